Context: an optimization exercise on an open-source flow, tuned for small area, a short achievable clock period and few clock cycles per item. The choices shown serve that exercise and are no tape-out recipe.
At most, simulation tests tie the RTL to the original design; equivalence was not proved.
The runs stand in the order in which they began. Some may have run side by side, so a run need not build on the results above it, and the first need not be the original design.
Some runs may be left out. An edit can pass the tests and still lose a function that they never use.
Function not checked in runs 2 and 5: the RTL went through the layout flow alone.

==> flow/design.v <==
module wgdos_recon (
    input  wire [63:0] base,
    input  wire [30:0] k,
    input  wire [31:0] e,       
    output reg  [63:0] y
);
    function [6:0] clz64;
        input [63:0] v;
        reg [63:0] x;
        reg [6:0]  n;
        begin
            x = v;
            n = 7'd0;
            if (x[63:32] == 32'd0) begin n = n + 7'd32; x = x << 32; end
            if (x[63:48] == 16'd0) begin n = n + 7'd16; x = x << 16; end
            if (x[63:56] ==  8'd0) begin n = n + 7'd8;  x = x << 8;  end
            if (x[63:60] ==  4'd0) begin n = n + 7'd4;  x = x << 4;  end
            if (x[63:62] ==  2'd0) begin n = n + 7'd2;  x = x << 2;  end
            if (x[63]    ==  1'b0) begin n = n + 7'd1;  x = x << 1;  end
            if (x[63]    ==  1'b0) n = n + 7'd1;
            clz64 = n;
        end
    endfunction
    function [7:0] msb131;
        input [130:0] v;
        reg [255:0] x;
        reg [7:0]   n;
        begin
            x = {v, 125'd0};
            n = 8'd0;
            if (x[255:128] == 128'd0) begin n = n + 8'd128; x = x << 128; end
            if (x[255:192] ==  64'd0) begin n = n + 8'd64;  x = x << 64;  end
            if (x[255:224] ==  32'd0) begin n = n + 8'd32;  x = x << 32;  end
            if (x[255:240] ==  16'd0) begin n = n + 8'd16;  x = x << 16;  end
            if (x[255:248] ==   8'd0) begin n = n + 8'd8;   x = x << 8;   end
            if (x[255:252] ==   4'd0) begin n = n + 8'd4;   x = x << 4;   end
            if (x[255:254] ==   2'd0) begin n = n + 8'd2;   x = x << 2;   end
            if (x[255]     ==   1'b0) begin n = n + 8'd1;   end
            msb131 = (v == 131'd0) ? 8'd0 : 8'd130 - n;
        end
    endfunction
    wire        sb       = base[63];
    wire [10:0] eb_field = base[62:52];
    wire        b_nonfin = &eb_field;
    wire        b_zero   = (base[62:0] == 63'd0);
    wire [52:0] mb       = (eb_field == 11'd0) ? {1'b0, base[51:0]} : {1'b1, base[51:0]};
    wire [6:0]  lzb      = clz64({mb, 11'd0});
    wire [63:0] mb64     = {mb, 11'd0} << lzb;
    wire signed [13:0] exb = (eb_field == 11'd0) ? -14'sd1074
                                                 : $signed({3'b000, eb_field}) - 14'sd1075;
    wire signed [13:0] tb  = exb + 14'sd52 - $signed({7'd0, lzb});
    wire [6:0]  lzk  = clz64({k, 33'd0});
    wire [63:0] mk64 = {k, 33'd0} << lzk;
    wire signed [33:0] ta_wide = $signed({{2{e[31]}}, e}) + 34'sd30 - $signed({27'd0, lzk});
    wire        a_huge = (ta_wide >= 34'sd1025);
    wire        a_tiny = (ta_wide < -34'sd1200);
    wire signed [13:0] ta = ta_wide[13:0];
    wire        base_big = b_zero ? 1'b0 :
                           ((tb > ta) || ((tb == ta) && (mb64 >= mk64)));
    wire        sx   = base_big ? sb : 1'b0;
    wire        sy   = base_big ? 1'b0 : sb;
    wire [63:0] mx   = base_big ? mb64 : mk64;
    wire [63:0] my   = b_zero ? 64'd0 : (base_big ? mk64 : mb64);
    wire signed [13:0] tx = base_big ? tb : ta;
    wire signed [13:0] ty = base_big ? ta : tb;
    wire [13:0] d    = tx - ty;
    wire         d_far   = (d > 14'd128);
    wire [7:0]   d_sh    = d_far ? 8'd129 : d[7:0];
    wire [257:0] y_al    = {my, 194'd0} >> d_sh;
    wire [128:0] y_hi    = y_al[257:129];
    wire         y_st    = d_far ? (my != 64'd0) : (|y_al[128:0]);
    wire [129:0] x130    = {mx, 66'd0};
    wire [129:0] y130    = {y_hi, y_st};
    wire         eff_sub = sx ^ sy;
    wire [130:0] r       = eff_sub ? ({1'b0, x130} - {1'b0, y130})
                                   : ({1'b0, x130} + {1'b0, y130});
    wire [7:0]  p       = msb131(r);
    wire signed [14:0] tr     = $signed({tx[13], tx}) - 15'sd129 + $signed({7'd0, p});
    wire signed [14:0] lsb_n  = $signed({7'd0, p}) - 15'sd52;
    wire signed [14:0] lsb_s  = -15'sd945 - $signed({tx[13], tx});
    wire        subn    = (lsb_s > lsb_n);
    wire signed [14:0] lsb_pos = subn ? lsb_s : lsb_n;
    wire [8:0]  r_sh    = (lsb_pos > 15'sd262) ? 9'd262 : lsb_pos[8:0];
    wire [261:0] r_al   = {r, 131'd0} >> r_sh;
    wire [53:0] q       = r_al[184:131];
    wire        g       = r_al[130];
    wire        st      = |r_al[129:0];
    wire        rnd_up  = g & (st | q[0]);
    wire [54:0] qr      = {1'b0, q} + {54'd0, rnd_up};
    wire signed [14:0] e0 = subn ? 15'sd0 : (tr + 15'sd1022);
    wire [67:0] mag     = {e0[12:0], 52'd0} + {13'd0, qr};
    wire        ovf     = (mag >= 68'h7FF0000000000000);
    always @(*) begin
        if ((k == 31'd0) || b_nonfin)
            y = base;
        else if (a_huge)
            y = 64'h7FF0000000000000;
        else if (a_tiny)
            y = b_zero ? 64'd0 : base;
        else if (r == 131'd0)
            y = 64'd0;
        else if (ovf)
            y = 64'h7FF0000000000000;
        else
            y = {sx, mag[62:0]};
    end
endmodule
module wgdos_unpack_row (
    input  wire        clk,
    input  wire        rst,             
    input  wire        cmd_valid,
    output wire        cmd_ready,
    input  wire [31:0] cmd_cols,        
    input  wire [31:0] cmd_avail,       
    input  wire [31:0] cmd_e,           
    input  wire [63:0] cmd_mdi,         
    input  wire        in_valid,
    output wire        in_ready,
    input  wire [63:0] in_data,
    output wire        out_valid,
    input  wire        out_ready,
    output wire [63:0] out_data,
    output wire        done,
    output wire [7:0]  done_status,
    output wire [7:0]  done_kind,
    output wire [31:0] done_words
);
    localparam [7:0] ST_OK       = 8'h00;
    localparam [7:0] ST_SHAPE    = 8'h03;
    localparam [7:0] ST_TRUNC    = 8'h05;
    localparam [7:0] ST_CORRUPT  = 8'h06;
    localparam [7:0] K_MISSING   = 8'h01;
    localparam [7:0] K_CONSTANT  = 8'h02;
    localparam [7:0] K_NORMAL    = 8'h03;
    localparam [5:0] B_MAX       = 6'd31;
    localparam [2:0] S_IDLE = 3'd0;
    localparam [2:0] S_DESC = 3'd1;
    localparam [2:0] S_BASE = 3'd2;
    localparam [2:0] S_EMIT = 3'd3;
    localparam [2:0] S_LAST = 3'd4;
    localparam [2:0] S_FIN  = 3'd5;
    reg  [2:0]  state;
    reg  [30:0] cols_r;
    reg  [31:0] avail_r;
    reg  [31:0] e_r;
    reg  [63:0] mdi_r;
    reg  [7:0]  kind_r;
    reg  [4:0]  b_r;
    reg  [63:0] base_r;
    reg  [30:0] left_r;                 
    reg  [95:0] bits_r;                 
    reg  [6:0]  nbits_r;                
    reg  [7:0]  status_r;
    reg  [31:0] words_r;
    reg         ov_r;
    reg  [63:0] od_r;
    wire [7:0]  d_kind  = in_data[63:56];
    wire [7:0]  d_width = in_data[55:48];
    wire        d_rsvd0 = (in_data[47:0] == 48'd0);
    wire        d_legal = d_rsvd0 &&
                          (((d_kind == K_MISSING)  && (d_width == 8'd0)) ||
                           ((d_kind == K_CONSTANT) && (d_width == 8'd0)) ||
                           ((d_kind == K_NORMAL)   && (d_width != 8'd0) &&
                            (d_width <= {2'b00, B_MAX})));
    wire [35:0] n_bits  = cols_r * d_width[4:0];
    wire [32:0] n_words = {3'd0, n_bits[35:6]} + {32'd0, (n_bits[5:0] != 6'd0)} + 33'd2;
    wire [30:0] code_raw = bits_r[95:65];
    wire [30:0] code     = code_raw >> (5'd31 - b_r);
    wire [30:0] code_mis = (31'd1 << b_r) - 31'd1;
    wire        have_code = (nbits_r >= {2'b00, b_r});
    wire [63:0] recon_y;
    wgdos_recon u_recon (
        .base (base_r),
        .k    (code),
        .e    (e_r),
        .y    (recon_y)
    );
    reg  [63:0] cell_y;
    always @(*) begin
        case (kind_r)
            K_MISSING:  cell_y = mdi_r;
            K_CONSTANT: cell_y = base_r;
            default:    cell_y = (code == code_mis) ? mdi_r : recon_y;
        endcase
    end
    wire out_fire  = ov_r && out_ready;
    wire out_free  = !ov_r || out_ready;
    wire take      = (state == S_EMIT) && ((kind_r != K_NORMAL) || have_code) && out_free;
    wire fetch     = (state == S_EMIT) && (kind_r == K_NORMAL) && !have_code;
    assign cmd_ready   = (state == S_IDLE);
    assign in_ready    = (state == S_DESC) || (state == S_BASE) || fetch;
    assign out_valid   = ov_r;
    assign out_data    = od_r;
    assign done        = (state == S_FIN);
    assign done_status = status_r;
    assign done_kind   = kind_r;
    assign done_words  = words_r;
    wire in_fire  = in_valid && in_ready;
    always @(posedge clk) begin
        if (rst) begin
            ov_r <= 1'b0;
        end else if (take) begin
            ov_r <= 1'b1;
            od_r <= cell_y;
        end else if (out_fire) begin
            ov_r <= 1'b0;
        end
    end
    always @(posedge clk) begin
        if (rst) begin
            state <= S_IDLE;
        end else begin
            case (state)
                S_IDLE: begin
                    if (cmd_valid) begin
                        cols_r   <= cmd_cols[30:0];
                        avail_r  <= cmd_avail;
                        e_r      <= cmd_e;
                        mdi_r    <= cmd_mdi;
                        kind_r   <= 8'd0;
                        words_r  <= 32'd0;
                        if (cmd_cols[31] || (cmd_cols[30:0] == 31'd0)) begin
                            status_r <= ST_SHAPE;
                            state    <= S_FIN;
                        end else if (cmd_avail == 32'd0) begin
                            status_r <= ST_TRUNC;
                            state    <= S_FIN;
                        end else begin
                            state    <= S_DESC;
                        end
                    end
                end
                S_DESC: begin
                    if (in_fire) begin
                        words_r <= 32'd1;
                        b_r     <= d_width[4:0];
                        left_r  <= cols_r;
                        nbits_r <= 7'd0;
                        if (!d_legal) begin
                            status_r <= ST_CORRUPT;
                            state    <= S_FIN;
                        end else if (d_kind == K_MISSING) begin
                            kind_r   <= K_MISSING;
                            state    <= S_EMIT;
                        end else if (d_kind == K_CONSTANT) begin
                            if (avail_r < 32'd2) begin
                                status_r <= ST_TRUNC;
                                state    <= S_FIN;
                            end else begin
                                kind_r   <= K_CONSTANT;
                                state    <= S_BASE;
                            end
                        end else begin
                            if (n_words > {1'b0, avail_r}) begin
                                status_r <= ST_TRUNC;
                                state    <= S_FIN;
                            end else begin
                                kind_r   <= K_NORMAL;
                                state    <= S_BASE;
                            end
                        end
                    end
                end
                S_BASE: begin
                    if (in_fire) begin
                        base_r  <= in_data;
                        bits_r  <= 96'd0;
                        words_r <= 32'd2;
                        state   <= S_EMIT;
                    end
                end
                S_EMIT: begin
                    if (in_fire) begin
                        bits_r  <= bits_r | ({in_data, 32'd0} >> nbits_r);
                        nbits_r <= nbits_r + 7'd64;
                        words_r <= words_r + 32'd1;
                    end
                    if (take) begin
                        if (kind_r == K_NORMAL) begin
                            bits_r  <= bits_r << b_r;
                            nbits_r <= nbits_r - {2'b00, b_r};
                        end
                        left_r <= left_r - 31'd1;
                        if (left_r == 31'd1) begin
                            status_r <= ST_OK;
                            state    <= S_LAST;
                        end
                    end
                end
                S_LAST: begin
                    if (out_fire)
                        state <= S_FIN;
                end
                default: begin  
                    state <= S_IDLE;
                end
            endcase
        end
    end
endmodule
==> flow/constraint.sdc <==
create_clock -name core_clock -period 55.0 [get_ports {clk}]
set_input_delay 11.0000 -clock core_clock [delete_from_list [all_inputs] [get_ports {clk}]]
set_output_delay 11.0000 -clock core_clock [all_outputs]
set_load 0.01 [all_outputs]
==> flow/run.sh <==
#!/bin/bash
# synth_recipe.tcl (not shown) runs the flow's synth.tcl, then flattens the netlist and writes it again
# the make line also repeats each setting of config.mk as NAME=value (left out here)
make -C /OpenROAD-flow-scripts/flow DESIGN_CONFIG=/design/flow/config.mk WORK_HOME=/design/flow/orfs CLKGATE_MAP_FILE= SYNTH_SCRIPT=/design/flow/synth_recipe.tcl finish
==> flow/config.mk <==
export PLATFORM = sky130hd
export DESIGN_NAME = wgdos_unpack_row
export DESIGN_NICKNAME = wgdos_unpack_row
export VERILOG_FILES = /design/flow/design.v
export SDC_FILE = /design/flow/constraint.sdc
export NUM_CORES = 4
export LEC_CHECK = 0
export CAP_MARGIN = 20
export CORE_MARGIN = 2
export CORE_UTILIZATION = 25
export SETUP_SLACK_MARGIN = 2
export SLEW_MARGIN = 20
==> impl_metrics.yaml, run 1 <==
worst_setup_path:
  cp_slowest_stage_delay_ps: 1000
  crit_path_frequent_cell: "buf_4"
  cp-start-kind: "flip-flop"
  reg2reg_depth: 144
  worst_ep_arrival_time_ps: 45250
  cp-end-kind: "flip-flop"
  required_ps: 55470
  rrSetupSlack_ps: 10210
  regToRegEndpoint: "od_r[52]"
  path_max_fanout: 60
  r2r_start: "base_r[52]"
  crit_type: "flip-flop to flip-flop"
  critPathSlowestCell: "o21ai_0"
timing:
  fin_crit_sh: 0.8143
  setup-tns-final_ps: 0
  relSlewSlack: 0.08919
  tightest_slew_ps: 1366
  setup_viol: 0
  hold_viol_final: 0
  rsz0062_at_grt: "no"
  fmax_mhz: 22.33
  finalClockSkew_ps: 53.82
  drv_slew: 0
  fin_crit_ps: 44790
cts:
  cts_root_buf: "clkbuf_16"
  path_clk_slew_ps: 60
  cts_sinks: 467
  ctsHtreeMaxLevel: 2
  cts_resized: 0
  post-cts-setup-buffers: 0
  cts_buffer_depth: 3
  cts_inserted_buffers: 54
  cts_hold_buf: 0
  insertion_delay_ps: 720
  cts_tree: "built"
synthesis:
  ys_warn_count: 2
  synth.cell_area_mm2: 0.09977
  synth_cell_types: 141
  synth_cells: 14210
  syn_area_per_cell_um2: 7.019
  ys.flop_type: "edfxtp_1"
  async_reset_ff_frac: 0
  ys_seq_area_frac: 0.1402
  ys_ff_latch: 467
  synth_edf_count: 463
floorplan:
  core_mm2: 0.3965
  rows: 231
  io_pins: 345
  start_util: 0.2516
  dieWidth_um: 635.7
  dieHeight_um: 635.7
  die_area_mm2: 0.4041
cells_and_area:
  final_cells: 19510
  final_nets: 14820
  drive_gt1_frac: 0.1026
  post-route-util: 0.2840
  multi_input_area_mm2: 0.08006
  register_area_mm2: 0.01398
  fillers: 44020
  area_growth_syn_to_layout_pct: 12.86
outcome:
  outcome: "timing/DRC/antenna clean"
global_routing:
  antenna_found_initial: 65
  grt_pass1_vias: 120500
  track_usage: 0.3582
  gr-total-overflow: 0
  grt_max_degree: 158
  grt_pass1_wl_um: 1031000
hold_path:
  hp-class: "flip-flop to flip-flop"
  hold_depth: 2
  min_to: "od_r[60]"
  hp-start: "mdi_r[60]"
drt:
  via_per_inst: 6.728
  drt_first_pass_iters: 14
  wl_um: 766300
  drtIter0Drc: 22110
  drtAntennaViolNets: 0
  post_drt_wl_per_cell_um: 39.28
  vias: 131300
  drc: 0
placement:
  port_buffers: 333
  place_inst: 19360
  place.gp.congestion: 1.078
  hpwl_um: 603600
run:
  cap_violations: 0
[worst max-delay path: cells and delay by family (launching register included)]
family / cells / cell delay, ps
AOI/OAI and AO/OA: 63 / 19030
xor gates and xnor gates: 4 / 1070
adders and majority gates: 12 / 3580
buffers and inverters: 23 / 6610
DFF: 1 / 460
muxes: 1 / 280
and+or+nand+nor: 41 / 13170
[cell families after synthesis]
group / Yosys count / share of synthesized area
simple gates: 5830 / 0.2766
compound gates: 4858 / 0.3316
buf+inv: 1545 / 0.06919
mux: 677 / 0.08680
flops: 467 / 0.1402
xor+xnor: 428 / 0.03779
fa+ha+maj: 406 / 0.05784
other cells: 2 / 0.00007528
[final cells by class]
type	count	share of cell area
repair buffers	980	0.07345
diodes	40	0.0008890
flip-flops and latches	467	0.1242
well taps	5242	0.05825
clock inverters	40	0.004289
inverters	468	0.01562
multi-input cells	12210	0.7110
clock buffers	62	0.01227
[synth_stat cells, drive strengths merged, types with 208 or more instances]
library cell  instances  area (µm²)
a211oi              213        1624
nor4                218        1474
xnor2               284        2495
inv                 464        1742
edfxtp              463       13900
clkbuf              602        2266
buf                 469        2826
mux2i               421        4234
ha                  314        3929
o21ai              1071        5371
nand3               608        3048
o22ai               208        1301
and2                215        1345
nor2               1513        5697
nor3                495        2525
a21oi              1078        5421
nand4               232        1464
nand2              1794        6749
[placed cells by master, fill, tap and decap left out, drive strengths merged, types with 65 or more instances in the layout]
master         synthesis  final
nand2               1794   1794
nor2                1513   1513
a21oi               1078   1078
o21ai               1071   1071
buf                  469    647
nand3                608    608
nor3                 495    495
inv                  464    470
edfxtp               463    463
mux2i                421    421
clkdlybuf4s50          0    329
ha                   314    314
xnor2                284    284
nand4                232    232
nor4                 218    218
and2                 215    215
a211oi               213    213
o22ai                208    208
a31oi                206    206
o211ai               196    196
a221oi               173    173
xor2                 143    143
mux4                 137    137
a21o                 135    135
o31ai                131    131
mux2                 119    119
or3                  117    117
and3                 117    117
nand2b               116    116
a22oi                109    109
o21bai                99     99
or2                   99     99
o21a                  98     98
fa                    92     92
o2111ai               88     88
o221ai                86     86
a2111oi               71     71
clkbuf               602     65
[registers in the layout, summed over array words and instances (netlist names), 3 cells and up]
signal,cells
words_r,32
state,3
cols_r,31
mdi_r,64
e_r,32
nbits_r,7
left_r,31
od_r,64
bits_r,96
base_r,64
avail_r,32
status_r,3
b_r,5
[layer usage]
metal,track usage,vias to the layer above,wire (µm)
met2,0.5241,10450,313800
li1,-,54170,-
met4,0.2649,38,70870
met3,0.1177,2760,94640
met1,0.4361,63850,286700
met5,0,-,251
[per-stage QoR]
step                      setup WS [ps]  hold slack (ps)  instance area [µm²]
after floorplan                   22300            539.6                99800
after global placement            11510            626.3               110300
after detailed placement          12100            620.4               110400
after CTS                         11940            630.1               112300
after global routing               8216            662.8               112500
final                             10210            622.0               112600
[worst max path at each step]
stage | depth (start not counted) | startpoint | end | slack [ps]
floorplan | 154 | base_r[52] | od_r[11] | 22300
global placement | 133 | b_r[0] | od_r[52] | 11510
detailed placement | 142 | base_r[52] | od_r[52] | 12100
CTS | 134 | b_r[0] | od_r[44] | 11940
global route | 147 | base_r[52] | od_r[50] | 8220
finish | 144 | base_r[52] | od_r[52] | 10210
Testbench counts, summed over its fixed seeds: cycles 111,275, cells 86,298.
Power of run 1 is not shown: the default activity estimate is doubtful for this run.
==> run 2, diff against run 1 <==
==> flow/design.v (replaced) <==
module wgdos_zc128 #(parameter TRAIL = 0) (
    input  wire [127:0] x,
    output wire [7:0]   n
);
    wire [63:0]  v1; wire [63:0]  c1;
    wire [31:0]  v2; wire [63:0]  c2;
    wire [15:0]  v3; wire [47:0]  c3;
    wire [7:0]   v4; wire [31:0]  c4;
    wire [3:0]   v5; wire [19:0]  c5;
    wire [1:0]   v6; wire [11:0]  c6;
    wire         v7; wire [6:0]   c7;
    genvar i;
    generate
        for (i = 0; i < 64; i = i + 1) begin : l1
            wire hi = x[2*i+1], lo = x[2*i];
            assign v1[i] = hi | lo;
            assign c1[i] = TRAIL ? ~lo : ~hi;
        end
        for (i = 0; i < 32; i = i + 1) begin : l2
            wire vh = v1[2*i+1], vl = v1[2*i];
            wire p = TRAIL ? vl : vh;
            assign v2[i] = vh | vl;
            assign c2[2*i+1:2*i] = TRAIL ? (vl ? {1'b0, c1[2*i]} : {1'b1, c1[2*i+1]})
                                         : (vh ? {1'b0, c1[2*i+1]} : {1'b1, c1[2*i]});
        end
        for (i = 0; i < 16; i = i + 1) begin : l3
            wire vh = v2[2*i+1], vl = v2[2*i];
            assign v3[i] = vh | vl;
            assign c3[3*i+2:3*i] = TRAIL ? (vl ? {1'b0, c2[4*i+1:4*i]} : {1'b1, c2[4*i+3:4*i+2]})
                                         : (vh ? {1'b0, c2[4*i+3:4*i+2]} : {1'b1, c2[4*i+1:4*i]});
        end
        for (i = 0; i < 8; i = i + 1) begin : l4
            wire vh = v3[2*i+1], vl = v3[2*i];
            assign v4[i] = vh | vl;
            assign c4[4*i+3:4*i] = TRAIL ? (vl ? {1'b0, c3[6*i+2:6*i]} : {1'b1, c3[6*i+5:6*i+3]})
                                         : (vh ? {1'b0, c3[6*i+5:6*i+3]} : {1'b1, c3[6*i+2:6*i]});
        end
        for (i = 0; i < 4; i = i + 1) begin : l5
            wire vh = v4[2*i+1], vl = v4[2*i];
            assign v5[i] = vh | vl;
            assign c5[5*i+4:5*i] = TRAIL ? (vl ? {1'b0, c4[8*i+3:8*i]} : {1'b1, c4[8*i+7:8*i+4]})
                                         : (vh ? {1'b0, c4[8*i+7:8*i+4]} : {1'b1, c4[8*i+3:8*i]});
        end
        for (i = 0; i < 2; i = i + 1) begin : l6
            wire vh = v5[2*i+1], vl = v5[2*i];
            assign v6[i] = vh | vl;
            assign c6[6*i+5:6*i] = TRAIL ? (vl ? {1'b0, c5[10*i+4:10*i]} : {1'b1, c5[10*i+9:10*i+5]})
                                         : (vh ? {1'b0, c5[10*i+9:10*i+5]} : {1'b1, c5[10*i+4:10*i]});
        end
    endgenerate
    assign v7 = v6[1] | v6[0];
    assign c7 = TRAIL ? (v6[0] ? {1'b0, c6[5:0]} : {1'b1, c6[11:6]})
                      : (v6[1] ? {1'b0, c6[11:6]} : {1'b1, c6[5:0]});
    assign n  = v7 ? {1'b0, c7} : 8'd128;
endmodule
module wgdos_norm (
    input  wire [86:0]        s,
    input  wire               sgn,
    input  wire signed [13:0] fb,
    input  wire signed [6:0]  qs,
    output wire [63:0]        y
);
    wire [7:0] lz, tz;
    wgdos_zc128 #(.TRAIL(0)) u_lz (.x({s, 41'd0}), .n(lz));
    wgdos_zc128 #(.TRAIL(1)) u_tz (.x({41'd0, s}), .n(tz));
    wire        s_zero = lz[7];                                 
    wire signed [8:0] m52 = 9'sd34 - $signed({1'b0, lz});       
    wire        nrm    = (m52 >= $signed({{2{qs[6]}}, qs}));
    wire signed [8:0] rsh = nrm ? m52 : $signed({{2{qs[6]}}, qs});
    wire [6:0]  sh2    = rsh[6:0] + 7'd52;                        
    wire [139:0] sx = {s, 53'd0};
    wire [139:0] v  = sx >> sh2;
    wire [52:0]  mant = v[53:1];
    wire         g    = v[0];
    wire signed [8:0] tzs = $signed({1'b0, tz});
    wire         st   = (tzs <= rsh - 9'sd2);
    wire         rnd  = g & (st | mant[0]);
    wire signed [14:0] eo = $signed({fb[13], fb}) + $signed({{6{m52[8]}}, m52}) + 15'sd1;
    wire [11:0]  ef   = nrm ? eo[11:0] : 12'd0;
    wire [63:0]  mag  = {ef, mant[51:0]} + {63'd0, rnd};
    wire         ovf  = (mag[63:52] >= 12'h7FF);
    assign y = s_zero ? 64'd0 :
               ovf    ? 64'h7FF0000000000000 :
                        {sgn, mag[62:0]};
endmodule
module wgdos_unpack_row (
    input  wire        clk,
    input  wire        rst,             
    input  wire        cmd_valid,
    output wire        cmd_ready,
    input  wire [31:0] cmd_cols,        
    input  wire [31:0] cmd_avail,       
    input  wire [31:0] cmd_e,           
    input  wire [63:0] cmd_mdi,         
    input  wire        in_valid,
    output wire        in_ready,
    input  wire [63:0] in_data,
    output wire        out_valid,
    input  wire        out_ready,
    output wire [63:0] out_data,
    output wire        done,
    output wire [7:0]  done_status,
    output wire [7:0]  done_kind,
    output wire [31:0] done_words
);
    localparam [2:0] F_IDLE  = 3'd0;
    localparam [2:0] F_ERR   = 3'd1;
    localparam [2:0] F_DESC  = 3'd2;
    localparam [2:0] F_CHK   = 3'd3;
    localparam [2:0] F_BASE  = 3'd4;
    localparam [2:0] F_DERIV = 3'd5;
    localparam [2:0] F_ADJ   = 3'd6;
    localparam [2:0] F_EMIT  = 3'd7;
    localparam [1:0] K_MISSING  = 2'd1;
    localparam [1:0] K_CONSTANT = 2'd2;
    localparam [1:0] K_NORMAL   = 2'd3;
    localparam [1:0] R_NONE = 2'd0;     
    localparam [1:0] R_BASE = 2'd1;     
    localparam [1:0] R_ZERO = 2'd2;     
    localparam [1:0] R_INF  = 2'd3;     
    reg  [2:0]  st;
    reg  [30:0] left;                   
    reg  [31:0] avail_r;
    reg  [11:0] e_r;                    
    reg  [63:0] mdi_r;
    reg  [1:0]  kind_r;
    reg  [4:0]  b_r;
    reg  [63:0] base_r;
    reg  [29:0] wleft;                  
    reg  [2:0]  err_s;                  
    reg         err_w;                  
    reg  [63:0] w0, w1;
    reg         v0, v1;
    reg  [6:0]  sa;                     
    reg  [84:0] bw;                     
    reg  [5:0]  p_r;                    
    reg         sgn_r;                  
    reg  [1:0]  rmode;
    reg  signed [13:0] fb_r;
    reg  signed [6:0]  qs_r;
    reg  [5:0]  adj_n;                  
    reg         adj_l;                  
    reg         s_v, s_last, s_raw, s_sgn;
    reg  [86:0] s_sum;
    reg         o_v, o_last;
    reg  [63:0] o_d;
    reg         done_r;
    reg         dbusy;                  
    reg         ipend;                  
    reg  [2:0]  d_status;
    reg  [1:0]  d_kind;
    reg  [31:0] d_words;
    wire fetch_st  = (st == F_DERIV) || (st == F_ADJ) || (st == F_EMIT);
    wire want_word = fetch_st && (kind_r == K_NORMAL) && (wleft != 30'd0) && !(v0 && v1);
    assign cmd_ready = (st == F_IDLE) && !ipend;
    assign in_ready  = (st == F_DESC) || (st == F_BASE) || want_word;
    assign out_valid = o_v;
    assign out_data  = o_d;
    assign done        = done_r;
    assign done_status = {5'd0, d_status};
    assign done_kind   = {6'd0, d_kind};
    assign done_words  = d_words;
    wire cmd_fire = cmd_valid && cmd_ready;
    wire in_fire  = in_valid && in_ready;
    wire o_fire    = o_v && out_ready;
    wire o_load_ok = !o_v || (out_ready && !o_last);
    wire s_adv     = s_v && o_load_ok;
    wire s_load_ok = !s_v || o_load_ok;
    wire wr_ok = !dbusy || done_r;
    wire [7:0]  d_kind_f  = in_data[63:56];
    wire [7:0]  d_width   = in_data[55:48];
    wire        d_rsvd0   = (in_data[47:0] == 48'd0);
    wire        d_wzero   = (d_width == 8'd0);
    wire        d_is_miss = d_rsvd0 && d_wzero && (d_kind_f == 8'd1);
    wire        d_is_const= d_rsvd0 && d_wzero && (d_kind_f == 8'd2);
    wire        d_is_norm = d_rsvd0 && !d_wzero && (d_width[7:5] == 3'd0) &&
                            (d_width[4:0] != 5'd0) && (d_kind_f == 8'd3);
    wire [35:0] n_bits  = left * b_r;
    wire [29:0] n_code  = n_bits[35:6] + {29'd0, (n_bits[5:0] != 6'd0)};
    wire [31:0] n_words = {2'd0, n_code} + 32'd2;
    wire        n_trunc = (n_words > avail_r);
    wire [10:0] eb_f   = base_r[62:52];
    wire        b_fin  = !(&eb_f);
    wire        b_zero = (base_r[62:0] == 63'd0);
    wire signed [13:0] eb_s = $signed({3'd0, (eb_f == 11'd0) ? 11'd1 : eb_f}) - 14'sd1075;
    wire signed [13:0] e_s  = {{2{e_r[11]}}, e_r};
    wire signed [13:0] dd   = e_s - eb_s;
    wire        d_lo   = (dd < -14'sd3);
    wire        d_hi   = (dd > 14'sd52);
    wire [5:0]  p_new  = d_lo ? 6'd0 : d_hi ? 6'd55 : (dd[5:0] + 6'd3);
    wire signed [13:0] u_new  = e_s - $signed({8'd0, p_new});
    wire signed [13:0] fb_new = u_new + 14'sd1074;
    wire signed [13:0] nfb    = -fb_new;
    wire signed [6:0]  qs_new = (nfb < -14'sd53) ? -7'sd53 : (nfb > 14'sd63) ? 7'sd63 : nfb[6:0];
    wire [1:0]  rm_new = !b_fin ? R_BASE :
                         (e_s >= 14'sd1025) ? R_INF :
                         (dd <= -14'sd33) ? (b_zero ? R_ZERO : R_BASE) : R_NONE;
    wire signed [13:0] nl = -14'sd3 - dd;             
    wire signed [13:0] nr = dd - 14'sd52;             
    wire [5:0]  adj_new = d_lo ? nl[5:0] : (d_hi ? ((nr > 14'sd63) ? 6'd63 : nr[5:0]) : 6'd0);
    wire [127:0] wcat  = {w0, w1};
    wire [127:0] wsh   = wcat >> sa;
    wire [30:0]  codew = wsh[30:0];
    wire [30:0]  kmask = ~(31'h7FFFFFFF << b_r);
    wire [30:0]  k     = codew & kmask;
    wire         miss  = &(codew | ~kmask);
    wire         kz    = (k == 31'd0);
    wire         norm_row = (kind_r == K_NORMAL);
    wire         can_ext  = !norm_row || (v0 && (sa[6] || v1));
    wire         ext      = (st == F_EMIT) && can_ext && s_load_ok;
    wire         row_end  = ext && (left == 31'd1);
    wire [85:0]  kw   = {55'd0, k} << p_r;
    wire [87:0]  bop  = sgn_r ? ~{3'd0, bw} : {3'd0, bw};
    wire [87:0]  tsum = {2'd0, kw} + bop + {87'd0, sgn_r};
    wire         tneg = tsum[87];
    wire [86:0]  smag = tneg ? (~tsum[86:0] + 87'd1) : tsum[86:0];
    wire         c_mdi  = (kind_r == K_MISSING) || (norm_row && miss);
    wire         c_base = (kind_r == K_CONSTANT) || kz || (rmode == R_BASE);
    wire         c_raw  = !norm_row || miss || kz || (rmode != R_NONE);
    wire [63:0]  rawv   = c_mdi  ? mdi_r :
                          c_base ? base_r :
                          (rmode == R_ZERO) ? 64'd0 : 64'h7FF0000000000000;
    wire [63:0] ny;
    wgdos_norm u_norm (
        .s   (s_sum),
        .sgn (s_sgn),
        .fb  (fb_r),
        .qs  (qs_r),
        .y   (ny)
    );
    always @(posedge clk) begin
        if (rst) begin
            o_v <= 1'b0;
        end else if (s_adv) begin
            o_v    <= 1'b1;
            o_last <= s_last;
            o_d    <= s_raw ? s_sum[63:0] : ny;
        end else if (o_fire) begin
            o_v <= 1'b0;
        end
    end
    always @(posedge clk) begin
        if (rst) begin
            s_v <= 1'b0;
        end else if (ext) begin
            s_v    <= 1'b1;
            s_last <= (left == 31'd1);
            s_raw  <= c_raw;
            s_sgn  <= tneg;
            s_sum  <= c_raw ? {23'd0, rawv} : smag;
        end else if (s_adv) begin
            s_v <= 1'b0;
        end
    end
    wire err_wr  = (st == F_ERR) && wr_ok;
    wire chk_wr  = (st == F_CHK) && !n_trunc && wr_ok;
    wire ip_wr   = ipend && wr_ok;
    always @(posedge clk) begin
        if (rst) begin
            done_r <= 1'b0;
            dbusy  <= 1'b0;
        end else begin
            done_r <= (o_fire && o_last) || err_wr;
            dbusy  <= err_wr || chk_wr || ip_wr || (dbusy && !done_r);
        end
        if (err_wr) begin
            d_status <= err_s;
            d_kind   <= 2'd0;
            d_words  <= {31'd0, err_w};
        end else if (chk_wr) begin
            d_status <= 3'd0;
            d_kind   <= K_NORMAL;
            d_words  <= n_words;
        end else if (ip_wr) begin
            d_status <= 3'd0;
            d_kind   <= kind_r;
            d_words  <= {30'd0, kind_r};
        end
    end
    wire pop = ext && norm_row && (sa <= 7'd64);
    wire wf  = in_fire && fetch_st;
    always @(posedge clk) begin
        if (rst) begin
            st    <= F_IDLE;
            ipend <= 1'b0;
            v0    <= 1'b0;
            v1    <= 1'b0;
        end else begin
            if (ip_wr)
                ipend <= 1'b0;
            if (row_end) begin
                v0 <= 1'b0;
                v1 <= 1'b0;
            end else if (pop) begin
                if (wf) begin
                    w0 <= in_data;
                    v0 <= 1'b1;
                end else begin
                    w0 <= w1;
                    v0 <= v1;
                end
                v1 <= 1'b0;
            end else if (wf) begin
                if (!v0) begin
                    w0 <= in_data;
                    v0 <= 1'b1;
                end else begin
                    w1 <= in_data;
                    v1 <= 1'b1;
                end
            end
            if (wf)
                wleft <= wleft - 30'd1;
            if (ext) begin
                left <= left - 31'd1;
                sa   <= sa - {2'd0, b_r} + (pop ? 7'd64 : 7'd0);
            end
            case (st)
                F_IDLE: begin
                    if (cmd_fire) begin
                        left    <= cmd_cols[30:0];
                        avail_r <= cmd_avail;
                        mdi_r   <= cmd_mdi;
                        e_r     <= (cmd_e[31:11] == 21'h000000 || cmd_e[31:11] == 21'h1FFFFF) ? cmd_e[11:0] :
                                   (cmd_e[31] ? 12'h800 : 12'h7FF);
                        if (cmd_cols[31] || (cmd_cols[30:0] == 31'd0)) begin
                            err_s <= 3'd3;
                            err_w <= 1'b0;
                            st    <= F_ERR;
                        end else if (cmd_avail == 32'd0) begin
                            err_s <= 3'd5;
                            err_w <= 1'b0;
                            st    <= F_ERR;
                        end else begin
                            st    <= F_DESC;
                        end
                    end
                end
                F_ERR: begin
                    if (wr_ok)
                        st <= F_IDLE;
                end
                F_DESC: begin
                    if (in_fire) begin
                        b_r <= d_width[4:0];
                        err_w <= 1'b1;
                        if (d_is_miss) begin
                            kind_r <= K_MISSING;
                            ipend  <= 1'b1;
                            st     <= F_EMIT;
                        end else if (d_is_const) begin
                            kind_r <= K_CONSTANT;
                            if (avail_r < 32'd2) begin
                                err_s <= 3'd5;
                                st    <= F_ERR;
                            end else begin
                                st    <= F_BASE;
                            end
                        end else if (d_is_norm) begin
                            kind_r <= K_NORMAL;
                            st     <= F_CHK;
                        end else begin
                            err_s <= 3'd6;
                            st    <= F_ERR;
                        end
                    end
                end
                F_CHK: begin
                    wleft <= n_code;
                    sa    <= 7'd128 - {2'd0, b_r};
                    if (n_trunc) begin
                        err_s <= 3'd5;
                        st    <= F_ERR;
                    end else if (wr_ok) begin
                        st    <= F_BASE;
                    end
                end
                F_BASE: begin
                    if (in_fire) begin
                        base_r <= in_data;
                        bw     <= {29'd0, (in_data[62:52] != 11'd0), in_data[51:0], 3'd0};
                        if (kind_r == K_CONSTANT) begin
                            ipend <= 1'b1;
                            st    <= F_EMIT;
                        end else begin
                            st    <= F_DERIV;
                        end
                    end
                end
                F_DERIV: begin
                    if (!s_v) begin
                        p_r   <= p_new;
                        sgn_r <= base_r[63];
                        rmode <= rm_new;
                        fb_r  <= fb_new;
                        qs_r  <= qs_new;
                        adj_n <= adj_new;
                        adj_l <= d_lo;
                        st    <= ((rm_new != R_NONE) || (adj_new == 6'd0)) ? F_EMIT : F_ADJ;
                    end
                end
                F_ADJ: begin
                    begin
                        adj_n <= adj_n - 6'd1;
                        if (adj_n == 6'd1)
                            st <= F_EMIT;
                        if (adj_l)
                            bw <= {bw[83:0], 1'b0};
                        else
                            bw <= {1'b0, bw[84:2], bw[1] | bw[0]};
                    end
                end
                default: begin  
                    if (row_end)
                        st <= F_IDLE;
                end
            endcase
        end
    end
endmodule
==> impl_metrics.yaml, run 2 <==
cts:
  insertion_delay_ps: 750
  path_clk_slew_ps: 70
  cts_inserted_buffers: 81
  cts_buffer_depth: 3
  cts_resized: 0
  cts_root_buf: "clkbuf_16"
  post-cts-setup-buffers: 0
  cts_sinks: 700
  cts_tree: "built"
  ctsHtreeMaxLevel: 3
  cts_hold_buf: 0
synthesis:
  ys_seq_area_frac: 0.2942
  yosysMostFrequentCell: "nand2_1"
  synth_edf_count: 658
  synth_top_area_frac: 0.2822
  synth_cells: 8091
  ys_warn_count: 2
  ys_ff_latch: 700
  synth.cell_area_mm2: 0.07003
  syn_area_per_cell_um2: 8.655
  synth_cell_types: 121
  synth_commonest_cells: "845 x nand2_1, 811 x nor2_1, 658 x edfxtp_1"
  async_reset_ff_frac: 0
  ys.flop_type: "edfxtp_1"
  yosys-top-cells-area: "edfxtp_1 28%, mux2i_1 7.3%, ha_1 4.6%, nand2_1 4.5%, nor2_1 4.3%"
  synth.largest_area_cell: "edfxtp_1"
timing:
  finalClockSkew_ps: 43.81
  drv_slew: 0
  setup_viol: 0
  rsz0062_at_grt: "no"
  fmax_mhz: 64.11
  fin_crit_sh: 0.2836
  setup-tns-final_ps: 0
  hold_viol_final: 0
  fin_crit_ps: 15600
  tightest_slew_ps: 1201
  relSlewSlack: 0.1921
floorplan:
  start_util: 0.2511
  rows: 194
  core_mm2: 0.2789
  die_area_mm2: 0.2844
  io_pins: 345
  dieWidth_um: 533.3
  dieHeight_um: 533.3
drt:
  drc: 0
  post_drt_wl_per_cell_um: 24.67
  drt_first_pass_iters: 6
  drtAntennaViolNets: 0
  via_per_inst: 5.488
  drtIter0Drc: 8699
  wl_um: 291700
  vias: 64890
worst_setup_path:
  rrSetupSlack_ps: 40940
  cp-end-kind: "output port"
  worst_ep_arrival_time_ps: 4600
  reg2reg_depth: 33
  cp-start-kind: "flip-flop"
  worstSetupStartpoint: "wleft[0]"
  regToRegEndpoint: "o_d[20]"
  required_ps: 44000
  crit_path_end: "in_ready"
  crit_type: "flip-flop to output port"
  path_max_fanout: 5
  r2r_start: "s_sum[75]"
global_routing:
  grt_pass1_wl_um: 419400
  track_usage: 0.1962
  grt_pass1_vias: 60060
  gr-total-overflow: 0
  antenna_found_initial: 12
  grt_max_degree: 145
cells_and_area:
  final_nets: 8605
  regMostFlops: "s_sum"
  largest_reg_flops: 87
  fillers: 29650
  reg.largest.list: "s_sum x87, bw x85"
  layout_common_cells: "843 x nand2_1, 805 x nor2_1, 658 x edfxtp_1"
  drive_gt1_frac: 0.08217
  final_common_cell: "nand2_1"
  post-route-util: 0.2834
  area_growth_syn_to_layout_pct: 12.88
hold_path:
  hp-class: "flip-flop to flip-flop"
  hp-start: "s_last"
placement:
  hpwl_um: 231600
  place.gp.congestion: 1.035
  port_buffers: 332
run:
  cap_violations: 0
outcome:
  outcome: "timing/DRC/antenna clean"
## run 2: changes by cell type after synthesis, moves of 128 or more
cell	previous run	this run
nand2_1	1788	845
nor2_1	1506	811
o21ai_0	931	381
a21oi_1	1071	546
nand3_1	607	189
nor3_1	488	196
clkbuf_1	599	364
edfxtp_1	463	658
nand4_1	230	73
o211ai_1	193	36
o22ai_1	208	51
o21ai_1	137	9
## run 2: layout make-up
cell class	count	area [µm²]	share of cell area
diodes	7	17.52	0.0002216
clock buffers	104	2133	0.02699
clock inverters	47	593.1	0.007503
inverters	349	1330	0.01683
multi-input cells	6460	45620	0.5771
flip-flops and latches	700	20600	0.2606
well taps	3724	4659	0.05895
repair buffers	433	4094	0.05179
## run 2: worst min path at each step
stage	end	slack, ps	cells past startpoint
floorplan	o_last	400	0
global placement	o_last	410	0
detailed placement	o_last	420	0
CTS	o_last	400	0
global route	o_last	420	0
finish	o_last	400	0
## run 2: per-stage QoR
step,hold slack (ps),cells,setup slack (ps),cell area [µm²]
6_report,404.9,11820,39400,79040
5_1_grt,422.0,11820,39010,79040
4_1_cts,397.2,11820,39380,79020
3_5_place_dp,421.4,11670,40110,76300
3_3_place_gp,410.8,11670,39970,76300
2_1_floorplan,400.3,8102,36870,70070
## run 2: cell families after synthesis
family,Yosys count,share of synthesized area
simple gates,2797,0.1887
compound gates,2028,0.1921
buf+inv,942,0.05761
mux,774,0.1320
flops,700,0.2942
xor+xnor,498,0.06280
fa+ha+maj,351,0.07258
other cells,1,0.00005355
## run 2: critical path, cell delays in order, from the launching register on
cell and delay (ps):
edfxtp_1 410, inv_1 100, ha_1 180, nand2_1 90
or3_1 370, nor4_1 510, nand2_1 160, or4_1 550
nand2b_1 310, o311ai_0 510, nand2_1 120, clkdlybuf4s50_1 580
## run 2: metal layers
metal / wire length (µm) / share of wire / global-route usage
met1: 121700 / 0.42 / 0.2643
met2: 122000 / 0.42 / 0.2872
met3: 29600 / 0.10 / 0.04791
met4: 18290 / 0.063 / 0.1052
met5: 48 / 0.00016 / 0
Power of run 2 is not shown: the default activity estimate is doubtful for this run.
==> run 3, diff against run 2 <==
--- a/flow/design.v
+++ b/flow/design.v
@@ -1,4 +1,69 @@
-module wgdos_zc128 #(parameter TRAIL = 0) (
+module wgdos_add #(parameter W = 8) (
+    input  wire [W-1:0] a,
+    input  wire [W-1:0] b,
+    input  wire         ci,
+    output wire [W-1:0] s,
+    output wire         co
+);
+    reg [W-1:0] p, g;
+    integer i, j;
+    always @(*) begin
+        p = a ^ b;
+        g = a & b;
+        g[0] = g[0] | (p[0] & ci);
+        for (i = 1; (1 << i) <= 2 * W; i = i + 1)
+            for (j = (1 << i) - 1; j < W; j = j + (1 << i)) begin
+                g[j] = g[j] | (p[j] & g[j - (1 << (i - 1))]);
+                p[j] = p[j] & p[j - (1 << (i - 1))];
+            end
+        for (i = 16; i > 0; i = i - 1)
+            if ((1 << i) <= 2 * W)
+                for (j = (1 << i) + (1 << (i - 1)) - 1; j < W; j = j + (1 << i)) begin
+                    g[j] = g[j] | (p[j] & g[j - (1 << (i - 1))]);
+                    p[j] = p[j] & p[j - (1 << (i - 1))];
+                end
+    end
+    assign s  = (a ^ b) ^ {g[W-2:0], ci};
+    assign co = g[W-1];
+endmodule
+module wgdos_rsh_lvl #(parameter IW = 8, parameter OW = 8, parameter SH = 1) (
+    input  wire [IW-1:0] x,
+    input  wire          en,
+    output wire [OW-1:0] y,
+    output wire          s
+);
+    genvar i;
+    generate
+        for (i = 0; i < OW; i = i + 1) begin : b
+            wire hi = (i + SH < IW) ? x[(i + SH < IW) ? i + SH : 0] : 1'b0;
+            wire lo = (i < IW) ? x[(i < IW) ? i : 0] : 1'b0;
+            assign y[i] = en ? hi : lo;
+        end
+    endgenerate
+    assign s = en & (|x[SH-1:0]);
+endmodule
+module wgdos_rsh #(parameter IW = 8, parameter OW = 8) (
+    input  wire [IW-1:0] x,
+    input  wire [6:0]    a,
+    output wire [OW-1:0] y,
+    output wire          st
+);
+    localparam W6 = OW + 63, W5 = OW + 31, W4 = OW + 15, W3 = OW + 7,
+               W2 = OW + 3,  W1 = OW + 1;
+    wire [W6-1:0] l6; wire [W5-1:0] l5; wire [W4-1:0] l4; wire [W3-1:0] l3;
+    wire [W2-1:0] l2; wire [W1-1:0] l1;
+    wire [6:0] s;
+    wgdos_rsh_lvl #(.IW(IW), .OW(W6), .SH(64)) u6 (.x(x),  .en(a[6]), .y(l6), .s(s[6]));
+    wgdos_rsh_lvl #(.IW(W6), .OW(W5), .SH(32)) u5 (.x(l6), .en(a[5]), .y(l5), .s(s[5]));
+    wgdos_rsh_lvl #(.IW(W5), .OW(W4), .SH(16)) u4 (.x(l5), .en(a[4]), .y(l4), .s(s[4]));
+    wgdos_rsh_lvl #(.IW(W4), .OW(W3), .SH(8))  u3 (.x(l4), .en(a[3]), .y(l3), .s(s[3]));
+    wgdos_rsh_lvl #(.IW(W3), .OW(W2), .SH(4))  u2 (.x(l3), .en(a[2]), .y(l2), .s(s[2]));
+    wgdos_rsh_lvl #(.IW(W2), .OW(W1), .SH(2))  u1 (.x(l2), .en(a[1]), .y(l1), .s(s[1]));
+    wgdos_rsh_lvl #(.IW(W1), .OW(OW), .SH(1))  u0 (.x(l1), .en(a[0]), .y(y),  .s(s[0]));
+    assign st = |s;
+endmodule
+module wgdos_msb128 (
     input  wire [127:0] x,
-    output wire [7:0]   n
+    output wire [6:0]   n,
+    output wire         z
 );
@@ -10,3 +75,2 @@
     wire [1:0]   v6; wire [11:0]  c6;
-    wire         v7; wire [6:0]   c7;
     genvar i;
@@ -14,42 +78,28 @@
         for (i = 0; i < 64; i = i + 1) begin : l1
-            wire hi = x[2*i+1], lo = x[2*i];
-            assign v1[i] = hi | lo;
-            assign c1[i] = TRAIL ? ~lo : ~hi;
+            assign v1[i] = x[2*i+1] | x[2*i];
+            assign c1[i] = x[2*i+1];
         end
         for (i = 0; i < 32; i = i + 1) begin : l2
-            wire vh = v1[2*i+1], vl = v1[2*i];
-            wire p = TRAIL ? vl : vh;
-            assign v2[i] = vh | vl;
-            assign c2[2*i+1:2*i] = TRAIL ? (vl ? {1'b0, c1[2*i]} : {1'b1, c1[2*i+1]})
-                                         : (vh ? {1'b0, c1[2*i+1]} : {1'b1, c1[2*i]});
+            assign v2[i] = v1[2*i+1] | v1[2*i];
+            assign c2[2*i+1:2*i] = v1[2*i+1] ? {1'b1, c1[2*i+1]} : {1'b0, c1[2*i]};
         end
         for (i = 0; i < 16; i = i + 1) begin : l3
-            wire vh = v2[2*i+1], vl = v2[2*i];
-            assign v3[i] = vh | vl;
-            assign c3[3*i+2:3*i] = TRAIL ? (vl ? {1'b0, c2[4*i+1:4*i]} : {1'b1, c2[4*i+3:4*i+2]})
-                                         : (vh ? {1'b0, c2[4*i+3:4*i+2]} : {1'b1, c2[4*i+1:4*i]});
+            assign v3[i] = v2[2*i+1] | v2[2*i];
+            assign c3[3*i+2:3*i] = v2[2*i+1] ? {1'b1, c2[4*i+3:4*i+2]} : {1'b0, c2[4*i+1:4*i]};
         end
         for (i = 0; i < 8; i = i + 1) begin : l4
-            wire vh = v3[2*i+1], vl = v3[2*i];
-            assign v4[i] = vh | vl;
-            assign c4[4*i+3:4*i] = TRAIL ? (vl ? {1'b0, c3[6*i+2:6*i]} : {1'b1, c3[6*i+5:6*i+3]})
-                                         : (vh ? {1'b0, c3[6*i+5:6*i+3]} : {1'b1, c3[6*i+2:6*i]});
+            assign v4[i] = v3[2*i+1] | v3[2*i];
+            assign c4[4*i+3:4*i] = v3[2*i+1] ? {1'b1, c3[6*i+5:6*i+3]} : {1'b0, c3[6*i+2:6*i]};
         end
         for (i = 0; i < 4; i = i + 1) begin : l5
-            wire vh = v4[2*i+1], vl = v4[2*i];
-            assign v5[i] = vh | vl;
-            assign c5[5*i+4:5*i] = TRAIL ? (vl ? {1'b0, c4[8*i+3:8*i]} : {1'b1, c4[8*i+7:8*i+4]})
-                                         : (vh ? {1'b0, c4[8*i+7:8*i+4]} : {1'b1, c4[8*i+3:8*i]});
+            assign v5[i] = v4[2*i+1] | v4[2*i];
+            assign c5[5*i+4:5*i] = v4[2*i+1] ? {1'b1, c4[8*i+7:8*i+4]} : {1'b0, c4[8*i+3:8*i]};
         end
         for (i = 0; i < 2; i = i + 1) begin : l6
-            wire vh = v5[2*i+1], vl = v5[2*i];
-            assign v6[i] = vh | vl;
-            assign c6[6*i+5:6*i] = TRAIL ? (vl ? {1'b0, c5[10*i+4:10*i]} : {1'b1, c5[10*i+9:10*i+5]})
-                                         : (vh ? {1'b0, c5[10*i+9:10*i+5]} : {1'b1, c5[10*i+4:10*i]});
+            assign v6[i] = v5[2*i+1] | v5[2*i];
+            assign c6[6*i+5:6*i] = v5[2*i+1] ? {1'b1, c5[10*i+9:10*i+5]} : {1'b0, c5[10*i+4:10*i]};
         end
     endgenerate
-    assign v7 = v6[1] | v6[0];
-    assign c7 = TRAIL ? (v6[0] ? {1'b0, c6[5:0]} : {1'b1, c6[11:6]})
-                      : (v6[1] ? {1'b0, c6[11:6]} : {1'b1, c6[5:0]});
-    assign n  = v7 ? {1'b0, c7} : 8'd128;
+    assign z = !(v6[1] | v6[0]);
+    assign n = v6[1] ? {1'b1, c6[11:6]} : {1'b0, c6[5:0]};
 endmodule
@@ -58,25 +108,27 @@
     input  wire               sgn,
-    input  wire signed [13:0] fb,
-    input  wire signed [6:0]  qs,
+    input  wire [13:0]        fbm,
+    input  wire [6:0]         qsh,
     output wire [63:0]        y
 );
-    wire [7:0] lz, tz;
-    wgdos_zc128 #(.TRAIL(0)) u_lz (.x({s, 41'd0}), .n(lz));
-    wgdos_zc128 #(.TRAIL(1)) u_tz (.x({41'd0, s}), .n(tz));
-    wire        s_zero = lz[7];                                 
-    wire signed [8:0] m52 = 9'sd34 - $signed({1'b0, lz});       
-    wire        nrm    = (m52 >= $signed({{2{qs[6]}}, qs}));
-    wire signed [8:0] rsh = nrm ? m52 : $signed({{2{qs[6]}}, qs});
-    wire [6:0]  sh2    = rsh[6:0] + 7'd52;                        
-    wire [139:0] sx = {s, 53'd0};
-    wire [139:0] v  = sx >> sh2;
+    wire [6:0] mi;
+    wire       s_zero;
+    wgdos_msb128 u_msb (.x({s, 41'd0}), .n(mi), .z(s_zero));
+    wire [6:0] qn;
+    wire       nrm;                                    
+    wgdos_add #(.W(7)) u_cmp (.a(mi), .b(~qsh), .ci(1'b1), .s(qn), .co(nrm));
+    wire [6:0] sh2 = nrm ? mi : qsh;
+    wire [53:0] v;
+    wire        st;
+    wgdos_rsh #(.IW(181), .OW(54)) u_sh (.x({s, 94'd0}), .a(sh2), .y(v), .st(st));
     wire [52:0]  mant = v[53:1];
     wire         g    = v[0];
-    wire signed [8:0] tzs = $signed({1'b0, tz});
-    wire         st   = (tzs <= rsh - 9'sd2);
     wire         rnd  = g & (st | mant[0]);
-    wire signed [14:0] eo = $signed({fb[13], fb}) + $signed({{6{m52[8]}}, m52}) + 15'sd1;
+    wire [13:0]  eo;
+    wire         eo_c;
+    wgdos_add #(.W(14)) u_eo (.a(fbm), .b({7'd0, mi}), .ci(1'b0), .s(eo), .co(eo_c));
     wire [11:0]  ef   = nrm ? eo[11:0] : 12'd0;
-    wire [63:0]  mag  = {ef, mant[51:0]} + {63'd0, rnd};
-    wire         ovf  = (mag[63:52] >= 12'h7FF);
+    wire [63:0]  mag;
+    wire         mag_c;
+    wgdos_add #(.W(64)) u_rnd (.a({ef, mant[51:0]}), .b(64'd0), .ci(rnd), .s(mag), .co(mag_c));
+    wire         ovf  = mag[63] | (&mag[62:52]);
     assign y = s_zero ? 64'd0 :
@@ -122,4 +174,4 @@
     reg  [30:0] left;                   
-    reg  [31:0] avail_r;
-    reg  [11:0] e_r;                    
+    reg  [12:0] e_r;                    
+    reg         e_inf;                  
     reg  [63:0] mdi_r;
@@ -128,3 +180,5 @@
     reg  [63:0] base_r;
-    reg  [29:0] wleft;                  
+    reg  [31:0] wleft;                  
+    reg         wmore;                  
+    reg  [4:0]  bb;                     
     reg  [2:0]  err_s;                  
@@ -133,3 +187,3 @@
     reg         v0, v1;
-    reg  [6:0]  sa;                     
+    reg  [6:0]  ra;                     
     reg  [84:0] bw;                     
@@ -138,4 +192,4 @@
     reg  [1:0]  rmode;
-    reg  signed [13:0] fb_r;
-    reg  signed [6:0]  qs_r;
+    reg  [13:0] fbm_r;
+    reg  [6:0]  qsh_r;
     reg  [5:0]  adj_n;                  
@@ -153,3 +207,3 @@
     wire fetch_st  = (st == F_DERIV) || (st == F_ADJ) || (st == F_EMIT);
-    wire want_word = fetch_st && (kind_r == K_NORMAL) && (wleft != 30'd0) && !(v0 && v1);
+    wire want_word = fetch_st && (kind_r == K_NORMAL) && wmore && !(v0 && v1);
     assign cmd_ready = (st == F_IDLE) && !ipend;
@@ -175,8 +229,8 @@
     wire        d_is_const= d_rsvd0 && d_wzero && (d_kind_f == 8'd2);
-    wire        d_is_norm = d_rsvd0 && !d_wzero && (d_width[7:5] == 3'd0) &&
+    wire        d_is_norm = d_rsvd0 && (d_width[7:5] == 3'd0) &&
                             (d_width[4:0] != 5'd0) && (d_kind_f == 8'd3);
-    wire [35:0] n_bits  = left * b_r;
-    wire [29:0] n_code  = n_bits[35:6] + {29'd0, (n_bits[5:0] != 6'd0)};
-    wire [31:0] n_words = {2'd0, n_code} + 32'd2;
-    wire        n_trunc = (n_words > avail_r);
+    function [2:0] low1;
+        input [4:0] v;
+        low1 = v[0] ? 3'd0 : v[1] ? 3'd1 : v[2] ? 3'd2 : v[3] ? 3'd3 : 3'd4;
+    endfunction
     wire [10:0] eb_f   = base_r[62:52];
@@ -184,21 +238,25 @@
     wire        b_zero = (base_r[62:0] == 63'd0);
-    wire signed [13:0] eb_s = $signed({3'd0, (eb_f == 11'd0) ? 11'd1 : eb_f}) - 14'sd1075;
-    wire signed [13:0] e_s  = {{2{e_r[11]}}, e_r};
-    wire signed [13:0] dd   = e_s - eb_s;
-    wire        d_lo   = (dd < -14'sd3);
-    wire        d_hi   = (dd > 14'sd52);
-    wire [5:0]  p_new  = d_lo ? 6'd0 : d_hi ? 6'd55 : (dd[5:0] + 6'd3);
-    wire signed [13:0] u_new  = e_s - $signed({8'd0, p_new});
-    wire signed [13:0] fb_new = u_new + 14'sd1074;
-    wire signed [13:0] nfb    = -fb_new;
-    wire signed [6:0]  qs_new = (nfb < -14'sd53) ? -7'sd53 : (nfb > 14'sd63) ? 7'sd63 : nfb[6:0];
+    wire [10:0] ebx    = (eb_f == 11'd0) ? 11'd1 : eb_f;           
+    wire [13:0] pd;
+    wire        pd_c;
+    wgdos_add #(.W(14)) u_pd (.a({e_r[12], e_r}), .b(~{3'd0, ebx}), .ci(1'b1), .s(pd), .co(pd_c));
+    wire        d_lo   = pd[13];                                    
+    wire        d_hi   = !pd[13] && (pd[12:6] != 7'd0 || pd[5:3] == 3'd7);    
+    wire        d_triv = pd[13] && (pd[12:5] != 8'hFF || pd[4:0] < 5'd3);     
+    wire [5:0]  p_new  = d_lo ? 6'd0 : d_hi ? 6'd55 : pd[5:0];
+    wire [13:0] fb_lo  = {e_r[12], e_r} - 14'd3;                    
+    wire [13:0] fb_hi  = {e_r[12], e_r} - 14'd58;                   
+    wire [13:0] fb1    = d_lo ? fb_lo : d_hi ? fb_hi : {3'd0, ebx} - 14'd3;
+    wire [13:0] qsx    = 14'd94 - fb1;
+    wire [6:0]  qsh_new = qsx[13] ? 7'd40 : (qsx[12:7] != 6'd0) ? 7'd127 :
+                          (qsx[6:0] < 7'd40) ? 7'd40 : qsx[6:0];
     wire [1:0]  rm_new = !b_fin ? R_BASE :
-                         (e_s >= 14'sd1025) ? R_INF :
-                         (dd <= -14'sd33) ? (b_zero ? R_ZERO : R_BASE) : R_NONE;
-    wire signed [13:0] nl = -14'sd3 - dd;             
-    wire signed [13:0] nr = dd - 14'sd52;             
-    wire [5:0]  adj_new = d_lo ? nl[5:0] : (d_hi ? ((nr > 14'sd63) ? 6'd63 : nr[5:0]) : 6'd0);
-    wire [127:0] wcat  = {w0, w1};
-    wire [127:0] wsh   = wcat >> sa;
-    wire [30:0]  codew = wsh[30:0];
+                         e_inf ? R_INF :
+                         d_triv ? (b_zero ? R_ZERO : R_BASE) : R_NONE;
+    wire [13:0] nl     = 14'd0 - pd;                                
+    wire [13:0] nr     = pd - 14'd55;                               
+    wire [5:0]  adj_new = d_lo ? nl[5:0] : ((nr[13:6] != 8'd0) ? 6'd63 : nr[5:0]);
+    wire [30:0]  codew;
+    wire         unused_st;
+    wgdos_rsh #(.IW(94), .OW(31)) u_ext (.x({w0, w1[63:34]}), .a(ra), .y(codew), .st(unused_st));
     wire [30:0]  kmask = ~(31'h7FFFFFFF << b_r);
@@ -208,10 +266,17 @@
     wire         norm_row = (kind_r == K_NORMAL);
-    wire         can_ext  = !norm_row || (v0 && (sa[6] || v1));
+    wire         can_ext  = !norm_row || (v0 && ((ra >= 7'd30) || v1));
     wire         ext      = (st == F_EMIT) && can_ext && s_load_ok;
-    wire         row_end  = ext && (left == 31'd1);
-    wire [85:0]  kw   = {55'd0, k} << p_r;
-    wire [87:0]  bop  = sgn_r ? ~{3'd0, bw} : {3'd0, bw};
-    wire [87:0]  tsum = {2'd0, kw} + bop + {87'd0, sgn_r};
+    wire         lastc    = (left == 31'd1);
+    wire         row_end  = ext && lastc;
+    wire         chk  = (st == F_CHK);
+    wire [30:0]  kin  = chk ? left : k;
+    wire [85:0]  kw   = {55'd0, kin} << p_r;
+    wire [87:0]  tsum;
+    wire         tsum_c;
+    wgdos_add #(.W(88)) u_sum (.a({2'd0, kw}), .b({{3{sgn_r}}, bw}), .ci(sgn_r), .s(tsum), .co(tsum_c));
     wire         tneg = tsum[87];
-    wire [86:0]  smag = tneg ? (~tsum[86:0] + 87'd1) : tsum[86:0];
+    wire [86:0]  tneg_v;
+    wire         tneg_c;
+    wgdos_add #(.W(87)) u_neg (.a(~tsum[86:0]), .b(87'd0), .ci(1'b1), .s(tneg_v), .co(tneg_c));
+    wire [86:0]  smag = tneg ? tneg_v : tsum[86:0];
     wire         c_mdi  = (kind_r == K_MISSING) || (norm_row && miss);
@@ -226,4 +291,4 @@
         .sgn (s_sgn),
-        .fb  (fb_r),
-        .qs  (qs_r),
+        .fbm (fbm_r),
+        .qsh (qsh_r),
         .y   (ny)
@@ -246,3 +311,3 @@
             s_v    <= 1'b1;
-            s_last <= (left == 31'd1);
+            s_last <= lastc;
             s_raw  <= c_raw;
@@ -254,4 +319,12 @@
     end
+    wire [4:0]  bb_n    = bb & (bb - 5'd1);
+    wire        chk_end = chk && (bb_n == 5'd0);
+    wire [37:0] acc     = (bb != 5'd0) ? tsum[37:0] : bw[37:0];
+    wire [31:0] n_words = acc[37:6];
+    wire [31:0] n_cmp;
+    wire        n_fit;                                    
+    wgdos_add #(.W(32)) u_ncmp (.a(wleft), .b(~n_words), .ci(1'b1), .s(n_cmp), .co(n_fit));
+    wire        n_trunc = !n_fit;
     wire err_wr  = (st == F_ERR) && wr_ok;
-    wire chk_wr  = (st == F_CHK) && !n_trunc && wr_ok;
+    wire chk_wr  = chk_end && !n_trunc && wr_ok;
     wire ip_wr   = ipend && wr_ok;
@@ -279,4 +352,13 @@
     end
-    wire pop = ext && norm_row && (sa <= 7'd64);
+    wire pop = ext && norm_row && (ra <= 7'd30);
     wire wf  = in_fire && fetch_st;
+    wire [30:0] left_m1;
+    wire        left_c;
+    wgdos_add #(.W(31)) u_left (.a(left), .b({31{1'b1}}), .ci(1'b0), .s(left_m1), .co(left_c));
+    wire [31:0] wleft_m1;
+    wire        wleft_c;
+    wgdos_add #(.W(32)) u_wleft (.a(wleft), .b({32{1'b1}}), .ci(1'b0), .s(wleft_m1), .co(wleft_c));
+    wire [6:0]  ra_n;
+    wire        ra_c;
+    wgdos_add #(.W(7)) u_ra (.a(ra), .b(~{2'd0, b_r}), .ci(1'b1), .s(ra_n), .co(ra_c));
     always @(posedge clk) begin
@@ -311,7 +393,9 @@
             end
-            if (wf)
-                wleft <= wleft - 30'd1;
+            if (wf) begin
+                wleft <= wleft_m1;
+                wmore <= (wleft_m1 != 32'd2);
+            end
             if (ext) begin
-                left <= left - 31'd1;
-                sa   <= sa - {2'd0, b_r} + (pop ? 7'd64 : 7'd0);
+                left <= left_m1;
+                ra   <= {ra_n[6] ^ pop, ra_n[5:0]};
             end
@@ -321,6 +405,8 @@
                         left    <= cmd_cols[30:0];
-                        avail_r <= cmd_avail;
+                        wleft   <= cmd_avail;
                         mdi_r   <= cmd_mdi;
-                        e_r     <= (cmd_e[31:11] == 21'h000000 || cmd_e[31:11] == 21'h1FFFFF) ? cmd_e[11:0] :
-                                   (cmd_e[31] ? 12'h800 : 12'h7FF);
+                        e_r     <= (cmd_e[31:11] == 21'h000000 || cmd_e[31:11] == 21'h1FFFFF) ?
+                                   {cmd_e[11], cmd_e[11:0]} : (cmd_e[31] ? 13'h1800 : 13'h07FF);
+                        e_inf   <= !cmd_e[31] && ((cmd_e[30:11] != 20'd0) ||
+                                                  (cmd_e[10] && (cmd_e[9:0] != 10'd0)));
                         if (cmd_cols[31] || (cmd_cols[30:0] == 31'd0)) begin
@@ -344,4 +430,5 @@
                     if (in_fire) begin
-                        b_r <= d_width[4:0];
+                        b_r   <= d_width[4:0];
                         err_w <= 1'b1;
+                        e_r   <= e_r + 13'd1078;
                         if (d_is_miss) begin
@@ -352,3 +439,3 @@
                             kind_r <= K_CONSTANT;
-                            if (avail_r < 32'd2) begin
+                            if (wleft[31:1] == 31'd0) begin
                                 err_s <= 3'd5;
@@ -360,2 +447,6 @@
                             kind_r <= K_NORMAL;
+                            bw     <= 85'd191;
+                            bb     <= d_width[4:0];
+                            p_r    <= {3'd0, low1(d_width[4:0])};
+                            sgn_r  <= 1'b0;
                             st     <= F_CHK;
@@ -368,9 +459,17 @@
                 F_CHK: begin
-                    wleft <= n_code;
-                    sa    <= 7'd128 - {2'd0, b_r};
-                    if (n_trunc) begin
-                        err_s <= 3'd5;
-                        st    <= F_ERR;
-                    end else if (wr_ok) begin
-                        st    <= F_BASE;
+                    ra <= 7'd94 - {2'd0, b_r};
+                    if (bb != 5'd0) begin
+                        bw  <= tsum[84:0];
+                        bb  <= bb_n;
+                        p_r <= {3'd0, low1(bb_n)};
+                    end
+                    if (chk_end) begin
+                        if (n_trunc) begin
+                            err_s <= 3'd5;
+                            st    <= F_ERR;
+                        end else if (wr_ok) begin
+                            wleft <= n_words;
+                            wmore <= (n_words != 32'd2);
+                            st    <= F_BASE;
+                        end
                     end
@@ -380,3 +479,3 @@
                         base_r <= in_data;
-                        bw     <= {29'd0, (in_data[62:52] != 11'd0), in_data[51:0], 3'd0};
+                        bw     <= {29'd0, (in_data[62:52] != 11'd0), in_data[51:0], 3'd0} ^ {85{in_data[63]}};
                         if (kind_r == K_CONSTANT) begin
@@ -394,7 +493,7 @@
                         rmode <= rm_new;
-                        fb_r  <= fb_new;
-                        qs_r  <= qs_new;
+                        fbm_r <= fb1 - 14'd93;
+                        qsh_r <= qsh_new;
                         adj_n <= adj_new;
                         adj_l <= d_lo;
-                        st    <= ((rm_new != R_NONE) || (adj_new == 6'd0)) ? F_EMIT : F_ADJ;
+                        st    <= ((rm_new != R_NONE) || !(d_lo || d_hi)) ? F_EMIT : F_ADJ;
                     end
@@ -402,11 +501,9 @@
                 F_ADJ: begin
-                    begin
-                        adj_n <= adj_n - 6'd1;
-                        if (adj_n == 6'd1)
-                            st <= F_EMIT;
-                        if (adj_l)
-                            bw <= {bw[83:0], 1'b0};
-                        else
-                            bw <= {1'b0, bw[84:2], bw[1] | bw[0]};
-                    end
+                    adj_n <= adj_n - 6'd1;
+                    if (adj_n == 6'd1)
+                        st <= F_EMIT;
+                    if (adj_l)
+                        bw <= {bw[83:0], sgn_r};
+                    else
+                        bw <= {sgn_r, bw[84:2], sgn_r ? (bw[1] & bw[0]) : (bw[1] | bw[0])};
                 end
==> impl_metrics.yaml, run 3 <==
outcome:
  outcome: "timing/DRC/antenna clean"
worst_setup_path:
  cp-start-kind: "primary input"
  required_ps: 55380
  worst_ep_arrival_time_ps: 16160
  cpLargestDelayFamily: "simple AND/OR/NAND/NOR gates"
  critPathSlowestCell: "clkdlybuf4s50_1"
  cp_num_buf_inv: 3
  r2r_start: "ra[6]"
  cp-end-kind: "flip-flop"
  cp_slowest_stage_delay_ps: 840
  path_cells: "clkdlybuf4s50_1, or4_1, or4_1, nor4_1, nand2_1, or3_1, a21oi_1, o221ai_1, a211oi_4, buf_4, buf_16"
  crit_path_frequent_cell: "or4_1"
  crit_type: "primary input to flip-flop"
  worstSetupStartpoint: "in_data[13]"
  path_max_fanout: 52
hold_path:
  hp-start: "s_last"
  hp-class: "flip-flop to flip-flop"
global_routing:
  gr-total-overflow: 0
  antenna_found_initial: 34
  track_usage: 0.2138
  grt_pass1_vias: 48510
  grt_max_degree: 97
  grt_pass1_wl_um: 356900
floorplan:
  io_pins: 345
  die_area_mm2: 0.2271
  dieWidth_um: 476.6
  dieHeight_um: 476.6
  start_util: 0.2514
  rows: 173
  core_mm2: 0.2221
cells_and_area:
  drive_gt1_frac: 0.08188
  layout_common_cells: "636 x edfxtp_1, 577 x nor2_1, 548 x nand2_1"
  largest_reg_flops: 87
  final_nets: 6779
  regMostFlops: "s_sum"
  reg.largest.list: "s_sum x87, bw x85"
  final_common_cell: "edfxtp_1"
  area_growth_syn_to_layout_pct: 16.74
placement:
  dp_slack_ps: 38340
  port_buffers: 333
  hpwl_um: 199300
  place.gp.congestion: 1.003
cts:
  path_clk_slew_ps: 60
  cts_root_buf: "clkbuf_16"
  ctsHtreeMaxLevel: 3
  cts_tree: "built"
  insertion_delay_ps: 760
  cts_resized: 0
  cts_hold_buf: 0
  cts_sinks: 679
  cts_buffer_depth: 3
  post-cts-setup-buffers: 0
  cts_inserted_buffers: 85
synthesis:
  syn_area_per_cell_um2: 9.150
  synth.largest_area_cell: "edfxtp_1"
  synth_comb_area_leader: "compound AO/OA/AOI/OAI gates"
  yosys.area_share.simple: 0.1647
  yosys-top-cells-area: "edfxtp_1 34%, mux2i_1 7.6%, ha_1 6.0%, a21oi_1 4.2%, nor2_1 3.9%"
  synth.cell_area_mm2: 0.05583
  synth_top_area_frac: 0.3421
  synth_commonest_cells: "636 x edfxtp_1, 584 x nor2_1, 550 x nand2_1"
  ys_warn_count: 8
  ys_ff_latch: 679
  synth-compound-area-share: 0.1968
  ys.flop_type: "edfxtp_1"
  synth_cell_types: 118
  synth_cells: 6101
  synth_fa_ha_area_frac: 0.08104
  synth_edf_count: 636
  async_reset_ff_frac: 0
  yosysMostFrequentCell: "edfxtp_1"
  ys_seq_area_frac: 0.3575
  synth_xor_xnor_area_share: 0.04456
  synthMuxAreaShare: 0.1072
drt:
  post_drt_wl_per_cell_um: 27.38
  drc: 0
  drtIter0Drc: 6874
  drt_first_pass_iters: 9
  via_per_inst: 5.575
  drtAntennaViolNets: 0
  wl_um: 253900
  vias: 51700
timing:
  layout_setup_ws_ps: 39220
  finalClockSkew_ps: 87.92
  relSlewSlack: 0.2028
  setup_viol: 0
  setup-tns-final_ps: 0
  rsz0062_at_grt: "no"
  tightest_slew_ps: 1185
  fin_crit_sh: 0.2870
  fin_crit_ps: 15780
  hold_viol_final: 0
  fmax_mhz: 63.36
  drv_slew: 0
run:
  cap_violations: 0
-- run 3: cell types whose count changed after synthesis, sizes merged, moves of 71 or more --
cell    delta
nand2    -296
nor2     -227
xnor2    -107
xor2     -106
inv      -100
nand3     -99
buf       -95
mux2i     -89
mux4      -89
nor3      -88
a21oi     -84
a21o      -81
clkbuf    -75
a211oi    -71
-- run 3: logic make-up (layout without fill, tap and decap cells) --
group / after synthesis / in the layout
compound gates: 1681 / 1681
xor+xnor: 284 / 284
fa+ha+maj: 328 / 328
buf+inv: 668 / 847
flops: 679 / 679
mux: 561 / 561
other cells: 1 / 20
simple gates: 1899 / 1899
-- run 3: layout make-up --
type / instances / area (µm²)
clock inverter: 51 / 555.5
antenna: 9 / 22.52
fill: 23410 / 156900
timing repair buffer: 446 / 4224
tap: 2975 / 3722
multi-input combinational: 4764 / 33450
sequential: 679 / 19960
inverter: 249 / 934.6
clock buffer: 101 / 2300
-- run 3: metrics by stage --
step / hold WS (ps) / utilization / std cells / area (µm²)
finish: 455.8 / 0.2934 / 9274 / 65170
floorplan: 400.3 / - / 6111 / 55860
CTS: 457.9 / 0.2931 / 9263 / 65100
global placement: 428.1 / 0.2800 / 9108 / 62190
detailed placement: 441.7 / 0.2803 / 9111 / 62240
global route: 455.0 / 0.2934 / 9267 / 65150
-- run 3: final timing paths --
| path | slack, ps | end | cells past startpoint |
|---|---|---|---|
| worst max register to register | 41110 | s_sum[86] | 48 |
| worst max-delay path | 39220 | bw[53] | 11 |
| worst min-delay path | 460 | o_last | 0 |
| worst min register to register | 460 | o_last | 0 |
-- run 3: routing by layer --
metal,part of all wire,track usage,vias up
met3,0.098,0.04938,600
met4,0.067,0.1224,26
met2,0.43,0.3264,2947
met1,0.40,0.2762,25140
met5,0.00064,0,-
li1,-,-,22990
Testbench counts for the RTL of run 3, summed over its fixed seeds: cycles 99,453, cells 86,298.
Power of run 3 is not shown: the default activity estimate is doubtful for this run.
==> run 4, diff against run 3 <==
--- a/flow/design.v
+++ b/flow/design.v
@@ -28,2 +28,28 @@
 endmodule
+module wgdos_add2 #(parameter W = 8) (
+    input  wire [W-1:0] a,
+    input  wire [W-1:0] b,
+    output wire [W-1:0] s0,
+    output wire [W-1:0] s1
+);
+    reg [W-1:0] p, g;
+    integer i, j;
+    always @(*) begin
+        p = a ^ b;
+        g = a & b;
+        for (i = 1; (1 << i) <= 2 * W; i = i + 1)
+            for (j = (1 << i) - 1; j < W; j = j + (1 << i)) begin
+                g[j] = g[j] | (p[j] & g[j - (1 << (i - 1))]);
+                p[j] = p[j] & p[j - (1 << (i - 1))];
+            end
+        for (i = 16; i > 0; i = i - 1)
+            if ((1 << i) <= 2 * W)
+                for (j = (1 << i) + (1 << (i - 1)) - 1; j < W; j = j + (1 << i)) begin
+                    g[j] = g[j] | (p[j] & g[j - (1 << (i - 1))]);
+                    p[j] = p[j] & p[j - (1 << (i - 1))];
+                end
+    end
+    assign s0 = (a ^ b) ^ {g[W-2:0], 1'b0};
+    assign s1 = (a ^ b) ^ {g[W-2:0] | p[W-2:0], 1'b1};
+endmodule
 module wgdos_rsh_lvl #(parameter IW = 8, parameter OW = 8, parameter SH = 1) (
@@ -129,6 +155,10 @@
     wire [11:0]  ef   = nrm ? eo[11:0] : 12'd0;
-    wire [63:0]  mag;
+    wire [63:0]  mag0 = {ef, mant[51:0]};
+    wire [63:0]  mag1;
     wire         mag_c;
-    wgdos_add #(.W(64)) u_rnd (.a({ef, mant[51:0]}), .b(64'd0), .ci(rnd), .s(mag), .co(mag_c));
-    wire         ovf  = mag[63] | (&mag[62:52]);
+    wgdos_add #(.W(64)) u_rnd (.a(mag0), .b(64'd0), .ci(1'b1), .s(mag1), .co(mag_c));
+    wire         ovf0 = mag0[63] | (&mag0[62:52]);
+    wire         ovf1 = mag1[63] | (&mag1[62:52]);
+    wire [63:0]  mag  = rnd ? mag1 : mag0;
+    wire         ovf  = rnd ? ovf1 : ovf0;
     assign y = s_zero ? 64'd0 :
@@ -173,2 +203,7 @@
     reg  [2:0]  st;
+    reg         cmd_rdy_r, in_rdy_r;
+    reg         ipend;                  
+    reg  [1:0]  kind_r;
+    reg         v0, v1;
+    reg         wmore;                  
     reg  [30:0] left;                   
@@ -177,3 +212,2 @@
     reg  [63:0] mdi_r;
-    reg  [1:0]  kind_r;
     reg  [4:0]  b_r;
@@ -181,3 +215,2 @@
     reg  [31:0] wleft;                  
-    reg         wmore;                  
     reg  [4:0]  bb;                     
@@ -186,3 +219,2 @@
     reg  [63:0] w0, w1;
-    reg         v0, v1;
     reg  [6:0]  ra;                     
@@ -195,3 +227,2 @@
     reg  [5:0]  adj_n;                  
-    reg         adj_l;                  
     reg         s_v, s_last, s_raw, s_sgn;
@@ -202,3 +233,2 @@
     reg         dbusy;                  
-    reg         ipend;                  
     reg  [2:0]  d_status;
@@ -206,6 +236,4 @@
     reg  [31:0] d_words;
-    wire fetch_st  = (st == F_DERIV) || (st == F_ADJ) || (st == F_EMIT);
-    wire want_word = fetch_st && (kind_r == K_NORMAL) && wmore && !(v0 && v1);
-    assign cmd_ready = (st == F_IDLE) && !ipend;
-    assign in_ready  = (st == F_DESC) || (st == F_BASE) || want_word;
+    assign cmd_ready = cmd_rdy_r;
+    assign in_ready  = in_rdy_r;
     assign out_valid = o_v;
@@ -216,4 +244,4 @@
     assign done_words  = d_words;
-    wire cmd_fire = cmd_valid && cmd_ready;
-    wire in_fire  = in_valid && in_ready;
+    wire cmd_fire = cmd_valid && cmd_rdy_r;
+    wire in_fire  = in_valid && in_rdy_r;
     wire o_fire    = o_v && out_ready;
@@ -238,3 +266,4 @@
     wire        b_zero = (base_r[62:0] == 63'd0);
-    wire [10:0] ebx    = (eb_f == 11'd0) ? 11'd1 : eb_f;           
+    wire        b_hid  = (eb_f != 11'd0);
+    wire [10:0] ebx    = b_hid ? eb_f : 11'd1;                      
     wire [13:0] pd;
@@ -245,6 +274,4 @@
     wire        d_triv = pd[13] && (pd[12:5] != 8'hFF || pd[4:0] < 5'd3);     
-    wire [5:0]  p_new  = d_lo ? 6'd0 : d_hi ? 6'd55 : pd[5:0];
-    wire [13:0] fb_lo  = {e_r[12], e_r} - 14'd3;                    
-    wire [13:0] fb_hi  = {e_r[12], e_r} - 14'd58;                   
-    wire [13:0] fb1    = d_lo ? fb_lo : d_hi ? fb_hi : {3'd0, ebx} - 14'd3;
+    wire [5:0]  p_new  = d_lo ? (pd[5:0] + 6'd29) : d_hi ? 6'd55 : pd[5:0];
+    wire [13:0] fb1    = d_hi ? ({e_r[12], e_r} - 14'd58) : ({3'd0, ebx} - (d_lo ? 14'd32 : 14'd3));
     wire [13:0] qsx    = 14'd94 - fb1;
@@ -255,5 +282,6 @@
                          d_triv ? (b_zero ? R_ZERO : R_BASE) : R_NONE;
-    wire [13:0] nl     = 14'd0 - pd;                                
     wire [13:0] nr     = pd - 14'd55;                               
-    wire [5:0]  adj_new = d_lo ? nl[5:0] : ((nr[13:6] != 8'd0) ? 6'd63 : nr[5:0]);
+    wire [5:0]  adj_new = (nr[13:6] != 8'd0) ? 6'd63 : nr[5:0];
+    wire [52:0] bman   = {b_hid, base_r[51:0]};
+    wire [84:0] bw_new = (d_lo ? {bman, 32'd0} : {29'd0, bman, 3'd0}) ^ {85{base_r[63]}};
     wire [30:0]  codew;
@@ -273,10 +301,6 @@
     wire [85:0]  kw   = {55'd0, kin} << p_r;
-    wire [87:0]  tsum;
-    wire         tsum_c;
-    wgdos_add #(.W(88)) u_sum (.a({2'd0, kw}), .b({{3{sgn_r}}, bw}), .ci(sgn_r), .s(tsum), .co(tsum_c));
-    wire         tneg = tsum[87];
-    wire [86:0]  tneg_v;
-    wire         tneg_c;
-    wgdos_add #(.W(87)) u_neg (.a(~tsum[86:0]), .b(87'd0), .ci(1'b1), .s(tneg_v), .co(tneg_c));
-    wire [86:0]  smag = tneg ? tneg_v : tsum[86:0];
+    wire [87:0]  sum0, sum1;
+    wgdos_add2 #(.W(88)) u_sum (.a({2'd0, kw}), .b({{3{sgn_r}}, bw}), .s0(sum0), .s1(sum1));
+    wire         tneg = sgn_r && sum1[87];
+    wire [86:0]  smag = !sgn_r ? sum0[86:0] : (sum1[87] ? ~sum0[86:0] : sum1[86:0]);
     wire         c_mdi  = (kind_r == K_MISSING) || (norm_row && miss);
@@ -321,3 +345,3 @@
     wire        chk_end = chk && (bb_n == 5'd0);
-    wire [37:0] acc     = (bb != 5'd0) ? tsum[37:0] : bw[37:0];
+    wire [37:0] acc     = (bb != 5'd0) ? sum0[37:0] : bw[37:0];
     wire [31:0] n_words = acc[37:6];
@@ -353,6 +377,3 @@
     wire pop = ext && norm_row && (ra <= 7'd30);
-    wire wf  = in_fire && fetch_st;
-    wire [30:0] left_m1;
-    wire        left_c;
-    wgdos_add #(.W(31)) u_left (.a(left), .b({31{1'b1}}), .ci(1'b0), .s(left_m1), .co(left_c));
+    wire wf  = in_fire && ((st == F_DERIV) || (st == F_ADJ) || (st == F_EMIT));
     wire [31:0] wleft_m1;
@@ -360,157 +381,175 @@
     wgdos_add #(.W(32)) u_wleft (.a(wleft), .b({32{1'b1}}), .ci(1'b0), .s(wleft_m1), .co(wleft_c));
-    wire [6:0]  ra_n;
-    wire        ra_c;
-    wgdos_add #(.W(7)) u_ra (.a(ra), .b(~{2'd0, b_r}), .ci(1'b1), .s(ra_n), .co(ra_c));
-    always @(posedge clk) begin
-        if (rst) begin
-            st    <= F_IDLE;
-            ipend <= 1'b0;
-            v0    <= 1'b0;
-            v1    <= 1'b0;
-        end else begin
-            if (ip_wr)
-                ipend <= 1'b0;
-            if (row_end) begin
-                v0 <= 1'b0;
-                v1 <= 1'b0;
-            end else if (pop) begin
-                if (wf) begin
-                    w0 <= in_data;
-                    v0 <= 1'b1;
-                end else begin
-                    w0 <= w1;
-                    v0 <= v1;
-                end
-                v1 <= 1'b0;
-            end else if (wf) begin
-                if (!v0) begin
-                    w0 <= in_data;
-                    v0 <= 1'b1;
-                end else begin
-                    w1 <= in_data;
-                    v1 <= 1'b1;
-                end
-            end
-            if (wf) begin
-                wleft <= wleft_m1;
-                wmore <= (wleft_m1 != 32'd2);
-            end
-            if (ext) begin
-                left <= left_m1;
-                ra   <= {ra_n[6] ^ pop, ra_n[5:0]};
-            end
-            case (st)
-                F_IDLE: begin
-                    if (cmd_fire) begin
-                        left    <= cmd_cols[30:0];
-                        wleft   <= cmd_avail;
-                        mdi_r   <= cmd_mdi;
-                        e_r     <= (cmd_e[31:11] == 21'h000000 || cmd_e[31:11] == 21'h1FFFFF) ?
-                                   {cmd_e[11], cmd_e[11:0]} : (cmd_e[31] ? 13'h1800 : 13'h07FF);
-                        e_inf   <= !cmd_e[31] && ((cmd_e[30:11] != 20'd0) ||
-                                                  (cmd_e[10] && (cmd_e[9:0] != 10'd0)));
-                        if (cmd_cols[31] || (cmd_cols[30:0] == 31'd0)) begin
-                            err_s <= 3'd3;
-                            err_w <= 1'b0;
-                            st    <= F_ERR;
-                        end else if (cmd_avail == 32'd0) begin
-                            err_s <= 3'd5;
-                            err_w <= 1'b0;
-                            st    <= F_ERR;
-                        end else begin
-                            st    <= F_DESC;
-                        end
-                    end
-                end
-                F_ERR: begin
-                    if (wr_ok)
-                        st <= F_IDLE;
+    reg  [2:0] st_n;
+    reg        ipend_n, v0_n, v1_n, wmore_n;
+    reg  [1:0] kind_n;
+    always @(*) begin
+        st_n    = st;
+        ipend_n = ipend && !ip_wr;
+        kind_n  = kind_r;
+        wmore_n = wmore;
+        v0_n    = v0;
+        v1_n    = v1;
+        if (row_end) begin
+            v0_n = 1'b0;
+            v1_n = 1'b0;
+        end else if (pop) begin
+            v0_n = wf || v1;
+            v1_n = 1'b0;
+        end else if (wf) begin
+            if (!v0) v0_n = 1'b1;
+            else     v1_n = 1'b1;
+        end
+        if (wf)
+            wmore_n = (wleft_m1 != 32'd2);
+        case (st)
+            F_IDLE:
+                if (cmd_fire) begin
+                    if (cmd_cols[31] || (cmd_cols[30:0] == 31'd0) || (cmd_avail == 32'd0))
+                        st_n = F_ERR;
+                    else
+                        st_n = F_DESC;
                 end
-                F_DESC: begin
-                    if (in_fire) begin
-                        b_r   <= d_width[4:0];
-                        err_w <= 1'b1;
-                        e_r   <= e_r + 13'd1078;
-                        if (d_is_miss) begin
-                            kind_r <= K_MISSING;
-                            ipend  <= 1'b1;
-                            st     <= F_EMIT;
-                        end else if (d_is_const) begin
-                            kind_r <= K_CONSTANT;
-                            if (wleft[31:1] == 31'd0) begin
-                                err_s <= 3'd5;
-                                st    <= F_ERR;
-                            end else begin
-                                st    <= F_BASE;
-                            end
-                        end else if (d_is_norm) begin
-                            kind_r <= K_NORMAL;
-                            bw     <= 85'd191;
-                            bb     <= d_width[4:0];
-                            p_r    <= {3'd0, low1(d_width[4:0])};
-                            sgn_r  <= 1'b0;
-                            st     <= F_CHK;
-                        end else begin
-                            err_s <= 3'd6;
-                            st    <= F_ERR;
-                        end
+            F_ERR:
+                if (wr_ok) st_n = F_IDLE;
+            F_DESC:
+                if (in_fire) begin
+                    if (d_is_miss) begin
+                        kind_n  = K_MISSING;
+                        ipend_n = 1'b1;
+                        st_n    = F_EMIT;
+                    end else if (d_is_const) begin
+                        kind_n  = K_CONSTANT;
+                        st_n    = (wleft[31:1] == 31'd0) ? F_ERR : F_BASE;
+                    end else if (d_is_norm) begin
+                        kind_n  = K_NORMAL;
+                        st_n    = F_CHK;
+                    end else begin
+                        st_n    = F_ERR;
                     end
                 end
-                F_CHK: begin
-                    ra <= 7'd94 - {2'd0, b_r};
-                    if (bb != 5'd0) begin
-                        bw  <= tsum[84:0];
-                        bb  <= bb_n;
-                        p_r <= {3'd0, low1(bb_n)};
-                    end
-                    if (chk_end) begin
-                        if (n_trunc) begin
-                            err_s <= 3'd5;
-                            st    <= F_ERR;
-                        end else if (wr_ok) begin
-                            wleft <= n_words;
-                            wmore <= (n_words != 32'd2);
-                            st    <= F_BASE;
-                        end
+            F_CHK:
+                if (chk_end) begin
+                    if (n_trunc) begin
+                        st_n = F_ERR;
+                    end else if (wr_ok) begin
+                        wmore_n = (n_words != 32'd2);
+                        st_n    = F_BASE;
                     end
                 end
-                F_BASE: begin
-                    if (in_fire) begin
-                        base_r <= in_data;
-                        bw     <= {29'd0, (in_data[62:52] != 11'd0), in_data[51:0], 3'd0} ^ {85{in_data[63]}};
-                        if (kind_r == K_CONSTANT) begin
-                            ipend <= 1'b1;
-                            st    <= F_EMIT;
-                        end else begin
-                            st    <= F_DERIV;
-                        end
+            F_BASE:
+                if (in_fire) begin
+                    if (kind_r == K_CONSTANT) begin
+                        ipend_n = 1'b1;
+                        st_n    = F_EMIT;
+                    end else begin
+                        st_n    = F_DERIV;
                     end
                 end
-                F_DERIV: begin
-                    if (!s_v) begin
-                        p_r   <= p_new;
-                        sgn_r <= base_r[63];
-                        rmode <= rm_new;
-                        fbm_r <= fb1 - 14'd93;
-                        qsh_r <= qsh_new;
-                        adj_n <= adj_new;
-                        adj_l <= d_lo;
-                        st    <= ((rm_new != R_NONE) || !(d_lo || d_hi)) ? F_EMIT : F_ADJ;
-                    end
+            F_DERIV:
+                if (!s_v)
+                    st_n = ((rm_new != R_NONE) || !d_hi) ? F_EMIT : F_ADJ;
+            F_ADJ:
+                if (adj_n == 6'd1) st_n = F_EMIT;
+            default:  
+                if (row_end) st_n = F_IDLE;
+        endcase
+    end
+    wire fetch_n = (st_n == F_DERIV) || (st_n == F_ADJ) || (st_n == F_EMIT);
+    always @(posedge clk) begin
+        if (rst) begin
+            st        <= F_IDLE;
+            ipend     <= 1'b0;
+            v0        <= 1'b0;
+            v1        <= 1'b0;
+            cmd_rdy_r <= 1'b0;
+            in_rdy_r  <= 1'b0;
+        end else begin
+            st        <= st_n;
+            ipend     <= ipend_n;
+            v0        <= v0_n;
+            v1        <= v1_n;
+            cmd_rdy_r <= (st_n == F_IDLE) && !ipend_n;
+            in_rdy_r  <= (st_n == F_DESC) || (st_n == F_BASE) ||
+                         (fetch_n && (kind_n == K_NORMAL) && wmore_n && !(v0_n && v1_n));
+        end
+        kind_r <= kind_n;
+        wmore  <= wmore_n;
+    end
+    wire [30:0] left_m1;
+    wire        left_c;
+    wgdos_add #(.W(31)) u_left (.a(left), .b({31{1'b1}}), .ci(1'b0), .s(left_m1), .co(left_c));
+    wire [6:0]  ra_n;
+    wire        ra_c;
+    wgdos_add #(.W(7)) u_ra (.a(ra), .b(~{2'd0, b_r}), .ci(1'b1), .s(ra_n), .co(ra_c));
+    always @(posedge clk) begin
+        if (pop) begin
+            if (wf) w0 <= in_data;
+            else    w0 <= w1;
+        end else if (wf) begin
+            if (!v0) w0 <= in_data;
+            else     w1 <= in_data;
+        end
+        if (wf)
+            wleft <= wleft_m1;
+        if (ext) begin
+            left <= left_m1;
+            ra   <= {ra_n[6] ^ pop, ra_n[5:0]};
+        end
+        case (st)
+            F_IDLE: begin
+                if (cmd_fire) begin
+                    left    <= cmd_cols[30:0];
+                    wleft   <= cmd_avail;
+                    mdi_r   <= cmd_mdi;
+                    e_r     <= (cmd_e[31:11] == 21'h000000 || cmd_e[31:11] == 21'h1FFFFF) ?
+                               {cmd_e[11], cmd_e[11:0]} : (cmd_e[31] ? 13'h1800 : 13'h07FF);
+                    e_inf   <= !cmd_e[31] && ((cmd_e[30:11] != 20'd0) ||
+                                              (cmd_e[10] && (cmd_e[9:0] != 10'd0)));
+                    err_s   <= (cmd_cols[31] || (cmd_cols[30:0] == 31'd0)) ? 3'd3 : 3'd5;
+                    err_w   <= 1'b0;
                 end
-                F_ADJ: begin
-                    adj_n <= adj_n - 6'd1;
-                    if (adj_n == 6'd1)
-                        st <= F_EMIT;
-                    if (adj_l)
-                        bw <= {bw[83:0], sgn_r};
-                    else
-                        bw <= {sgn_r, bw[84:2], sgn_r ? (bw[1] & bw[0]) : (bw[1] | bw[0])};
+            end
+            F_DESC: begin
+                b_r   <= d_width[4:0];
+                bw    <= 85'd191;
+                bb    <= d_width[4:0];
+                p_r   <= {3'd0, low1(d_width[4:0])};
+                sgn_r <= 1'b0;
+                err_w <= 1'b1;
+                err_s <= d_is_const ? 3'd5 : 3'd6;
+                if (in_fire)
+                    e_r <= e_r + 13'd1078;
+            end
+            F_CHK: begin
+                ra    <= 7'd94 - {2'd0, b_r};
+                err_s <= 3'd5;
+                if (bb != 5'd0) begin
+                    bw  <= sum0[84:0];
+                    bb  <= bb_n;
+                    p_r <= {3'd0, low1(bb_n)};
                 end
-                default: begin  
-                    if (row_end)
-                        st <= F_IDLE;
+                if (chk_end && !n_trunc && wr_ok)
+                    wleft <= n_words;
+            end
+            F_BASE: begin
+                if (in_fire)
+                    base_r <= in_data;
+            end
+            F_DERIV: begin
+                if (!s_v) begin
+                    p_r   <= p_new;
+                    sgn_r <= base_r[63];
+                    rmode <= rm_new;
+                    fbm_r <= fb1 - 14'd93;
+                    qsh_r <= qsh_new;
+                    adj_n <= adj_new;
+                    bw    <= bw_new;
                 end
-            endcase
-        end
+            end
+            F_ADJ: begin
+                adj_n <= adj_n - 6'd1;
+                bw    <= {sgn_r, bw[84:2], sgn_r ? (bw[1] & bw[0]) : (bw[1] | bw[0])};
+            end
+            default: ;
+        endcase
     end
--- a/flow/config.mk
+++ b/flow/config.mk
@@ -9,3 +9,3 @@
 export CORE_MARGIN = 2
-export CORE_UTILIZATION = 25
+export CORE_UTILIZATION = 50
 export SETUP_SLACK_MARGIN = 2
==> impl_metrics.yaml, run 4 <==
cells_and_area:
  area_growth_syn_to_layout_pct: 12.66
  fillers: 10390
  regMostFlops: "s_sum"
  largest_reg_flops: 87
  final_nets: 7183
  multi_input_area_mm2: 0.03500
  layout_common_cells: "817 x nand2_1, 569 x edfxtp_1, 526 x o21ai_0"
  register_area_mm2: 0.01931
  reg.largest.list: "s_sum x87, bw x85"
  final_common_cell: "nand2_1"
  drive_gt1_frac: 0.08315
worst_setup_path:
  worst_ep_arrival_time_ps: 14700
  crit_type: "primary input to flip-flop"
  cp_slowest_stage_delay_ps: 730
  path_max_fanout: 4
  worstSetupStartpoint: "in_data[25]"
  r2r_start: "s_sum[3]"
  path_cells: "clkdlybuf4s50_1, nor4_1, nand4_1, nor4_2, nand4b_1, or2_2, nor2_1, nor3_1, a21o_1, nor2_1, o21ai_0, and3b_1"
  required_ps: 55600
  crit_path_frequent_cell: "nor2_1"
  cp-end-kind: "flip-flop"
  critPathSlowestCell: "nor4_1"
  cp-start-kind: "primary input"
hold_path:
  hp-class: "flip-flop to flip-flop"
  hp-start: "d_words[15]"
floorplan:
  dieHeight_um: 342.2
  io_pins: 345
  dieWidth_um: 342.2
  die_area_mm2: 0.1171
  core_mm2: 0.1139
  rows: 124
  start_util: 0.5022
timing:
  fin_crit_ps: 14090
  drv_slew: 0
  hold_viol_final: 0
  finalClockSkew_ps: 55.32
  relSlewSlack: 0.1447
  layout_setup_ws_ps: 40910
  tightest_slew_ps: 1274
  setup_viol: 0
  setup-tns-final_ps: 0
  fin_crit_sh: 0.2562
  fmax_mhz: 70.96
  rsz0062_at_grt: "no"
synthesis:
  yosys-top-cells-area: "edfxtp_1 30%, mux2i_1 6.5%, nand2_1 5.4%, ha_1 4.9%, o21ai_0 4.6%"
  synth_cells: 6604
  async_reset_ff_frac: 0
  yosysMostFrequentCell: "nand2_1"
  synth.cell_area_mm2: 0.05719
  syn_area_per_cell_um2: 8.661
  synth_top_area_frac: 0.2987
  synth.largest_area_cell: "edfxtp_1"
  ys_seq_area_frac: 0.3376
  synth_edf_count: 569
  synth_commonest_cells: "820 x nand2_1, 569 x edfxtp_1, 528 x o21ai_0"
  synth_cell_types: 111
  ys_ff_latch: 680
  ys_warn_count: 7
  ys.flop_type: "edfxtp_1"
drt:
  drt_first_pass_iters: 6
  post_drt_wl_per_cell_um: 31.06
  vias: 56370
  drtAntennaViolNets: 0
  drc: 0
  wl_um: 257000
  via_per_inst: 6.813
  drtIter0Drc: 7939
placement:
  dp_slack_ps: 40150
  hpwl_um: 195200
  port_buffers: 333
  place.gp.congestion: 1.054
cts:
  ctsHtreeMaxLevel: 3
  cts_root_buf: "clkbuf_16"
  insertion_delay_ps: 720
  cts_sinks: 680
  cts_hold_buf: 0
  cts_inserted_buffers: 80
  cts_buffer_depth: 3
  cts_tree: "built"
  path_clk_slew_ps: 60
  cts_resized: 0
  post-cts-setup-buffers: 0
global_routing:
  grt_pass1_vias: 51770
  grt_pass1_wl_um: 365900
  gr-total-overflow: 0
  antenna_found_initial: 27
  grt_max_degree: 95
  track_usage: 0.4249
run:
  cap_violations: 0
outcome:
  outcome: "timing/DRC/antenna clean"
==> run 4: cell types whose count changed after synthesis, sizes merged, moves of 50 or more <==
cell and delta:
a21oi -115, a211oi +56, a221oi +54, nand2 +270, o21ai +139, nor2 -91
and2 -50, dfxtp +68, edfxtp -67, nand3 +87, clkbuf +94
==> run 4: final timing paths <==
path / to / slack [ps] / cells past startpoint
worst max-delay path: in_rdy_r / 40910 / 12
worst min-delay path: d_words[15] / 450 / 1
worst max register to register: o_d[63] / 41140 / 40
worst min register to register: d_words[15] / 450 / 1
==> run 4: through the flow <==
step                      instance area (µm²)  std cells  hold WS [ps]  utilization
after global routing                    64370       8247         471.7       0.5653
after CTS                               64330       8245         457.1       0.5649
after global placement                  61650       8098         432.7       0.5414
final                                   64440       8273         452.3       0.5658
after floorplan                         57230       6614         400.3            -
after detailed placement                61670       8099         444.2       0.5415
==> run 4: cell families (layout without fill, tap and decap cells) <==
family | count (synthesis) | in the layout | synth area share
buffers and inverters | 792 | 913 | 0.05567
other | 1 | 37 | 0.00006557
AOI/OAI and AO/OA | 1890 | 1890 | 0.2200
DFF | 680 | 680 | 0.3376
adders and majority gates | 285 | 285 | 0.06974
xor gates and xnor gates | 342 | 342 | 0.05237
and+or+nand+nor | 2092 | 2092 | 0.1691
muxes | 522 | 522 | 0.09547
==> run 4: worst max-delay path, delay by kind of cell <==
kind            cells  cell delay [ps]
compound gates      2              300
buf+inv             1              630
simple gates        9             2740
==> run 4: area by class of cell <==
| class | instances | share of cell area |
|---|---|---|
| well taps | 1512 | 0.02936 |
| clock buffers | 108 | 0.03493 |
| clock inverters | 38 | 0.006291 |
| inverters | 289 | 0.01687 |
| multi-input cells | 5142 | 0.5432 |
| repair buffers | 478 | 0.06868 |
| diodes | 26 | 0.001010 |
| flip-flops and latches | 680 | 0.2997 |
==> run 4: layer usage <==
layer,track usage,part of all wire,up-vias
li1,-,-,24640
met1,0.5669,0.39,27050
met2,0.6012,0.41,3849
met3,0.1428,0.13,797
met4,0.2360,0.064,28
met5,0,0.00082,-
Testbench counts for the RTL of run 4, summed over its fixed seeds: cycles 99,453, cells 86,298.
Power of run 4 is not shown: the default activity estimate is doubtful for this run.
==> run 5, diff against run 4 <==
--- a/flow/design.v
+++ b/flow/design.v
@@ -133,2 +133,4 @@
     input  wire [86:0]        s,
+    input  wire [6:0]         mi,
+    input  wire               z,
     input  wire               sgn,
@@ -138,5 +140,2 @@
 );
-    wire [6:0] mi;
-    wire       s_zero;
-    wgdos_msb128 u_msb (.x({s, 41'd0}), .n(mi), .z(s_zero));
     wire [6:0] qn;
@@ -163,5 +162,5 @@
     wire         ovf  = rnd ? ovf1 : ovf0;
-    assign y = s_zero ? 64'd0 :
-               ovf    ? 64'h7FF0000000000000 :
-                        {sgn, mag[62:0]};
+    assign y = z   ? 64'd0 :
+               ovf ? 64'h7FF0000000000000 :
+                     {sgn, mag[62:0]};
 endmodule
@@ -208,4 +207,8 @@
     reg         wmore;                  
+    reg         wf_r;                   
+    reg         mi_ok;                  
+    reg         e_ok;                   
     reg  [30:0] left;                   
     reg  [12:0] e_r;                    
+    reg  [1:0]  e_cl;                   
     reg         e_inf;                  
@@ -227,3 +230,6 @@
     reg  [5:0]  adj_n;                  
-    reg         s_v, s_last, s_raw, s_sgn;
+    reg         k_v, k_last, k_raw;
+    reg  [63:0] k_d;                    
+    reg         s_v, s_last, s_raw, s_sgn, s_z;
+    reg  [6:0]  s_mi;
     reg  [86:0] s_sum;
@@ -246,10 +252,13 @@
     wire in_fire  = in_valid && in_rdy_r;
+    wire o_go      = out_ready && !o_last;
     wire o_fire    = o_v && out_ready;
-    wire o_load_ok = !o_v || (out_ready && !o_last);
-    wire s_adv     = s_v && o_load_ok;
-    wire s_load_ok = !s_v || o_load_ok;
+    wire o_load_ok = !o_v || o_go;
+    wire s_free    = !s_v || !o_v;
+    wire s_load_ok = s_free || o_go;
+    wire k_free    = !k_v || s_free;
+    wire k_load_ok = k_free || o_go;
     wire wr_ok = !dbusy || done_r;
-    wire [7:0]  d_kind_f  = in_data[63:56];
-    wire [7:0]  d_width   = in_data[55:48];
-    wire        d_rsvd0   = (in_data[47:0] == 48'd0);
+    wire [7:0]  d_kind_f  = w1[63:56];
+    wire [7:0]  d_width   = w1[55:48];
+    wire        d_rsvd0   = (w1[47:0] == 48'd0);
     wire        d_wzero   = (d_width == 8'd0);
@@ -295,12 +304,6 @@
     wire         can_ext  = !norm_row || (v0 && ((ra >= 7'd30) || v1));
-    wire         ext      = (st == F_EMIT) && can_ext && s_load_ok;
+    wire         e_go     = (st == F_EMIT) && can_ext;
+    wire         ext      = (e_go && k_free) || (e_go && o_go);
     wire         lastc    = (left == 31'd1);
     wire         row_end  = ext && lastc;
-    wire         chk  = (st == F_CHK);
-    wire [30:0]  kin  = chk ? left : k;
-    wire [85:0]  kw   = {55'd0, kin} << p_r;
-    wire [87:0]  sum0, sum1;
-    wgdos_add2 #(.W(88)) u_sum (.a({2'd0, kw}), .b({{3{sgn_r}}, bw}), .s0(sum0), .s1(sum1));
-    wire         tneg = sgn_r && sum1[87];
-    wire [86:0]  smag = !sgn_r ? sum0[86:0] : (sum1[87] ? ~sum0[86:0] : sum1[86:0]);
     wire         c_mdi  = (kind_r == K_MISSING) || (norm_row && miss);
@@ -311,2 +314,35 @@
                           (rmode == R_ZERO) ? 64'd0 : 64'h7FF0000000000000;
+    always @(posedge clk) begin
+        if (rst) begin
+            k_v <= 1'b0;
+        end else if (k_load_ok) begin
+            k_v    <= ext;
+            k_last <= lastc;
+            k_raw  <= c_raw;
+            k_d    <= c_raw ? rawv : {33'd0, k};
+        end
+    end
+    wire         chk  = (st == F_CHK);
+    wire [30:0]  kin  = (chk && !k_v) ? left : k_d[30:0];
+    wire [85:0]  kw   = {55'd0, kin} << p_r;
+    wire [87:0]  sum0, sum1;
+    wgdos_add2 #(.W(88)) u_sum (.a({2'd0, kw}), .b({{3{sgn_r}}, bw}), .s0(sum0), .s1(sum1));
+    wire         tneg = sgn_r && sum1[87];
+    wire [86:0]  smag = !sgn_r ? sum0[86:0] : (sum1[87] ? ~sum0[86:0] : sum1[86:0]);
+    wire [6:0]   smi;
+    wire         sz;
+    wgdos_msb128 u_msb (.x({smag, 41'd0}), .n(smi), .z(sz));
+    always @(posedge clk) begin
+        if (rst) begin
+            s_v <= 1'b0;
+        end else if (s_load_ok) begin
+            s_v    <= k_v;
+            s_last <= k_last;
+            s_raw  <= k_raw;
+            s_sgn  <= tneg;
+            s_z    <= sz;
+            s_mi   <= smi;
+            s_sum  <= k_raw ? {23'd0, k_d} : smag;
+        end
+    end
     wire [63:0] ny;
@@ -314,2 +350,4 @@
         .s   (s_sum),
+        .mi  (s_mi),
+        .z   (s_z),
         .sgn (s_sgn),
@@ -322,4 +360,4 @@
             o_v <= 1'b0;
-        end else if (s_adv) begin
-            o_v    <= 1'b1;
+        end else if (o_load_ok) begin
+            o_v    <= s_v;
             o_last <= s_last;
@@ -330,17 +368,5 @@
     end
-    always @(posedge clk) begin
-        if (rst) begin
-            s_v <= 1'b0;
-        end else if (ext) begin
-            s_v    <= 1'b1;
-            s_last <= lastc;
-            s_raw  <= c_raw;
-            s_sgn  <= tneg;
-            s_sum  <= c_raw ? {23'd0, rawv} : smag;
-        end else if (s_adv) begin
-            s_v <= 1'b0;
-        end
-    end
+    wire        mstep   = chk && mi_ok && !k_v;           
     wire [4:0]  bb_n    = bb & (bb - 5'd1);
-    wire        chk_end = chk && (bb_n == 5'd0);
+    wire        chk_end = mstep && d_is_norm && (bb_n == 5'd0);
     wire [37:0] acc     = (bb != 5'd0) ? sum0[37:0] : bw[37:0];
@@ -376,7 +402,7 @@
     end
-    wire pop = ext && norm_row && (ra <= 7'd30);
-    wire wf  = in_fire && ((st == F_DERIV) || (st == F_ADJ) || (st == F_EMIT));
-    wire [31:0] wleft_m1;
-    wire        wleft_c;
-    wgdos_add #(.W(32)) u_wleft (.a(wleft), .b({32{1'b1}}), .ci(1'b0), .s(wleft_m1), .co(wleft_c));
+    wire fetch_st = (st == F_DERIV) || (st == F_ADJ) || (st == F_EMIT);
+    wire pop_ok = e_go && norm_row && (ra <= 7'd30);
+    wire pop    = (pop_ok && k_free) || (pop_ok && o_go);
+    wire wf  = in_fire && fetch_st;
+    wire wl2 = (wleft != 32'd2), wl3 = (wleft != 32'd3), wl4 = (wleft != 32'd4);
     reg  [2:0] st_n;
@@ -388,3 +414,7 @@
         kind_n  = kind_r;
-        wmore_n = wmore;
+        case ({wf_r, wf})
+            2'b00:   wmore_n = wl2;
+            2'b11:   wmore_n = wl4;
+            default: wmore_n = wl3;
+        endcase
         v0_n    = v0;
@@ -401,4 +431,2 @@
         end
-        if (wf)
-            wmore_n = (wleft_m1 != 32'd2);
         case (st)
@@ -414,24 +442,22 @@
             F_DESC:
-                if (in_fire) begin
-                    if (d_is_miss) begin
-                        kind_n  = K_MISSING;
-                        ipend_n = 1'b1;
-                        st_n    = F_EMIT;
-                    end else if (d_is_const) begin
-                        kind_n  = K_CONSTANT;
-                        st_n    = (wleft[31:1] == 31'd0) ? F_ERR : F_BASE;
-                    end else if (d_is_norm) begin
-                        kind_n  = K_NORMAL;
-                        st_n    = F_CHK;
-                    end else begin
-                        st_n    = F_ERR;
-                    end
-                end
+                if (in_fire) st_n = F_CHK;
             F_CHK:
-                if (chk_end) begin
-                    if (n_trunc) begin
-                        st_n = F_ERR;
-                    end else if (wr_ok) begin
-                        wmore_n = (n_words != 32'd2);
-                        st_n    = F_BASE;
+                if (d_is_miss) begin
+                    kind_n  = K_MISSING;
+                    ipend_n = 1'b1;
+                    st_n    = F_EMIT;
+                end else if (d_is_const) begin
+                    kind_n  = K_CONSTANT;
+                    st_n    = (wleft[31:1] == 31'd0) ? F_ERR : F_BASE;
+                end else if (!d_is_norm) begin
+                    st_n    = F_ERR;
+                end else begin
+                    kind_n  = K_NORMAL;
+                    if (chk_end) begin
+                        if (n_trunc) begin
+                            st_n = F_ERR;
+                        end else if (wr_ok) begin
+                            wmore_n = (n_words != 32'd2);
+                            st_n    = F_BASE;
+                        end
                     end
@@ -448,3 +474,3 @@
             F_DERIV:
-                if (!s_v)
+                if (!k_v && !s_v)
                     st_n = ((rm_new != R_NONE) || !d_hi) ? F_EMIT : F_ADJ;
@@ -463,2 +489,3 @@
             v1        <= 1'b0;
+            wf_r      <= 1'b0;
             cmd_rdy_r <= 1'b0;
@@ -470,2 +497,3 @@
             v1        <= v1_n;
+            wf_r      <= wf;
             cmd_rdy_r <= (st_n == F_IDLE) && !ipend_n;
@@ -480,2 +508,5 @@
     wgdos_add #(.W(31)) u_left (.a(left), .b({31{1'b1}}), .ci(1'b0), .s(left_m1), .co(left_c));
+    wire [31:0] wleft_m1;
+    wire        wleft_c;
+    wgdos_add #(.W(32)) u_wleft (.a(wleft), .b({32{1'b1}}), .ci(1'b0), .s(wleft_m1), .co(wleft_c));
     wire [6:0]  ra_n;
@@ -483,11 +514,14 @@
     wgdos_add #(.W(7)) u_ra (.a(ra), .b(~{2'd0, b_r}), .ci(1'b1), .s(ra_n), .co(ra_c));
+    wire [12:0] e_off = (e_cl[1] ? 13'h07FF : e_cl[0] ? 13'h1800 : e_r) + 13'd1078;
     always @(posedge clk) begin
-        if (pop) begin
-            if (wf) w0 <= in_data;
-            else    w0 <= w1;
-        end else if (wf) begin
-            if (!v0) w0 <= in_data;
-            else     w1 <= in_data;
+        if (fetch_st) begin
+            if (pop) begin
+                w0 <= v1 ? w1 : in_data;
+            end else if (!v0) begin
+                w0 <= in_data;
+            end
+            if (!v1)
+                w1 <= in_data;
         end
-        if (wf)
+        if (wf_r)
             wleft <= wleft_m1;
@@ -499,3 +533,3 @@
             F_IDLE: begin
-                if (cmd_fire) begin
+                if (cmd_rdy_r) begin
                     left    <= cmd_cols[30:0];
@@ -503,6 +537,8 @@
                     mdi_r   <= cmd_mdi;
-                    e_r     <= (cmd_e[31:11] == 21'h000000 || cmd_e[31:11] == 21'h1FFFFF) ?
-                               {cmd_e[11], cmd_e[11:0]} : (cmd_e[31] ? 13'h1800 : 13'h07FF);
+                    e_r     <= {cmd_e[11], cmd_e[11:0]};
+                    e_cl    <= {!cmd_e[31] && (cmd_e[30:11] != 20'd0),
+                                cmd_e[31] && (cmd_e[30:11] != 20'hFFFFF)};
                     e_inf   <= !cmd_e[31] && ((cmd_e[30:11] != 20'd0) ||
                                               (cmd_e[10] && (cmd_e[9:0] != 10'd0)));
+                    e_ok    <= 1'b0;
                     err_s   <= (cmd_cols[31] || (cmd_cols[30:0] == 31'd0)) ? 3'd3 : 3'd5;
@@ -512,16 +548,27 @@
             F_DESC: begin
-                b_r   <= d_width[4:0];
-                bw    <= 85'd191;
-                bb    <= d_width[4:0];
-                p_r   <= {3'd0, low1(d_width[4:0])};
-                sgn_r <= 1'b0;
+                b_r   <= in_data[52:48];
+                bb    <= in_data[52:48];
+                w1    <= in_data;
                 err_w <= 1'b1;
-                err_s <= d_is_const ? 3'd5 : 3'd6;
-                if (in_fire)
-                    e_r <= e_r + 13'd1078;
+                mi_ok <= !k_v;
+                if (!k_v) begin
+                    bw    <= 85'd191;
+                    p_r   <= {3'd0, low1(in_data[52:48])};
+                    sgn_r <= 1'b0;
+                end
             end
             F_CHK: begin
-                ra    <= 7'd94 - {2'd0, b_r};
-                err_s <= 3'd5;
-                if (bb != 5'd0) begin
+                err_s <= d_is_const ? 3'd5 : !d_is_norm ? 3'd6 : 3'd5;
+                if (!e_ok) begin
+                    e_r  <= e_off;
+                    e_ok <= 1'b1;
+                end
+                if (!mi_ok) begin
+                    if (!k_v) begin
+                        bw    <= 85'd191;
+                        p_r   <= {3'd0, low1(bb)};
+                        sgn_r <= 1'b0;
+                        mi_ok <= 1'b1;
+                    end
+                end else if (mstep && (bb != 5'd0)) begin
                     bw  <= sum0[84:0];
@@ -530,11 +577,13 @@
                 end
-                if (chk_end && !n_trunc && wr_ok)
-                    wleft <= n_words;
+                if (chk_end) begin
+                    ra <= 7'd94 - {2'd0, b_r};
+                    if (!n_trunc && wr_ok)
+                        wleft <= n_words;
+                end
             end
             F_BASE: begin
-                if (in_fire)
-                    base_r <= in_data;
+                base_r <= in_data;
             end
             F_DERIV: begin
-                if (!s_v) begin
+                if (!k_v && !s_v) begin
                     p_r   <= p_new;
--- a/flow/config.mk
+++ b/flow/config.mk
@@ -10,2 +10,3 @@
 export CORE_UTILIZATION = 50
+export CTS_CLUSTER_SIZE = 30
 export SETUP_SLACK_MARGIN = 2
==> impl_metrics.yaml, run 5 <==
cts:
  cts_inserted_buffers: 85
  path_clk_slew_ps: 60
  cts_root_buf: "clkbuf_16"
  cts_tree: "built"
  ctsHtreeMaxLevel: 3
  insertion_delay_ps: 740
  cts_hold_buf: 0
  post-cts-setup-buffers: 0
  cts_buffer_depth: 3
  cts_sinks: 758
  cts_resized: 0
floorplan:
  rows: 129
  dieHeight_um: 356.9
  io_pins: 345
  dieWidth_um: 356.9
  core_mm2: 0.1236
  start_util: 0.5037
  die_area_mm2: 0.1274
drt:
  wl_um: 290400
  via_per_inst: 7.003
  vias: 62200
  drc: 0
  drtAntennaViolNets: 0
  drtIter0Drc: 9927
  post_drt_wl_per_cell_um: 32.70
  drt_first_pass_iters: 9
synthesis:
  ys.flop_type: "edfxtp_1"
  ys_ff_latch: 758
  yosys-top-cells-area: "edfxtp_1 31%, mux2i_1 6.2%, nand2_1 5.5%, ha_1 4.6%, o21ai_0 4.5%"
  synth.largest_area_cell: "edfxtp_1"
  yosysMostFrequentCell: "nand2_1"
  synth.cell_area_mm2: 0.06228
  synth_top_area_frac: 0.3081
  syn_area_per_cell_um2: 8.787
  async_reset_ff_frac: 0
  synth_cell_types: 102
  synth_cells: 7087
  ys_warn_count: 7
  synth_edf_count: 639
  ys_seq_area_frac: 0.3464
  synth_commonest_cells: "909 x nand2_1, 639 x edfxtp_1, 564 x o21ai_0"
cells_and_area:
  reg.largest.list: "s_sum x86, bw x85"
  register_area_mm2: 0.02158
  multi_input_area_mm2: 0.03798
  largest_reg_flops: 86
  regMostFlops: "s_sum"
  drive_gt1_frac: 0.08586
  fillers: 11190
  final_common_cell: "nand2_1"
  layout_common_cells: "904 x nand2_1, 639 x edfxtp_1, 561 x o21ai_0"
  final_nets: 7675
  final_cells: 8882
  area_growth_syn_to_layout_pct: 12.36
worst_setup_path:
  path_max_fanout: 65
  worst_ep_arrival_time_ps: 14040
  required_ps: 55450
  cp-end-kind: "flip-flop"
  crit_type: "primary input to flip-flop"
  cp-start-kind: "primary input"
timing:
  tightest_slew_ps: 1368
  setup-tns-final_ps: 0
  relSlewSlack: 0.07818
  fin_crit_ps: 13590
  hold_viol_final: 0
  fmax_mhz: 73.61
  rsz0062_at_grt: "no"
  finalClockSkew_ps: 58.82
  drv_slew: 0
  setup_viol: 0
  fin_crit_sh: 0.2470
global_routing:
  grt_max_degree: 94
  grt_pass1_vias: 57010
  antenna_found_initial: 8
  track_usage: 0.4411
  grt_pass1_wl_um: 408700
  gr-total-overflow: 0
hold_path:
  hp-class: "flip-flop to flip-flop"
placement:
  place.gp.congestion: 1.110
  place_inst: 8709
  port_buffers: 333
  hpwl_um: 221800
run:
  cap_violations: 0
outcome:
  outcome: "timing/DRC/antenna clean"
run 5: cells by family (layout without fill, tap and decap cells):
| family | after synthesis | count (layout) | synth area share |
|---|---|---|---|
| fa+ha+maj | 286 | 286 | 0.06425 |
| xor+xnor | 328 | 328 | 0.04613 |
| mux | 614 | 614 | 0.1076 |
| other cells | 1 | 23 | 0.00006022 |
| buf+inv | 752 | 888 | 0.04884 |
| compound gates | 2031 | 2031 | 0.2123 |
| simple gates | 2317 | 2317 | 0.1745 |
| flops | 758 | 758 | 0.3464 |
run 5: layer usage:
metal | share of wire | track usage | vias up
met5 | 0.00022 | 0 | -
met1 | 0.38 | 0.5800 | 30010
met3 | 0.13 | 0.1321 | 898
met2 | 0.42 | 0.6395 | 4569
met4 | 0.071 | 0.2632 | 8
li1 | - | - | 26710
run 5: critical path, stage by stage:
cell	delay (ps)
clkdlybuf4s50_1	450
a21boi_0	530
and2_1	430
nand2_1	150
and3_1	240
nand2_2	70
buf_4	680
mux2_2	420
run 5: final timing paths:
| check | start | end | slack, ps | cells past startpoint |
|---|---|---|---|---|
| max | out_ready | w0[61] | 41410 | 8 |
| min | s_last | o_last | 430 | 0 |
| max reg2reg | st[1] | s_mi[1] | 42000 | 40 |
| min reg2reg | s_last | o_last | 430 | 0 |
run 5: metrics by stage:
| step | area (µm²) | hold WS [ps] | utilization | setup slack [ps] |
|---|---|---|---|---|
| after floorplan | 62310 | 400.3 | - | 39040 |
| after global placement | 66910 | 407.0 | 0.5412 | 40830 |
| after detailed placement | 66910 | 411.3 | 0.5412 | 40790 |
| after CTS | 69870 | 428.4 | 0.5652 | 41500 |
| after global routing | 69940 | 450.8 | 0.5657 | 41380 |
| final | 69970 | 429.8 | 0.5659 | 41410 |
run 5: cell type report:
cell class	count	area share
clock buffer	105	0.03294
sequential	758	0.3084
tap	1637	0.02927
inverter	261	0.01404
antenna	12	0.0004292
timing repair buffer	469	0.06280
clock inverter	53	0.009406
multi-input combinational	5587	0.5427
Power of run 5 is not shown: the default activity estimate is doubtful for this run.
==> run 6, diff against run 5 <==
--- a/flow/design.v
+++ b/flow/design.v
@@ -133,4 +133,2 @@
     input  wire [86:0]        s,
-    input  wire [6:0]         mi,
-    input  wire               z,
     input  wire               sgn,
@@ -140,5 +138,13 @@
 );
-    wire [6:0] qn;
-    wire       nrm;                                    
-    wgdos_add #(.W(7)) u_cmp (.a(mi), .b(~qsh), .ci(1'b1), .s(qn), .co(nrm));
+    wire [6:0] mi;
+    wire       s_zero;
+    wgdos_msb128 u_msb (.x({s, 41'd0}), .n(mi), .z(s_zero));
+    wire [86:0] thr;
+    genvar t;
+    generate
+        for (t = 0; t < 87; t = t + 1) begin : th
+            assign thr[t] = (qsh <= t + 41);
+        end
+    endgenerate
+    wire       nrm = |(s & thr);
     wire [6:0] sh2 = nrm ? mi : qsh;
@@ -162,5 +168,5 @@
     wire         ovf  = rnd ? ovf1 : ovf0;
-    assign y = z   ? 64'd0 :
-               ovf ? 64'h7FF0000000000000 :
-                     {sgn, mag[62:0]};
+    assign y = s_zero ? 64'd0 :
+               ovf    ? 64'h7FF0000000000000 :
+                        {sgn, mag[62:0]};
 endmodule
@@ -207,8 +213,4 @@
     reg         wmore;                  
-    reg         wf_r;                   
-    reg         mi_ok;                  
-    reg         e_ok;                   
     reg  [30:0] left;                   
     reg  [12:0] e_r;                    
-    reg  [1:0]  e_cl;                   
     reg         e_inf;                  
@@ -230,6 +232,3 @@
     reg  [5:0]  adj_n;                  
-    reg         k_v, k_last, k_raw;
-    reg  [63:0] k_d;                    
-    reg         s_v, s_last, s_raw, s_sgn, s_z;
-    reg  [6:0]  s_mi;
+    reg         s_v, s_last, s_raw, s_sgn;
     reg  [86:0] s_sum;
@@ -255,6 +254,5 @@
     wire o_load_ok = !o_v || o_go;
+    wire s_adv     = s_v && o_load_ok;
     wire s_free    = !s_v || !o_v;
     wire s_load_ok = s_free || o_go;
-    wire k_free    = !k_v || s_free;
-    wire k_load_ok = k_free || o_go;
     wire wr_ok = !dbusy || done_r;
@@ -305,23 +303,7 @@
     wire         e_go     = (st == F_EMIT) && can_ext;
-    wire         ext      = (e_go && k_free) || (e_go && o_go);
+    wire         ext      = (e_go && s_free) || (e_go && o_go);
     wire         lastc    = (left == 31'd1);
     wire         row_end  = ext && lastc;
-    wire         c_mdi  = (kind_r == K_MISSING) || (norm_row && miss);
-    wire         c_base = (kind_r == K_CONSTANT) || kz || (rmode == R_BASE);
-    wire         c_raw  = !norm_row || miss || kz || (rmode != R_NONE);
-    wire [63:0]  rawv   = c_mdi  ? mdi_r :
-                          c_base ? base_r :
-                          (rmode == R_ZERO) ? 64'd0 : 64'h7FF0000000000000;
-    always @(posedge clk) begin
-        if (rst) begin
-            k_v <= 1'b0;
-        end else if (k_load_ok) begin
-            k_v    <= ext;
-            k_last <= lastc;
-            k_raw  <= c_raw;
-            k_d    <= c_raw ? rawv : {33'd0, k};
-        end
-    end
     wire         chk  = (st == F_CHK);
-    wire [30:0]  kin  = (chk && !k_v) ? left : k_d[30:0];
+    wire [30:0]  kin  = chk ? left : k;
     wire [85:0]  kw   = {55'd0, kin} << p_r;
@@ -331,18 +313,8 @@
     wire [86:0]  smag = !sgn_r ? sum0[86:0] : (sum1[87] ? ~sum0[86:0] : sum1[86:0]);
-    wire [6:0]   smi;
-    wire         sz;
-    wgdos_msb128 u_msb (.x({smag, 41'd0}), .n(smi), .z(sz));
-    always @(posedge clk) begin
-        if (rst) begin
-            s_v <= 1'b0;
-        end else if (s_load_ok) begin
-            s_v    <= k_v;
-            s_last <= k_last;
-            s_raw  <= k_raw;
-            s_sgn  <= tneg;
-            s_z    <= sz;
-            s_mi   <= smi;
-            s_sum  <= k_raw ? {23'd0, k_d} : smag;
-        end
-    end
+    wire         c_mdi  = (kind_r == K_MISSING) || (norm_row && miss);
+    wire         c_base = (kind_r == K_CONSTANT) || kz || (rmode == R_BASE);
+    wire         c_raw  = !norm_row || miss || kz || (rmode != R_NONE);
+    wire [63:0]  rawv   = c_mdi  ? mdi_r :
+                          c_base ? base_r :
+                          (rmode == R_ZERO) ? 64'd0 : 64'h7FF0000000000000;
     wire [63:0] ny;
@@ -350,4 +322,2 @@
         .s   (s_sum),
-        .mi  (s_mi),
-        .z   (s_z),
         .sgn (s_sgn),
@@ -360,4 +330,4 @@
             o_v <= 1'b0;
-        end else if (o_load_ok) begin
-            o_v    <= s_v;
+        end else if (s_adv) begin
+            o_v    <= 1'b1;
             o_last <= s_last;
@@ -368,5 +338,17 @@
     end
-    wire        mstep   = chk && mi_ok && !k_v;           
+    always @(posedge clk) begin
+        if (rst) begin
+            s_v <= 1'b0;
+        end else if (ext) begin
+            s_v    <= 1'b1;
+            s_last <= lastc;
+            s_raw  <= c_raw;
+            s_sgn  <= tneg;
+            s_sum  <= c_raw ? {23'd0, rawv} : smag;
+        end else if (s_adv) begin
+            s_v <= 1'b0;
+        end
+    end
     wire [4:0]  bb_n    = bb & (bb - 5'd1);
-    wire        chk_end = mstep && d_is_norm && (bb_n == 5'd0);
+    wire        chk_end = chk && d_is_norm && (bb_n == 5'd0);
     wire [37:0] acc     = (bb != 5'd0) ? sum0[37:0] : bw[37:0];
@@ -402,7 +384,8 @@
     end
-    wire fetch_st = (st == F_DERIV) || (st == F_ADJ) || (st == F_EMIT);
     wire pop_ok = e_go && norm_row && (ra <= 7'd30);
-    wire pop    = (pop_ok && k_free) || (pop_ok && o_go);
-    wire wf  = in_fire && fetch_st;
-    wire wl2 = (wleft != 32'd2), wl3 = (wleft != 32'd3), wl4 = (wleft != 32'd4);
+    wire pop    = (pop_ok && s_free) || (pop_ok && o_go);
+    wire wf  = in_fire && ((st == F_DERIV) || (st == F_ADJ) || (st == F_EMIT));
+    wire [31:0] wleft_m1;
+    wire        wleft_c;
+    wgdos_add #(.W(32)) u_wleft (.a(wleft), .b({32{1'b1}}), .ci(1'b0), .s(wleft_m1), .co(wleft_c));
     reg  [2:0] st_n;
@@ -414,7 +397,3 @@
         kind_n  = kind_r;
-        case ({wf_r, wf})
-            2'b00:   wmore_n = wl2;
-            2'b11:   wmore_n = wl4;
-            default: wmore_n = wl3;
-        endcase
+        wmore_n = wmore;
         v0_n    = v0;
@@ -431,2 +410,4 @@
         end
+        if (wf)
+            wmore_n = (wleft_m1 != 32'd2);
         case (st)
@@ -453,12 +434,12 @@
                     st_n    = F_ERR;
-                end else begin
-                    kind_n  = K_NORMAL;
-                    if (chk_end) begin
-                        if (n_trunc) begin
-                            st_n = F_ERR;
-                        end else if (wr_ok) begin
-                            wmore_n = (n_words != 32'd2);
-                            st_n    = F_BASE;
-                        end
+                end else if (chk_end) begin
+                    kind_n = K_NORMAL;
+                    if (n_trunc) begin
+                        st_n = F_ERR;
+                    end else if (wr_ok) begin
+                        wmore_n = (n_words != 32'd2);
+                        st_n    = F_BASE;
                     end
+                end else begin
+                    kind_n = K_NORMAL;
                 end
@@ -474,3 +455,3 @@
             F_DERIV:
-                if (!k_v && !s_v)
+                if (!s_v)
                     st_n = ((rm_new != R_NONE) || !d_hi) ? F_EMIT : F_ADJ;
@@ -489,3 +470,2 @@
             v1        <= 1'b0;
-            wf_r      <= 1'b0;
             cmd_rdy_r <= 1'b0;
@@ -497,3 +477,2 @@
             v1        <= v1_n;
-            wf_r      <= wf;
             cmd_rdy_r <= (st_n == F_IDLE) && !ipend_n;
@@ -508,5 +487,2 @@
     wgdos_add #(.W(31)) u_left (.a(left), .b({31{1'b1}}), .ci(1'b0), .s(left_m1), .co(left_c));
-    wire [31:0] wleft_m1;
-    wire        wleft_c;
-    wgdos_add #(.W(32)) u_wleft (.a(wleft), .b({32{1'b1}}), .ci(1'b0), .s(wleft_m1), .co(wleft_c));
     wire [6:0]  ra_n;
@@ -514,14 +490,11 @@
     wgdos_add #(.W(7)) u_ra (.a(ra), .b(~{2'd0, b_r}), .ci(1'b1), .s(ra_n), .co(ra_c));
-    wire [12:0] e_off = (e_cl[1] ? 13'h07FF : e_cl[0] ? 13'h1800 : e_r) + 13'd1078;
     always @(posedge clk) begin
-        if (fetch_st) begin
-            if (pop) begin
-                w0 <= v1 ? w1 : in_data;
-            end else if (!v0) begin
-                w0 <= in_data;
-            end
-            if (!v1)
-                w1 <= in_data;
+        if (pop) begin
+            if (wf) w0 <= in_data;
+            else    w0 <= w1;
+        end else if (wf) begin
+            if (!v0) w0 <= in_data;
+            else     w1 <= in_data;
         end
-        if (wf_r)
+        if (wf)
             wleft <= wleft_m1;
@@ -537,8 +510,6 @@
                     mdi_r   <= cmd_mdi;
-                    e_r     <= {cmd_e[11], cmd_e[11:0]};
-                    e_cl    <= {!cmd_e[31] && (cmd_e[30:11] != 20'd0),
-                                cmd_e[31] && (cmd_e[30:11] != 20'hFFFFF)};
+                    e_r     <= (cmd_e[31:11] == 21'h000000 || cmd_e[31:11] == 21'h1FFFFF) ?
+                               {cmd_e[11], cmd_e[11:0]} : (cmd_e[31] ? 13'h1800 : 13'h07FF);
                     e_inf   <= !cmd_e[31] && ((cmd_e[30:11] != 20'd0) ||
                                               (cmd_e[10] && (cmd_e[9:0] != 10'd0)));
-                    e_ok    <= 1'b0;
                     err_s   <= (cmd_cols[31] || (cmd_cols[30:0] == 31'd0)) ? 3'd3 : 3'd5;
@@ -549,11 +520,10 @@
                 b_r   <= in_data[52:48];
+                bw    <= 85'd191;
                 bb    <= in_data[52:48];
-                w1    <= in_data;
+                p_r   <= {3'd0, low1(in_data[52:48])};
+                sgn_r <= 1'b0;
                 err_w <= 1'b1;
-                mi_ok <= !k_v;
-                if (!k_v) begin
-                    bw    <= 85'd191;
-                    p_r   <= {3'd0, low1(in_data[52:48])};
-                    sgn_r <= 1'b0;
-                end
+                w1    <= in_data;
+                if (in_fire)
+                    e_r <= e_r + 13'd1078;
             end
@@ -561,14 +531,5 @@
                 err_s <= d_is_const ? 3'd5 : !d_is_norm ? 3'd6 : 3'd5;
-                if (!e_ok) begin
-                    e_r  <= e_off;
-                    e_ok <= 1'b1;
-                end
-                if (!mi_ok) begin
-                    if (!k_v) begin
-                        bw    <= 85'd191;
-                        p_r   <= {3'd0, low1(bb)};
-                        sgn_r <= 1'b0;
-                        mi_ok <= 1'b1;
-                    end
-                end else if (mstep && (bb != 5'd0)) begin
+                if (chk_end)
+                    ra <= 7'd94 - {2'd0, b_r};
+                if (bb != 5'd0) begin
                     bw  <= sum0[84:0];
@@ -577,7 +538,4 @@
                 end
-                if (chk_end) begin
-                    ra <= 7'd94 - {2'd0, b_r};
-                    if (!n_trunc && wr_ok)
-                        wleft <= n_words;
-                end
+                if (chk_end && !n_trunc && wr_ok)
+                    wleft <= n_words;
             end
@@ -587,3 +545,3 @@
             F_DERIV: begin
-                if (!k_v && !s_v) begin
+                if (!s_v) begin
                     p_r   <= p_new;
==> impl_metrics.yaml, run 6 <==
timing:
  fmax_mhz: 72.39
  fin_crit_sh: 0.2512
  setup-tns-final_ps: 0
  drv_slew: 0
  fin_crit_ps: 13810
  rsz0062_at_grt: "no"
  setup_viol: 0
  finalClockSkew_ps: 52.95
  hold_viol_final: 0
  relSlewSlack: 0.1631
  tightest_slew_ps: 1255
floorplan:
  die_area_mm2: 0.1209
  start_util: 0.5024
  rows: 126
  core_mm2: 0.1176
  io_pins: 345
  dieHeight_um: 347.7
  dieWidth_um: 347.7
global_routing:
  track_usage: 0.4524
  grt_pass1_wl_um: 399200
  grt_use_met2: 0.6606
  grt_pass1_vias: 55000
  antenna_found_initial: 23
  met3_usage: 0.1496
  grt_busiest_layer: "met2"
  met1_usage: 0.5766
  gr-total-overflow: 0
  grt_max_degree: 117
synthesis:
  synth_edf_count: 562
  ys_warn_count: 7
  yosys-top-cells-area: "edfxtp_1 29%, mux2i_1 7.2%, ha_1 4.6%, nand2_1 4.6%, o21ai_0 4.0%"
  synth.cell_area_mm2: 0.05908
  synth_top_area_frac: 0.2856
  yosysMostFrequentCell: "nand2_1"
  ys_seq_area_frac: 0.3256
  synth.largest_area_cell: "edfxtp_1"
  synth_commonest_cells: "724 x nand2_1, 565 x nor2_1, 562 x edfxtp_1"
  syn_area_per_cell_um2: 8.759
  async_reset_ff_frac: 0
  synth_cells: 6745
  synth_cell_types: 106
  ys_ff_latch: 680
  ys.flop_type: "edfxtp_1"
cts:
  cts_hold_buf: 0
  insertion_delay_ps: 750
  post-cts-setup-buffers: 0
  cts_resized: 0
  cts_inserted_buffers: 82
  cts_buffer_depth: 3
  cts_tree: "built"
  cts_sinks: 680
  ctsHtreeMaxLevel: 3
  path_clk_slew_ps: 60
  cts_root_buf: "clkbuf_16"
drt:
  vias: 59490
  drtAntennaViolNets: 0
  drt_first_pass_iters: 10
  drc: 0
  post_drt_wl_per_cell_um: 33.66
  wl_um: 283100
  via_per_inst: 7.073
  drtIter0Drc: 9459
worst_setup_path:
  critPathSlowestCell: "nor2_4"
  path_max_fanout: 58
  cp_slowest_stage_delay_ps: 980
  cp-end-kind: "flip-flop"
  cp-start-kind: "flip-flop"
  worst_ep_arrival_time_ps: 14400
  crit_path_frequent_cell: "nor2_1"
  crit_type: "flip-flop to flip-flop"
  required_ps: 55580
cells_and_area:
  largest_reg_flops: 87
  final_nets: 7302
  drive_gt1_frac: 0.08582
  post-route-util: 0.5651
  final_cells: 8410
  fillers: 10730
  area_growth_syn_to_layout_pct: 12.48
  layout_common_cells: "722 x nand2_1, 562 x edfxtp_1, 557 x nor2_1"
  final_common_cell: "nand2_1"
  reg.largest.list: "s_sum x87, bw x85"
  regMostFlops: "s_sum"
placement:
  place.gp.congestion: 1.095
  hpwl_um: 209300
  place_inst: 8249
  port_buffers: 333
hold_path:
  hp-class: "flip-flop to flip-flop"
run:
  cap_violations: 0
outcome:
  outcome: "timing/DRC/antenna clean"
-- run 6: cell count changes after synthesis, sizes merged, moves of 34 or more --
cell    delta
edfxtp    -77
clkbuf    +81
o22ai     -39
nand3     -58
o21ai    -101
xnor2     +73
a31oi     -34
a22o      +36
mux2i     +37
a22oi     +76
mux2      -64
xor2      -51
nor2      +58
nand2    -184
-- run 6: path summary, 6_finish.rpt --
check / from / endpoint / slack (ps) / depth (start not counted)
worst max register to register: ra[6] / s_sum[29] / 41190 / 35
worst max-delay path: ra[6] / s_sum[29] / 41190 / 35
worst min-delay path: d_words[30] / d_words[30] / 460 / 2
worst min register to register: d_words[30] / d_words[30] / 460 / 2
-- run 6: kinds of logic after synthesis --
| logic type | synth area share |
|---|---|
| AO/OA/AOI/OAI | 0.2213 |
| adder cells (fa/ha/maj) | 0.06586 |
| other | 0.00006347 |
| XOR/XNOR | 0.05189 |
| multiplexers | 0.1149 |
| buffers and inverters | 0.05434 |
| flip-flops | 0.3256 |
| AND/OR/NAND/NOR | 0.1660 |
-- run 6: critical path, delay by kind of cell (launching register included) --
family | cells | cell delay, ps
simple gates | 14 | 4590
buf+inv | 3 | 1340
xor+xnor | 1 | 770
compound gates | 10 | 3520
flops | 1 | 540
mux | 5 | 1860
fa+ha+maj | 2 | 890
-- run 6: layer usage --
| metal | wire, µm | vias up | share of wire |
|---|---|---|---|
| met2 | 117500 | 4347 | 0.42 |
| met4 | 22000 | 28 | 0.078 |
| met3 | 37250 | 1117 | 0.13 |
| li1 | - | 25320 | - |
| met1 | 106000 | 28680 | 0.37 |
| met5 | 262 | - | 0.00093 |
-- run 6: through the flow --
stage / instance area (µm²) / hold slack (ps) / setup WS [ps]
2_1_floorplan: 59120 / 400.3 / 38350
3_3_place_gp: 63630 / 402.6 / 41090
3_5_place_dp: 63630 / 425.3 / 41060
4_1_cts: 66420 / 458.7 / 41790
5_1_grt: 66430 / 454.9 / 41080
6_report: 66460 / 456.4 / 41190
-- run 6: area by class of cell --
cell class              instances  area, µm²  share of cell area
multi-input cells            5286      36930              0.5557
flip-flops and latches        680      19250              0.2896
repair buffers                505       4637             0.06978
clock buffers                 106       2278             0.03429
well taps                    1536       1922             0.02892
inverters                     242      908.4             0.01367
clock inverters                44      504.2            0.007588
diodes                         11      27.53           0.0004142
Testbench counts for the RTL of run 6, summed over its fixed seeds: cycles 99,995, cells 86,298.
Power of run 6 is not shown: the default activity estimate is doubtful for this run.
==> run 7, diff against run 6 <==
--- a/flow/design.v
+++ b/flow/design.v
@@ -213,2 +213,4 @@
     reg         wmore;                  
+    reg         wf_r;                   
+    reg         dw_pend;                
     reg  [30:0] left;                   
@@ -360,3 +362,3 @@
     wire err_wr  = (st == F_ERR) && wr_ok;
-    wire chk_wr  = chk_end && !n_trunc && wr_ok;
+    wire dw_wr   = dw_pend && wr_ok;
     wire ip_wr   = ipend && wr_ok;
@@ -368,3 +370,3 @@
             done_r <= (o_fire && o_last) || err_wr;
-            dbusy  <= err_wr || chk_wr || ip_wr || (dbusy && !done_r);
+            dbusy  <= err_wr || dw_wr || ip_wr || (dbusy && !done_r);
         end
@@ -374,6 +376,6 @@
             d_words  <= {31'd0, err_w};
-        end else if (chk_wr) begin
+        end else if (dw_wr) begin
             d_status <= 3'd0;
             d_kind   <= K_NORMAL;
-            d_words  <= n_words;
+            d_words  <= wleft;
         end else if (ip_wr) begin
@@ -390,2 +392,4 @@
     wgdos_add #(.W(32)) u_wleft (.a(wleft), .b({32{1'b1}}), .ci(1'b0), .s(wleft_m1), .co(wleft_c));
+    wire wl2 = (wleft != 32'd2), wl3 = (wleft != 32'd3), wl4 = (wleft != 32'd4);
+    wire dw_pend_n = (chk_end && !n_trunc) || (dw_pend && !wr_ok);
     reg  [2:0] st_n;
@@ -397,3 +401,7 @@
         kind_n  = kind_r;
-        wmore_n = wmore;
+        case ({wf_r, wf})
+            2'b00:   wmore_n = wl2;
+            2'b11:   wmore_n = wl4;
+            default: wmore_n = wl3;
+        endcase
         v0_n    = v0;
@@ -410,4 +418,2 @@
         end
-        if (wf)
-            wmore_n = (wleft_m1 != 32'd2);
         case (st)
@@ -438,3 +444,3 @@
                         st_n = F_ERR;
-                    end else if (wr_ok) begin
+                    end else begin
                         wmore_n = (n_words != 32'd2);
@@ -470,2 +476,4 @@
             v1        <= 1'b0;
+            wf_r      <= 1'b0;
+            dw_pend   <= 1'b0;
             cmd_rdy_r <= 1'b0;
@@ -473,2 +481,4 @@
         end else begin
+            wf_r      <= wf;
+            dw_pend   <= dw_pend_n;
             st        <= st_n;
@@ -479,3 +489,4 @@
             in_rdy_r  <= (st_n == F_DESC) || (st_n == F_BASE) ||
-                         (fetch_n && (kind_n == K_NORMAL) && wmore_n && !(v0_n && v1_n));
+                         (fetch_n && (kind_n == K_NORMAL) && wmore_n && !dw_pend_n &&
+                          !(v0_n && v1_n));
         end
@@ -498,3 +509,3 @@
         end
-        if (wf)
+        if (wf_r)
             wleft <= wleft_m1;
@@ -538,3 +549,3 @@
                 end
-                if (chk_end && !n_trunc && wr_ok)
+                if (chk_end && !n_trunc)
                     wleft <= n_words;
--- a/flow/config.mk
+++ b/flow/config.mk
@@ -9,3 +9,3 @@
 export CORE_MARGIN = 2
-export CORE_UTILIZATION = 50
+export CORE_UTILIZATION = 65
 export CTS_CLUSTER_SIZE = 30
==> impl_metrics.yaml, run 7 <==
outcome:
  outcome: "timing/DRC/antenna clean"
timing:
  layout_setup_ws_ps: 40870
  hold_viol_final: 0
  relSlewSlack: 0.1171
  tightest_slew_ps: 1324
  finalClockSkew_ps: 66.52
  fin_crit_sh: 0.2569
  fin_crit_ps: 14130
  drv_slew: 0
  rsz0062_at_grt: "no"
  setup_viol: 0
  timing.hold.ws_ps: 419.8
  setup-tns-final_ps: 0
  fmax_mhz: 70.79
cts:
  cts_root_buf: "clkbuf_16"
  cts_tree: "built"
  post-cts-setup-buffers: 0
  cts_sinks: 681
  cts_hold_buf: 0
  insertion_delay_ps: 720
  cts_buffer_depth: 3
  cts_resized: 0
  cts_inserted_buffers: 75
  path_clk_slew_ps: 70
  ctsHtreeMaxLevel: 3
synthesis:
  synth.cell_area_mm2: 0.05853
  synth_commonest_cells: "727 x nand2_1, 562 x edfxtp_1, 507 x nor2_1"
  synth_edf_count: 562
  ys_ff_latch: 681
  ys.flop_type: "edfxtp_1"
  synth_cells: 6688
  synth.largest_area_cell: "edfxtp_1"
  synth_cell_types: 115
  yosys-top-cells-area: "edfxtp_1 29%, mux2i_1 6.4%, ha_1 4.7%, nand2_1 4.7%, o21ai_0 4.2%"
  synth_top_area_frac: 0.2883
  ys_warn_count: 7
  async_reset_ff_frac: 0
  ys_seq_area_frac: 0.3290
  yosysMostFrequentCell: "nand2_1"
  syn_area_per_cell_um2: 8.752
worst_setup_path:
  r2r_start: "ra[6]"
  worst_ep_arrival_time_ps: 14680
  regToRegEndpoint: "s_sum[52]"
  crit_type: "flip-flop to flip-flop"
  path_max_fanout: 49
  reg2reg_depth: 41
  crit_path_frequent_cell: "mux2i_1"
  cp-start-kind: "flip-flop"
  critPathSlowestCell: "a221oi_1"
  required_ps: 55550
  cp_slowest_stage_delay_ps: 1140
  cp_num_buf_inv: 4
  cp-end-kind: "flip-flop"
  rrSetupSlack_ps: 40870
  cpLargestDelayFamily: "simple AND/OR/NAND/NOR gates"
run:
  cap_violations: 0
floorplan:
  core_mm2: 0.08960
  dieWidth_um: 304.1
  dieHeight_um: 304.1
  start_util: 0.6533
  rows: 110
  die_area_mm2: 0.09247
  io_pins: 345
cells_and_area:
  regMostFlops: "s_sum"
  final_common_cell: "nand2_1"
  layout_common_cells: "723 x nand2_1, 562 x edfxtp_1, 495 x nor2_1"
  multi_input_area_mm2: 0.03619
  drive_gt1_frac: 0.07887
  reg.largest.list: "s_sum x87, bw x85"
  area_growth_syn_to_layout_pct: 11.11
  register_area_mm2: 0.01926
  fillers: 6448
  final_nets: 7214
  largest_reg_flops: 87
drt:
  drtAntennaViolNets: 0
  via_per_inst: 7.769
  wl_um: 266000
  drc: 0
  drt_first_pass_iters: 14
  vias: 61930
  post_drt_wl_per_cell_um: 33.37
  drtIter0Drc: 12500
global_routing:
  gr-total-overflow: 0
  grt_pass1_wl_um: 381700
  track_usage: 0.5520
  grt_max_degree: 103
  grt_pass1_vias: 57220
  antenna_found_initial: 34
hold_path:
  min_to: "o_last"
  hp-class: "flip-flop to flip-flop"
  hp-start: "s_last"
  hold_depth: 0
placement:
  dp_slack_ps: 41070
  place.gp.congestion: 1.097
  hpwl_um: 187800
  port_buffers: 333
## run 7: cell types whose count changed after synthesis, moves of 24 or more
cell and delta:
nand3_1 +37, a22oi_1 +31, nor2_1 -58, mux2i_1 -47, a21oi_1 -98, a22o_1 -27
o22ai_1 +27, clkbuf_1 -32, inv_1 +37, a211oi_1 +24
## run 7: kinds of logic after synthesis
logic type,count (synthesis),synth area share
XOR/XNOR,336,0.05028
other,1,0.00006407
adder cells (fa/ha/maj),281,0.06716
buffers and inverters,818,0.05746
multiplexers,529,0.09970
AO/OA/AOI/OAI,1943,0.2258
flip-flops,681,0.3290
AND/OR/NAND/NOR,2099,0.1705
## run 7: per-stage QoR
step           cell area, µm²  std cells  utilization
6_report                65040       7971       0.7259
5_1_grt                 64990       7954       0.7254
4_1_cts                 64940       7946       0.7248
3_5_place_dp            62310       7807       0.6955
3_3_place_gp            62310       7807       0.6955
2_1_floorplan           58570       6698            -
## run 7: area by class of cell
cell class,instances,share of cell area
Tap cell,1176,0.02262
Clock buffer,94,0.03147
Sequential cell,681,0.2962
Clock inverter,45,0.008965
Multi-Input combinational cell,5199,0.5565
Antenna cell,24,0.0009235
Inverter,282,0.01635
Timing Repair Buffer,470,0.06703
## run 7: worst max path at each step
stage / startpoint / end / slack, ps / cells after the start
6_report: ra[6] / s_sum[52] / 40870 / 41
5_1_grt: ra[6] / s_sum[28] / 40960 / 39
4_1_cts: out_ready / s_sgn / 41730 / 6
3_5_place_dp: out_ready / s_sum[12] / 41070 / 6
3_3_place_gp: out_ready / s_sum[15] / 41120 / 6
2_1_floorplan: in_valid / w1[0] / 38280 / 5
## run 7: layer usage
metal,wire length (µm),vias up,global-route usage
met3,46250,1836,0.2478
li1,-,25130,-
met5,430,-,0.01034
met4,26360,40,0.4073
met1,87580,28530,0.6679
met2,105400,6387,0.7716
## run 7: worst register-to-register path, delay by kind of cell (launching register included)
kind | cells | cell delay (ps)
flip-flops | 1 | 560
buffers and inverters | 4 | 1690
AO/OA/AOI/OAI | 8 | 3260
AND/OR/NAND/NOR | 19 | 5590
adder cells (fa/ha/maj) | 2 | 540
multiplexers | 8 | 2350
Testbench counts for the RTL of run 7, summed over its fixed seeds: cycles 99,995, cells 86,298.
Power of run 7 is not shown: the default activity estimate is doubtful for this run.

[separate check: timing with driven ports]
No port has a modelled driver above. Below, the same layouts with a new extraction and two added sets of constraints.
Step 1: set_driving_cell puts a clkbuf_16 on clk and a buf_2 on each other input, an assumption about the parent block.
Step 2 times the ports against the registers' clock, not the clock port: input delays grow and output delays shrink by t, the midpoint of the rising clock arrivals with the driver on.
Three values: no drivers, after step 1, after step 2; two values: the first two.
run | t (ns) | slack for setup (ns) | worst setup path after step 2
run 1 | 0.759 | 10.215 / 10.215 / 10.215 | register to register
run 2 | 0.820 | 39.402 / 39.305 / 39.955 | input to register
run 3 | 0.809 | 39.216 / 39.261 / 38.451 | input to register
run 4 | 0.774 | 40.907 / 40.945 / 40.171 | input to register
run 5 | 0.786 | 41.414 / 41.400 / 40.614 | input to register
run 6 | 0.794 | 41.186 / 41.186 / 40.912 | input to register
run 7 | 0.768 | 40.873 / 40.873 / 40.873 | register to register
After both steps setup and hold are still met in every run listed. For run 5, which loses most, drivers alone change the setup slack by -0.014 ns; drivers and shift together by -0.800 ns.
